This is an optimization exercise on Yosys and OpenROAD, whose aim is small area, not a production implementation. In this exercise RTL edits were held to simulation tests only and were not proved equivalent to the original. Order is by start time. A run may have started before the one above it ended, and the first run may already hold edits. Some runs may be left out. An edit can pass the tests and still lose a function that they never use. No driver is modelled on the clock port, so clocking that relies on it looks cheaper here than on a real chip. No activity file was given, so power comes from the tool's default toggle rates.

`flow/run.sh`:
```
#!/bin/bash
# synth_recipe.tcl (not shown) runs the flow's synth.tcl, then flattens the netlist and writes it again
# the make line also repeats each setting of config.mk as NAME=value (left out here)
make -C /OpenROAD-flow-scripts/flow DESIGN_CONFIG=/design/flow/config.mk WORK_HOME=/design/flow/orfs CLKGATE_MAP_FILE= SYNTH_SCRIPT=/design/flow/synth_recipe.tcl finish
```
`flow/config.mk`:
```
export PLATFORM = sky130hd
export DESIGN_NAME = aqtc_qelem
export DESIGN_NICKNAME = aqtc_qelem
export VERILOG_FILES = /design/flow/design.v
export SDC_FILE = /design/flow/constraint.sdc
export NUM_CORES = 4
export LEC_CHECK = 0
export CAP_MARGIN = 20
export CORE_MARGIN = 2
export CORE_UTILIZATION = 40
export SLEW_MARGIN = 20
```
`flow/constraint.sdc`:
```
create_clock -name core_clock -period 20.0 [get_ports {clk}]
set_input_delay 4.0000 -clock core_clock [delete_from_list [all_inputs] [get_ports {clk}]]
set_output_delay 4.0000 -clock core_clock [all_outputs]
set_load 0.01 [all_outputs]
```
`flow/design.v`:
```
module aqtc_symq (
    input  wire [31:0] c,
    input  wire [4:0]  e,
    input  wire [3:0]  lev,
    output wire [3:0]  q,
    output wire        range_ok
);
    wire signed [36:0] prod  = $signed({1'b0, lev}) * $signed(c);
    wire        [4:0]  rsh   = 5'd24 - e;
    wire signed [36:0] t     = prod >>> rsh;
    wire signed [36:0] qfull = ((t + 37'sd1) >>> 1) + $signed({34'd0, lev[3:1]});
    assign range_ok = (qfull >= 0) && (qfull <= $signed({33'd0, lev}) - 37'sd1);
    assign q        = qfull[3:0];
endmodule
module aqtc_asymq (
    input  wire [31:0] c,
    input  wire [4:0]  e,
    input  wire [4:0]  b,
    output reg  [15:0] code
);
    wire signed [6:0]  sh   = $signed({2'b00, e}) + $signed({2'b00, b}) - 7'sd25;
    wire signed [47:0] cx   = {{16{c[31]}}, c};
    wire        [4:0]  lsh  = sh[4:0];
    wire        [4:0]  rshv = 5'd0 - sh[4:0];
    wire signed [47:0] v    = sh[6] ? (cx >>> rshv) : (cx <<< lsh);
    wire signed [47:0] vmax = (48'sd1 <<< (b - 5'd1)) - 48'sd1;
    wire signed [47:0] vmin = -(48'sd1 <<< (b - 5'd1));
    reg  signed [47:0] vc;
    wire        [15:0] mask = (16'd1 << b) - 16'd1;
    always @(*) begin
        if (v > vmax)      vc = vmax;
        else if (v < vmin) vc = vmin;
        else               vc = v;
        code = vc[15:0] & mask;
    end
endmodule
module aqtc_qelem (
    input  wire        clk,
    input  wire        rst,
    input  wire        in_valid,
    input  wire        in_qblk,
    input  wire [10:0] in_slot,
    input  wire [31:0] in_c,
    input  wire [7:0]  in_e,
    input  wire [3:0]  in_bap,
    output reg         out_valid,
    output reg  [2:0]  out_err,
    output reg  [10:0] out_slot,
    output reg  [31:0] out_word,
    output reg         out_hwe,
    output reg  [10:0] out_hslot,
    output reg  [15:0] out_hval
);
    localparam [2:0] ERR_NONE   = 3'd0;
    localparam [2:0] ERR_BADEXP = 3'd3;
    localparam [2:0] ERR_QRANGE = 3'd4;
    reg [1:0]  cnt1, cnt2;
    reg        cnt4;
    reg [10:0] head1, head2, head4;
    reg [15:0] hval1, hval2, hval4;
    wire is_elem  = in_valid && !in_qblk;
    wire is_zero  = (in_bap == 4'd0);
    wire is_sym   = (in_bap >= 4'd1) && (in_bap <= 4'd5);
    wire is_grp   = (in_bap == 4'd1) || (in_bap == 4'd2) || (in_bap == 4'd4);
    wire bad_exp  = !is_zero && (in_e > 8'd24);
    reg [3:0] lev;
    always @(*) begin
        case (in_bap)
            4'd1:    lev = 4'd3;
            4'd2:    lev = 4'd5;
            4'd3:    lev = 4'd7;
            4'd4:    lev = 4'd11;
            4'd5:    lev = 4'd15;
            default: lev = 4'd0;
        endcase
    end
    reg [4:0] qbits;
    always @(*) begin
        case (in_bap)
            4'd14:   qbits = 5'd14;
            4'd15:   qbits = 5'd16;
            default: qbits = {1'b0, in_bap} - 5'd1;
        endcase
    end
    wire [3:0]  sym_q;
    wire        sym_ok;
    wire [15:0] asym_code;
    aqtc_symq u_symq (
        .c        (in_c),
        .e        (in_e[4:0]),
        .lev      (lev),
        .q        (sym_q),
        .range_ok (sym_ok)
    );
    aqtc_asymq u_asymq (
        .c    (in_c),
        .e    (in_e[4:0]),
        .b    (qbits),
        .code (asym_code)
    );
    wire err_range = is_sym && !bad_exp && !sym_ok;
    wire [2:0] err = bad_exp ? ERR_BADEXP : (err_range ? ERR_QRANGE : ERR_NONE);
    wire ok = (err == ERR_NONE);
    reg [1:0]  gcnt;
    reg [10:0] ghead;
    reg [15:0] ghval;
    reg [6:0]  weight;
    reg        glast;
    always @(*) begin
        gcnt  = 2'd0;
        ghead = 11'd0;
        ghval = 16'd0;
        glast = 1'b0;
        case (in_bap)
            4'd1: begin
                gcnt = cnt1; ghead = head1; ghval = hval1;
                glast = (cnt1 == 2'd2);
            end
            4'd2: begin
                gcnt = cnt2; ghead = head2; ghval = hval2;
                glast = (cnt2 == 2'd2);
            end
            4'd4: begin
                gcnt = {1'b0, cnt4}; ghead = head4; ghval = hval4;
                glast = cnt4;
            end
            default: ;
        endcase
        case ({in_bap, gcnt})
            {4'd1, 2'd0}: weight = 7'd9;
            {4'd1, 2'd1}: weight = 7'd3;
            {4'd2, 2'd0}: weight = 7'd25;
            {4'd2, 2'd1}: weight = 7'd5;
            {4'd4, 2'd0}: weight = 7'd11;
            default:      weight = 7'd1;
        endcase
    end
    wire [15:0] wq       = {12'd0, sym_q} * {9'd0, weight};
    wire        grp_open = (gcnt == 2'd0);           
    wire [15:0] head_sum = ghval + wq;
    reg  [15:0] own_val;
    reg         own_ph;
    always @(*) begin
        own_ph = 1'b0;
        if (is_zero)
            own_val = 16'd0;
        else if (is_grp) begin
            if (grp_open) begin
                own_val = wq;
            end else begin
                own_val = 16'd128;
                own_ph  = 1'b1;
            end
        end else if (is_sym)
            own_val = {12'd0, sym_q};
        else
            own_val = asym_code;
    end
    wire do_write = is_elem && ok;
    wire do_hwe   = do_write && is_grp && !grp_open;
    function [15:0] next_hval;
        input [15:0] cur;
        input [10:0] head;
        begin
            next_hval = cur;
            if (do_hwe && head == ghead)
                next_hval = head_sum;
            if (do_write && head == in_slot)
                next_hval = own_val;
        end
    endfunction
    wire sel1 = (in_bap == 4'd1);
    wire sel2 = (in_bap == 4'd2);
    wire sel4 = (in_bap == 4'd4);
    wire [10:0] nhead1 = (do_write && sel1 && cnt1 == 2'd0) ? in_slot : head1;
    wire [10:0] nhead2 = (do_write && sel2 && cnt2 == 2'd0) ? in_slot : head2;
    wire [10:0] nhead4 = (do_write && sel4 && !cnt4)        ? in_slot : head4;
    always @(posedge clk) begin
        if (rst) begin
            cnt1  <= 2'd0;
            cnt2  <= 2'd0;
            cnt4  <= 1'b0;
            head1 <= 11'd0;
            head2 <= 11'd0;
            head4 <= 11'd0;
            hval1 <= 16'd0;
            hval2 <= 16'd0;
            hval4 <= 16'd0;
        end else if (in_valid && in_qblk) begin
            cnt1  <= 2'd0;
            cnt2  <= 2'd0;
            cnt4  <= 1'b0;
            head1 <= 11'd0;
            head2 <= 11'd0;
            head4 <= 11'd0;
        end else if (do_write) begin
            if (sel1) cnt1 <= glast ? 2'd0 : cnt1 + 2'd1;
            if (sel2) cnt2 <= glast ? 2'd0 : cnt2 + 2'd1;
            if (sel4) cnt4 <= ~cnt4;
            head1 <= nhead1;
            head2 <= nhead2;
            head4 <= nhead4;
            hval1 <= next_hval(hval1, nhead1);
            hval2 <= next_hval(hval2, nhead2);
            hval4 <= next_hval(hval4, nhead4);
        end
    end
    always @(posedge clk) begin
        if (rst) begin
            out_valid <= 1'b0;
            out_err   <= 3'd0;
            out_slot  <= 11'd0;
            out_word  <= 32'd0;
            out_hwe   <= 1'b0;
            out_hslot <= 11'd0;
            out_hval  <= 16'd0;
        end else begin
            out_valid <= is_elem;
            out_err   <= err;
            out_slot  <= in_slot;
            out_word  <= do_write ? {8'd0, in_bap, 3'd0, own_ph, own_val} : 32'd0;
            out_hwe   <= do_hwe;
            out_hslot <= do_hwe ? ghead : 11'd0;
            out_hval  <= do_hwe ? head_sum : 16'd0;
        end
    end
endmodule
```
==> results of run 1 <==
==> cell usage in the layout, fill, tap and decap left out, drive strengths merged, types with 19 or more instances in the layout <==
master,synthesis,routed
or3,26,26
a22oi,28,28
mux4,40,40
a21oi,297,297
a211oi,106,106
dfxtp,149,149
xnor2,82,82
nand3,101,101
a31oi,44,44
inv,244,249
a221oi,22,22
fa,74,74
and2,164,164
o221ai,22,22
ha,254,254
and3,32,32
nor2b,49,49
clkdlybuf4s50,0,120
nand2,421,421
buf,64,75
o211ai,33,33
nor2,435,435
nand2b,42,42
a21o,58,58
o22ai,28,28
mux2,36,36
and4,19,19
nor3,107,107
mux2i,126,126
nor4,39,39
xor2,81,81
nand4,63,63
a222oi,27,27
o21a,37,37
o21ai,221,221
==> critical path, delay by kind of cell <==
| family | cells | cell delay (ns) |
|---|---|---|
| xor gates and xnor gates | 3 | 0.62 |
| buffers and inverters | 11 | 2.99 |
| adders and majority gates | 6 | 2.29 |
| muxes | 1 | 0.24 |
| AOI/OAI and AO/OA | 12 | 3.62 |
| and+or+nand+nor | 21 | 5.39 |
==> cell type report <==
| type | count | share of cell area |
|---|---|---|
| antenna | 1 | 0.0000783 |
| clock buffer | 18 | 0.0137 |
| sequential | 149 | 0.0934 |
| timing repair buffer | 195 | 0.0551 |
| inverter | 247 | 0.0290 |
| tap | 959 | 0.0376 |
| multi-input combinational | 3413 | 0.764 |
| clock inverter | 14 | 0.00693 |
==> per-stage QoR <==
stage	setup slack, ns	std cells	hold slack [ns]
2_1_floorplan	3.87	4086	0.459
3_3_place_gp	0.741	4962	0.485
3_5_place_dp	0.462	4962	0.487
4_1_cts	0.898	4994	0.502
5_1_grt	0.0226	4995	0.522
6_report	1.12	4996	0.499
==> state kept, by name (all words and copies together) (netlist names), 16 cells and up <==
name      cells
hval4        16
hval2        16
hval1        16
out_hval     16
out_word     21
==> kinds of logic (layout without fill, tap and decap cells) <==
logic type                 after synthesis  after routing  share of synthesized area
AOI/OAI and AO/OA                     1138           1138                      0.267
xor gates and xnor gates               163            163                     0.0493
adders and majority gates              328            328                      0.159
buffers and inverters                  524            474                     0.0705
DFF                                    149            149                      0.102
muxes                                  202            202                     0.0882
other                                    1             12                   0.000128
and+or+nand+nor                       1571           1571                      0.264
==> repair_timing <==
| action | 4_1_cts | 5_1_grt |
|---|---|---|
| hold buffers | 0 | 0 |
| gates resized for setup | 0 | 4 |
| setup endpoints to repair | 0 | 52 |
| setup buffers | 0 | 1 |
==> metal layers <==
metal | GRT usage | vias to the layer above | wire length [um]
li1 | - | 14700 | -
met1 | 0.432 | 15100 | 52300
met2 | 0.463 | 1468 | 50100
met3 | 0.0351 | 238 | 9290
met4 | 0.0937 | 0 | 3770
met5 | 0 | - | 0
==> worst max-delay path by stage <==
stage / slack [ns] / depth (start not counted) / end / from
after floorplan: 3.87 / 53 / hval1[7] / in_bap[2]
after CTS: 0.90 / 49 / hval1[11] / in_bap[0]
final: 1.12 / 54 / hval2[2] / in_bap[0]
after detailed placement: 0.46 / 49 / hval1[11] / in_bap[0]
after global placement: 0.74 / 48 / hval1[11] / in_bap[0]
after global routing: 0.02 / 54 / hval2[2] / in_bap[0]
==> power by group through the flow <==
stage / clock, W / sequential [W] / combinational, W
2_1_floorplan: 0 / 0.000307 / 0.00149
3_3_place_gp: 0 / 0.000306 / 0.00212
3_5_place_dp: 0 / 0.000306 / 0.00212
4_1_cts: 0.000372 / 0.000299 / 0.00213
5_1_grt: 0.000386 / 0.000299 / 0.00238
6_report: 0.000369 / 0.000299 / 0.00218
==> flow_summary.toml, run 1 <==
[worst_setup_path]
crit_top_cell = "buf_4"
crit_type = "in2reg"
cpPeakStageDelay_ns = 0.71
critical_path.max_fanout = 29
r2r_slack_ns = 13.54
cp-start-kind = "primary input"
arrival_ns = 19.20
slowest_stage = "or4b_1"
rr_startpoint = "cnt2[0]"
reg2reg_depth = 22
crit_required_ns = 20.32
r2r_end = "hval2[14]"
end_kind = "flop"

[detailed_routing]
wire_per_inst_um = 23.1
ant_nets = 0
route.vias.total = 31500
drtIter0Drc = 3918
wl_um = 116000
drt-pass1-iter-count = 7
avgViaCountPerCell = 6.30
drc = 0

[place]
dp_hpwl_um = 89800
io_buffers = 122
gp_congestion = 0.997
post_dp_cell_area_um2 = 31200

[sta]
rsz0062_at_grt = "false"
setup_tns_ns = 0
period_minus_slack_ns = 18.88
clock.fmax_ghz = 0.0530
setup_viol_count_final = 0
finalHoldViolations = 0
maxSlewViolCount = 0
post-route-period-util = 0.944
skew_ns = 0.0146
worstMarginPinSlew_ns = 1.14
slew-limit-headroom = 0.237

[worst_hold_path]
hold-path-cell-count = 2
min_path_type = "reg2reg"
hold-path-endpoint = "hval2[11]"
hp-start = "hval2[11]"

[job]
drv_cap = 0

[yosys]
netlist-cell-type-count = 128
ys_dominant_reg_cell = "dfxtp_1"
syn_inst = 4076
synth_seq_cells = 149
yosysSeqAreaShare = 0.102
netlist_area_um2 = 29200
postSynth.asyncResetShare = 0
synth_commonest_cells = "434 x nor2_1, 419 x nand2_1, 292 x a21oi_1, 254 x ha_1, 242 x inv_1"
yosysTopAreaCellShare = 0.109
synth_edf_count = 0
yosysMostFrequentCell = "nor2_1"
yosysWarningCount = 2
synth_top_cell_by_area = "ha_1"
avgSynthCellArea_um2 = 7.17
synth_area_leaders = "ha_1 11%, dfxtp_1 10%, nor2_1 5.6%, nand2_1 5.4%, fa_1 5.1%"

[cells_and_area]
drive_above_1_share = 0.0723
final_util = 0.439
nNetsFinal = 4410
multi_input_area_um2 = 24400
syn2layout_area_growth_pct = 9.24
seq_area_um2 = 2980
n_fill_cell = 7556
design_area_um2 = 31900

[cts]
cts_buffers = 17
root_buffer = "clkbuf_16"
cts_tree = "done"
clk_path_buf_depth = 2
clk_latency_ns = 0.45
clock_sinks = 149
clk_pin_slew_ns = 0.07
h-tree-depth = 4

[floorplanning]
fp.dieW_um = 274
rows = 99
core_um2 = 72700
start_util = 0.402
die_area_um2 = 75300
design.portCount = 134
die_h_um = 274

[pwr]
swShare = 0.550
internal_power_w = 0.00128
cellLeakagePower_nw = 13.4
p_sw_w = 0.00157
combPwrFrac = 0.765
p_seq_frac = 0.105
power.density_nw_per_um2 = 89.2
pwr-share-clk = 0.130
power.total_w = 0.00285
vdd_ir_drop_max_v = 0.0000637

[global_route]
antenna_found_initial = 2
grt_pass1_vias = 29200
grt_overflow = 0
grt_start_max_net_pins = 73
grt_pass1_wl_um = 177000
grt_use_total = 0.300

[status]
outcome = "timing/DRC/antenna clean"
==> run 2: changes to the inputs <==
==> flow/design.v (replaced) <==
module aqtc_symq (
    input  wire [23:0] y,
    input  wire        s,
    input  wire [3:0]  bap,
    output wire [3:0]  q
);
    wire [24:0] u  = {~s, y};
    wire b1 = (bap == 4'd1), b2 = (bap == 4'd2), b3 = (bap == 4'd3), b4 = (bap == 4'd4);
    wire b5 = ~(b1 | b2 | b3 | b4);
    wire neg = b3 | b5;
    wire [28:0] U0 = {4'b0, u};
    wire [28:0] X  = neg ? ~U0 : U0;
    wire [28:0] Y  = b1 ? U0 << 1 : b2 ? U0 << 2 : (b3 | b4) ? U0 << 3 : U0 << 4;
    wire [28:0] Z  = b4 ? U0 << 1 : 29'd0;
    wire [28:0] S1 = X ^ Y ^ Z;
    wire [28:0] C1 = {(X[27:0] & Y[27:0]) | (X[27:0] & Z[27:0]) | (Y[27:0] & Z[27:0]), neg};
    wire [29:0] c;
    assign c[0] = 1'b0;
    genvar i;
    generate for (i = 0; i < 29; i = i + 1) begin : g_chain
        assign c[i+1] = (S1[i] & C1[i]) | (c[i] & (S1[i] | C1[i]));
    end endgenerate
    assign q = S1[28:25] ^ C1[28:25] ^ c[28:25];
endmodule
module aqtc_asymq (
    input  wire [23:9] y,         
    input  wire        s,         
    input  wire        in_range,
    input  wire [3:0]  bap,       
    output wire [15:0] code
);
    wire [15:0] yc = {s, in_range ? y : {15{~s}}};
    reg  [3:0]  r;                
    always @(*) begin
        case (bap)
            4'd14:   r = 4'd2;
            4'd15:   r = 4'd0;
            default: r = 4'd1 - bap;    
        endcase
    end
    assign code = yc >> r;
endmodule
module aqtc_qelem (
    input  wire        clk,
    input  wire        rst,
    input  wire        in_valid,
    input  wire        in_qblk,
    input  wire [10:0] in_slot,
    input  wire [31:0] in_c,
    input  wire [7:0]  in_e,
    input  wire [3:0]  in_bap,
    output wire        out_valid,
    output wire [2:0]  out_err,
    output wire [10:0] out_slot,
    output wire [31:0] out_word,
    output wire        out_hwe,
    output wire [10:0] out_hslot,
    output wire [15:0] out_hval
);
    wire       elem   = in_valid & ~in_qblk & ~rst;
    wire       is0    = (in_bap == 4'd0);
    wire       is_sym = (in_bap >= 4'd1) && (in_bap <= 4'd5);
    wire       bad_e  = (in_e > 8'd24);
    wire       be     = ~is0 & bad_e;
    wire [4:0] k      = in_e[4:0];
    wire       s      = in_c[31];
    wire [30:0] d = in_c[30:0] ^ {31{s}};
    wire [23:0] thr;
    genvar j;
    generate for (j = 0; j < 24; j = j + 1) begin : g_thr
        assign thr[j] = ({1'b0, k} + j) >= 6'd24;
    end endgenerate
    wire in_range = ~(|d[30:24]) & ~(|(d[23:0] & thr));
    wire [23:0] y = in_c[23:0] << k;
    wire [3:0]  q;
    wire [15:0] code;
    aqtc_symq  u_symq  (.y(y), .s(s), .bap(in_bap), .q(q));
    aqtc_asymq u_asymq (.y(y[23:9]), .s(s), .in_range(in_range), .bap(in_bap), .code(code));
    wire qr  = is_sym & ~bad_e & ~in_range;
    wire okA = ~be & ~qr;
    wire wr  = elem & okA;
    reg  [1:0] cnt1, cnt2;
    reg        cnt4;
    reg [15:0] val;
    always @(*) begin
        val = 16'd0;
        if (okA) begin
            case (in_bap)
                4'd0: val = 16'd0;
                4'd1: case (cnt1)
                          2'd0:    val = {12'd0, q} * 16'd9;
                          2'd1:    val = 16'd128 + {12'd0, q} * 16'd3;
                          default: val = 16'd128 + {12'd0, q};
                      endcase
                4'd2: case (cnt2)
                          2'd0:    val = {12'd0, q} * 16'd25;
                          2'd1:    val = 16'd128 + {12'd0, q} * 16'd5;
                          default: val = 16'd128 + {12'd0, q};
                      endcase
                4'd3: val = {12'd0, q};
                4'd4: val = cnt4 ? 16'd128 + {12'd0, q} : {12'd0, q} * 16'd11;
                4'd5: val = {12'd0, q};
                default: val = code;
            endcase
        end
    end
    always @(posedge clk) begin
        if (rst || (in_valid && in_qblk)) begin
            cnt1 <= 2'd0;
            cnt2 <= 2'd0;
            cnt4 <= 1'b0;
        end else if (wr) begin
            if (in_bap == 4'd1) cnt1 <= (cnt1 == 2'd2) ? 2'd0 : cnt1 + 2'd1;
            if (in_bap == 4'd2) cnt2 <= (cnt2 == 2'd2) ? 2'd0 : cnt2 + 2'd1;
            if (in_bap == 4'd4) cnt4 <= ~cnt4;
        end
    end
    reg        wr_r, be_r, qr_r;
    reg [3:0]  bap_r;
    reg [10:0] slot_r;
    reg [15:0] val_r;
    always @(posedge clk) begin
        wr_r   <= wr;
        be_r   <= elem & be;
        qr_r   <= elem & qr;
        bap_r  <= wr ? in_bap : 4'd0;
        slot_r <= in_slot;
        val_r  <= val;
    end
    reg [10:0] head1, head2, head4;
    reg [15:0] hval1, hval2, hval4;
    reg        eq12, eq14, eq24;      
    wire g1 = (bap_r == 4'd1);
    wire g2 = (bap_r == 4'd2);
    wire g4 = (bap_r == 4'd4);
    wire member = (g1 | g2 | g4) & val_r[7];
    wire m1 = g1 & val_r[7], m2 = g2 & val_r[7], m4 = g4 & val_r[7];
    wire o1 = g1 & ~val_r[7], o2 = g2 & ~val_r[7], o4 = g4 & ~val_r[7];
    wire [15:0] own_val = {val_r[15:7], val_r[6:0] & {7{~member}}};
    wire [10:0] ghead = ({11{m1}} & head1) | ({11{m2}} & head2) | ({11{m4}} & head4);
    wire [15:0] ghval = ({16{m1}} & hval1) | ({16{m2}} & hval2) | ({16{m4}} & hval4);
    wire [15:0] head_sum = ghval + {11'd0, val_r[4:0] & {5{member}}};
    wire hit1 = (head1 == slot_r);
    wire hit2 = (head2 == slot_r);
    wire hit4 = (head4 == slot_r);
    wire own1 = o1 | (wr_r & hit1);
    wire own2 = o2 | (wr_r & hit2);
    wire own4 = o4 | (wr_r & hit4);
    wire hw1  = m1 | (m2 & eq12) | (m4 & eq14);
    wire hw2  = m2 | (m1 & eq12) | (m4 & eq24);
    wire hw4  = m4 | (m1 & eq14) | (m2 & eq24);
    always @(posedge clk) begin
        if (o1) head1 <= slot_r;
        if (o2) head2 <= slot_r;
        if (o4) head4 <= slot_r;
        if (own1) hval1 <= own_val; else if (hw1) hval1 <= head_sum;
        if (own2) hval2 <= own_val; else if (hw2) hval2 <= head_sum;
        if (own4) hval4 <= own_val; else if (hw4) hval4 <= head_sum;
        if (o1) begin eq12 <= hit2; eq14 <= hit4; end
        if (o2) begin eq12 <= hit1; eq24 <= hit4; end
        if (o4) begin eq14 <= hit1; eq24 <= hit2; end
    end
    assign out_valid = wr_r | be_r | qr_r;
    assign out_err   = {qr_r, be_r, be_r};
    assign out_slot  = slot_r;
    assign out_word  = {8'd0, bap_r, 3'd0, member, own_val};
    assign out_hwe   = member;
    assign out_hslot = ghead;
    assign out_hval  = head_sum;
endmodule
--- a/flow/config.mk
+++ b/flow/config.mk
@@ -5,6 +5,7 @@
 export SDC_FILE = /design/flow/constraint.sdc
 export NUM_CORES = 4
 export LEC_CHECK = 0
+export ABC_AREA = 1
 export CAP_MARGIN = 20
 export CORE_MARGIN = 2
 export CORE_UTILIZATION = 40
==> run 2 against run 1 <==
Compared with the run above:
- register-to-register slack better by 2.4 ns
- synthesized area down 61%
- sequential share of layout area up 15 points
- critical path type unchanged
- critical endpoint is now val_r[5]
==> flow_summary.toml, run 2 <==
[pwr]
power.total_w = 0.000984
power.density_nw_per_um2 = 73.1
vdd_ir_drop_max_v = 0.0000579
cellLeakagePower_nw = 5.57

[cts]
cts_buffers = 17
cts_tree = "done"
cts_setup_buffers = 0
h-tree-depth = 4
root_buffer = "clkbuf_16"
clock_sinks = 123
postCtsHoldBufs = 0
clk_pin_slew_ns = 0.05
cts_resized = 0
clk_latency_ns = 0.41
clk_path_buf_depth = 2

[worst_setup_path]
crit_required_ns = 20.29
slowest_stage = "xor2_1"
arrival_ns = 13.23
cp-start-kind = "primary input"
setup.worst_path.end = "val_r[5]"
r2r_end = "hval4[15]"
crit_type = "in2reg"
cpPeakStageDelay_ns = 0.90
reg2reg_depth = 18
r2r_slack_ns = 15.92
critical_path.max_fanout = 26
end_kind = "flop"
critPathLaunch = "in_bap[1]"
crit_top_cell = "nand2_1"
rr_startpoint = "val_r[7]"

[job]
drv_cap = 0

[yosys]
syn_inst = 1638
postSynth.asyncResetShare = 0
yosysMostFrequentCell = "nand2_1"
synth_seq_cells = 123
avgSynthCellArea_um2 = 7.03
synth_area_leaders = "edfxtp_1 22%, nand2_1 14%, dfxtp_1 6.8%, o21ai_0 6.7%, xor2_1 5.8%"
yosysTopAreaCellShare = 0.219
netlist-cell-type-count = 63
yosysSeqAreaShare = 0.287
yosysWarningCount = 2
netlist_area_um2 = 11500
synth_top_cell_by_area = "edfxtp_1"
synth_commonest_cells = "436 x nand2_1, 165 x inv_1, 153 x o21ai_0, 126 x nor2_1, 117 x nand3_1"
ys_dominant_reg_cell = "edfxtp_1"
synth_edf_count = 84

[global_route]
grt_overflow = 0
grt_pass1_wl_um = 56100
grt_start_max_net_pins = 39
antenna_found_initial = 0
grt_use_total = 0.229
grt_pass1_vias = 10700

[sta]
holdWs_ns = 0.479
skew_ns = 0.00855
rsz0062_at_grt = "false"
setup_tns_ns = 0
post-route-period-util = 0.647
worstMarginPinSlew_ns = 1.12
period_minus_slack_ns = 12.94
maxSlewViolCount = 0
setup_viol_count_final = 0
finalHoldViolations = 0
clock.fmax_ghz = 0.0773
slew-limit-headroom = 0.249

[place]
io_buffers = 122
dp_hpwl_um = 26400
post_dp_cell_area_um2 = 12900
gp_congestion = 0.950

[detailed_routing]
drtIter0Drc = 1079
wl_um = 34500
drt-pass1-iter-count = 5
wire_per_inst_um = 16.3
ant_nets = 0
route.vias.total = 11400
avgViaCountPerCell = 5.37
drc = 0

[floorplanning]
die_area_um2 = 30100
start_util = 0.403
design.portCount = 134
die_h_um = 174
fp.dieW_um = 174
rows = 62
core_um2 = 28500

[cells_and_area]
n_fill_cell = 2983
nNetsFinal = 1844
drive_above_1_share = 0.0613
design_area_um2 = 13500
n_antenna_cell = 0
final_cell_mix = "436 x nand2_1, 165 x inv_1, 153 x o21ai_0"
syn2layout_area_growth_pct = 16.9
final_util = 0.471
layout_commonest_cell = "nand2_1"

[status]
outcome = "timing/DRC/antenna clean"

[worst_hold_path]
min_path_type = "reg2reg"
run 2: changes by cell type after synthesis, sizes merged, moves of 104 or more:
cell,previous run,this run
a211oi,106,2
a21oi,297,52
and2,164,0
clkbuf,213,35
dfxtp,149,39
ha,254,35
mux2i,126,10
nor2,435,135
run 2: final cells by class:
type / instances / area, um^2 / share of cell area
Timing Repair Buffer: 140 / 1370 / 0.102
Sequential cell: 123 / 3300 / 0.245
Inverter: 189 / 709 / 0.0527
Clock buffer: 20 / 447 / 0.0332
Multi-Input combinational cell: 1246 / 7050 / 0.524
Clock inverter: 12 / 100 / 0.00744
Tap cell: 384 / 480 / 0.0357
run 2: metrics by stage:
stage / setup WS, ns / std cells
final: 7.06 / 2114
after global routing: 6.07 / 2114
after CTS: 7.10 / 2113
after detailed placement: 6.68 / 2081
after global placement: 7.03 / 2079
after floorplan: 9.04 / 1648
run 2: critical path: cells and delay by family:
kind	cells	cell delay [ns]
adder cells (fa/ha/maj)	7	2.56
AND/OR/NAND/NOR	31	2.49
buffers and inverters	6	2.06
XOR/XNOR	3	1.18
AO/OA/AOI/OAI	7	0.92
run 2: logic make-up after synthesis:
family                     synth area share
AOI/OAI and AO/OA                     0.165
and+or+nand+nor                       0.271
adders and majority gates            0.0955
DFF                                   0.287
other                              0.000326
buffers and inverters                 0.105
muxes                               0.00870
xor gates and xnor gates             0.0677
run 2: layer usage:
layer	vias up	routed length (um)	global-route usage
li1	5578	-	-
met1	5348	15100	0.301
met2	387	16800	0.401
met3	39	2020	0.0265
met4	0	494	0.0592
met5	-	0	0
run 2: worst min-delay path by stage:
stage	startpoint	endpoint	slack [ns]	depth (start not counted)
6_report	cnt1[0]	cnt1[0]	0.48	2
5_1_grt	cnt2[0]	cnt2[0]	0.50	2
4_1_cts	cnt1[0]	cnt1[0]	0.48	2
3_5_place_dp	cnt1[0]	cnt1[0]	0.47	2
3_3_place_gp	cnt1[0]	cnt1[0]	0.45	2
2_1_floorplan	cnt1[0]	cnt1[0]	0.44	2
run 2: power breakdown:
part           switching [W]  internal (W)  leakage, nW
sequential        0.00000446      0.000274         1.03
combinational       0.000257      0.000167         4.28
clock               0.000109      0.000173        0.257
total               0.000370      0.000614         5.57
==> run 3: changes to the inputs <==
==> flow/design.v (replaced) <==
module aqtc_symq (
    input  wire [23:0] y,
    input  wire        s,
    input  wire [3:0]  bap,       
    output wire [3:0]  q
);
    wire [24:0] u  = {~s, y};
    wire b1 = (bap == 4'd1), b2 = (bap == 4'd2), b3 = (bap == 4'd3), b4 = (bap == 4'd4);
    wire b5 = ~(b1 | b2 | b3 | b4);
    wire neg = b1 | b3 | b5;
    wire a2 = b1 | b2, a3 = b3 | b4, a4 = b5;
    wire [28:0] U0 = {4'b0, u};
    wire [28:0] X  = U0 ^ {29{neg}};
    wire [28:0] Y  = ({29{a2}} & (U0 << 2)) | ({29{a3}} & (U0 << 3)) | ({29{a4}} & (U0 << 4));
    wire [28:0] Z  = {29{b4}} & (U0 << 1);
    wire [28:0] S1 = X ^ Y ^ Z;
    wire [28:0] C1 = {(X[27:0] & Y[27:0]) | (X[27:0] & Z[27:0]) | (Y[27:0] & Z[27:0]), neg};
    wire [29:0] c;
    assign c[0] = 1'b0;
    genvar i;
    generate for (i = 0; i < 29; i = i + 1) begin : g_chain
        assign c[i+1] = (S1[i] & C1[i]) | (c[i] & (S1[i] | C1[i]));
    end endgenerate
    assign q = S1[28:25] ^ C1[28:25] ^ c[28:25];
endmodule
module aqtc_asymq (
    input  wire [23:9] y,         
    input  wire        s,         
    input  wire        in_range,
    input  wire [3:0]  bap,       
    output wire [15:0] code
);
    wire [15:0] yc = {s, in_range ? y : {15{~s}}};
    reg  [3:0]  r;
    always @(*) begin
        case (bap)
            4'd6:    r = 4'd11;
            4'd7:    r = 4'd10;
            4'd8:    r = 4'd9;
            4'd9:    r = 4'd8;
            4'd10:   r = 4'd7;
            4'd11:   r = 4'd6;
            4'd12:   r = 4'd5;
            4'd13:   r = 4'd4;
            4'd14:   r = 4'd2;
            default: r = 4'd0;
        endcase
    end
    wire [15:0] t1 = r[3] ? {8'd0, yc[15:8]} : yc;
    wire [15:0] t2 = r[2] ? {4'd0, t1[15:4]} : t1;
    wire [15:0] t3 = r[1] ? {2'd0, t2[15:2]} : t2;
    assign code    = r[0] ? {1'd0, t3[15:1]} : t3;
endmodule
module aqtc_qelem (
    input  wire        clk,
    input  wire        rst,
    input  wire        in_valid,
    input  wire        in_qblk,
    input  wire [10:0] in_slot,
    input  wire [31:0] in_c,
    input  wire [7:0]  in_e,
    input  wire [3:0]  in_bap,
    output wire        out_valid,
    output wire [2:0]  out_err,
    output wire [10:0] out_slot,
    output wire [31:0] out_word,
    output wire        out_hwe,
    output wire [10:0] out_hslot,
    output wire [15:0] out_hval
);
    wire       elem   = in_valid & ~in_qblk & ~rst;
    wire       is0    = (in_bap == 4'd0);
    wire       is_sym = ~in_bap[3] & ~is0 & ~(in_bap[2] & in_bap[1]);    
    wire       bad_e  = (|in_e[7:5]) | (in_e[4] & in_e[3] & (|in_e[2:0]));
    wire       be     = ~is0 & bad_e;
    wire [4:0] k      = in_e[4:0];
    wire       s      = in_c[31];
    wire [23:0] w0 = in_c[23:0];
    wire [23:0] w1 = k[4] ? {w0[7:0],  16'd0} : w0;
    wire [23:0] w2 = k[3] ? {w1[15:0],  8'd0} : w1;
    wire [23:0] w3 = k[2] ? {w2[19:0],  4'd0} : w2;
    wire [23:0] w4 = k[1] ? {w3[21:0],  2'd0} : w3;
    wire [23:0] y  = k[0] ? {w4[22:0],  1'd0} : w4;
    wire ov0 = |(in_c[30:24] ^ {7{s}});
    wire ov1 = k[4] & |(w0[23:8]  ^ {16{s}});
    wire ov2 = k[3] & |(w1[23:16] ^ {8{s}});
    wire ov3 = k[2] & |(w2[23:20] ^ {4{s}});
    wire ov4 = k[1] & |(w3[23:22] ^ {2{s}});
    wire ov5 = k[0] & (w4[23] ^ s);
    wire in_range = ~(ov0 | ov1 | ov2 | ov3 | ov4 | ov5);
    wire [3:0]  q;
    wire [15:0] code;
    aqtc_symq  u_symq  (.y(y), .s(s), .bap(in_bap), .q(q));
    aqtc_asymq u_asymq (.y(y[23:9]), .s(s), .in_range(in_range), .bap(in_bap), .code(code));
    wire qr  = is_sym & ~bad_e & ~in_range;
    wire okA = ~be & ~qr;
    wire wr  = elem & okA;
    reg  [1:0] cnt1, cnt2;
    reg        cnt4;
    reg [6:0] q9, q25, q11, q3, q5;
    always @(*) begin
        case (q[1:0])
            2'd1:    begin q9 = 7'd9;  q3 = 7'd3; end
            2'd2:    begin q9 = 7'd18; q3 = 7'd6; end
            default: begin q9 = 7'd0;  q3 = 7'd0; end
        endcase
        case (q[2:0])
            3'd1:    begin q25 = 7'd25;  q5 = 7'd5;  end
            3'd2:    begin q25 = 7'd50;  q5 = 7'd10; end
            3'd3:    begin q25 = 7'd75;  q5 = 7'd15; end
            3'd4:    begin q25 = 7'd100; q5 = 7'd20; end
            default: begin q25 = 7'd0;   q5 = 7'd0;  end
        endcase
        case (q)
            4'd1:    q11 = 7'd11;
            4'd2:    q11 = 7'd22;
            4'd3:    q11 = 7'd33;
            4'd4:    q11 = 7'd44;
            4'd5:    q11 = 7'd55;
            4'd6:    q11 = 7'd66;
            4'd7:    q11 = 7'd77;
            4'd8:    q11 = 7'd88;
            4'd9:    q11 = 7'd99;
            4'd10:   q11 = 7'd110;
            default: q11 = 7'd0;
        endcase
    end
    reg [15:0] val;
    always @(*) begin
        val = 16'd0;
        if (okA) begin
            case (in_bap)
                4'd0: val = 16'd0;
                4'd1: case (cnt1)
                          2'd0:    val = {9'd0, q9};
                          2'd1:    val = {8'd0, 1'b1, q3};
                          default: val = {8'd0, 1'b1, 3'd0, q};
                      endcase
                4'd2: case (cnt2)
                          2'd0:    val = {9'd0, q25};
                          2'd1:    val = {8'd0, 1'b1, q5};
                          default: val = {8'd0, 1'b1, 3'd0, q};
                      endcase
                4'd3: val = {12'd0, q};
                4'd4: val = cnt4 ? {8'd0, 1'b1, 3'd0, q} : {9'd0, q11};
                4'd5: val = {12'd0, q};
                default: val = code;
            endcase
        end
    end
    always @(posedge clk) begin
        if (rst || (in_valid && in_qblk)) begin
            cnt1 <= 2'd0;
            cnt2 <= 2'd0;
            cnt4 <= 1'b0;
        end else if (wr) begin
            if (in_bap == 4'd1) cnt1 <= {cnt1[0], ~cnt1[1] & ~cnt1[0]};    
            if (in_bap == 4'd2) cnt2 <= {cnt2[0], ~cnt2[1] & ~cnt2[0]};
            if (in_bap == 4'd4) cnt4 <= ~cnt4;
        end
    end
    reg        wr_r, be_r, qr_r;
    reg [3:0]  bap_r;
    reg [10:0] slot_r;
    reg [15:0] val_r;
    always @(posedge clk) begin
        wr_r   <= wr;
        be_r   <= elem & be;
        qr_r   <= elem & qr;
        bap_r  <= wr ? in_bap : 4'd0;
        slot_r <= in_slot;
        val_r  <= val;
    end
    reg [10:0] head1, head2, head4;
    reg [15:0] hval1, hval2, hval4;
    reg        f1281, f1282, f1284;
    reg        eq12, eq14, eq24;
    wire g1 = (bap_r == 4'd1);
    wire g2 = (bap_r == 4'd2);
    wire g4 = (bap_r == 4'd4);
    wire m1 = g1 & val_r[7], m2 = g2 & val_r[7], m4 = g4 & val_r[7];
    wire o1 = g1 & ~val_r[7], o2 = g2 & ~val_r[7], o4 = g4 & ~val_r[7];
    wire member = m1 | m2 | m4;
    wire [15:0] own_val = {val_r[15:7], val_r[6:0] & {7{~member}}};
    wire [10:0] ghead = ({11{m1}} & head1) | ({11{m2}} & head2) | ({11{m4}} & head4);
    wire r1 = m1 & ~f1281, r2 = m2 & ~f1282, r4 = m4 & ~f1284;
    wire [15:0] ghval = ({16{r1}} & hval1) | ({16{r2}} & hval2) | ({16{r4}} & hval4)
                      | {8'd0, (m1 & f1281) | (m2 & f1282) | (m4 & f1284), 7'd0};
    wire [4:0]  inc = val_r[4:0] & {5{member}};
    wire [16:0] hc;
    wire [15:0] head_sum;
    assign hc[0] = 1'b0;
    genvar i;
    generate for (i = 0; i < 16; i = i + 1) begin : g_add
        if (i < 5) begin : g_fa
            assign head_sum[i] = ghval[i] ^ inc[i] ^ hc[i];
            assign hc[i+1]     = (ghval[i] & inc[i]) | (hc[i] & (ghval[i] ^ inc[i]));
        end else begin : g_ha
            assign head_sum[i] = ghval[i] ^ hc[i];
            assign hc[i+1]     = ghval[i] & hc[i];
        end
    end endgenerate
    wire [15:0] wval = head_sum | (val_r & {16{~member}});
    wire hit1 = (head1 == slot_r);
    wire hit2 = (head2 == slot_r);
    wire hit4 = (head4 == slot_r);
    wire own1 = o1 | (wr_r & hit1);
    wire own2 = o2 | (wr_r & hit2);
    wire own4 = o4 | (wr_r & hit4);
    wire hw1  = m1 | (m2 & eq12) | (m4 & eq14);
    wire hw2  = m2 | (m1 & eq12) | (m4 & eq24);
    wire hw4  = m4 | (m1 & eq14) | (m2 & eq24);
    wire en1  = own1 ? ~member : hw1;
    wire en2  = own2 ? ~member : hw2;
    wire en4  = own4 ? ~member : hw4;
    always @(posedge clk) begin
        if (o1) head1 <= slot_r;
        if (o2) head2 <= slot_r;
        if (o4) head4 <= slot_r;
        if (en1) hval1 <= wval;
        if (en2) hval2 <= wval;
        if (en4) hval4 <= wval;
        if (own1 & member) f1281 <= 1'b1; else if (en1) f1281 <= 1'b0;
        if (own2 & member) f1282 <= 1'b1; else if (en2) f1282 <= 1'b0;
        if (own4 & member) f1284 <= 1'b1; else if (en4) f1284 <= 1'b0;
        if (o1) begin eq12 <= hit2; eq14 <= hit4; end
        if (o2) begin eq12 <= hit1; eq24 <= hit4; end
        if (o4) begin eq14 <= hit1; eq24 <= hit2; end
    end
    assign out_valid = wr_r | be_r | qr_r;
    assign out_err   = {qr_r, be_r, be_r};
    assign out_slot  = slot_r;
    assign out_word  = {8'd0, bap_r, 3'd0, member, own_val};
    assign out_hwe   = member;
    assign out_hslot = ghead;
    assign out_hval  = head_sum;
endmodule
==> flow/flow/run.sh (new file) <==
#!/bin/bash
# Standard layout, with the smallest buffer for the port buffers and
# small clock-tree buffers without dummy loads.
set -e
export BUFFER_PORTS_ARGS="-buffer_cell sky130_fd_sc_hd__buf_1"
export CTS_ARGS="-sink_clustering_enable -repair_clock_nets -dont_use_dummy_load -buf_list sky130_fd_sc_hd__clkbuf_4 -sink_clustering_size 8"
cp standard.sh standard_copy.log
bash standard.sh > standard.log 2>&1
==> flow/standard.sh (new file) <==
#!/bin/bash
# synth_recipe.tcl (not shown) runs the flow's synth.tcl, then flattens the netlist and writes it again
# the make line also repeats each setting of config.mk as NAME=value (left out here)
make -C /OpenROAD-flow-scripts/flow DESIGN_CONFIG=/design/flow/config.mk WORK_HOME=/design/flow/orfs CLKGATE_MAP_FILE= SYNTH_SCRIPT=/design/flow/synth_recipe.tcl "${@:-finish}"
--- a/flow/config.mk
+++ b/flow/config.mk
@@ -8,5 +8,5 @@
 export ABC_AREA = 1
 export CAP_MARGIN = 20
 export CORE_MARGIN = 2
-export CORE_UTILIZATION = 40
+export CORE_UTILIZATION = 60
 export SLEW_MARGIN = 20
removed: flow/run.sh
==> run 3 against run 2 <==
Compared with the run above:
- synthesized cell count shrank 19%
- clock skew is 0.035 ns higher
- final area shrank 21%
- global-route usage up 5.3 points
- largest power group is now registers
- highest routed layer unchanged
==> flow_summary.toml, run 3 <==
[cells_and_area]
final_cell_mix = "319 x nand2_1, 136 x inv_1, 131 x nand3_1"
syn2layout_area_growth_pct = 5.97
layout_commonest_cell = "nand2_1"
fin_cells = 1645
nNetsFinal = 1539
drive_above_1_share = 0.0625

[yosys]
synth_commonest_cells = "319 x nand2_1, 136 x inv_1, 131 x nand3_1, 106 x nor2_1, 84 x edfxtp_1"
synth_top_cell_by_area = "edfxtp_1"
netlist_area_um2 = 10100
synth_edf_count = 84
yosysWarningCount = 2
syn_inst = 1329
postSynth.asyncResetShare = 0
netlist-cell-type-count = 60
synth_seq_cells = 126
yosysTopAreaCellShare = 0.251
yosysMostFrequentCell = "nand2_1"
ys_dominant_reg_cell = "edfxtp_1"
avgSynthCellArea_um2 = 7.56
synth_area_leaders = "edfxtp_1 25%, nand2_1 12%, dfxtp_1 8.4%, nand3_1 6.5%, fa_1 6.2%"
yosysSeqAreaShare = 0.335

[sta]
finalHoldViolations = 0
clock.fmax_ghz = 0.0902
holdWs_ns = 0.507
period_minus_slack_ns = 11.08
slew-limit-headroom = 0.353
post-route-period-util = 0.554
setup_tns_ns = 0
setup_viol_count_final = 0
postLayoutSetupSlackWorst_ns = 8.92
rsz0062_at_grt = "false"
maxSlewViolCount = 0
worstMarginPinSlew_ns = 0.968
skew_ns = 0.0438

[worst_setup_path]
crit_required_ns = 20.45
rr_startpoint = "val_r[7]"
cpPeakStageDelay_ns = 0.88
cp-start-kind = "primary input"
r2r_end = "hval4[14]"
slowest_stage = "fa_1"
reg2reg_depth = 25
critical_path.max_fanout = 26
r2r_slack_ns = 14.25
crit_type = "in2reg"
critPathLaunch = "in_bap[3]"
arrival_ns = 11.53
end_kind = "flop"
crit_top_cell = "nand2_1"

[cts]
cts_tree = "done"
root_buffer = "clkbuf_4"
clk_pin_slew_ns = 0.09
clk_path_buf_depth = 2
cts_setup_buffers = 0
clk_latency_ns = 0.52
cts_buffers = 17
postCtsHoldBufs = 0
cts_resized = 0
clock_sinks = 126
h-tree-depth = 4

[worst_hold_path]
hold-path-cell-count = 2
hp-start = "f1281"
hold-path-endpoint = "f1281"
min_path_type = "reg2reg"

[floorplanning]
die_h_um = 133
rows = 47
design.portCount = 134
fp.dieW_um = 133
die_area_um2 = 17800
core_um2 = 16500
start_util = 0.610

[pwr]
cellLeakagePower_nw = 4.63
combPwrFrac = 0.379
power.density_nw_per_um2 = 60.3
p_seq_frac = 0.445
pwr-share-clk = 0.176
vdd_ir_drop_max_v = 0.0000261
p_sw_w = 0.000240
swShare = 0.373
internal_power_w = 0.000402

[global_route]
antenna_found_initial = 1
grt_pass1_wl_um = 40400
grt_overflow = 0
grt_pass1_vias = 8393
grt_start_max_net_pins = 36
grt_use_total = 0.282

[place]
pre_cts_slack_ns = 8.50
gp_congestion = 0.946
placed_cells = 1626
dp_hpwl_um = 19200
io_buffers = 122

[detailed_routing]
route.layer.met1.wl_um = 10700
avgViaCountPerCell = 5.54
drt-pass1-iter-count = 5
highest_layer = "met4"
wl_met2_um = 12500
route.vias.total = 9112
ant_nets = 0
wire_per_inst_um = 15.2
drc = 0
wl_met3_um = 1160
drtIter0Drc = 541
wl_um = 24900

[job]
drv_cap = 0

[status]
outcome = "timing/DRC/antenna clean"
[run 3: cell types whose count changed in the layout (fill, tap and decap cells not counted), moves of 19 or more]
cell / change
buf_1: +122
clkdlybuf4s50_1: -122
inv_1: -29
inv_2: -19
nand2_1: -117
o21ai_0: -81
o22ai_1: -19
xor2_1: -24
[run 3: worst max-delay path by stage]
| stage | to | slack (ns) | cells past startpoint |
|---|---|---|---|
| 3_3_place_gp | val_r[4] | 8.63 | 48 |
| 6_report | val_r[4] | 8.92 | 48 |
| 4_1_cts | val_r[3] | 9.05 | 50 |
| 3_5_place_dp | val_r[3] | 8.50 | 50 |
| 2_1_floorplan | val_r[3] | 10.28 | 51 |
| 5_1_grt | val_r[3] | 8.20 | 50 |
[run 3: per-stage QoR]
stage | utilization | instance area, um^2 | total power [W]
2_1_floorplan | - | 10100 | 0.000478
3_3_place_gp | 0.639 | 10500 | 0.000533
3_5_place_dp | 0.639 | 10500 | 0.000530
4_1_cts | 0.646 | 10600 | 0.000642
5_1_grt | 0.647 | 10700 | 0.000687
6_report | 0.647 | 10700 | 0.000642
[run 3: cell families (layout without fill, tap and decap cells)]
logic type      after synthesis  after routing  synth area share
xor+xnor                     55             55            0.0479
flops                       126            126             0.335
other cells                   1             12          0.000373
simple gates                630            630             0.273
buf+inv                     216            301            0.0973
mux                           8              8           0.00797
fa+ha+maj                    54             54            0.0904
compound gates              239            239             0.148
[run 3: power groups by stage]
stage / clock network [W] / logic [W] / registers [W]
after floorplan: 0 / 0.000188 / 0.000291
after global placement: 0 / 0.000241 / 0.000291
after detailed placement: 0 / 0.000239 / 0.000292
after CTS: 0.000116 / 0.000240 / 0.000286
after global routing: 0.000126 / 0.000275 / 0.000286
final: 0.000113 / 0.000243 / 0.000286
[run 3: critical path, delay by kind of cell]
kind | cells | cell delay [ns]
AOI/OAI and AO/OA | 6 | 1.22
buffers and inverters | 8 | 1.62
and+or+nand+nor | 30 | 3.00
adders and majority gates | 4 | 1.70
[run 3: cell type report]
type / instances / area, um^2
Fill cell: 1574 / 5810
Multi-Input combinational cell: 997 / 5750
Sequential cell: 126 / 3360
Timing Repair Buffer: 140 / 593
Inverter: 144 / 543
Tap cell: 220 / 275
Clock buffer: 17 / 128
Antenna cell: 1 / 2.50
[run 3: layer usage]
metal,vias to the layer above,global-route usage
li1,4622,-
met1,4137,0.357
met2,307,0.504
met3,46,0.0331
met4,0,0.0916
met5,-,0
==> run 4: changes to the inputs <==
==> flow/flow/run.sh (replaced) <==
#!/bin/bash
# Standard layout, with the smallest buffer for the port buffers and
# small clock-tree buffers without dummy loads.
set -e
export BUFFER_PORTS_ARGS="-buffer_cell sky130_fd_sc_hd__buf_1"
export CTS_ARGS="-sink_clustering_enable -repair_clock_nets -dont_use_dummy_load -buf_list sky130_fd_sc_hd__clkbuf_8"
cp standard.sh standard_copy.log
bash standard.sh > standard.log 2>&1
--- a/flow/config.mk
+++ b/flow/config.mk
@@ -8,5 +8,5 @@
 export ABC_AREA = 1
 export CAP_MARGIN = 20
 export CORE_MARGIN = 2
-export CORE_UTILIZATION = 60
+export CORE_UTILIZATION = 40
 export SLEW_MARGIN = 20
==> run 4 against run 3 <==
Compared with the run above:
- register-to-register slack improved by 0.08 ns
- highest routed layer unchanged
- maximum frequency decreased by 3.0%
- flip-flop and latch count did not move
- utilization down 21 points
- critical path depth increased by 2
- setup slack worse by 0.35 ns
- critical path type unchanged
==> flow_summary.toml, run 4 <==
[sta]
clock.fmax_ghz = 0.0875
skew_ns = 0.0413
period_minus_slack_ns = 11.43
setup_tns_ns = 0
setup_viol_count_final = 0
holdWs_ns = 0.509
worstMarginPinSlew_ns = 1.08
finalHoldViolations = 0
slew-limit-headroom = 0.275
post-route-period-util = 0.572
rsz0062_at_grt = "false"
maxSlewViolCount = 0

[cts]
cts_setup_buffers = 0
clk_pin_slew_ns = 0.07
postCtsHoldBufs = 0
cts_tree = "done"
clk_path_buf_depth = 2
clock_sinks = 126
h-tree-depth = 4
root_buffer = "clkbuf_8"
cts_buffers = 17
clk_latency_ns = 0.43
cts_resized = 0

[cells_and_area]
n_fill_cell = 2597
layout_commonest_cell = "nand2_1"
syn2layout_area_growth_pct = 8.45
drive_above_1_share = 0.0632
nNetsFinal = 1540
n_antenna_cell = 0
final_cell_mix = "319 x nand2_1, 136 x inv_1, 131 x nand3_1"
seq_area_um2 = 3360
multi_input_area_um2 = 5750

[worst_hold_path]
min_path_type = "reg2reg"

[pwr]
vdd_ir_drop_max_v = 0.0000288
power.total_w = 0.000689
power.density_nw_per_um2 = 63.2
cellLeakagePower_nw = 4.68

[yosys]
synth_area_leaders = "edfxtp_1 25%, nand2_1 12%, dfxtp_1 8.4%, nand3_1 6.5%, fa_1 6.2%"
syn_inst = 1329
netlist-cell-type-count = 60
yosysTopAreaCellShare = 0.251
postSynth.asyncResetShare = 0
synth_commonest_cells = "319 x nand2_1, 136 x inv_1, 131 x nand3_1, 106 x nor2_1, 84 x edfxtp_1"
synth_top_cell_by_area = "edfxtp_1"
yosysSeqAreaShare = 0.335
synth_edf_count = 84
yosysWarningCount = 2
yosysMostFrequentCell = "nand2_1"
ys_dominant_reg_cell = "edfxtp_1"
synth_seq_cells = 126
netlist_area_um2 = 10100
avgSynthCellArea_um2 = 7.56

[worst_setup_path]
r2r_slack_ns = 14.33
crit_required_ns = 20.30
cp-start-kind = "primary input"
cpPeakStageDelay_ns = 0.95
critical_path.max_fanout = 26
crit_type = "in2reg"
arrival_ns = 11.74
crit_top_cell = "nand2_1"
slowest_stage = "nor2_1"
end_kind = "flop"

[job]
drv_cap = 0

[detailed_routing]
avgViaCountPerCell = 5.20
drc = 0
route.vias.total = 9133
ant_nets = 0
drt-pass1-iter-count = 7
wire_per_inst_um = 15.0
drtIter0Drc = 606
wl_um = 26300

[status]
outcome = "timing/DRC/antenna clean"

[global_route]
grt_pass1_vias = 8551
antenna_found_initial = 0
grt_use_total = 0.202
grt_overflow = 0
grt_pass1_wl_um = 43100
grt_start_max_net_pins = 36

[floorplanning]
die_h_um = 163
fp.dieW_um = 163
core_um2 = 24900
design.portCount = 134
die_area_um2 = 26400
start_util = 0.404
rows = 58

[place]
io_buffers = 122
dp_hpwl_um = 20500
gp_congestion = 0.902
[run 4: cell counts after synthesis]
No cell type changed its count.
[run 4: stage by stage]
step | std cells | cell area [um^2] | setup WS [ns] | utilization
floorplan | 1339 | 10100 | 10.28 | -
global placement | 1738 | 10700 | 8.51 | 0.429
detailed placement | 1738 | 10700 | 8.26 | 0.429
CTS | 1755 | 10900 | 8.64 | 0.438
global route | 1755 | 10900 | 7.93 | 0.438
finish | 1755 | 10900 | 8.57 | 0.438
[run 4: critical path: cells and delay by family]
| kind | cells | cell delay (ns) |
|---|---|---|
| and+or+nand+nor | 32 | 3.72 |
| buffers and inverters | 8 | 1.71 |
| adders and majority gates | 4 | 1.24 |
| AOI/OAI and AO/OA | 5 | 0.89 |
| xor gates and xnor gates | 1 | 0.16 |
[run 4: logic make-up after synthesis]
kind of cell	count (synthesis)	share of synthesized area
DFF	126	0.335
buffers and inverters	216	0.0973
AOI/OAI and AO/OA	239	0.148
xor gates and xnor gates	55	0.0479
muxes	8	0.00797
and+or+nand+nor	630	0.273
adders and majority gates	54	0.0904
other	1	0.000373
[run 4: metal layers]
layer,part of all wire,global-route usage,routed length (um),up-vias
li1,-,-,-,4619
met1,0.46,0.274,12100,4220
met2,0.47,0.342,12400,270
met3,0.053,0.0247,1380,24
met4,0.014,0.0515,378,0
met5,0,0,0,-
[run 4: area by class of cell]
type	instances	area share
tap	330	0.0379
inverter	144	0.0498
sequential	126	0.309
clock buffer	17	0.0215
multi-input combinational	997	0.527
timing repair buffer	141	0.0551
[run 4: worst paths after layout]
check / start / to / depth (start not counted)
worst min-delay path: cnt1[0] / cnt1[0] / 2
worst min register to register: cnt1[0] / cnt1[0] / 2
worst max register to register: val_r[7] / hval1[15] / 27
worst max-delay path: in_bap[3] / val_r[3] / 50
[run 4: power breakdown]
group,internal (W),switching [W],total [W]
Clock,0.0000745,0.0000819,0.000156
Combinational,0.0000827,0.000163,0.000246
Sequential,0.000282,0.00000462,0.000286
==> run 5: changes to the inputs <==
==> flow/flow/run.sh (replaced) <==
#!/bin/bash
# Standard layout, with the smallest buffer for the port buffers, small
# clock-tree buffers without dummy loads, and cells with slack to spare
# downsized after placement repair.
set -e
export BUFFER_PORTS_ARGS="-buffer_cell sky130_fd_sc_hd__buf_1"
export CTS_ARGS="-sink_clustering_enable -repair_clock_nets -dont_use_dummy_load -buf_list sky130_fd_sc_hd__clkbuf_4 -sink_clustering_max_diameter 40"
export POST_RESIZE_TCL="$PWD/flow/recover.tcl"
bash standard.sh > standard.log 2>&1
==> flow/flow/recover.tcl (new file) <==
# After the standard repair_design: downsize cells that have slack to spare.
estimate_parasitics -placement
repair_timing -recover_power 100
--- a/flow/config.mk
+++ b/flow/config.mk
@@ -8,5 +8,5 @@
 export ABC_AREA = 1
 export CAP_MARGIN = 20
 export CORE_MARGIN = 2
-export CORE_UTILIZATION = 40
+export CORE_UTILIZATION = 60
 export SLEW_MARGIN = 20
==> run 5 against run 4 <==
Compared with the run above:
- die area down 33%
- wire length down 5.1%
- setup slack better by 0.084 ns
- highest routed layer unchanged
- global-route usage up 8.0 points
- final area down 3.0%
- critical endpoint is now val_r[4]
- still clean on timing, DRC and antenna
- largest cell class unchanged
- first-iteration DRC count down 15%
==> flow_summary.toml, run 5 <==
[status]
outcome = "timing/DRC/antenna clean"

[floorplanning]
die_h_um = 133
core_um2 = 16500
rows = 47
design.portCount = 134
start_util = 0.610
die_area_um2 = 17800
fp.dieW_um = 133

[worst_hold_path]
min_path_type = "reg2reg"

[yosys]
synth_comb_area_leader = "simple AND/OR/NAND/NOR gates"
yosysSeqAreaShare = 0.335
synth_top_cell_by_area = "edfxtp_1"
yosysWarningCount = 2
netlist_area_um2 = 10100
ys_dominant_reg_cell = "edfxtp_1"
synth_edf_count = 84
synth_xor_area_frac = 0.0479
synth_compound_area_frac = 0.148
netlist-cell-type-count = 60
yosysTopAreaCellShare = 0.251
postSynth.asyncResetShare = 0
synth_commonest_cells = "319 x nand2_1, 136 x inv_1, 131 x nand3_1, 106 x nor2_1, 84 x edfxtp_1"
synth_seq_cells = 126
syn_inst = 1329
synth_mux_area_frac = 0.00797
synth_simple_gate_area_frac = 0.273
yosysMostFrequentCell = "nand2_1"
synth-adder-area-share = 0.0904
synth_area_leaders = "edfxtp_1 25%, nand2_1 12%, dfxtp_1 8.4%, nand3_1 6.5%, fa_1 6.2%"
avgSynthCellArea_um2 = 7.56

[cts]
clk_pin_slew_ns = 0.09
clk_path_buf_depth = 2
h-tree-depth = 4
clk_latency_ns = 0.50
cts_resized = 0
root_buffer = "clkbuf_4"
cts_tree = "done"
cts_setup_buffers = 0
clock_sinks = 126
postCtsHoldBufs = 0
cts_buffers = 17

[global_route]
antenna_found_initial = 1
grt_pass1_wl_um = 40500
grt_pass1_vias = 8417
grt_overflow = 0
grt_use_total = 0.282
grt_start_max_net_pins = 36

[pwr]
power.density_nw_per_um2 = 60.6
power.total_w = 0.000641
vdd_ir_drop_max_v = 0.0000245
cellLeakagePower_nw = 4.59

[sta]
finalHoldViolations = 0
setup_tns_ns = 0
post-route-period-util = 0.567
maxSlewViolCount = 0
rsz0062_at_grt = "false"
period_minus_slack_ns = 11.35
worstMarginPinSlew_ns = 1.08
skew_ns = 0.0330
slew-limit-headroom = 0.279
holdWs_ns = 0.507
clock.fmax_ghz = 0.0881
setup_viol_count_final = 0

[worst_setup_path]
slowest_stage = "clkinvlp_2"
crit_required_ns = 20.39
cp-start-kind = "primary input"
end_kind = "flop"
crit_top_cell = "nand2_1"
arrival_ns = 11.74
cpPeakStageDelay_ns = 0.96
crit_type = "in2reg"
critical_path.max_fanout = 25

[detailed_routing]
drc = 0
drt-pass1-iter-count = 6
avgViaCountPerCell = 5.57
route.vias.total = 9156
drtIter0Drc = 514
wire_per_inst_um = 15.2
wl_um = 25000
ant_nets = 0

[place]
post_dp_cell_area_um2 = 10400
io_buffers = 122
placed_cells = 1626
gp_congestion = 0.946
dp_hpwl_um = 19300

[cells_and_area]
final_cell_mix = "322 x nand2_1, 137 x inv_1, 132 x nand3_1"
fin_cells = 1644
drive_above_1_share = 0.0506
n_fill_cell = 1559
nNetsFinal = 1538
syn2layout_area_growth_pct = 5.15
layout_commonest_cell = "nand2_1"
design_area_um2 = 10600

[job]
drv_cap = 0
## run 5: changes by cell type in the layout (fill, tap and decap cells not counted), moves of 3 or more
| cell | before | now |
|---|---|---|
| buf_4 | 19 | 10 |
| clkbuf_1 | 0 | 9 |
| clkbuf_4 | 0 | 17 |
| clkbuf_8 | 17 | 0 |
| nand2_1 | 319 | 322 |
| o21ai_0 | 72 | 77 |
| o21ai_1 | 26 | 22 |
## run 5: cells by family after synthesis
logic type | count (synthesis)
AO/OA/AOI/OAI | 239
XOR/XNOR | 55
adder cells (fa/ha/maj) | 54
buffers and inverters | 216
flip-flops | 126
multiplexers | 8
other | 1
AND/OR/NAND/NOR | 630
## run 5: cell type report
| class | count | area, um^2 | area share |
|---|---|---|---|
| diodes | 1 | 2.50 | 0.000237 |
| clock buffers | 17 | 128 | 0.0121 |
| inverters | 144 | 542 | 0.0513 |
| multi-input cells | 997 | 5700 | 0.539 |
| flip-flops and latches | 126 | 3360 | 0.318 |
| well taps | 220 | 275 | 0.0260 |
| repair buffers | 139 | 559 | 0.0529 |
## run 5: critical path, delay by kind of cell
family,cells,cell delay (ns)
buffers and inverters,8,2.21
adders and majority gates,4,1.97
AOI/OAI and AO/OA,9,1.91
and+or+nand+nor,22,1.63
## run 5: worst paths after layout
kind	start	to	slack, ns	depth (start not counted)
worst min register to register	cnt1[0]	cnt1[0]	0.51	2
worst max-delay path	in_e[4]	val_r[4]	8.65	43
worst max register to register	bap_r[2]	hval2[15]	13.56	27
worst min-delay path	cnt1[0]	cnt1[0]	0.51	2
## run 5: report_power, final
group | switching [W] | total (W) | internal [W]
Clock | 0.0000745 | 0.000113 | 0.0000389
Sequential | 0.00000465 | 0.000286 | 0.000281
Combinational | 0.000160 | 0.000242 | 0.0000822
## run 5: stage by stage
stage	util	setup WS, ns
4_1_cts	0.642	8.78
2_1_floorplan	-	10.28
6_report	0.642	8.65
3_3_place_gp	0.639	8.63
3_5_place_dp	0.634	8.26
5_1_grt	0.642	7.96
## run 5: layer usage
layer  wire length (um)  global-route usage  vias to the layer above  share of wire
met5                  0                   0                        -              0
met4                545              0.0916                        0          0.022
met3               1240              0.0339                       47          0.050
met2              12400               0.502                      317           0.50
met1              10700               0.358                     4167           0.43
li1                   -                   -                     4625              -
==> run 6: changes to the inputs <==
==> flow/flow/run.sh (replaced) <==
#!/bin/bash
# Standard layout, with the smallest buffer for the port buffers, small
# clock-tree buffers without dummy loads, and cells with slack to spare
# downsized after placement repair.
set -e
export BUFFER_PORTS_ARGS="-buffer_cell sky130_fd_sc_hd__buf_1"
export CTS_ARGS="-sink_clustering_enable -repair_clock_nets -dont_use_dummy_load -buf_list sky130_fd_sc_hd__clkbuf_8"
export POST_RESIZE_TCL="$PWD/flow/recover.tcl"
bash standard.sh > standard.log 2>&1
==> run 6 against run 5 <==
Compared with the run above:
- still clean on timing, DRC and antenna
- sequential power about the same
- count of clock-buffer cells in the layout stayed put
- total power up 6.7%
- critical path type unchanged
- largest cell class unchanged
- highest routed layer unchanged
==> flow_summary.toml, run 6 <==
[status]
outcome = "timing/DRC/antenna clean"

[yosys]
synth_compound_area_frac = 0.148
postSynth.asyncResetShare = 0
synth_top_cell_by_area = "edfxtp_1"
synth_mux_area_frac = 0.00797
ys_dominant_reg_cell = "edfxtp_1"
synth-adder-area-share = 0.0904
synth_edf_count = 84
yosysTopAreaCellShare = 0.251
yosysWarningCount = 2
synth_seq_cells = 126
netlist_area_um2 = 10100
synth_area_leaders = "edfxtp_1 25%, nand2_1 12%, dfxtp_1 8.4%, nand3_1 6.5%, fa_1 6.2%"
synth_simple_gate_area_frac = 0.273
synth_xor_area_frac = 0.0479
avgSynthCellArea_um2 = 7.56
netlist-cell-type-count = 60
synth_commonest_cells = "319 x nand2_1, 136 x inv_1, 131 x nand3_1, 106 x nor2_1, 84 x edfxtp_1"
syn_inst = 1329
yosysMostFrequentCell = "nand2_1"
synth_comb_area_leader = "simple AND/OR/NAND/NOR gates"
yosysSeqAreaShare = 0.335

[sta]
rsz0062_at_grt = "false"
period_minus_slack_ns = 11.43
setup_tns_ns = 0
setup_viol_count_final = 0
finalHoldViolations = 0
post-route-period-util = 0.571
maxSlewViolCount = 0
slew-limit-headroom = 0.289
skew_ns = 0.0207
clock.fmax_ghz = 0.0875
worstMarginPinSlew_ns = 1.07

[worst_setup_path]
crit_top_cell = "nand2_1"
slowest_stage = "clkinvlp_2"
crit_required_ns = 20.31
worst-path-buf-inv = 8
critical_path.max_fanout = 25
cp_top_family = "buffers and inverters"
arrival_ns = 11.74
end_kind = "flop"
crit_type = "in2reg"
cp-start-kind = "primary input"
cpPeakStageDelay_ns = 0.95

[pwr]
pwr-share-clk = 0.228
power.density_nw_per_um2 = 64.1
p_seq_frac = 0.418
combPwrFrac = 0.354
internal_power_w = 0.000438
p_sw_w = 0.000246
cellLeakagePower_nw = 4.64
vdd_ir_drop_max_v = 0.0000326
swShare = 0.359

[cts]
postCtsHoldBufs = 0
clock_sinks = 126
clk_pin_slew_ns = 0.06
h-tree-depth = 4
cts_tree = "done"
root_buffer = "clkbuf_8"
cts_setup_buffers = 0
clk_path_buf_depth = 2
cts_resized = 0
cts_buffers = 17
clk_latency_ns = 0.43

[floorplanning]
rows = 47
die_area_um2 = 17800
die_h_um = 133
start_util = 0.610
core_um2 = 16500
design.portCount = 134
fp.dieW_um = 133

[global_route]
grt_overflow = 0
grt_use_total = 0.282
antenna_found_initial = 0
grt_start_max_net_pins = 36
grt_pass1_vias = 8445
grt_pass1_wl_um = 40600

[detailed_routing]
ant_nets = 0
wl_um = 25000
route.vias.total = 9166
avgViaCountPerCell = 5.58
drtIter0Drc = 585
wire_per_inst_um = 15.2
drc = 0
drt-pass1-iter-count = 6

[cells_and_area]
fin_cells = 1644
syn2layout_area_growth_pct = 6.26
nNetsFinal = 1539
final_cell_mix = "322 x nand2_1, 137 x inv_1, 132 x nand3_1"
n_fill_cell = 1546
layout_commonest_cell = "nand2_1"
drive_above_1_share = 0.0513
n_antenna_cell = 0

[place]
io_buffers = 122
dp_hpwl_um = 19300
gp_congestion = 0.946
placed_cells = 1626

[worst_hold_path]
min_path_type = "reg2reg"

[job]
drv_cap = 0
run 6: cell count changes in the layout (fill, tap and decap cells not counted), sizes merged:
cell,previous run,this run
buf,130,131
diode,1,0
run 6: final cells by class:
cell class | instances | area, um^2 | share of cell area
clock buffer | 17 | 234 | 0.0219
inverter | 144 | 542 | 0.0507
multi-input combinational | 997 | 5700 | 0.534
sequential | 126 | 3360 | 0.315
tap | 220 | 275 | 0.0258
timing repair buffer | 140 | 567 | 0.0531
run 6: routing by layer:
layer / vias up / global-route usage / wire length, um
li1: 4620 / - / -
met5: - / 0 / 0
met3: 44 / 0.0301 / 1210
met1: 4184 / 0.358 / 10700
met4: 0 / 0.0934 / 538
met2: 318 / 0.504 / 12600
run 6: power groups by stage:
stage	Combinational [W]	Sequential (W)	Clock (W)
2_1_floorplan	0.000188	0.000291	0
3_3_place_gp	0.000241	0.000291	0
3_5_place_dp	0.000237	0.000292	0
4_1_cts	0.000239	0.000286	0.000160
5_1_grt	0.000273	0.000287	0.000169
6_report	0.000242	0.000286	0.000156
run 6: final timing paths:
path                            slack, ns  cells after the start   endpoint      from
worst max-delay path                 8.57                     43   val_r[4]   in_e[4]
worst min-delay path                 0.50                      2    cnt1[0]   cnt1[0]
worst max register to register      13.83                     29  hval1[15]  bap_r[1]
worst min register to register       0.50                      2    cnt1[0]   cnt1[0]
run 6: worst min-delay path: cells and delay by family, from the launching register on:
family / cells / cell delay [ns]
DFF: 1 / 0.34
AOI/OAI and AO/OA: 1 / 0.05
buffers and inverters: 1 / 0.06
run 6: cells by family (layout without fill, tap and decap cells):
| kind of cell | after synthesis | in the layout |
|---|---|---|
| other | 1 | 11 |
| AND/OR/NAND/NOR | 630 | 630 |
| flip-flops | 126 | 126 |
| XOR/XNOR | 55 | 55 |
| multiplexers | 8 | 8 |
| buffers and inverters | 216 | 301 |
| AO/OA/AOI/OAI | 239 | 239 |
| adder cells (fa/ha/maj) | 54 | 54 |
run 6: per-stage QoR:
| step | area (um^2) | hold slack [ns] | power (W) | setup WS (ns) | utilization |
|---|---|---|---|---|---|
| after detailed placement | 10400 | 0.494 | 0.000529 | 8.26 | 0.634 |
| after CTS | 10700 | 0.504 | 0.000685 | 8.68 | 0.648 |
| final | 10700 | 0.503 | 0.000684 | 8.57 | 0.649 |
| after global routing | 10700 | 0.547 | 0.000729 | 7.85 | 0.649 |
| after floorplan | 10100 | 0.459 | 0.000478 | 10.28 | - |
| after global placement | 10500 | 0.490 | 0.000533 | 8.63 | 0.639 |
==> run 7: changes to the inputs <==
--- a/flow/design.v
+++ b/flow/design.v
@@ -81,13 +81,11 @@
     wire [23:0] w3 = k[2] ? {w2[19:0],  4'd0} : w2;
     wire [23:0] w4 = k[1] ? {w3[21:0],  2'd0} : w3;
     wire [23:0] y  = k[0] ? {w4[22:0],  1'd0} : w4;
-    wire ov0 = |(in_c[30:24] ^ {7{s}});
-    wire ov1 = k[4] & |(w0[23:8]  ^ {16{s}});
-    wire ov2 = k[3] & |(w1[23:16] ^ {8{s}});
-    wire ov3 = k[2] & |(w2[23:20] ^ {4{s}});
-    wire ov4 = k[1] & |(w3[23:22] ^ {2{s}});
-    wire ov5 = k[0] & (w4[23] ^ s);
-    wire in_range = ~(ov0 | ov1 | ov2 | ov3 | ov4 | ov5);
+    wire any1 = (|in_c[30:24]) | (k[4] & |w0[23:8]) | (k[3] & |w1[23:16])
+              | (k[2] & |w2[23:20]) | (k[1] & |w3[23:22]) | (k[0] & w4[23]);
+    wire all1 = (&in_c[30:24]) & (~k[4] | &w0[23:8]) & (~k[3] | &w1[23:16])
+              & (~k[2] | &w2[23:20]) & (~k[1] | &w3[23:22]) & (~k[0] | w4[23]);
+    wire in_range = s ? all1 : ~any1;
     wire [3:0]  q;
     wire [15:0] code;
     aqtc_symq  u_symq  (.y(y), .s(s), .bap(in_bap), .q(q));
@@ -97,20 +95,13 @@
     wire wr  = elem & okA;
     reg  [1:0] cnt1, cnt2;
     reg        cnt4;
-    reg [6:0] q9, q25, q11, q3, q5;
+    wire [6:0] q9  = {2'd0, q[1], q[0], 1'b0, q[1], q[0]};                   
+    wire [6:0] q3  = {4'd0, q[1], q[1] | q[0], q[0]};
+    wire [6:0] q25 = {(q[1] & q[0]) | q[2], (q[1] & ~q[0]) | q[2], q[0] ^ q[1],
+                      q[0], q[2], q[1], q[0]};                                 
+    wire [6:0] q5  = {2'd0, q[2], q[1], q[0] | q[2], q[1], q[0]};
+    reg  [6:0] q11;                                                           
     always @(*) begin
-        case (q[1:0])
-            2'd1:    begin q9 = 7'd9;  q3 = 7'd3; end
-            2'd2:    begin q9 = 7'd18; q3 = 7'd6; end
-            default: begin q9 = 7'd0;  q3 = 7'd0; end
-        endcase
-        case (q[2:0])
-            3'd1:    begin q25 = 7'd25;  q5 = 7'd5;  end
-            3'd2:    begin q25 = 7'd50;  q5 = 7'd10; end
-            3'd3:    begin q25 = 7'd75;  q5 = 7'd15; end
-            3'd4:    begin q25 = 7'd100; q5 = 7'd20; end
-            default: begin q25 = 7'd0;   q5 = 7'd0;  end
-        endcase
         case (q)
             4'd1:    q11 = 7'd11;
             4'd2:    q11 = 7'd22;
@@ -125,29 +116,17 @@
             default: q11 = 7'd0;
         endcase
     end
-    reg [15:0] val;
-    always @(*) begin
-        val = 16'd0;
-        if (okA) begin
-            case (in_bap)
-                4'd0: val = 16'd0;
-                4'd1: case (cnt1)
-                          2'd0:    val = {9'd0, q9};
-                          2'd1:    val = {8'd0, 1'b1, q3};
-                          default: val = {8'd0, 1'b1, 3'd0, q};
-                      endcase
-                4'd2: case (cnt2)
-                          2'd0:    val = {9'd0, q25};
-                          2'd1:    val = {8'd0, 1'b1, q5};
-                          default: val = {8'd0, 1'b1, 3'd0, q};
-                      endcase
-                4'd3: val = {12'd0, q};
-                4'd4: val = cnt4 ? {8'd0, 1'b1, 3'd0, q} : {9'd0, q11};
-                4'd5: val = {12'd0, q};
-                default: val = code;
-            endcase
-        end
-    end
+    wire bp1 = (in_bap == 4'd1), bp2 = (in_bap == 4'd2), bp4 = (in_bap == 4'd4);
+    wire s9   = okA & bp1 & (cnt1 == 2'd0);
+    wire s3   = okA & bp1 & cnt1[0];
+    wire s25  = okA & bp2 & (cnt2 == 2'd0);
+    wire s5   = okA & bp2 & cnt2[0];
+    wire s11  = okA & bp4 & ~cnt4;
+    wire sm   = okA & ((bp1 & |cnt1) | (bp2 & |cnt2) | (bp4 & cnt4));
+    wire sq   = okA & ((in_bap == 4'd3) | (in_bap == 4'd5) | (bp1 & cnt1[1]) | (bp2 & cnt2[1]) | (bp4 & cnt4));
+    wire sa   = okA & (in_bap[3] | (in_bap[2] & in_bap[1]));
+    wire [15:0] val = ({16{sa}} & code) | {8'd0, sm, 7'd0} | {12'd0, {4{sq}} & q}
+                    | {9'd0, ({7{s9}} & q9) | ({7{s3}} & q3) | ({7{s25}} & q25) | ({7{s5}} & q5) | ({7{s11}} & q11)};
     always @(posedge clk) begin
         if (rst || (in_valid && in_qblk)) begin
             cnt1 <= 2'd0;
==> flow/flow/run.sh (replaced) <==
#!/bin/bash
# Standard layout, with the smallest buffer for the port buffers, small
# clock-tree buffers without dummy loads, and cells with slack to spare
# downsized after placement repair.
set -e
export BUFFER_PORTS_ARGS="-buffer_cell sky130_fd_sc_hd__buf_1"
export CTS_ARGS="-sink_clustering_enable -repair_clock_nets -dont_use_dummy_load -buf_list sky130_fd_sc_hd__clkbuf_4 -sink_clustering_max_diameter 40"
export POST_RESIZE_TCL="$PWD/flow/recover.tcl"
bash standard.sh > standard.log 2>&1
==> run 7 against run 6 <==
Compared with the run above:
- still clean
- die area down 3.9%
- clock power down 29%
- critical path depth down 15
- sequential share of layout area up 1.3 points
- global-route usage down 0.25 points
- largest power group unchanged
- highest routed layer unchanged
==> flow_summary.toml, run 7 <==
[floorplanning]
core_um2 = 15800
start_util = 0.612
die_h_um = 131
die_area_um2 = 17100
fp.dieW_um = 131
design.portCount = 134
rows = 46

[global_route]
use_met1 = 0.344
grt_util_met2 = 0.497
grt_pass1_wl_um = 37700
use_met3 = 0.0342
grt_pass1_vias = 8020
antenna_found_initial = 1
grt_overflow = 0
busiest_layer = "met2"
grt_use_total = 0.280
grt_start_max_net_pins = 33

[place]
post_dp_cell_area_um2 = 10100
pre_cts_slack_ns = 9.24
gp_congestion = 0.944
io_buffers = 122
dp_hpwl_um = 18500

[sta]
setup_viol_count_final = 0
slew-limit-headroom = 0.280
worstMarginPinSlew_ns = 1.08
holdWs_ns = 0.485
maxSlewViolCount = 0
postLayoutSetupSlackWorst_ns = 9.08
rsz0062_at_grt = "false"
period_minus_slack_ns = 10.92
setup_tns_ns = 0
post-route-period-util = 0.546
clock.fmax_ghz = 0.0916
finalHoldViolations = 0
skew_ns = 0.0439

[pwr]
power.density_nw_per_um2 = 60.1
vdd_ir_drop_max_v = 0.0000290
cellLeakagePower_nw = 4.44

[cells_and_area]
syn2layout_area_growth_pct = 6.23
nNetsFinal = 1482
drive_above_1_share = 0.0489
final_util = 0.650
final_cell_mix = "341 x nand2_1, 141 x inv_1, 121 x buf_1"
design_area_um2 = 10200
n_fill_cell = 1491
layout_commonest_cell = "nand2_1"

[status]
outcome = "timing/DRC/antenna clean"

[cts]
clock_sinks = 126
h-tree-depth = 4
clk_path_buf_depth = 2
cts_tree = "done"
clk_latency_ns = 0.49
postCtsHoldBufs = 0
clk_pin_slew_ns = 0.09
root_buffer = "clkbuf_4"
cts_buffers = 17
cts_setup_buffers = 0
cts_resized = 0

[detailed_routing]
wl_um = 23700
drt-pass1-iter-count = 7
drc = 0
ant_nets = 0
drtIter0Drc = 596
wire_per_inst_um = 15.0
avgViaCountPerCell = 5.55
route.vias.total = 8801

[worst_setup_path]
reg2reg_depth = 26
arrival_ns = 6.92
crit_required_ns = 16.00
crit_top_cell = "ha_1"
cpPeakStageDelay_ns = 0.64
rr_startpoint = "val_r[7]"
cp-start-kind = "flop"
end_kind = "primary output"
r2r_slack_ns = 13.35
critical_path.max_fanout = 18
crit_type = "reg2out"
r2r_end = "hval1[14]"
slowest_stage = "nor2_1"

[yosys]
yosysSeqAreaShare = 0.349
synth_area_leaders = "edfxtp_1 26%, nand2_1 13%, dfxtp_1 8.7%, fa_1 6.4%, inv_1 5.4%"
yosysTopAreaCellShare = 0.262
synth_commonest_cells = "340 x nand2_1, 138 x inv_1, 90 x nor2_1, 84 x edfxtp_1, 69 x o21ai_0"
synth_edf_count = 84
avgSynthCellArea_um2 = 7.60
postSynth.asyncResetShare = 0
ys_dominant_reg_cell = "edfxtp_1"
yosysWarningCount = 2
yosysMostFrequentCell = "nand2_1"
netlist-cell-type-count = 51
synth_seq_cells = 126
syn_inst = 1269
netlist_area_um2 = 9640
synth_top_cell_by_area = "edfxtp_1"

[worst_hold_path]
min_path_type = "reg2reg"
hold-path-endpoint = "cnt4"
hp-start = "cnt4"
hold-path-cell-count = 2

[job]
drv_cap = 0
## run 7: metrics by stage
step                      cells  power (W)
final                      1586   0.000616
after global routing       1586   0.000660
after CTS                  1585   0.000617
after detailed placement   1568   0.000509
after global placement     1568   0.000510
after floorplan            1279   0.000461
## run 7: report_power, final
part | internal [W] | switching [W] | total (W)
logic | 0.0000763 | 0.000144 | 0.000220
registers | 0.000281 | 0.00000458 | 0.000286
clock network | 0.0000389 | 0.0000709 | 0.000110
## run 7: layer usage
metal | routed length, um | vias to the layer above | part of all wire
li1 | - | 4411 | -
met1 | 9960 | 4035 | 0.42
met2 | 11800 | 302 | 0.50
met3 | 1210 | 53 | 0.051
met4 | 799 | 0 | 0.034
met5 | 0 | - | 0
## run 7: worst max-delay path: cells and delay by family (launching register included)
family	cells	cell delay, ns
simple gates	5	0.99
flops	1	0.46
fa+ha+maj	15	3.29
buf+inv	8	1.71
## run 7: worst max path at each step
stage	from	end	cells after the start
2_1_floorplan	in_bap[3]	val_r[3]	49
6_report	val_r[7]	out_hval[15]	28
4_1_cts	val_r[7]	out_hval[15]	28
5_1_grt	val_r[7]	out_hval[15]	28
3_5_place_dp	in_e[4]	val_r[3]	47
3_3_place_gp	in_e[4]	val_r[4]	47
## run 7: layout make-up
class,instances,area [um^2],area share
Sequential cell,126,3360,0.328
Multi-Input combinational cell,936,5360,0.523
Clock buffer,17,128,0.0125
Inverter,149,562,0.0548
Antenna cell,1,2.50,0.000244
Timing Repair Buffer,141,564,0.0551
Tap cell,216,270,0.0264
## run 7: cells by family after synthesis
family                     after synthesis  synth area share
DFF                                    126             0.349
buffers and inverters                  217            0.0978
adders and majority gates               52            0.0916
muxes                                    8           0.00830
and+or+nand+nor                        559             0.243
xor gates and xnor gates                57            0.0518
AOI/OAI and AO/OA                      249             0.158
other                                    1          0.000389
==> run 8: changes to the inputs <==
==> flow/flow/run.sh (replaced) <==
#!/bin/bash
# Standard layout, with: the combinational logic re-mapped for area after
# floorplanning (restructure.tcl), the smallest buffer for the port buffers,
# cells with slack to spare downsized after placement repair (recover.tcl),
# and small clock-tree buffers without dummy loads.
set -e
export POST_FLOORPLAN_TCL="$PWD/flow/restructure.tcl"
export BUFFER_PORTS_ARGS="-buffer_cell sky130_fd_sc_hd__buf_1"
export POST_RESIZE_TCL="$PWD/flow/recover.tcl"
export CTS_ARGS="-sink_clustering_enable -repair_clock_nets -dont_use_dummy_load -buf_list sky130_fd_sc_hd__clkbuf_4 -sink_clustering_max_diameter 40"
bash standard.sh > standard.log 2>&1
==> flow/flow/restructure.tcl (new file) <==
# Area recovery on the synthesized netlist: re-map its combinational logic
# with ABC for area (OpenROAD restructure), using the platform library
# without its don't-use cells.  Registers are not touched.
set lib_in  [lindex $::env(LIB_FILES) 0]
set rmp_dir $::env(OBJECTS_DIR)/rmp
file mkdir $rmp_dir
set lib_out $rmp_dir/rmp_cells.lib
set fi [open $lib_in r]
set fo [open $lib_out w]
set skip 0
set depth 0
while { [gets $fi line] >= 0 } {
  if { !$skip && [regexp {^\s*cell\s*\(\s*"?([A-Za-z0-9_]+)"?\s*\)} $line -> name] } {
    foreach p $::env(DONT_USE_CELLS) {
      if { [string match $p $name] } {
        set skip 1
        set depth 0
        break
      }
    }
  }
  if { $skip } {
    incr depth [regexp -all {\{} $line]
    incr depth -[regexp -all {\}} $line]
    if { $depth <= 0 && [regexp {\}} $line] } {
      set skip 0
    }
    continue
  }
  puts $fo $line
}
close $fi
close $fo
report_design_area
restructure -target area -liberty_file $lib_out \
  -tielo_port sky130_fd_sc_hd__conb_1/LO -tiehi_port sky130_fd_sc_hd__conb_1/HI \
  -work_dir $rmp_dir
report_design_area
==> run 8 against run 7 <==
Compared with the run above:
- highest routed layer unchanged
- clock power barely moved
- flip-flop and latch count did not move
- global-route usage rose by 0.95 points
- critical endpoint is now val_r[4]
- non-clock buffer count rose by 1
==> flow_summary.toml, run 8 <==
[floorplanning]
core_um2 = 15800
start_util = 0.612
fp.dieW_um = 131
design.portCount = 134
die_h_um = 131
rows = 46
die_area_um2 = 17100

[global_route]
grt_pass1_vias = 7712
grt_start_max_net_pins = 29
grt_use_total = 0.289
antenna_found_initial = 1
grt_pass1_wl_um = 38800
grt_overflow = 0

[worst_setup_path]
cp-start-kind = "primary input"
crit_top_cell = "nor2_1"
slowest_stage = "clkinv_1"
crit_required_ns = 20.42
crit_type = "in2reg"
end_kind = "flop"
critical_path.max_fanout = 28
cpPeakStageDelay_ns = 0.67
arrival_ns = 13.50

[yosys]
yosysTopAreaCellShare = 0.262
ys_dominant_reg_cell = "edfxtp_1"
synth_commonest_cells = "340 x nand2_1, 138 x inv_1, 90 x nor2_1, 84 x edfxtp_1, 69 x o21ai_0"
syn_inst = 1269
yosysMostFrequentCell = "nand2_1"
synth_top_cell_by_area = "edfxtp_1"
synth_seq_cells = 126
netlist_area_um2 = 9640
synth_area_leaders = "edfxtp_1 26%, nand2_1 13%, dfxtp_1 8.7%, fa_1 6.4%, inv_1 5.4%"
synth_edf_count = 84
yosysSeqAreaShare = 0.349
netlist-cell-type-count = 51
postSynth.asyncResetShare = 0
avgSynthCellArea_um2 = 7.60
yosysWarningCount = 2

[sta]
slew-limit-headroom = 0.292
finalHoldViolations = 0
setup_viol_count_final = 0
maxSlewViolCount = 0
setup_tns_ns = 0
rsz0062_at_grt = "false"
period_minus_slack_ns = 13.07
holdWs_ns = 0.494
skew_ns = 0.0447
worstMarginPinSlew_ns = 1.06
post-route-period-util = 0.654
postLayoutSetupSlackWorst_ns = 6.93
clock.fmax_ghz = 0.0765

[detailed_routing]
ant_nets = 0
wire_per_inst_um = 17.4
drt-pass1-iter-count = 15
wl_um = 25400
avgViaCountPerCell = 6.28
route.vias.total = 9146
drtIter0Drc = 1046
drc = 0

[place]
dp_hpwl_um = 19200
pre_cts_slack_ns = 6.52
gp_congestion = 0.954
post_dp_cell_area_um2 = 9540
io_buffers = 122
placed_cells = 1438

[pwr]
vdd_ir_drop_max_v = 0.0000307
power.density_nw_per_um2 = 59.5
cellLeakagePower_nw = 3.17

[cts]
clk_latency_ns = 0.53
root_buffer = "clkbuf_4"
cts_setup_buffers = 0
cts_buffers = 17
clk_path_buf_depth = 2
clock_sinks = 126
cts_resized = 0
h-tree-depth = 4
postCtsHoldBufs = 0
cts_tree = "done"
clk_pin_slew_ns = 0.11

[job]
drv_cap = 0

[cells_and_area]
n_fill_cell = 1503
fin_cells = 1456
final_cell_mix = "199 x nor2_1, 135 x clkinv_1, 121 x buf_1"
design_area_um2 = 9670
syn2layout_area_growth_pct = 0.246
nNetsFinal = 1300
drive_above_1_share = 0.0234
layout_commonest_cell = "nor2_1"

[worst_hold_path]
min_path_type = "reg2reg"

[status]
outcome = "timing/DRC/antenna clean"
==> run 8: cell count changes in the layout (fill, tap and decap cells not counted), moves of 34 or more <==
cell      change
nand3_1      -63
inv_1       -141
nand2_1     -282
o21ai_1      -35
clkinv_1    +135
o22ai_1      +81
nor2_1      +108
xor2_1       -34
a222oi_1     +51
==> run 8: metrics by stage <==
stage,total power [W],utilization
floorplan,0.000461,-
global placement,0.000463,0.607
detailed placement,0.000463,0.605
CTS,0.000575,0.613
global route,0.000609,0.613
finish,0.000576,0.613
==> run 8: per-layer routing <==
layer | vias up | global-route usage | wire length, um
met4 | 0 | 0.124 | 886
li1 | 4444 | - | -
met3 | 65 | 0.0407 | 1890
met1 | 4171 | 0.401 | 11200
met2 | 466 | 0.455 | 11300
met5 | - | 0 | 0
==> run 8: cell families (layout without fill, tap and decap cells) <==
group,after synthesis,count (layout),synth area share
other cells,1,23,0.000389
mux,8,0,0.00830
flops,126,126,0.349
simple gates,559,364,0.243
xor+xnor,57,12,0.0518
compound gates,249,421,0.158
fa+ha+maj,52,0,0.0916
buf+inv,217,294,0.0978
==> run 8: final cells by class <==
type / count / area (um^2) / share of cell area
multi-input combinational: 819 / 4830 / 0.499
tap: 216 / 270 / 0.0280
sequential: 126 / 3360 / 0.348
inverter: 135 / 507 / 0.0524
clock buffer: 17 / 128 / 0.0132
timing repair buffer: 142 / 571 / 0.0590
antenna: 1 / 2.50 / 0.000259
==> run 8: power by group <==
part	switching (W)	total (W)	internal (W)
Clock	0.0000737	0.000112	0.0000387
Combinational	0.000117	0.000179	0.0000620
Sequential	0.00000322	0.000284	0.000281
Total	0.000194	0.000576	0.000381
==> run 8: worst paths after layout <==
check	start	to	slack [ns]	depth (start not counted)
worst max register to register	bap_r[2]	hval2[15]	12.92	19
worst max-delay path	in_bap[1]	val_r[4]	6.93	50
worst min-delay path	cnt2[0]	cnt2[0]	0.49	2
worst min register to register	cnt2[0]	cnt2[0]	0.49	2
==> run 8: critical path: cells and delay by family <==
kind | cells | cell delay [ns]
AO/OA/AOI/OAI | 26 | 5.14
AND/OR/NAND/NOR | 19 | 2.52
buffers and inverters | 4 | 1.69
XOR/XNOR | 1 | 0.10
==> run 9: changes to the inputs <==
==> flow/flow/run.sh (replaced) <==
#!/bin/bash
# Standard layout, with: the combinational logic re-mapped for area before
# floorplanning (restructure.tcl), the smallest buffer for the port buffers,
# cells with slack to spare downsized after placement repair (recover.tcl),
# and small clock-tree buffers without dummy loads.
set -e
export PRE_FLOORPLAN_TCL="$PWD/flow/restructure.tcl"
export BUFFER_PORTS_ARGS="-buffer_cell sky130_fd_sc_hd__buf_1"
export POST_RESIZE_TCL="$PWD/flow/recover.tcl"
export CTS_ARGS="-sink_clustering_enable -repair_clock_nets -dont_use_dummy_load -buf_list sky130_fd_sc_hd__clkbuf_4 -sink_clustering_max_diameter 40"
bash standard.sh > standard.log 2>&1
--- a/flow/flow/restructure.tcl
+++ b/flow/flow/restructure.tcl
@@ -1,5 +1,5 @@
 # Area recovery on the synthesized netlist: re-map its combinational logic
-# with ABC for area (OpenROAD restructure), using the platform library
+# with ABC for area (OpenROAD restructure, two passes), using the platform library
 # without its don't-use cells.  Registers are not touched.
 set lib_in  [lindex $::env(LIB_FILES) 0]
 set rmp_dir $::env(OBJECTS_DIR)/rmp
@@ -36,3 +36,7 @@
   -tielo_port sky130_fd_sc_hd__conb_1/LO -tiehi_port sky130_fd_sc_hd__conb_1/HI \
   -work_dir $rmp_dir
 report_design_area
+restructure -target area -liberty_file $lib_out \
+  -tielo_port sky130_fd_sc_hd__conb_1/LO -tiehi_port sky130_fd_sc_hd__conb_1/HI \
+  -work_dir $rmp_dir
+report_design_area
==> run 9 against run 8 <==
Compared with the run above:
- the flow now stops in floorplan (2_1_floorplan)
- synthesized cell count decreased by 16%
- synthesized area down 9.9%
==> flow_summary.toml, run 9 <==
[status]
error = "[ERROR EST-0104] inconsistent parasitics state"
haltStage = "floorplan (2_1_floorplan)"
outcome = "did not finish"

[floorplanning]
rows = 43
start_util = 0.619
fp.dieW_um = 124
die_h_um = 124

[yosys]
yosysWarningCount = 2
avgSynthCellArea_um2 = 8.16
syn_inst = 1065
netlist_area_um2 = 8690

[sta]
untimed_endpoints = 5
==> run 10: changes to the inputs <==
--- a/flow/design.v
+++ b/flow/design.v
@@ -5,10 +5,11 @@
     output wire [3:0]  q
 );
     wire [24:0] u  = {~s, y};
-    wire b1 = (bap == 4'd1), b2 = (bap == 4'd2), b3 = (bap == 4'd3), b4 = (bap == 4'd4);
-    wire b5 = ~(b1 | b2 | b3 | b4);
-    wire neg = b1 | b3 | b5;
-    wire a2 = b1 | b2, a3 = b3 | b4, a4 = b5;
+    wire neg = bap[0];                                 
+    wire a2  = ~bap[2] & ~(bap[1] & bap[0]);           
+    wire a4  = bap[2] & bap[0];                        
+    wire a3  = ~a2 & ~a4;                              
+    wire b4  = bap[2] & ~bap[0];                       
     wire [28:0] U0 = {4'b0, u};
     wire [28:0] X  = U0 ^ {29{neg}};
     wire [28:0] Y  = ({29{a2}} & (U0 << 2)) | ({29{a3}} & (U0 << 3)) | ({29{a4}} & (U0 << 4));
==> run 10 against run 9 <==
Compared with the run above:
- the run again fails in floorplan (2_1_floorplan)
- synthesized area fell by 1.4%
- synthesized cell count shrank 1.1%
==> flow_summary.toml, run 10 <==
[yosys]
avgSynthCellArea_um2 = 8.14
syn_inst = 1053
netlist_area_um2 = 8570
yosysWarningCount = 2

[floorplanning]
fp.dieW_um = 124
die_h_um = 124
start_util = 0.615
rows = 43

[status]
outcome = "did not finish"
haltStage = "floorplan (2_1_floorplan)"
error = "[ERROR EST-0104] inconsistent parasitics state"

[sta]
untimed_endpoints = 5
==> run 11: changes to the inputs <==
--- a/flow/design.v
+++ b/flow/design.v
@@ -5,11 +5,10 @@
     output wire [3:0]  q
 );
     wire [24:0] u  = {~s, y};
-    wire neg = bap[0];                                 
-    wire a2  = ~bap[2] & ~(bap[1] & bap[0]);           
-    wire a4  = bap[2] & bap[0];                        
-    wire a3  = ~a2 & ~a4;                              
-    wire b4  = bap[2] & ~bap[0];                       
+    wire b1 = (bap == 4'd1), b2 = (bap == 4'd2), b3 = (bap == 4'd3), b4 = (bap == 4'd4);
+    wire b5 = ~(b1 | b2 | b3 | b4);
+    wire neg = b1 | b3 | b5;
+    wire a2 = b1 | b2, a3 = b3 | b4, a4 = b5;
     wire [28:0] U0 = {4'b0, u};
     wire [28:0] X  = U0 ^ {29{neg}};
     wire [28:0] Y  = ({29{a2}} & (U0 << 2)) | ({29{a3}} & (U0 << 3)) | ({29{a4}} & (U0 << 4));
==> flow/flow/run.sh (replaced) <==
#!/bin/bash
# Standard layout, with: the combinational logic re-mapped for area after
# floorplanning (restructure.tcl), the smallest buffer for the port buffers,
# cells with slack to spare downsized after placement repair (recover.tcl),
# and small clock-tree buffers without dummy loads.
set -e
export POST_FLOORPLAN_TCL="$PWD/flow/restructure.tcl"
export BUFFER_PORTS_ARGS="-buffer_cell sky130_fd_sc_hd__buf_1"
export POST_RESIZE_TCL="$PWD/flow/recover.tcl"
export CTS_ARGS="-sink_clustering_enable -repair_clock_nets -dont_use_dummy_load -buf_list sky130_fd_sc_hd__clkbuf_4 -sink_clustering_max_diameter 40"
bash standard.sh > standard.log 2>&1
--- a/flow/flow/restructure.tcl
+++ b/flow/flow/restructure.tcl
@@ -1,5 +1,5 @@
 # Area recovery on the synthesized netlist: re-map its combinational logic
-# with ABC for area (OpenROAD restructure, two passes), using the platform library
+# with ABC for area (OpenROAD restructure), using the platform library
 # without its don't-use cells.  Registers are not touched.
 set lib_in  [lindex $::env(LIB_FILES) 0]
 set rmp_dir $::env(OBJECTS_DIR)/rmp
@@ -36,7 +36,26 @@
   -tielo_port sky130_fd_sc_hd__conb_1/LO -tiehi_port sky130_fd_sc_hd__conb_1/HI \
   -work_dir $rmp_dir
 report_design_area
-restructure -target area -liberty_file $lib_out \
-  -tielo_port sky130_fd_sc_hd__conb_1/LO -tiehi_port sky130_fd_sc_hd__conb_1/HI \
-  -work_dir $rmp_dir
+# restructure leaves the tie cells it replaced driving nets with no load:
+# remove those.
+set block [ord::get_db_block]
+set n_removed 0
+foreach inst [$block getInsts] {
+  if { [[$inst getMaster] getName] != "sky130_fd_sc_hd__conb_1" } { continue }
+  set used 0
+  set nets {}
+  foreach it [$inst getITerms] {
+    set net [$it getNet]
+    if { $net == "NULL" } { continue }
+    if { [$net getSigType] != "SIGNAL" } { continue }
+    lappend nets $net
+    if { [llength [$net getITerms]] > 1 || [llength [$net getBTerms]] > 0 } { set used 1 }
+  }
+  if { !$used } {
+    odb::dbInst_destroy $inst
+    foreach net $nets { odb::dbNet_destroy $net }
+    incr n_removed
+  }
+}
+puts "removed $n_removed unused tie cells"
 report_design_area
==> run 11 against run 10 <==
Compared with the run above:
- the run now finishes clean
- synthesized area rose by 13%
- synthesized cell count is 21% higher
==> flow_summary.toml, run 11 <==
[status]
outcome = "timing/DRC/antenna clean"

[sta]
setup_tns_ns = 0
setup_viol_count_final = 0
post-route-period-util = 0.657
clock.fmax_ghz = 0.0761
skew_ns = 0.0306
worstMarginPinSlew_ns = 1.06
holdWs_ns = 0.492
rsz0062_at_grt = "false"
slew-limit-headroom = 0.293
maxSlewViolCount = 0
postLayoutSetupSlackWorst_ns = 6.85
period_minus_slack_ns = 13.15
finalHoldViolations = 0

[floorplanning]
rows = 46
core_um2 = 15800
die_h_um = 131
fp.dieW_um = 131
die_area_um2 = 17100
start_util = 0.612
design.portCount = 134

[yosys]
syn_inst = 1269
yosysMostFrequentCell = "nand2_1"
synth_comb_area_leader = "simple AND/OR/NAND/NOR gates"
synth_top_cell_by_area = "edfxtp_1"
synth_simple_gate_area_frac = 0.243
yosysWarningCount = 2
netlist_area_um2 = 9640
synth_compound_area_frac = 0.158
postSynth.asyncResetShare = 0
synth_mux_area_frac = 0.00830
yosysTopAreaCellShare = 0.262
synth_commonest_cells = "340 x nand2_1, 138 x inv_1, 90 x nor2_1, 84 x edfxtp_1, 69 x o21ai_0"
synth-adder-area-share = 0.0916
synth_xor_area_frac = 0.0518
ys_dominant_reg_cell = "edfxtp_1"
synth_area_leaders = "edfxtp_1 26%, nand2_1 13%, dfxtp_1 8.7%, fa_1 6.4%, inv_1 5.4%"
netlist-cell-type-count = 51
synth_edf_count = 84
avgSynthCellArea_um2 = 7.60
synth_seq_cells = 126
yosysSeqAreaShare = 0.349

[cts]
root_buffer = "clkbuf_4"
clk_path_buf_depth = 2
cts_setup_buffers = 0
clock_sinks = 126
clk_latency_ns = 0.49
clk_pin_slew_ns = 0.10
cts_buffers = 17
cts_resized = 0
postCtsHoldBufs = 0
cts_tree = "done"
h-tree-depth = 4

[worst_setup_path]
crit_top_cell = "nor2_1"
slowest_stage = "clkinv_1"
rr_startpoint = "bap_r[2]"
crit_type = "in2reg"
r2r_slack_ns = 12.79
crit_required_ns = 20.38
critPathLaunch = "in_bap[1]"
cpPeakStageDelay_ns = 0.69
arrival_ns = 13.52
critical_path.max_fanout = 28
cp-start-kind = "primary input"
setup.worst_path.end = "val_r[4]"
r2r_end = "hval4[14]"
reg2reg_depth = 19
end_kind = "flop"

[global_route]
grt_util_met2 = 0.496
grt_pass1_vias = 8116
busiest_layer = "met2"
grt_start_max_net_pins = 29
grt_overflow = 0
grt_use_total = 0.297
grt_pass1_wl_um = 40300
use_met1 = 0.396
use_met3 = 0.0436
antenna_found_initial = 1

[detailed_routing]
wire_per_inst_um = 17.8
wl_um = 25700
route.vias.total = 9194
ant_nets = 0
drt-pass1-iter-count = 8
avgViaCountPerCell = 6.37
drc = 0
drtIter0Drc = 1096

[cells_and_area]
layout_commonest_cell = "nor2_1"
design_area_um2 = 9630
drive_above_1_share = 0.0236
nNetsFinal = 1288
fin_cells = 1444
final_cell_mix = "199 x nor2_1, 135 x clkinv_1, 121 x buf_1"
syn2layout_area_growth_pct = -0.130

[pwr]
power.density_nw_per_um2 = 59.7
vdd_ir_drop_max_v = 0.0000240
cellLeakagePower_nw = 3.14

[place]
dp_hpwl_um = 19600
post_dp_cell_area_um2 = 9490
io_buffers = 122
pre_cts_slack_ns = 6.52
gp_congestion = 0.931
placed_cells = 1426

[worst_hold_path]
hold-path-cell-count = 2
min_path_type = "reg2reg"

[job]
drv_cap = 0
run 11: power breakdown:
group	internal [W]	switching (W)	leakage [nW]	total, W
sequential	0.000281	0.00000319	1.11	0.000284
combinational	0.0000620	0.000118	1.95	0.000180
clock	0.0000389	0.0000721	0.0782	0.000111
total	0.000382	0.000193	3.14	0.000575
run 11: worst min path at each step:
stage,startpoint,to,slack (ns)
finish,cnt2[0],cnt2[0],0.49
global route,cnt2[0],cnt2[0],0.51
CTS,cnt2[0],cnt2[0],0.49
detailed placement,cnt2[0],cnt2[0],0.48
global placement,cnt2[0],cnt2[0],0.47
floorplan,cnt1[0],cnt1[0],0.45
run 11: cell type report:
type	instances	area, um^2
clock buffers	17	128
multi-input cells	808	4790
well taps	216	270
repair buffers	141	567
inverters	135	507
flip-flops and latches	126	3360
fillers	1522	6140
diodes	1	2.50
run 11: cells by family after synthesis:
group	after synthesis
and+or+nand+nor	559
AOI/OAI and AO/OA	249
buffers and inverters	217
DFF	126
xor gates and xnor gates	57
adders and majority gates	52
muxes	8
other	1
run 11: routing by layer:
layer,part of all wire,vias up
li1,-,4440
met1,0.42,4257
met2,0.47,450
met3,0.079,47
met4,0.024,0
met5,0,-
run 11: through the flow:
step,power [W],util
after floorplan,0.000461,-
after global placement,0.000465,0.604
after detailed placement,0.000464,0.602
after CTS,0.000575,0.610
after global routing,0.000610,0.611
final,0.000575,0.611
run 11: critical path, delay by kind of cell:
family / cells / cell delay, ns
AOI/OAI and AO/OA: 26 / 5.11
and+or+nand+nor: 19 / 2.52
buffers and inverters: 4 / 1.70
xor gates and xnor gates: 1 / 0.12
==> run 12: changes to the inputs <==
--- a/flow/design.v
+++ b/flow/design.v
@@ -5,10 +5,11 @@
     output wire [3:0]  q
 );
     wire [24:0] u  = {~s, y};
-    wire b1 = (bap == 4'd1), b2 = (bap == 4'd2), b3 = (bap == 4'd3), b4 = (bap == 4'd4);
-    wire b5 = ~(b1 | b2 | b3 | b4);
-    wire neg = b1 | b3 | b5;
-    wire a2 = b1 | b2, a3 = b3 | b4, a4 = b5;
+    wire neg = bap[0];                                 
+    wire a2  = ~bap[2] & ~(bap[1] & bap[0]);           
+    wire a4  = bap[2] & bap[0];                        
+    wire a3  = ~a2 & ~a4;                              
+    wire b4  = bap[2] & ~bap[0];                       
     wire [28:0] U0 = {4'b0, u};
     wire [28:0] X  = U0 ^ {29{neg}};
     wire [28:0] Y  = ({29{a2}} & (U0 << 2)) | ({29{a3}} & (U0 << 3)) | ({29{a4}} & (U0 << 4));
--- a/flow/flow/run.sh
+++ b/flow/flow/run.sh
@@ -7,5 +7,5 @@
 export POST_FLOORPLAN_TCL="$PWD/flow/restructure.tcl"
 export BUFFER_PORTS_ARGS="-buffer_cell sky130_fd_sc_hd__buf_1"
 export POST_RESIZE_TCL="$PWD/flow/recover.tcl"
-export CTS_ARGS="-sink_clustering_enable -repair_clock_nets -dont_use_dummy_load -buf_list sky130_fd_sc_hd__clkbuf_4 -sink_clustering_max_diameter 40"
+export CTS_ARGS="-sink_clustering_enable -repair_clock_nets -dont_use_dummy_load -buf_list {sky130_fd_sc_hd__clkbuf_4 sky130_fd_sc_hd__clkbuf_8} -sink_clustering_max_diameter 40"
 bash standard.sh > standard.log 2>&1
==> run 12 against run 11 <==
Compared with the run above:
- critical path depth is 3 higher
- critical path type unchanged
- synthesized cell count is 1.1% higher
- non-clock buffer count is 2 higher
- total power is 7.3% higher
- die area is 0.35% higher
- sequential power hardly changed
- count of clock-buffer cells in the layout stayed put
- utilization is 0.078 points higher
- clock skew is 0.0058 ns higher
- highest routed layer unchanged
==> flow_summary.toml, run 12 <==
[yosys]
syn_inst = 1283
avgSynthCellArea_um2 = 7.54
yosysWarningCount = 2
netlist_area_um2 = 9680
netlist-cell-type-count = 56
yosysMostFrequentCell = "nand2_1"
yosysTopAreaCellShare = 0.261
yosysSeqAreaShare = 0.347
synth_top_cell_by_area = "edfxtp_1"
postSynth.asyncResetShare = 0
synth_seq_cells = 126
synth_commonest_cells = "365 x nand2_1, 124 x inv_1, 103 x nor2_1, 84 x edfxtp_1, 80 x nand3_1"
synth_area_leaders = "edfxtp_1 26%, nand2_1 14%, dfxtp_1 8.7%, fa_1 6.4%, inv_1 4.8%"
ys_dominant_reg_cell = "edfxtp_1"
synth_edf_count = 84

[worst_setup_path]
slowest_stage = "nor2_1"
arrival_ns = 13.94
cpPeakStageDelay_ns = 0.81
end_kind = "flop"
rr_startpoint = "bap_r[0]"
critical_path.max_fanout = 31
cp-start-kind = "primary input"
cp_top_family = "compound AO/OA/AOI/OAI gates"
crit_required_ns = 20.28
worst-path-buf-inv = 10
crit_type = "in2reg"
reg2reg_depth = 19
r2r_end = "hval1[14]"
crit_top_cell = "a21oi_1"
r2r_slack_ns = 12.90

[detailed_routing]
drtIter0Drc = 1125
route.vias.total = 9082
ant_nets = 0
wl_um = 25400
wire_per_inst_um = 18.0
drc = 0
drt-pass1-iter-count = 8
avgViaCountPerCell = 6.43

[status]
outcome = "timing/DRC/antenna clean"

[cells_and_area]
drive_above_1_share = 0.0259
layout_commonest_cell = "nor2_1"
final_cell_mix = "167 x nor2_1, 120 x buf_1, 116 x clkinv_1"
n_fill_cell = 1498
n_antenna_cell = 0
nNetsFinal = 1258
syn2layout_area_growth_pct = -0.0000310

[global_route]
grt_start_max_net_pins = 51
grt_overflow = 0
grt_pass1_vias = 7943
grt_use_total = 0.294
antenna_found_initial = 0
grt_pass1_wl_um = 39900

[worst_hold_path]
hold-path-endpoint = "cnt2[1]"
hold-path-cell-count = 2
hp-start = "cnt2[0]"
min_path_type = "reg2reg"

[cts]
cts_resized = 0
clk_path_buf_depth = 2
clock_sinks = 126
cts_tree = "done"
postCtsHoldBufs = 0
clk_latency_ns = 0.42
cts_buffers = 17
cts_setup_buffers = 0
clk_pin_slew_ns = 0.06
h-tree-depth = 4
root_buffer = "clkbuf_8"

[sta]
rsz0062_at_grt = "false"
slew-limit-headroom = 0.284
maxSlewViolCount = 0
setup_viol_count_final = 0
period_minus_slack_ns = 13.66
skew_ns = 0.0365
post-route-period-util = 0.683
setup_tns_ns = 0
clock.fmax_ghz = 0.0732
worstMarginPinSlew_ns = 1.05
finalHoldViolations = 0

[floorplanning]
design.portCount = 134
die_area_um2 = 17200
fp.dieW_um = 131
die_h_um = 131
core_um2 = 15800
start_util = 0.612
rows = 46

[pwr]
power.total_w = 0.000617
power.density_nw_per_um2 = 63.7
cellLeakagePower_nw = 3.09
vdd_ir_drop_max_v = 0.0000358

[place]
io_buffers = 122
gp_congestion = 0.928
dp_hpwl_um = 19100

[job]
drv_cap = 0
==> run 12: changes by cell type after synthesis, moves of 8 or more <==
cell / before / now
a21oi_1: 45 / 28
a22oi_1: 12 / 4
inv_1: 138 / 124
nand2_1: 340 / 365
nand3_1: 65 / 80
nor2_1: 90 / 103
o221ai_1: 12 / 22
o22ai_1: 20 / 10
xnor2_1: 13 / 5
xor2_1: 44 / 53
==> run 12: per-stage QoR <==
stage               setup slack (ns)  hold WS [ns]  area [um^2]  instances  utilization
floorplan                      10.39         0.454         9720       1293            -
global placement                7.14         0.481         9450       1395        0.597
detailed placement              4.93         0.486         9400       1395        0.594
CTS                             5.36         0.491         9630       1412        0.609
global route                    5.19         0.508         9680       1413        0.612
finish                          6.34         0.491         9680       1413        0.612
==> run 12: area by class of cell <==
type	instances	area, um^2	share of cell area
Sequential cell	126	3360	0.347
Multi-Input combinational cell	795	4780	0.494
Tap cell	216	270	0.0279
Inverter	116	435	0.0450
Timing Repair Buffer	143	597	0.0617
Clock buffer	17	234	0.0242
==> run 12: cell families after synthesis <==
| logic type | Yosys count | share of synthesized area |
|---|---|---|
| simple gates | 612 | 0.265 |
| buf+inv | 205 | 0.0950 |
| xor+xnor | 58 | 0.0525 |
| fa+ha+maj | 52 | 0.0913 |
| flops | 126 | 0.347 |
| compound gates | 225 | 0.144 |
| mux | 4 | 0.00414 |
| other cells | 1 | 0.000387 |
==> run 12: power breakdown <==
| part | internal (W) | leakage (nW) | switching [W] |
|---|---|---|---|
| sequential | 0.000281 | 1.10 | 0.00000328 |
| clock | 0.0000744 | 0.122 | 0.0000766 |
| combinational | 0.0000624 | 1.87 | 0.000119 |
| total | 0.000418 | 3.09 | 0.000198 |
==> run 12: worst max path at each step <==
stage / cells after the start / endpoint / startpoint / slack (ns)
floorplan: 48 / val_r[1] / in_e[1] / 10.39
global placement: 53 / val_r[5] / in_bap[0] / 7.14
detailed placement: 53 / val_r[5] / in_bap[0] / 4.93
CTS: 53 / val_r[5] / in_bap[0] / 5.36
global route: 53 / val_r[5] / in_bap[0] / 5.19
finish: 53 / val_r[5] / in_bap[0] / 6.34
==> run 12: metal layers <==
metal / vias up / wire length, um / global-route usage
li1: 4423 / - / -
met1: 4179 / 10900 / 0.397
met2: 439 / 12000 / 0.480
met3: 41 / 1890 / 0.0407
met4: 0 / 655 / 0.111
met5: - / 0 / 0
==> run 12: worst reg2reg max path, cell delays in order (launching register included) <==
cell      delay, ns
dfxtp_1        0.39
or4b_1         0.60
nor2_1         0.13
clkbuf_1       0.61
clkinv_1       0.27
nor2_1         0.15
clkbuf_1       0.61
a222oi_1       0.20
or3_1          0.41
o21bai_1       0.25
o21a_1         0.20
o21a_1         0.16
o21ai_0        0.13
or3_1          0.47
or3_1          0.46
or3_1          0.43
or3_1          0.45
or3_1          0.44
a21boi_0       0.20
a21o_1         0.24
==> run 13: changes to the inputs <==
--- a/flow/flow/run.sh
+++ b/flow/flow/run.sh
@@ -7,5 +7,5 @@
 export POST_FLOORPLAN_TCL="$PWD/flow/restructure.tcl"
 export BUFFER_PORTS_ARGS="-buffer_cell sky130_fd_sc_hd__buf_1"
 export POST_RESIZE_TCL="$PWD/flow/recover.tcl"
-export CTS_ARGS="-sink_clustering_enable -repair_clock_nets -dont_use_dummy_load -buf_list {sky130_fd_sc_hd__clkbuf_4 sky130_fd_sc_hd__clkbuf_8} -sink_clustering_max_diameter 40"
+export CTS_ARGS="-sink_clustering_enable -repair_clock_nets -dont_use_dummy_load -buf_list sky130_fd_sc_hd__clkbuf_4 -sink_clustering_max_diameter 40"
 bash standard.sh > standard.log 2>&1
--- a/flow/config.mk
+++ b/flow/config.mk
@@ -8,5 +8,5 @@
 export ABC_AREA = 1
 export CAP_MARGIN = 20
 export CORE_MARGIN = 2
-export CORE_UTILIZATION = 60
+export CORE_UTILIZATION = 70
 export SLEW_MARGIN = 20
==> run 13 against run 12 <==
Compared with the run above:
- flip-flop and latch count unchanged
- setup slack got worse by 0.15 ns
- first-iteration DRC count is 3.8% higher
- sequential share of layout area is 0.69 points higher
- sequential power about the same
- wire length shrank 2.5%
- global-route usage up 3.8 points
- final cell count decreased by 3.0%
- count of clock-buffer cells in the layout did not move
- critical path type unchanged
- largest cell class unchanged
==> flow_summary.toml, run 13 <==
[pwr]
power.density_nw_per_um2 = 60.7
internal_power_w = 0.000382
pwr-share-clk = 0.193
p_sw_w = 0.000195
combPwrFrac = 0.314
p_seq_frac = 0.493
cellLeakagePower_nw = 3.02
vdd_ir_drop_max_v = 0.0000259
swShare = 0.338

[detailed_routing]
drc = 0
wire_per_inst_um = 18.1
route.vias.total = 9288
drt-pass1-iter-count = 9
wl_um = 24800
ant_nets = 0
drtIter0Drc = 1168
avgViaCountPerCell = 6.77

[yosys]
synth_top_cell_by_area = "edfxtp_1"
ys_dominant_reg_cell = "edfxtp_1"
synth_mux_area_frac = 0.00414
synth_edf_count = 84
yosysSeqAreaShare = 0.347
synth_compound_area_frac = 0.144
avgSynthCellArea_um2 = 7.54
synth_simple_gate_area_frac = 0.265
syn_inst = 1283
synth-adder-area-share = 0.0913
yosysMostFrequentCell = "nand2_1"
yosysTopAreaCellShare = 0.261
synth_comb_area_leader = "simple AND/OR/NAND/NOR gates"
synth_xor_area_frac = 0.0525
netlist-cell-type-count = 56
netlist_area_um2 = 9680
synth_area_leaders = "edfxtp_1 26%, nand2_1 14%, dfxtp_1 8.7%, fa_1 6.4%, inv_1 4.8%"
yosysWarningCount = 2
synth_seq_cells = 126
postSynth.asyncResetShare = 0
synth_commonest_cells = "365 x nand2_1, 124 x inv_1, 103 x nor2_1, 84 x edfxtp_1, 80 x nand3_1"

[cells_and_area]
nNetsFinal = 1255
design_area_um2 = 9490
syn2layout_area_growth_pct = -1.95
seq_area_um2 = 3360
layout_commonest_cell = "nor2_1"
multi_input_area_um2 = 4780
final_cell_mix = "166 x nor2_1, 120 x buf_1, 116 x clkinv_1"
drive_above_1_share = 0.0243
n_fill_cell = 1117

[cts]
clk_pin_slew_ns = 0.08
h-tree-depth = 4
cts_buffers = 17
clk_path_buf_depth = 2
cts_tree = "done"
clk_latency_ns = 0.49
postCtsHoldBufs = 0
root_buffer = "clkbuf_4"
cts_setup_buffers = 0
cts_resized = 0
clock_sinks = 126

[worst_setup_path]
crit_top_cell = "a21oi_1"
arrival_ns = 14.17
rr_startpoint = "bap_r[0]"
cp-start-kind = "primary input"
slowest_stage = "nor2_1"
reg2reg_depth = 17
cpPeakStageDelay_ns = 0.79
end_kind = "flop"
r2r_end = "hval4[15]"
crit_type = "in2reg"
crit_required_ns = 20.35
r2r_slack_ns = 13.34
critical_path.max_fanout = 23

[floorplanning]
fp.dieW_um = 122
start_util = 0.725
core_um2 = 13300
die_area_um2 = 14800
design.portCount = 134
rows = 42
die_h_um = 122

[sta]
worstMarginPinSlew_ns = 1.06
maxSlewViolCount = 0
rsz0062_at_grt = "false"
skew_ns = 0.0328
holdWs_ns = 0.479
period_minus_slack_ns = 13.82
clock.fmax_ghz = 0.0724
setup_tns_ns = 0
finalHoldViolations = 0
setup_viol_count_final = 0
slew-limit-headroom = 0.292
post-route-period-util = 0.691

[worst_hold_path]
hold-path-cell-count = 2
hold-path-endpoint = "cnt2[1]"
hp-start = "cnt2[0]"
min_path_type = "reg2reg"

[job]
drv_cap = 0

[global_route]
grt_pass1_vias = 8164
antenna_found_initial = 1
grt_pass1_wl_um = 39300
grt_use_total = 0.331
grt_start_max_net_pins = 50
grt_overflow = 0

[place]
gp_congestion = 0.982
dp_hpwl_um = 18400
io_buffers = 122
post_dp_cell_area_um2 = 9340

[status]
outcome = "timing/DRC/antenna clean"
-- run 13: cell counts after synthesis --
Identical to the previous run, type by type.
-- run 13: final cells by class --
class | count | area share
Antenna cell | 1 | 0.000264
Sequential cell | 126 | 0.354
Multi-Input combinational cell | 795 | 0.504
Tap cell | 176 | 0.0232
Clock buffer | 17 | 0.0134
Timing Repair Buffer | 140 | 0.0589
Inverter | 116 | 0.0459
-- run 13: how the worst max path moves through the flow --
| stage | startpoint | to | slack (ns) | cells past startpoint |
|---|---|---|---|---|
| 3_3_place_gp | in_bap[2] | val_r[5] | 7.54 | 52 |
| 2_1_floorplan | in_e[1] | val_r[1] | 10.39 | 48 |
| 3_5_place_dp | in_bap[2] | val_r[5] | 5.98 | 52 |
| 6_report | in_bap[2] | val_r[5] | 6.18 | 52 |
| 5_1_grt | in_bap[2] | val_r[5] | 4.85 | 52 |
| 4_1_cts | in_bap[2] | val_r[5] | 6.44 | 52 |
-- run 13: power groups by stage --
stage	combinational, W	sequential [W]	clock (W)
after floorplan	0.000172	0.000291	0
after global placement	0.000173	0.000290	0
after detailed placement	0.000174	0.000290	0
after CTS	0.000176	0.000284	0.000113
after global routing	0.000200	0.000285	0.000124
final	0.000181	0.000284	0.000111
-- run 13: worst max-delay path: cells and delay by family --
| kind | cells | cell delay, ns |
|---|---|---|
| AOI/OAI and AO/OA | 37 | 5.38 |
| buffers and inverters | 9 | 3.33 |
| and+or+nand+nor | 6 | 1.44 |
-- run 13: through the flow --
step                utilization  total power, W  std cells  worst slack, ns
finish                    0.711        0.000576       1371             6.18
floorplan                     -        0.000463       1293            10.39
CTS                       0.710        0.000573       1370             6.44
global placement          0.703        0.000463       1353             7.54
detailed placement        0.700        0.000464       1353             5.98
global route              0.711        0.000609       1371             4.85
-- run 13: kinds of logic (layout without fill, tap and decap cells) --
group | Yosys count | count (layout)
AO/OA/AOI/OAI | 225 | 441
other | 1 | 12
AND/OR/NAND/NOR | 612 | 339
multiplexers | 4 | 0
XOR/XNOR | 58 | 4
buffers and inverters | 205 | 273
adder cells (fa/ha/maj) | 52 | 0
flip-flops | 126 | 126
-- run 13: layer usage --
metal	global-route usage	wire length (um)
met2	0.540	11600
met3	0.0482	2170
met5	0	0
met4	0.146	830
met1	0.442	10200
==> run 14: changes to the inputs <==
==> flow/flow/run.sh (replaced) <==
#!/bin/bash
# Standard layout, with: the combinational logic re-mapped for area after
# floorplanning (restructure.tcl), the smallest buffer for the port buffers,
# cells with slack to spare downsized after placement repair (recover.tcl),
# small clock-tree buffers without dummy loads, and the clock buffers that
# drive many flip-flops upsized after clock tree synthesis (cts_fix.tcl).
set -e
export POST_FLOORPLAN_TCL="$PWD/flow/restructure.tcl"
export BUFFER_PORTS_ARGS="-buffer_cell sky130_fd_sc_hd__buf_1"
export POST_RESIZE_TCL="$PWD/flow/recover.tcl"
export CTS_ARGS="-sink_clustering_enable -repair_clock_nets -dont_use_dummy_load -buf_list sky130_fd_sc_hd__clkbuf_4 -sink_clustering_max_diameter 40"
export POST_CTS_TCL="$PWD/flow/cts_fix.tcl"
bash standard.sh > standard.log 2>&1
==> flow/flow/cts_fix.tcl (new file) <==
# After clock tree synthesis: upsize the clock buffers that drive many
# flip-flops (or a slow edge) to the next size, so that every flip-flop
# clock pin sees a sharp edge, then legalize the placement again.
estimate_parasitics -placement
set n_up 0
foreach inst [get_cells *] {
  if { [get_property $inst ref_name] != "sky130_fd_sc_hd__clkbuf_4" } { continue }
  set out [get_pins -of_objects $inst -filter "direction == output"]
  set net [get_nets -of_objects $out]
  set loads [llength [get_pins -of_objects $net -filter "direction == input"]]
  set slow 0
  foreach p [get_pins -of_objects $net -filter "direction == input"] {
    if { [get_property $p slew_max] > 0.100 } { set slow 1 }
  }
  if { $loads >= 11 || $slow } {
    replace_cell $inst sky130_fd_sc_hd__clkbuf_8
    incr n_up
  }
}
puts "upsized $n_up clock buffers"
detailed_placement
check_placement -verbose
--- a/flow/config.mk
+++ b/flow/config.mk
@@ -8,5 +8,5 @@
 export ABC_AREA = 1
 export CAP_MARGIN = 20
 export CORE_MARGIN = 2
-export CORE_UTILIZATION = 70
+export CORE_UTILIZATION = 60
 export SLEW_MARGIN = 20
==> run 14 against run 13 <==
Compared with the run above:
- combinational power hardly changed
- setup slack better by 0.16 ns
- non-clock buffer count is 3 higher
- via count is 1.8% lower
- synthesized cell count stayed put
- maximum frequency is 1.2% higher
- sequential power hardly changed
- critical endpoint unchanged
- largest cell class unchanged
==> flow_summary.toml, run 14 <==
[place]
io_buffers = 122
dp_hpwl_um = 19100
post_dp_cell_area_um2 = 9400
gp_congestion = 0.928
pre_cts_slack_ns = 4.93

[sta]
postLayoutSetupSlackWorst_ns = 6.34
finalHoldViolations = 0
setup_tns_ns = 0
post-route-period-util = 0.683
slew-limit-headroom = 0.285
maxSlewViolCount = 0
worstMarginPinSlew_ns = 1.04
rsz0062_at_grt = "false"
setup_viol_count_final = 0
period_minus_slack_ns = 13.66
clock.fmax_ghz = 0.0732
skew_ns = 0.0323

[worst_setup_path]
setup.worst_path.end = "val_r[5]"
arrival_ns = 13.94
worst-path-buf-inv = 10
reg2reg_depth = 19
slowest_stage = "nor2_1"
cp-start-kind = "primary input"
worst-path-stages = 53
cpPeakStageDelay_ns = 0.80
end_kind = "flop"
crit_top_cell = "a21oi_1"
crit_type = "in2reg"
rr_startpoint = "bap_r[2]"
r2r_slack_ns = 12.91
critPathLaunch = "in_bap[0]"
cp_top_family = "compound AO/OA/AOI/OAI gates"
critical_path.max_fanout = 31
crit_required_ns = 20.28
r2r_end = "hval1[14]"

[cells_and_area]
n_antenna_cell = 0
final_cell_mix = "167 x nor2_1, 120 x buf_1, 116 x clkinv_1"
design_area_um2 = 9600
syn2layout_area_growth_pct = -0.840
nNetsFinal = 1258
n_fill_cell = 1516
drive_above_1_share = 0.0259
layout_commonest_cell = "nor2_1"

[detailed_routing]
wl_um = 25400
drc = 0
drt-pass1-iter-count = 10
drtIter0Drc = 1119
ant_nets = 0
route.vias.total = 9117
avgViaCountPerCell = 6.45
wire_per_inst_um = 18.0

[global_route]
use_met1 = 0.395
grt_start_max_net_pins = 51
antenna_found_initial = 0
grt_overflow = 0
use_met3 = 0.0428
grt_pass1_vias = 7907
busiest_layer = "met2"
grt_use_total = 0.294
grt_util_met2 = 0.479
grt_pass1_wl_um = 39800

[pwr]
p_sw_w = 0.000195
internal_power_w = 0.000391
combPwrFrac = 0.309
vdd_ir_drop_max_v = 0.0000315
p_seq_frac = 0.485
power.density_nw_per_um2 = 61.1
swShare = 0.332
cellLeakagePower_nw = 3.05
pwr-share-clk = 0.206

[yosys]
yosysSeqAreaShare = 0.347
synth_edf_count = 84
synth_top_cell_by_area = "edfxtp_1"
synth-adder-area-share = 0.0913
synth_area_leaders = "edfxtp_1 26%, nand2_1 14%, dfxtp_1 8.7%, fa_1 6.4%, inv_1 4.8%"
yosysMostFrequentCell = "nand2_1"
synth_simple_gate_area_frac = 0.265
yosysTopAreaCellShare = 0.261
postSynth.asyncResetShare = 0
netlist_area_um2 = 9680
netlist-cell-type-count = 56
ys_dominant_reg_cell = "edfxtp_1"
synth_xor_area_frac = 0.0525
synth_seq_cells = 126
avgSynthCellArea_um2 = 7.54
synth_commonest_cells = "365 x nand2_1, 124 x inv_1, 103 x nor2_1, 84 x edfxtp_1, 80 x nand3_1"
synth_mux_area_frac = 0.00414
synth_compound_area_frac = 0.144
yosysWarningCount = 2
syn_inst = 1283
synth_comb_area_leader = "simple AND/OR/NAND/NOR gates"

[floorplanning]
fp.dieW_um = 131
design.portCount = 134
die_h_um = 131
rows = 46
start_util = 0.612
core_um2 = 15800
die_area_um2 = 17200

[cts]
clk_pin_slew_ns = 0.09
clk_latency_ns = 0.41
clock_sinks = 126
cts_tree = "done"

[status]
outcome = "timing/DRC/antenna clean"

[worst_hold_path]
min_path_type = "reg2reg"

[job]
drv_cap = 0
[run 14: per-stage QoR]
| step | std cells | total power, W | hold WS, ns | util |
|---|---|---|---|---|
| after floorplan | 1293 | 0.000463 | 0.454 | - |
| after global placement | 1395 | 0.000465 | 0.481 | 0.597 |
| after detailed placement | 1395 | 0.000466 | 0.486 | 0.594 |
| after global routing | 1413 | 0.000623 | 0.513 | 0.606 |
| final | 1413 | 0.000586 | 0.495 | 0.606 |
[run 14: power groups by stage]
stage | clock (W) | sequential (W) | combinational (W)
finish | 0.000121 | 0.000284 | 0.000181
global placement | 0 | 0.000290 | 0.000175
floorplan | 0 | 0.000291 | 0.000172
global route | 0.000137 | 0.000285 | 0.000202
detailed placement | 0 | 0.000290 | 0.000176
[run 14: kinds of logic after synthesis]
kind of cell,count (synthesis)
multiplexers,4
AO/OA/AOI/OAI,225
AND/OR/NAND/NOR,612
buffers and inverters,205
adder cells (fa/ha/maj),52
XOR/XNOR,58
other,1
flip-flops,126
[run 14: how the worst min path moves through the flow]
stage             from      end  slack, ns  cells after the start
2_1_floorplan  cnt2[1]  cnt2[1]       0.45                      2
3_5_place_dp   cnt2[0]  cnt2[1]       0.49                      2
6_report       cnt2[0]  cnt2[1]       0.50                      2
5_1_grt        cnt2[0]  cnt2[1]       0.51                      2
3_3_place_gp   cnt2[0]  cnt2[1]       0.48                      2
[run 14: worst reg2reg max path: cells and delay by family (launching register included)]
kind | cells | cell delay (ns)
DFF | 1 | 0.34
AOI/OAI and AO/OA | 7 | 1.40
buffers and inverters | 3 | 1.49
and+or+nand+nor | 9 | 3.63
[run 14: final cells by class]
type                       instances  area [um^2]  area share
clock buffer                      17          153      0.0159
inverter                         116          435      0.0454
multi-input combinational        795         4780       0.498
timing repair buffer             143          597      0.0622
sequential                       126         3360       0.350
tap                              216          270      0.0282
[run 14: layer usage]
metal  wire length (um)  vias up  part of all wire
li1                   -     4422                 -
met1              10800     4202              0.42
met2              12000      439              0.47
met3               1860       54             0.073
met4                732        0             0.029
met5                  0        -                 0
==> run 15: changes to the inputs <==
--- a/flow/config.mk
+++ b/flow/config.mk
@@ -8,5 +8,5 @@
 export ABC_AREA = 1
 export CAP_MARGIN = 20
 export CORE_MARGIN = 2
-export CORE_UTILIZATION = 60
+export CORE_UTILIZATION = 70
 export SLEW_MARGIN = 20
==> run 15 against run 14 <==
Compared with the run above:
- flip-flop and latch count stayed put
- critical path type unchanged
- count of clock-buffer cells in the layout stayed put
- hold slack worse by 0.013 ns
==> flow_summary.toml, run 15 <==
[detailed_routing]
route.layer.met1.wl_um = 10200
route.vias.total = 9257
highest_layer = "met4"
drtIter0Drc = 1241
wire_per_inst_um = 18.2
wl_um = 24900
drc = 0
drt-pass1-iter-count = 11
avgViaCountPerCell = 6.76
wl_met2_um = 11600
ant_nets = 0
wl_met3_um = 2280

[yosys]
synth_edf_count = 84
synth_seq_cells = 126
synth_area_leaders = "edfxtp_1 26%, nand2_1 14%, dfxtp_1 8.7%, fa_1 6.4%, inv_1 4.8%"
yosysWarningCount = 2
ys_dominant_reg_cell = "edfxtp_1"
syn_inst = 1283
yosysTopAreaCellShare = 0.261
postSynth.asyncResetShare = 0
netlist-cell-type-count = 56
avgSynthCellArea_um2 = 7.54
yosysMostFrequentCell = "nand2_1"
synth_commonest_cells = "365 x nand2_1, 124 x inv_1, 103 x nor2_1, 84 x edfxtp_1, 80 x nand3_1"
synth_top_cell_by_area = "edfxtp_1"
netlist_area_um2 = 9680
yosysSeqAreaShare = 0.347

[sta]
rsz0062_at_grt = "false"
setup_viol_count_final = 0
maxSlewViolCount = 0
post-route-period-util = 0.698
slew-limit-headroom = 0.287
finalHoldViolations = 0
clock.fmax_ghz = 0.0716
setup_tns_ns = 0
skew_ns = 0.0316
worstMarginPinSlew_ns = 1.07
period_minus_slack_ns = 13.97

[worst_setup_path]
slowest_stage = "nor2_1"
cp-start-kind = "primary input"
rr_startpoint = "bap_r[0]"
critical_path.max_fanout = 23
r2r_end = "hval2[15]"
r2r_slack_ns = 13.34
crit_type = "in2reg"
crit_top_cell = "a21oi_1"
crit_required_ns = 20.27
cpPeakStageDelay_ns = 0.80
end_kind = "flop"
arrival_ns = 14.24
reg2reg_depth = 17

[global_route]
grt_use_total = 0.332
grt_pass1_vias = 8143
grt_pass1_wl_um = 39400
antenna_found_initial = 0
grt_start_max_net_pins = 50
grt_overflow = 0

[worst_hold_path]
hold-path-cell-count = 2
min_path_type = "reg2reg"
hold-path-endpoint = "cnt2[1]"
hp-start = "cnt2[0]"

[floorplanning]
design.portCount = 134
core_um2 = 13300
die_area_um2 = 14800
fp.dieW_um = 122
start_util = 0.725
die_h_um = 122
rows = 42

[cts]
clock_sinks = 126
clk_pin_slew_ns = 0.08
clk_latency_ns = 0.40
cts_tree = "done"

[job]
drv_cap = 0

[cells_and_area]
nNetsFinal = 1255
final_cell_mix = "166 x nor2_1, 120 x buf_1, 116 x clkinv_1"
n_antenna_cell = 0
drive_above_1_share = 0.0243
n_fill_cell = 1113
layout_commonest_cell = "nor2_1"
syn2layout_area_growth_pct = -1.78

[place]
gp_congestion = 0.982
io_buffers = 122
dp_hpwl_um = 18400

[pwr]
power.density_nw_per_um2 = 61.4
vdd_ir_drop_max_v = 0.0000266
cellLeakagePower_nw = 3.03
power.total_w = 0.000584

[status]
outcome = "timing/DRC/antenna clean"
run 15: cell counts after synthesis:
Identical to the previous run, type by type.
run 15: worst max-delay path by stage:
stage,startpoint,to,slack [ns],cells past startpoint
global route,in_bap[2],val_r[5],4.74,52
global placement,in_bap[2],val_r[5],7.54,52
finish,in_bap[2],val_r[5],6.03,52
detailed placement,in_bap[2],val_r[5],5.98,52
floorplan,in_e[1],val_r[1],10.39,48
run 15: critical path: cells and delay by family:
family | cells | cell delay [ns]
buffers and inverters | 9 | 3.40
AO/OA/AOI/OAI | 37 | 5.38
AND/OR/NAND/NOR | 6 | 1.43
run 15: final cells by class:
| class | instances | area (um^2) | share of cell area |
|---|---|---|---|
| flip-flops and latches | 126 | 3360 | 0.354 |
| multi-input cells | 795 | 4780 | 0.503 |
| clock buffers | 17 | 146 | 0.0154 |
| well taps | 176 | 220 | 0.0232 |
| repair buffers | 140 | 559 | 0.0588 |
| inverters | 116 | 435 | 0.0458 |
run 15: cell families after synthesis:
logic type | synth area share
adders and majority gates | 0.0913
buffers and inverters | 0.0950
DFF | 0.347
AOI/OAI and AO/OA | 0.144
xor gates and xnor gates | 0.0525
and+or+nand+nor | 0.265
other | 0.000387
muxes | 0.00414
run 15: metrics by stage:
step | util | setup WS (ns) | hold WS, ns | instance area [um^2] | cells
after global placement | 0.703 | 7.54 | 0.479 | 9380 | 1353
after detailed placement | 0.700 | 5.98 | 0.486 | 9340 | 1353
after global routing | 0.712 | 4.74 | 0.519 | 9510 | 1370
after floorplan | - | 10.39 | 0.454 | 9720 | 1293
final | 0.712 | 6.03 | 0.482 | 9510 | 1370
run 15: routing by layer:
metal  global-route usage  vias up
li1                     -     4419
met1                0.443     4176
met4                0.139        0
met5                    0        -
met3               0.0482       72
met2                0.546      590
run 15: power breakdown:
| part | total (W) | internal [W] | leakage [nW] | switching (W) |
|---|---|---|---|---|
| Clock | 0.000119 | 0.0000458 | 0.0860 | 0.0000733 |
| Combinational | 0.000180 | 0.0000617 | 1.84 | 0.000119 |
| Sequential | 0.000284 | 0.000281 | 1.10 | 0.00000335 |
==> run 16: changes to the inputs <==
--- a/flow/config.mk
+++ b/flow/config.mk
@@ -8,5 +8,5 @@
 export ABC_AREA = 1
 export CAP_MARGIN = 20
 export CORE_MARGIN = 2
-export CORE_UTILIZATION = 70
+export CORE_UTILIZATION = 80
 export SLEW_MARGIN = 20
==> run 16 against run 15 <==
Compared with the run above:
- first-iteration DRC count increased by 20%
- sequential power barely moved
- setup slack lost 0.064 ns
- final area decreased by 0.43%
- register-to-register slack lost 0.11 ns
- total power is essentially flat
- clock power hardly changed
- utilization is 8.2 points higher
- via count is 3.6% higher
- final cell count decreased by 2.0%
- critical endpoint unchanged
- highest routed layer unchanged
==> flow_summary.toml, run 16 <==
[cts]
clk_latency_ns = 0.41
clk_pin_slew_ns = 0.09
clock_sinks = 126
cts_tree = "done"

[yosys]
synth_top_cell_by_area = "edfxtp_1"
avgSynthCellArea_um2 = 7.54
yosysTopAreaCellShare = 0.261
yosysSeqAreaShare = 0.347
yosysMostFrequentCell = "nand2_1"
netlist-cell-type-count = 56
syn_inst = 1283
ys_dominant_reg_cell = "edfxtp_1"
synth_area_leaders = "edfxtp_1 26%, nand2_1 14%, dfxtp_1 8.7%, fa_1 6.4%, inv_1 4.8%"
synth_edf_count = 84
yosysWarningCount = 2
netlist_area_um2 = 9680
postSynth.asyncResetShare = 0
synth_seq_cells = 126
synth_commonest_cells = "365 x nand2_1, 124 x inv_1, 103 x nor2_1, 84 x edfxtp_1, 80 x nand3_1"

[cells_and_area]
nNetsFinal = 1256
final_cell_mix = "167 x nor2_1, 120 x buf_1, 116 x clkinv_1"
seq_area_um2 = 3360
syn2layout_area_growth_pct = -2.21
drive_above_1_share = 0.0234
layout_commonest_cell = "nor2_1"
multi_input_area_um2 = 4780
n_antenna_cell = 0
n_fill_cell = 862
final_util = 0.795

[worst_setup_path]
cp_top_family = "compound AO/OA/AOI/OAI gates"
cpPeakStageDelay_ns = 0.80
crit_top_cell = "a21oi_1"
crit_required_ns = 20.29
critical_path.max_fanout = 23
end_kind = "flop"
crit_type = "in2reg"
r2r_slack_ns = 13.23
cp-start-kind = "primary input"
slowest_stage = "nor2_1"
worst-path-buf-inv = 9
arrival_ns = 14.32

[place]
gp_congestion = 0.984
io_buffers = 122
dp_hpwl_um = 18900

[detailed_routing]
drt-pass1-iter-count = 11
wl_um = 25900
drtIter0Drc = 1493
drc = 0
ant_nets = 0
wire_per_inst_um = 19.3
route.vias.total = 9590
avgViaCountPerCell = 7.15

[sta]
rsz0062_at_grt = "false"
period_minus_slack_ns = 14.03
skew_ns = 0.0349
clock.fmax_ghz = 0.0713
setup_viol_count_final = 0
slew-limit-headroom = 0.292
post-route-period-util = 0.702
setup_tns_ns = 0
worstMarginPinSlew_ns = 1.06
maxSlewViolCount = 0
finalHoldViolations = 0

[pwr]
cellLeakagePower_nw = 3.03
power.density_nw_per_um2 = 61.7
vdd_ir_drop_max_v = 0.0000365

[floorplanning]
fp.dieW_um = 114
design.portCount = 134
start_util = 0.813
die_h_um = 114
rows = 40
core_um2 = 11900
die_area_um2 = 13000

[job]
drv_cap = 0

[global_route]
grt_pass1_vias = 8463
grt_overflow = 0
antenna_found_initial = 0
grt_start_max_net_pins = 50
grt_pass1_wl_um = 40300
grt_use_total = 0.387

[status]
outcome = "timing/DRC/antenna clean"

[worst_hold_path]
min_path_type = "reg2reg"
-- run 16: cell families after synthesis --
group                    Yosys count  synth area share
adder cells (fa/ha/maj)           52            0.0913
other                              1          0.000387
AND/OR/NAND/NOR                  612             0.265
multiplexers                       4           0.00414
buffers and inverters            205            0.0950
XOR/XNOR                          58            0.0525
AO/OA/AOI/OAI                    225             0.144
flip-flops                       126             0.347
-- run 16: worst paths after layout --
path         cells after the start  startpoint         to
max                             52   in_bap[2]   val_r[5]
min                              2     cnt2[0]    cnt2[1]
max reg2reg                     17    bap_r[2]  hval4[15]
min reg2reg                      2     cnt2[0]    cnt2[1]
-- run 16: cell type report --
| class | instances | area share |
|---|---|---|
| clock buffers | 17 | 0.0148 |
| inverters | 116 | 0.0460 |
| multi-input cells | 795 | 0.505 |
| flip-flops and latches | 126 | 0.355 |
| well taps | 147 | 0.0194 |
| repair buffers | 141 | 0.0595 |
-- run 16: power by group --
group          switching (W)  internal (W)  total (W)  leakage (nW)
Sequential        0.00000352      0.000281   0.000284          1.10
Clock              0.0000740     0.0000437   0.000118        0.0834
Combinational       0.000120     0.0000618   0.000182          1.85
-- run 16: worst reg2reg max path, stage by stage (launching register included) --
cell and delay (ns):
dfxtp_1 0.34, or4b_1 0.68, nor2_1 0.25, clkbuf_1 0.57
nor3_2 0.09, clkbuf_1 0.46, or3_1 0.60, o21bai_1 0.32
o21a_1 0.22, o21a_1 0.18, o21ai_0 0.14, or3_1 0.45
or3_1 0.44, or3_1 0.44, or3_1 0.45, or3_1 0.43
a2bb2oi_1 0.20, a21o_1 0.23
-- run 16: per-layer routing --
layer | GRT usage | part of all wire | up-vias
met4 | 0.206 | 0.048 | 0
met5 | 0 | 0 | -
li1 | - | - | 4445
met3 | 0.0654 | 0.10 | 140
met1 | 0.486 | 0.38 | 4251
met2 | 0.642 | 0.47 | 754
-- run 16: stage by stage --
stage / hold WS (ns) / setup slack, ns / cells / power [W] / cell area (um^2)
2_1_floorplan: 0.454 / 10.39 / 1293 / 0.000463 / 9720
3_5_place_dp: 0.489 / 6.03 / 1325 / 0.000464 / 9310
6_report: 0.499 / 5.97 / 1342 / 0.000584 / 9470
3_3_place_gp: 0.480 / 7.58 / 1325 / 0.000461 / 9350
5_1_grt: 0.515 / 4.73 / 1342 / 0.000612 / 9470
==> run 17: changes to the inputs <==
--- a/flow/design.v
+++ b/flow/design.v
@@ -139,14 +139,12 @@
             if (in_bap == 4'd4) cnt4 <= ~cnt4;
         end
     end
-    reg        wr_r, be_r, qr_r;
+    reg [1:0]  st_r;
     reg [3:0]  bap_r;
     reg [10:0] slot_r;
     reg [15:0] val_r;
     always @(posedge clk) begin
-        wr_r   <= wr;
-        be_r   <= elem & be;
-        qr_r   <= elem & qr;
+        st_r   <= {elem & ~okA, elem & (okA | qr)};
         bap_r  <= wr ? in_bap : 4'd0;
         slot_r <= in_slot;
         val_r  <= val;
@@ -184,6 +182,9 @@
     wire hit1 = (head1 == slot_r);
     wire hit2 = (head2 == slot_r);
     wire hit4 = (head4 == slot_r);
+    wire wr_r = ~st_r[1] & st_r[0];
+    wire be_r = st_r[1] & ~st_r[0];
+    wire qr_r = st_r[1] & st_r[0];
     wire own1 = o1 | (wr_r & hit1);
     wire own2 = o2 | (wr_r & hit2);
     wire own4 = o4 | (wr_r & hit4);
@@ -207,7 +208,7 @@
         if (o2) begin eq12 <= hit1; eq24 <= hit4; end
         if (o4) begin eq14 <= hit1; eq24 <= hit2; end
     end
-    assign out_valid = wr_r | be_r | qr_r;
+    assign out_valid = st_r[1] | st_r[0];
     assign out_err   = {qr_r, be_r, be_r};
     assign out_slot  = slot_r;
     assign out_word  = {8'd0, bap_r, 3'd0, member, own_val};
--- a/flow/config.mk
+++ b/flow/config.mk
@@ -8,5 +8,5 @@
 export ABC_AREA = 1
 export CAP_MARGIN = 20
 export CORE_MARGIN = 2
-export CORE_UTILIZATION = 80
+export CORE_UTILIZATION = 70
 export SLEW_MARGIN = 20
==> run 17 against run 16 <==
Compared with the run above:
- still clean on timing, DRC and antenna
- first-iteration DRC count fell by 14%
- synthesized area rose by 0.48%
- die area rose by 14%
- combinational power fell by 2%
- count of clock-buffer cells in the layout did not move
- maximum frequency rose by 9.2%
- clock power barely moved
- critical path type unchanged
- critical endpoint is now val_r[3]
- highest routed layer unchanged
==> flow_summary.toml, run 17 <==
[yosys]
synth_area_leaders = "edfxtp_1 26%, nand2_1 13%, dfxtp_1 8.4%, fa_1 6.4%, inv_1 5.1%"
netlist-cell-type-count = 61
yosysSeqAreaShare = 0.344
postSynth.asyncResetShare = 0
synth_xor_area_frac = 0.0531
synth_top_cell_by_area = "edfxtp_1"
synth_simple_gate_area_frac = 0.264
yosysWarningCount = 2
netlist_area_um2 = 9730
synth_commonest_cells = "349 x nand2_1, 131 x inv_1, 102 x nor2_1, 84 x edfxtp_1, 77 x nand3_1"
syn_inst = 1279
synth_mux_area_frac = 0.00412
avgSynthCellArea_um2 = 7.60
yosysMostFrequentCell = "nand2_1"
synth_comb_area_leader = "simple AND/OR/NAND/NOR gates"
synth_compound_area_frac = 0.147
yosysTopAreaCellShare = 0.259
synth_edf_count = 84
synth-adder-area-share = 0.0908
ys_dominant_reg_cell = "edfxtp_1"
synth_seq_cells = 125

[global_route]
use_met3 = 0.0510
use_met1 = 0.437
grt_pass1_wl_um = 39800
antenna_found_initial = 0
grt_start_max_net_pins = 48
grt_overflow = 0
grt_util_met2 = 0.564
grt_pass1_vias = 8293
busiest_layer = "met2"
grt_use_total = 0.336

[detailed_routing]
avgViaCountPerCell = 6.76
drt-pass1-iter-count = 9
drtIter0Drc = 1286
drc = 0
wire_per_inst_um = 18.4
route.vias.total = 9372
ant_nets = 0
wl_um = 25500

[sta]
rsz0062_at_grt = "false"
maxSlewViolCount = 0
setup_tns_ns = 0
finalHoldViolations = 0
clock.fmax_ghz = 0.0778
slew-limit-headroom = 0.313
post-route-period-util = 0.643
period_minus_slack_ns = 12.85
setup_viol_count_final = 0
skew_ns = 0.0352
worstMarginPinSlew_ns = 1.03

[cells_and_area]
n_fill_cell = 1194
seq_area_um2 = 3340
drive_above_1_share = 0.0273
syn2layout_area_growth_pct = -2.15
n_antenna_cell = 0
final_util = 0.694
multi_input_area_um2 = 4750
layout_commonest_cell = "nor2_1"
nNetsFinal = 1268
final_cell_mix = "170 x nor2_1, 124 x clkinv_1, 121 x buf_1"
fin_cells = 1387

[pwr]
p_seq_frac = 0.487
internal_power_w = 0.000384
p_sw_w = 0.000194
power.density_nw_per_um2 = 60.7
swShare = 0.336
combPwrFrac = 0.308
pwr-share-clk = 0.205
cellLeakagePower_nw = 3.05
vdd_ir_drop_max_v = 0.0000286

[floorplanning]
core_um2 = 13700
fp.dieW_um = 122
design.portCount = 134
die_area_um2 = 14900
rows = 43
start_util = 0.709
die_h_um = 122

[place]
dp_hpwl_um = 19300
io_buffers = 122
gp_congestion = 0.980
placed_cells = 1369

[worst_setup_path]
cpPeakStageDelay_ns = 0.82
arrival_ns = 13.16
slowest_stage = "nor2_1"
critical_path.max_fanout = 27
end_kind = "flop"
crit_required_ns = 20.30
crit_top_cell = "nor2_1"
crit_type = "in2reg"
cp_top_family = "compound AO/OA/AOI/OAI gates"
cp-start-kind = "primary input"
worst-path-buf-inv = 8

[worst_hold_path]
min_path_type = "reg2reg"

[cts]
clk_pin_slew_ns = 0.08
clock_sinks = 125
cts_tree = "done"
clk_latency_ns = 0.41

[status]
outcome = "timing/DRC/antenna clean"

[job]
drv_cap = 0
-- run 17: cell count changes after synthesis, sizes merged, moves of 3 or more --
cell / change
a22oi: +6
nand2: -10
inv: +5
nor3: +3
nand4: +3
nor2: -4
nor4: -3
a21oi: +4
o21ai: -5
-- run 17: routing by layer --
metal / part of all wire / vias up
li1: - / 4450
met1: 0.41 / 4355
met2: 0.48 / 503
met3: 0.083 / 64
met4: 0.029 / 0
met5: 0 / -
-- run 17: worst paths after layout --
path                                 from         to  slack (ns)  cells past startpoint
worst min-delay path              cnt2[0]    cnt2[1]        0.50                      2
worst max register to register   bap_r[0]  hval1[15]       13.72                     17
worst min register to register    cnt2[0]    cnt2[1]        0.50                      2
worst max-delay path            in_bap[2]   val_r[3]        7.15                     54
-- run 17: logic make-up (layout without fill, tap and decap cells) --
kind of cell	count (synthesis)	after routing
AOI/OAI and AO/OA	228	451
DFF	125	125
and+or+nand+nor	600	333
other	1	11
buffers and inverters	210	284
adders and majority gates	52	0
xor gates and xnor gates	59	3
muxes	4	0
-- run 17: metrics by stage --
stage	total power (W)	cell area (um^2)	worst slack, ns	hold WS, ns
after floorplan	0.000460	9760	10.31	0.455
after global placement	0.000460	9380	7.17	0.475
after detailed placement	0.000460	9350	6.51	0.479
after global routing	0.000613	9520	6.06	0.513
final	0.000578	9520	7.15	0.495
-- run 17: area by class of cell --
class / instances / area share
Clock buffer: 17 / 0.0154
Inverter: 124 / 0.0489
Multi-Input combinational cell: 798 / 0.499
Sequential cell: 125 / 0.351
Tap cell: 180 / 0.0237
Timing Repair Buffer: 143 / 0.0621
-- run 17: tightest hold or removal path, cell delays in order, from the launching register on --
cell and delay, ns:
dfxtp_1 0.34, clkinv_1 0.06, a21oi_1 0.05
-- run 17: power groups by stage --
stage                     Sequential, W  Combinational, W  Clock, W
after floorplan                0.000288          0.000172         0
after global placement         0.000287          0.000173         0
after detailed placement       0.000287          0.000173         0
after global routing           0.000282          0.000198  0.000133
final                          0.000282          0.000178  0.000118
==> run 18: changes to the inputs <==
--- a/flow/config.mk
+++ b/flow/config.mk
@@ -6,7 +6,7 @@
 export NUM_CORES = 4
 export LEC_CHECK = 0
 export ABC_AREA = 1
-export CAP_MARGIN = 20
+export CAP_MARGIN = 5
 export CORE_MARGIN = 2
 export CORE_UTILIZATION = 70
-export SLEW_MARGIN = 20
+export SLEW_MARGIN = 5
==> run 18 against run 17 <==
Compared with the run above:
- die area unchanged
- synthesized area unchanged
- flip-flop and latch count unchanged
- count of clock-buffer cells in the layout unchanged
- final cell count unchanged
- critical endpoint unchanged
- highest routed layer unchanged
==> flow_summary.toml, run 18 <==
[floorplanning]
fp.dieW_um = 122
design.portCount = 134
rows = 43
die_area_um2 = 14900
die_h_um = 122
core_um2 = 13700
start_util = 0.709

[pwr]
cellLeakagePower_nw = 3.05
vdd_ir_drop_max_v = 0.0000287
power.density_nw_per_um2 = 60.7
power.total_w = 0.000578

[cts]
clock_sinks = 125
cts_tree = "done"
clk_pin_slew_ns = 0.07
clk_latency_ns = 0.41

[worst_setup_path]
crit_type = "in2reg"
arrival_ns = 13.58
critPathLaunch = "in_e[1]"
rr_startpoint = "bap_r[0]"
crit_top_cell = "nor2_1"
critical_path.max_fanout = 30
slowest_stage = "clkbuf_1"
cpPeakStageDelay_ns = 0.85
cp-start-kind = "primary input"
crit_required_ns = 20.30
end_kind = "flop"

[cells_and_area]
nNetsFinal = 1268
final_cell_mix = "170 x nor2_1, 124 x clkinv_1, 121 x buf_1"
syn2layout_area_growth_pct = -2.21
design_area_um2 = 9510
layout_commonest_cell = "nor2_1"
n_antenna_cell = 0
multi_input_area_um2 = 4740
drive_above_1_share = 0.0265
seq_area_um2 = 3340
n_fill_cell = 1199

[detailed_routing]
drt-pass1-iter-count = 8
route.vias.total = 9381
drtIter0Drc = 1220
drc = 0
avgViaCountPerCell = 6.76
wl_um = 25400
wire_per_inst_um = 18.3
ant_nets = 0

[worst_hold_path]
hp-start = "cnt2[0]"
min_path_type = "reg2reg"

[sta]
worstMarginPinSlew_ns = 1.14
setup_tns_ns = 0
slew-limit-headroom = 0.242
period_minus_slack_ns = 13.27
clock.fmax_ghz = 0.0753
maxSlewViolCount = 0
finalHoldViolations = 0
setup_viol_count_final = 0
post-route-period-util = 0.664
skew_ns = 0.0341
holdWs_ns = 0.491
rsz0062_at_grt = "false"

[yosys]
syn_inst = 1279
netlist-cell-type-count = 61
avgSynthCellArea_um2 = 7.60
yosysSeqAreaShare = 0.344
postSynth.asyncResetShare = 0
yosysWarningCount = 2
yosysTopAreaCellShare = 0.259
ys_dominant_reg_cell = "edfxtp_1"
synth_edf_count = 84
synth_top_cell_by_area = "edfxtp_1"
synth_commonest_cells = "349 x nand2_1, 131 x inv_1, 102 x nor2_1, 84 x edfxtp_1, 77 x nand3_1"
synth_seq_cells = 125
netlist_area_um2 = 9730
yosysMostFrequentCell = "nand2_1"
synth_area_leaders = "edfxtp_1 26%, nand2_1 13%, dfxtp_1 8.4%, fa_1 6.4%, inv_1 5.1%"

[global_route]
grt_start_max_net_pins = 48
grt_use_total = 0.336
grt_overflow = 0
grt_pass1_wl_um = 39800
antenna_found_initial = 0
grt_pass1_vias = 8293

[place]
post_dp_cell_area_um2 = 9350
dp_hpwl_um = 19300
io_buffers = 122
gp_congestion = 0.980

[job]
drv_cap = 0

[status]
outcome = "timing/DRC/antenna clean"
[run 18: where the power goes]
part / internal, W / switching, W / total, W
Sequential: 0.000278 / 0.00000329 / 0.000282
Clock: 0.0000458 / 0.0000720 / 0.000118
Combinational: 0.0000600 / 0.000118 / 0.000178
Total: 0.000384 / 0.000194 / 0.000578
[run 18: final timing paths]
path / end / slack [ns] / cells after the start
max reg2reg: hval1[15] / 13.73 / 17
max: val_r[3] / 6.73 / 53
min reg2reg: cnt2[1] / 0.49 / 2
min: cnt2[1] / 0.49 / 2
[run 18: cell type report]
cell class / instances / share of cell area
flip-flops and latches: 125 / 0.352
multi-input cells: 798 / 0.498
inverters: 124 / 0.0489
clock buffers: 17 / 0.0154
well taps: 180 / 0.0237
repair buffers: 143 / 0.0624
[run 18: cells by family after synthesis]
| kind of cell | Yosys count | synth area share |
|---|---|---|
| AO/OA/AOI/OAI | 228 | 0.147 |
| AND/OR/NAND/NOR | 600 | 0.264 |
| buffers and inverters | 210 | 0.0970 |
| XOR/XNOR | 59 | 0.0531 |
| multiplexers | 4 | 0.00412 |
| other | 1 | 0.000386 |
| adder cells (fa/ha/maj) | 52 | 0.0908 |
| flip-flops | 125 | 0.344 |
[run 18: per-stage QoR]
stage / worst slack [ns] / std cells / utilization
floorplan: 10.31 / 1289 / -
global placement: 7.17 / 1369 / 0.684
detailed placement: 6.51 / 1369 / 0.681
global route: 5.62 / 1387 / 0.693
finish: 6.73 / 1387 / 0.693
[run 18: worst max-delay path, delay by kind of cell]
| family | cells | cell delay (ns) |
|---|---|---|
| buffers and inverters | 6 | 2.50 |
| AND/OR/NAND/NOR | 12 | 1.05 |
| XOR/XNOR | 1 | 0.18 |
| AO/OA/AOI/OAI | 34 | 5.83 |
[run 18: layer usage]
| layer | GRT usage | up-vias | part of all wire |
|---|---|---|---|
| li1 | - | 4456 | - |
| met1 | 0.437 | 4323 | 0.41 |
| met2 | 0.564 | 535 | 0.48 |
| met3 | 0.0510 | 67 | 0.084 |
| met4 | 0.134 | 0 | 0.030 |
| met5 | 0 | - | 0 |

separate check: timing with driven ports:
Ports are ideal in the flow. The routed layouts listed here were re-timed in OpenROAD.
Step 1, drivers: a clkbuf_16 drives clk and a buf_2 each remaining input, both assumed.
Step 2 adds t to the input delays and takes it off the output delays; t is the mean of the earliest and latest rising clock arrival at the registers after step 1. Input paths then give back, and output paths get back, about the clock's delay inside the block.
Three values: no drivers, after step 1, after step 2; two values: the first two.
run | t (ns) | setup WS [ns] | worst register clock-pin slew, ns
run 1 | 0.498 | 1.116 / 1.040 / 0.541 | 0.07 / 0.07
run 2 | 0.447 | 7.065 / 7.087 / 6.640 | 0.06 / 0.06
run 3 | 0.532 | 8.916 / 8.893 / 8.361 | 0.12 / 0.12
run 4 | 0.449 | 8.567 / 8.556 / 8.107 | 0.09 / 0.09
run 5 | 0.520 | 8.651 / 8.660 / 8.139 | 0.11 / 0.11
run 6 | 0.449 | 8.575 / 8.581 / 8.133 | 0.08 / 0.08
run 7 | 0.506 | 9.083 / 9.049 / 9.207 | 0.12 / 0.12
run 8 | 0.549 | 6.927 / 6.933 / 6.383 | 0.11 / 0.11
run 11 | 0.508 | 6.853 / 6.855 / 6.346 | 0.10 / 0.10
run 12 | 0.438 | 6.337 / 6.343 / 5.905 | 0.08 / 0.08
run 13 | 0.508 | 6.182 / 6.188 / 5.681 | 0.11 / 0.11
run 14 | 0.424 | 6.345 / 6.351 / 5.927 | 0.10 / 0.10
run 15 | 0.417 | 6.031 / 6.038 / 5.621 | 0.09 / 0.09
run 16 | 0.431 | 5.967 / 5.980 / 5.549 | 0.10 / 0.10
run 17 | 0.426 | 7.146 / 7.161 / 6.734 | 0.10 / 0.10
run 18 | 0.427 | 6.725 / 6.737 / 6.310 | 0.10 / 0.10
After both steps setup and hold are still met in every run listed. The setup slack of run 1, which loses most, moves by -0.076 ns with the drivers and by -0.575 ns with both steps.
